This design comes from an exercise in tuning for small area, a short achievable clock period and few clock cycles per item on the open sky130 flow, not from production work.
RTL that was checked went through simulation tests only; none was proved equivalent to the original.
Order is by start time. A run may have started before the one above it ended, and the first run may already hold edits.
Not every run is shown, and edits may drop behaviour that the tests do not exercise.
For runs 2 to 4, 6 to 9 and 11, only the layout was checked, not whether the RTL still works.
Power and IR drop assume default switching activity.

$ cat flow/config.mk
export PLATFORM = sky130hd
export DESIGN_NAME = s8b_decoder
export DESIGN_NICKNAME = s8b_decoder
export VERILOG_FILES = /design/flow/design.v
export SDC_FILE = /design/flow/constraint.sdc
export NUM_CORES = 4
export LEC_CHECK = 0
export CAP_MARGIN = 20
export CORE_MARGIN = 2
export CORE_UTILIZATION = 40
export SLEW_MARGIN = 20
$ cat flow/constraint.sdc
create_clock -name core_clock -period 7.5 [get_ports {clk}]
set_input_delay 1.5000 -clock core_clock [delete_from_list [all_inputs] [get_ports {clk}]]
set_output_delay 1.5000 -clock core_clock [all_outputs]
set_load 0.01 [all_outputs]
$ cat flow/design.v
`timescale 1ns/1ps
module s8b_decoder (
    input  wire        clk,
    input  wire        rst,
    input  wire        in_valid,
    output wire        in_ready,
    input  wire [63:0] in_word,
    output wire        out_valid,
    input  wire        out_ready,
    output wire [31:0] out_data,
    output wire        out_last,
    output wire [5:0]  out_width,
    output wire        err
);
    localparam S_LOAD   = 1'b0,
               S_UNPACK = 1'b1;
    function [6:0] s8b_n;
        input [3:0] s;
        case (s)
            4'd2:  s8b_n = 7'd60;
            4'd3:  s8b_n = 7'd30;
            4'd4:  s8b_n = 7'd20;
            4'd5:  s8b_n = 7'd15;
            4'd6:  s8b_n = 7'd12;
            4'd7:  s8b_n = 7'd10;
            4'd8:  s8b_n = 7'd8;
            4'd9:  s8b_n = 7'd7;
            4'd10: s8b_n = 7'd6;
            4'd11: s8b_n = 7'd5;
            4'd12: s8b_n = 7'd4;
            4'd13: s8b_n = 7'd3;
            4'd14: s8b_n = 7'd2;
            default: s8b_n = 7'd1;
        endcase
    endfunction
    function [5:0] s8b_b;
        input [3:0] s;
        case (s)
            4'd2:  s8b_b = 6'd1;
            4'd3:  s8b_b = 6'd2;
            4'd4:  s8b_b = 6'd3;
            4'd5:  s8b_b = 6'd4;
            4'd6:  s8b_b = 6'd5;
            4'd7:  s8b_b = 6'd6;
            4'd8:  s8b_b = 6'd7;
            4'd9:  s8b_b = 6'd8;
            4'd10: s8b_b = 6'd10;
            4'd11: s8b_b = 6'd12;
            4'd12: s8b_b = 6'd15;
            4'd13: s8b_b = 6'd20;
            4'd14: s8b_b = 6'd30;
            default: s8b_b = 6'd60;
        endcase
    endfunction
    reg        state;
    reg        err_r;
    reg [63:0] word_r;
    reg [6:0]  k;             
    reg [6:0]  m_r;           
    reg [6:0]  pos_in_blk;    
    reg [5:0]  maxw;          
    wire [3:0] in_sel  = in_word[63:60];
    wire       in_bad  = (in_sel < 4'd2) ||
                         (in_sel == 4'd15 && in_word[59:32] != 28'd0);
    wire [7:0] rem     = 8'd128 - {1'b0, pos_in_blk};
    wire [6:0] in_n    = s8b_n(in_sel);
    wire [6:0] in_m    = ({1'b0, in_n} < rem) ? in_n : rem[6:0];
    wire [3:0]  sel   = word_r[63:60];
    wire [5:0]  b     = s8b_b(sel);
    wire [12:0] shamt = k * b;
    wire [59:0] field = word_r[59:0] >> shamt;
    wire [59:0] mask  = (60'd1 << b) - 60'd1;
    wire [59:0] value = field & mask;
    wire [5:0]  wmax  = (b > maxw) ? b : maxw;
    assign in_ready  = (state == S_LOAD) || err_r;
    assign out_valid = (state == S_UNPACK) && !err_r;
    assign out_data  = value[31:0];
    assign out_last  = (pos_in_blk == 7'd127);
    assign out_width = wmax;
    assign err       = err_r;
    wire take = in_valid && in_ready;
    wire give = out_valid && out_ready;
    always @(posedge clk) begin
        if (rst) begin
            state      <= S_LOAD;
            err_r      <= 1'b0;
            word_r     <= 64'd0;
            k          <= 7'd0;
            m_r        <= 7'd0;
            pos_in_blk <= 7'd0;
            maxw       <= 6'd0;
        end else if (!err_r) begin
            case (state)
                S_LOAD: begin
                    if (take) begin
                        if (in_bad) begin
                            err_r <= 1'b1;
                        end else begin
                            word_r <= in_word;
                            k      <= 7'd0;
                            m_r    <= in_m;
                            state  <= S_UNPACK;
                        end
                    end
                end
                S_UNPACK: begin
                    if (give) begin
                        k          <= k + 7'd1;
                        pos_in_blk <= pos_in_blk + 7'd1;    
                        if (pos_in_blk == 7'd127)
                            maxw <= 6'd0;
                        else
                            maxw <= wmax;
                        if (k + 7'd1 == m_r)
                            state <= S_LOAD;
                    end
                end
            endcase
        end
    end
endmodule
$ cat flow/run.sh
#!/bin/bash
# synth_recipe.tcl (not shown) runs the flow's synth.tcl, then flattens the netlist and writes it again
# the make line also repeats each setting of config.mk as NAME=value (left out here)
make -C /OpenROAD-flow-scripts/flow DESIGN_CONFIG=/design/flow/config.mk WORK_HOME=/design/flow/orfs CLKGATE_MAP_FILE= SYNTH_SCRIPT=/design/flow/synth_recipe.tcl finish
==> results of run 1 <==
power groups by stage:
| stage | Sequential [uW] | Combinational, uW | Clock, uW |
|---|---|---|---|
| 2_1_floorplan | 599 | 448 | 0 |
| 3_3_place_gp | 618 | 689 | 0 |
| 3_5_place_dp | 620 | 690 | 0 |
| 4_1_cts | 608 | 692 | 512 |
| 5_1_grt | 616 | 762 | 533 |
| 6_report | 610 | 701 | 501 |
cell usage after synthesis (all sizes together) (9+ instances only):
master	number
a2111oi	17
mux4	30
fa	21
nor2b	22
nand3	25
xnor2	14
clkbuf	78
a21oi	115
ha	44
o21ai	53
and3	12
nor2	48
buf	35
and2	45
dfxtp	99
mux2i	143
nand2	199
nor3	28
mux2	9
inv	56
a211oi	55
xor2	13
nor4	15
through the flow:
stage               power, uW  area (um2)
floorplan                1047       10160
global placement         1306       11360
detailed placement       1310       11360
CTS                      1812       11690
global route             1911       11710
finish                   1812       11710
registers in the layout, indices dropped and copies added, names as in the netlist:
register and flops:
word_r 64, k 7, m_r 7, pos_in_blk 7, b 6, maxw 6
err_r 1, state 1
path summary, 6_finish.rpt:
path	startpoint	endpoint	slack [ps]	depth (start not counted)
setup / recovery	k[3]$_SDFFE_PP0P_	out_data[9]	370	16
hold / removal	word_r[0]$_SDFFE_PP0P_	word_r[0]$_SDFFE_PP0P_	460	2
setup reg to reg	b[0]$_DFF_P_	maxw[0]$_SDFFE_PP0P_	3900	11
hold reg to reg	word_r[0]$_SDFFE_PP0P_	word_r[0]$_SDFFE_PP0P_	460	2
cell families after synthesis:
| logic type | count (synthesis) | share of synthesized area, % |
|---|---|---|
| adders and majority gates | 65 | 9.559 |
| DFF | 99 | 19.51 |
| and+or+nand+nor | 430 | 19.99 |
| AOI/OAI and AO/OA | 313 | 19.93 |
| xor gates and xnor gates | 27 | 2.328 |
| muxes | 182 | 21.74 |
| buffers and inverters | 169 | 6.935 |
what timing repair did:
item	4_1_cts	5_1_grt
hold buffers	0	0
resized for setup	0	8
hold endpoints to repair	0	0
setup endpoints to repair	0	14
cell type report:
| cell class | count | area (um2) |
|---|---|---|
| Tap cell | 330 | 412.9 |
| Inverter | 56 | 210.2 |
| Multi-Input combinational cell | 1017 | 7528 |
| Clock buffer | 9 | 225.2 |
| Clock inverter | 7 | 98.84 |
| Fill cell | 2513 | 13330 |
| Sequential cell | 99 | 1987 |
| Timing Repair Buffer | 129 | 1244 |
metal layers:
layer / up-vias / global-route usage (%) / part of all wire (%)
li1: 4667 / - / -
met1: 4492 / 34.84 / 50
met2: 331 / 31.59 / 42
met3: 33 / 2.158 / 6.2
met4: 0 / 6.677 / 2.0
met5: - / 0 / 0
worst max-delay path, cell delays in order, from the launching register on:
cell	delay (ps)
dfxtp_1	420
and2_1	210
fa_1	530
inv_1	50
fa_1	460
fa_1	550
inv_1	40
ha_2	410
a21oi_1	150
o21a_1	240
o22ai_1	150
mux2_2	350
nor3_1	300
nand2b_1	90
buf_4	240
nor4_1	440
clkdlybuf4s50_1	620
==> flow_summary.json, run 1 <==
{
  "outcome": "complete, no violations",
  "intPower_uw": 1163,
  "dieArea_mm2": 0.02668,
  "synth-edff-count": 0,
  "layout_common_cells": "nand2_1, mux2i_1, a21oi_1",
  "drt_first_iter_violations": 1052,
  "dp_cells": 1631,
  "hold_ws_ps": 458.9,
  "drive_above_1_share_pct": 7.973,
  "drv_cap": 0,
  "first_pass_iters": 5,
  "num_rows": 58,
  "critical_path_class": "register to primary output",
  "grt_max_degree": 82,
  "hpwl_mm": 22.78,
  "critPathMaxFanout": 31,
  "cp_data_arrival_time_ps": 5630,
  "wl_per_cell_um": 18.00,
  "fin_nets": 1445,
  "cts.path.max_buffers": 2,
  "slew_viol_final": 0,
  "relSlewSlack_pct": 29.90,
  "post-route-min-period_ps": 7134,
  "combPwrFrac_pct": 38.7,
  "sw_frac_of_total_pct": 35.80,
  "peakVddDrop_uv": 109.4,
  "max_freq_ghz": 0.1402,
  "p_clk_share_pct": 27.6,
  "ys.warnings.count": 1,
  "final_common_cell": "nand2_1",
  "cts.clk_slew.worst_paths_ps": 70,
  "drt_wl_total_mm": 29.65,
  "p_per_area_mw_per_mm2": 154.8,
  "antenna_left": 0,
  "hold_viol": 0,
  "holdCritPathClass": "register to register",
  "vias": 9523,
  "overflow": 0,
  "p_seq_share_pct": 33.6,
  "antenna_found_initial": 0,
  "finalSetupTns_ps": 0,
  "postCtsSetupRepairBufs": 0,
  "tightestPinTransition_ps": 1037,
  "final_util_pct": 46.76,
  "numCtsBuffers": 9,
  "syn_avg_cell_area_um2": 7.904,
  "setup_ws_ps": 366.2,
  "ys_seq_elements": 99,
  "routabilityCongestion": 0.9794,
  "tritoncts": "built",
  "synthTopCellsByArea": "dfxtp_1, mux2i_1, nand2_1",
  "critPathLaunchType": "register",
  "grt_pass1_vias": 8681,
  "synth_nets": 1418,
  "ys_async_sr_fraction_pct": 0,
  "pre_cts_ws_ps": 634.8,
  "die_w_um": 163.4,
  "netlist_area_mm2": 0.01016,
  "num_antenna_cells": 0,
  "io_pins": 110,
  "stdcell_count": 1647,
  "grt_setup_unrepaired": "no",
  "p_sw_uw": 648.7,
  "numPortBuffers": 109,
  "viasPerCell": 5.782,
  "synthCells": 1285,
  "yosysTopAreaCellShare_pct": 19.51,
  "clkLatencyLatePin_ps": 360,
  "synth_ff_type": "dfxtp_1",
  "p_leak_uw": 0.004237,
  "drc_errors": 0,
  "synth-seq-area-share_pct": 19.51,
  "area_growth_pct": 15.25,
  "clock-sinks": 99,
  "cts-root-buf": "clkbuf_16",
  "die_h_um": 163.4,
  "start_util_pct": 40.57,
  "cp-end-kind": "primary output",
  "grt_util_all_layers_pct": 22.21,
  "timing.critical_path.required_ps": 6000,
  "grt_pass1_wl_mm": 47.52,
  "ys_types": 66,
  "fin_crit_sh_pct": 95.12,
  "final.setup_skew_ps": 10.29,
  "core_area_mm2": 0.02504,
  "htree_levels": 3,
  "yosys.area.top_type": "dfxtp_1",
  "setup_viol": 0
}
Testbench counts, summed over its fixed seeds: cycles 27,688, items 24,576.
==> run 2, diff against run 1 <==
==> flow/design.v (replaced) <==
`timescale 1ns/1ps
module s8b_decoder (
    input  wire        clk,
    input  wire        rst,
    input  wire        in_valid,
    output wire        in_ready,
    input  wire [63:0] in_word,
    output wire        out_valid,
    input  wire        out_ready,
    output wire [31:0] out_data,
    output wire        out_last,
    output wire [5:0]  out_width,
    output wire        err
);
    function [5:0] s8b_b;
        input [3:0] s;
        case (s)
            4'd2: s8b_b = 6'd1;
            4'd3: s8b_b = 6'd2;
            4'd4: s8b_b = 6'd3;
            4'd5: s8b_b = 6'd4;
            4'd6: s8b_b = 6'd5;
            4'd7: s8b_b = 6'd6;
            4'd8: s8b_b = 6'd7;
            4'd9: s8b_b = 6'd8;
            4'd10: s8b_b = 6'd10;
            4'd11: s8b_b = 6'd12;
            4'd12: s8b_b = 6'd15;
            4'd13: s8b_b = 6'd20;
            4'd14: s8b_b = 6'd30;
            default: s8b_b = 6'd60;
        endcase
    endfunction
    function s8b_pen;
        input [3:0] s;
        input [5:0] sh;
        case (s)
            4'd2: s8b_pen = (sh == 6'd58);
            4'd3: s8b_pen = (sh == 6'd56);
            4'd4: s8b_pen = (sh == 6'd54);
            4'd5: s8b_pen = (sh == 6'd52);
            4'd6: s8b_pen = (sh == 6'd50);
            4'd7: s8b_pen = (sh == 6'd48);
            4'd8: s8b_pen = (sh == 6'd42);
            4'd9: s8b_pen = (sh == 6'd40);
            4'd10: s8b_pen = (sh == 6'd40);
            4'd11: s8b_pen = (sh == 6'd36);
            4'd12: s8b_pen = (sh == 6'd30);
            4'd13: s8b_pen = (sh == 6'd20);
            4'd14: s8b_pen = (sh == 6'd0);
            default: s8b_pen = 1'b0;
        endcase
    endfunction
    reg        ov;           
    reg [31:0] od;           
    reg        ol;           
    reg [3:0]  maxsel;       
    reg        err_r;
    reg        first_r;      
    reg        last_r;       
    reg [5:0]  shamt;        
    reg [6:0]  pos;          
    wire [3:0] sel      = in_word[63:60];
    wire       sel_lo   = (sel[3:1] == 3'd0);            
    wire       sel_15   = (sel == 4'd15);
    wire       bad_now  = first_r && (sel_lo || (sel_15 && in_word[59:32] != 28'd0));
    wire       one_shot = first_r && (sel_lo || sel_15);
    wire can_load = !ov || out_ready;
    assign in_ready = err_r || (can_load && (last_r || one_shot));
    wire take = in_valid && in_ready;
    wire ext  = in_valid && can_load && !err_r && !bad_now;
    wire give = ov && out_ready;
    reg [31:0] field;
    always @(*)
        case (shamt)
            6'd0: field[0] = in_word[0];
            6'd1: field[0] = in_word[1];
            6'd2: field[0] = in_word[2];
            6'd3: field[0] = in_word[3];
            6'd4: field[0] = in_word[4];
            6'd5: field[0] = in_word[5];
            6'd6: field[0] = in_word[6];
            6'd7: field[0] = in_word[7];
            6'd8: field[0] = in_word[8];
            6'd9: field[0] = in_word[9];
            6'd10: field[0] = in_word[10];
            6'd11: field[0] = in_word[11];
            6'd12: field[0] = in_word[12];
            6'd13: field[0] = in_word[13];
            6'd14: field[0] = in_word[14];
            6'd15: field[0] = in_word[15];
            6'd16: field[0] = in_word[16];
            6'd17: field[0] = in_word[17];
            6'd18: field[0] = in_word[18];
            6'd19: field[0] = in_word[19];
            6'd20: field[0] = in_word[20];
            6'd21: field[0] = in_word[21];
            6'd22: field[0] = in_word[22];
            6'd23: field[0] = in_word[23];
            6'd24: field[0] = in_word[24];
            6'd25: field[0] = in_word[25];
            6'd26: field[0] = in_word[26];
            6'd27: field[0] = in_word[27];
            6'd28: field[0] = in_word[28];
            6'd29: field[0] = in_word[29];
            6'd30: field[0] = in_word[30];
            6'd31: field[0] = in_word[31];
            6'd32: field[0] = in_word[32];
            6'd33: field[0] = in_word[33];
            6'd34: field[0] = in_word[34];
            6'd35: field[0] = in_word[35];
            6'd36: field[0] = in_word[36];
            6'd37: field[0] = in_word[37];
            6'd38: field[0] = in_word[38];
            6'd39: field[0] = in_word[39];
            6'd40: field[0] = in_word[40];
            6'd41: field[0] = in_word[41];
            6'd42: field[0] = in_word[42];
            6'd43: field[0] = in_word[43];
            6'd44: field[0] = in_word[44];
            6'd45: field[0] = in_word[45];
            6'd46: field[0] = in_word[46];
            6'd47: field[0] = in_word[47];
            6'd48: field[0] = in_word[48];
            6'd49: field[0] = in_word[49];
            6'd50: field[0] = in_word[50];
            6'd51: field[0] = in_word[51];
            6'd52: field[0] = in_word[52];
            6'd53: field[0] = in_word[53];
            6'd54: field[0] = in_word[54];
            6'd55: field[0] = in_word[55];
            6'd56: field[0] = in_word[56];
            6'd57: field[0] = in_word[57];
            6'd58: field[0] = in_word[58];
            6'd59: field[0] = in_word[59];
            default: field[0] = 1'b0;
        endcase
    always @(*)
        case (shamt)
            6'd0: field[1] = in_word[1];
            6'd2: field[1] = in_word[3];
            6'd3: field[1] = in_word[4];
            6'd4: field[1] = in_word[5];
            6'd5: field[1] = in_word[6];
            6'd6: field[1] = in_word[7];
            6'd7: field[1] = in_word[8];
            6'd8: field[1] = in_word[9];
            6'd9: field[1] = in_word[10];
            6'd10: field[1] = in_word[11];
            6'd12: field[1] = in_word[13];
            6'd14: field[1] = in_word[15];
            6'd15: field[1] = in_word[16];
            6'd16: field[1] = in_word[17];
            6'd18: field[1] = in_word[19];
            6'd20: field[1] = in_word[21];
            6'd21: field[1] = in_word[22];
            6'd22: field[1] = in_word[23];
            6'd24: field[1] = in_word[25];
            6'd25: field[1] = in_word[26];
            6'd26: field[1] = in_word[27];
            6'd27: field[1] = in_word[28];
            6'd28: field[1] = in_word[29];
            6'd30: field[1] = in_word[31];
            6'd32: field[1] = in_word[33];
            6'd33: field[1] = in_word[34];
            6'd34: field[1] = in_word[35];
            6'd35: field[1] = in_word[36];
            6'd36: field[1] = in_word[37];
            6'd38: field[1] = in_word[39];
            6'd39: field[1] = in_word[40];
            6'd40: field[1] = in_word[41];
            6'd42: field[1] = in_word[43];
            6'd44: field[1] = in_word[45];
            6'd45: field[1] = in_word[46];
            6'd46: field[1] = in_word[47];
            6'd48: field[1] = in_word[49];
            6'd49: field[1] = in_word[50];
            6'd50: field[1] = in_word[51];
            6'd51: field[1] = in_word[52];
            6'd52: field[1] = in_word[53];
            6'd54: field[1] = in_word[55];
            6'd55: field[1] = in_word[56];
            6'd56: field[1] = in_word[57];
            6'd57: field[1] = in_word[58];
            6'd58: field[1] = in_word[59];
            default: field[1] = 1'b0;
        endcase
    always @(*)
        case (shamt)
            6'd0: field[2] = in_word[2];
            6'd3: field[2] = in_word[5];
            6'd4: field[2] = in_word[6];
            6'd5: field[2] = in_word[7];
            6'd6: field[2] = in_word[8];
            6'd7: field[2] = in_word[9];
            6'd8: field[2] = in_word[10];
            6'd9: field[2] = in_word[11];
            6'd10: field[2] = in_word[12];
            6'd12: field[2] = in_word[14];
            6'd14: field[2] = in_word[16];
            6'd15: field[2] = in_word[17];
            6'd16: field[2] = in_word[18];
            6'd18: field[2] = in_word[20];
            6'd20: field[2] = in_word[22];
            6'd21: field[2] = in_word[23];
            6'd24: field[2] = in_word[26];
            6'd25: field[2] = in_word[27];
            6'd27: field[2] = in_word[29];
            6'd28: field[2] = in_word[30];
            6'd30: field[2] = in_word[32];
            6'd32: field[2] = in_word[34];
            6'd33: field[2] = in_word[35];
            6'd35: field[2] = in_word[37];
            6'd36: field[2] = in_word[38];
            6'd39: field[2] = in_word[41];
            6'd40: field[2] = in_word[42];
            6'd42: field[2] = in_word[44];
            6'd44: field[2] = in_word[46];
            6'd45: field[2] = in_word[47];
            6'd48: field[2] = in_word[50];
            6'd49: field[2] = in_word[51];
            6'd50: field[2] = in_word[52];
            6'd51: field[2] = in_word[53];
            6'd52: field[2] = in_word[54];
            6'd54: field[2] = in_word[56];
            6'd55: field[2] = in_word[57];
            6'd56: field[2] = in_word[58];
            6'd57: field[2] = in_word[59];
            default: field[2] = 1'b0;
        endcase
    always @(*)
        case (shamt)
            6'd0: field[3] = in_word[3];
            6'd4: field[3] = in_word[7];
            6'd5: field[3] = in_word[8];
            6'd6: field[3] = in_word[9];
            6'd7: field[3] = in_word[10];
            6'd8: field[3] = in_word[11];
            6'd10: field[3] = in_word[13];
            6'd12: field[3] = in_word[15];
            6'd14: field[3] = in_word[17];
            6'd15: field[3] = in_word[18];
            6'd16: field[3] = in_word[19];
            6'd18: field[3] = in_word[21];
            6'd20: field[3] = in_word[23];
            6'd21: field[3] = in_word[24];
            6'd24: field[3] = in_word[27];
            6'd25: field[3] = in_word[28];
            6'd28: field[3] = in_word[31];
            6'd30: field[3] = in_word[33];
            6'd32: field[3] = in_word[35];
            6'd35: field[3] = in_word[38];
            6'd36: field[3] = in_word[39];
            6'd40: field[3] = in_word[43];
            6'd42: field[3] = in_word[45];
            6'd44: field[3] = in_word[47];
            6'd45: field[3] = in_word[48];
            6'd48: field[3] = in_word[51];
            6'd49: field[3] = in_word[52];
            6'd50: field[3] = in_word[53];
            6'd52: field[3] = in_word[55];
            6'd54: field[3] = in_word[57];
            6'd55: field[3] = in_word[58];
            6'd56: field[3] = in_word[59];
            default: field[3] = 1'b0;
        endcase
    always @(*)
        case (shamt)
            6'd0: field[4] = in_word[4];
            6'd5: field[4] = in_word[9];
            6'd6: field[4] = in_word[10];
            6'd7: field[4] = in_word[11];
            6'd8: field[4] = in_word[12];
            6'd10: field[4] = in_word[14];
            6'd12: field[4] = in_word[16];
            6'd14: field[4] = in_word[18];
            6'd15: field[4] = in_word[19];
            6'd16: field[4] = in_word[20];
            6'd18: field[4] = in_word[22];
            6'd20: field[4] = in_word[24];
            6'd21: field[4] = in_word[25];
            6'd24: field[4] = in_word[28];
            6'd25: field[4] = in_word[29];
            6'd28: field[4] = in_word[32];
            6'd30: field[4] = in_word[34];
            6'd32: field[4] = in_word[36];
            6'd35: field[4] = in_word[39];
            6'd36: field[4] = in_word[40];
            6'd40: field[4] = in_word[44];
            6'd42: field[4] = in_word[46];
            6'd45: field[4] = in_word[49];
            6'd48: field[4] = in_word[52];
            6'd49: field[4] = in_word[53];
            6'd50: field[4] = in_word[54];
            6'd54: field[4] = in_word[58];
            6'd55: field[4] = in_word[59];
            default: field[4] = 1'b0;
        endcase
    always @(*)
        case (shamt)
            6'd0: field[5] = in_word[5];
            6'd6: field[5] = in_word[11];
            6'd7: field[5] = in_word[12];
            6'd8: field[5] = in_word[13];
            6'd10: field[5] = in_word[15];
            6'd12: field[5] = in_word[17];
            6'd14: field[5] = in_word[19];
            6'd15: field[5] = in_word[20];
            6'd16: field[5] = in_word[21];
            6'd18: field[5] = in_word[23];
            6'd20: field[5] = in_word[25];
            6'd21: field[5] = in_word[26];
            6'd24: field[5] = in_word[29];
            6'd28: field[5] = in_word[33];
            6'd30: field[5] = in_word[35];
            6'd32: field[5] = in_word[37];
            6'd35: field[5] = in_word[40];
            6'd36: field[5] = in_word[41];
            6'd40: field[5] = in_word[45];
            6'd42: field[5] = in_word[47];
            6'd45: field[5] = in_word[50];
            6'd48: field[5] = in_word[53];
            6'd49: field[5] = in_word[54];
            6'd50: field[5] = in_word[55];
            6'd54: field[5] = in_word[59];
            default: field[5] = 1'b0;
        endcase
    always @(*)
        case (shamt)
            6'd0: field[6] = in_word[6];
            6'd7: field[6] = in_word[13];
            6'd8: field[6] = in_word[14];
            6'd10: field[6] = in_word[16];
            6'd12: field[6] = in_word[18];
            6'd14: field[6] = in_word[20];
            6'd15: field[6] = in_word[21];
            6'd16: field[6] = in_word[22];
            6'd20: field[6] = in_word[26];
            6'd21: field[6] = in_word[27];
            6'd24: field[6] = in_word[30];
            6'd28: field[6] = in_word[34];
            6'd30: field[6] = in_word[36];
            6'd32: field[6] = in_word[38];
            6'd35: field[6] = in_word[41];
            6'd36: field[6] = in_word[42];
            6'd40: field[6] = in_word[46];
            6'd42: field[6] = in_word[48];
            6'd45: field[6] = in_word[51];
            6'd48: field[6] = in_word[54];
            6'd49: field[6] = in_word[55];
            6'd50: field[6] = in_word[56];
            default: field[6] = 1'b0;
        endcase
    always @(*)
        case (shamt)
            6'd0: field[7] = in_word[7];
            6'd8: field[7] = in_word[15];
            6'd10: field[7] = in_word[17];
            6'd12: field[7] = in_word[19];
            6'd15: field[7] = in_word[22];
            6'd16: field[7] = in_word[23];
            6'd20: field[7] = in_word[27];
            6'd24: field[7] = in_word[31];
            6'd30: field[7] = in_word[37];
            6'd32: field[7] = in_word[39];
            6'd36: field[7] = in_word[43];
            6'd40: field[7] = in_word[47];
            6'd45: field[7] = in_word[52];
            6'd48: field[7] = in_word[55];
            6'd50: field[7] = in_word[57];
            default: field[7] = 1'b0;
        endcase
    always @(*)
        case (shamt)
            6'd0: field[8] = in_word[8];
            6'd10: field[8] = in_word[18];
            6'd12: field[8] = in_word[20];
            6'd15: field[8] = in_word[23];
            6'd20: field[8] = in_word[28];
            6'd24: field[8] = in_word[32];
            6'd30: field[8] = in_word[38];
            6'd36: field[8] = in_word[44];
            6'd40: field[8] = in_word[48];
            6'd45: field[8] = in_word[53];
            6'd48: field[8] = in_word[56];
            6'd50: field[8] = in_word[58];
            default: field[8] = 1'b0;
        endcase
    always @(*)
        case (shamt)
            6'd0: field[9] = in_word[9];
            6'd10: field[9] = in_word[19];
            6'd12: field[9] = in_word[21];
            6'd15: field[9] = in_word[24];
            6'd20: field[9] = in_word[29];
            6'd24: field[9] = in_word[33];
            6'd30: field[9] = in_word[39];
            6'd36: field[9] = in_word[45];
            6'd40: field[9] = in_word[49];
            6'd45: field[9] = in_word[54];
            6'd48: field[9] = in_word[57];
            6'd50: field[9] = in_word[59];
            default: field[9] = 1'b0;
        endcase
    always @(*)
        case (shamt)
            6'd0: field[10] = in_word[10];
            6'd12: field[10] = in_word[22];
            6'd15: field[10] = in_word[25];
            6'd20: field[10] = in_word[30];
            6'd24: field[10] = in_word[34];
            6'd30: field[10] = in_word[40];
            6'd36: field[10] = in_word[46];
            6'd40: field[10] = in_word[50];
            6'd45: field[10] = in_word[55];
            6'd48: field[10] = in_word[58];
            default: field[10] = 1'b0;
        endcase
    always @(*)
        case (shamt)
            6'd0: field[11] = in_word[11];
            6'd12: field[11] = in_word[23];
            6'd15: field[11] = in_word[26];
            6'd20: field[11] = in_word[31];
            6'd24: field[11] = in_word[35];
            6'd30: field[11] = in_word[41];
            6'd36: field[11] = in_word[47];
            6'd40: field[11] = in_word[51];
            6'd45: field[11] = in_word[56];
            6'd48: field[11] = in_word[59];
            default: field[11] = 1'b0;
        endcase
    always @(*)
        case (shamt)
            6'd0: field[12] = in_word[12];
            6'd15: field[12] = in_word[27];
            6'd20: field[12] = in_word[32];
            6'd30: field[12] = in_word[42];
            6'd40: field[12] = in_word[52];
            6'd45: field[12] = in_word[57];
            default: field[12] = 1'b0;
        endcase
    always @(*)
        case (shamt)
            6'd0: field[13] = in_word[13];
            6'd15: field[13] = in_word[28];
            6'd20: field[13] = in_word[33];
            6'd30: field[13] = in_word[43];
            6'd40: field[13] = in_word[53];
            6'd45: field[13] = in_word[58];
            default: field[13] = 1'b0;
        endcase
    always @(*)
        case (shamt)
            6'd0: field[14] = in_word[14];
            6'd15: field[14] = in_word[29];
            6'd20: field[14] = in_word[34];
            6'd30: field[14] = in_word[44];
            6'd40: field[14] = in_word[54];
            6'd45: field[14] = in_word[59];
            default: field[14] = 1'b0;
        endcase
    always @(*)
        case (shamt)
            6'd0: field[15] = in_word[15];
            6'd20: field[15] = in_word[35];
            6'd30: field[15] = in_word[45];
            6'd40: field[15] = in_word[55];
            default: field[15] = 1'b0;
        endcase
    always @(*)
        case (shamt)
            6'd0: field[16] = in_word[16];
            6'd20: field[16] = in_word[36];
            6'd30: field[16] = in_word[46];
            6'd40: field[16] = in_word[56];
            default: field[16] = 1'b0;
        endcase
    always @(*)
        case (shamt)
            6'd0: field[17] = in_word[17];
            6'd20: field[17] = in_word[37];
            6'd30: field[17] = in_word[47];
            6'd40: field[17] = in_word[57];
            default: field[17] = 1'b0;
        endcase
    always @(*)
        case (shamt)
            6'd0: field[18] = in_word[18];
            6'd20: field[18] = in_word[38];
            6'd30: field[18] = in_word[48];
            6'd40: field[18] = in_word[58];
            default: field[18] = 1'b0;
        endcase
    always @(*)
        case (shamt)
            6'd0: field[19] = in_word[19];
            6'd20: field[19] = in_word[39];
            6'd30: field[19] = in_word[49];
            6'd40: field[19] = in_word[59];
            default: field[19] = 1'b0;
        endcase
    always @(*)
        case (shamt)
            6'd0: field[20] = in_word[20];
            6'd30: field[20] = in_word[50];
            default: field[20] = 1'b0;
        endcase
    always @(*)
        case (shamt)
            6'd0: field[21] = in_word[21];
            6'd30: field[21] = in_word[51];
            default: field[21] = 1'b0;
        endcase
    always @(*)
        case (shamt)
            6'd0: field[22] = in_word[22];
            6'd30: field[22] = in_word[52];
            default: field[22] = 1'b0;
        endcase
    always @(*)
        case (shamt)
            6'd0: field[23] = in_word[23];
            6'd30: field[23] = in_word[53];
            default: field[23] = 1'b0;
        endcase
    always @(*)
        case (shamt)
            6'd0: field[24] = in_word[24];
            6'd30: field[24] = in_word[54];
            default: field[24] = 1'b0;
        endcase
    always @(*)
        case (shamt)
            6'd0: field[25] = in_word[25];
            6'd30: field[25] = in_word[55];
            default: field[25] = 1'b0;
        endcase
    always @(*)
        case (shamt)
            6'd0: field[26] = in_word[26];
            6'd30: field[26] = in_word[56];
            default: field[26] = 1'b0;
        endcase
    always @(*)
        case (shamt)
            6'd0: field[27] = in_word[27];
            6'd30: field[27] = in_word[57];
            default: field[27] = 1'b0;
        endcase
    always @(*)
        case (shamt)
            6'd0: field[28] = in_word[28];
            6'd30: field[28] = in_word[58];
            default: field[28] = 1'b0;
        endcase
    always @(*)
        case (shamt)
            6'd0: field[29] = in_word[29];
            6'd30: field[29] = in_word[59];
            default: field[29] = 1'b0;
        endcase
    always @(*) field[30] = in_word[30];
    always @(*) field[31] = in_word[31];
    wire [5:0]  b     = s8b_b(sel);
    wire [31:0] mask;
    assign mask[0] = (sel >= 4'd2);
    assign mask[1] = (sel >= 4'd3);
    assign mask[2] = (sel >= 4'd4);
    assign mask[3] = (sel >= 4'd5);
    assign mask[4] = (sel >= 4'd6);
    assign mask[5] = (sel >= 4'd7);
    assign mask[6] = (sel >= 4'd8);
    assign mask[7] = (sel >= 4'd9);
    assign mask[8] = (sel >= 4'd10);
    assign mask[9] = (sel >= 4'd10);
    assign mask[10] = (sel >= 4'd11);
    assign mask[11] = (sel >= 4'd11);
    assign mask[12] = (sel >= 4'd12);
    assign mask[13] = (sel >= 4'd12);
    assign mask[14] = (sel >= 4'd12);
    assign mask[15] = (sel >= 4'd13);
    assign mask[16] = (sel >= 4'd13);
    assign mask[17] = (sel >= 4'd13);
    assign mask[18] = (sel >= 4'd13);
    assign mask[19] = (sel >= 4'd13);
    assign mask[20] = (sel >= 4'd14);
    assign mask[21] = (sel >= 4'd14);
    assign mask[22] = (sel >= 4'd14);
    assign mask[23] = (sel >= 4'd14);
    assign mask[24] = (sel >= 4'd14);
    assign mask[25] = (sel >= 4'd14);
    assign mask[26] = (sel >= 4'd14);
    assign mask[27] = (sel >= 4'd14);
    assign mask[28] = (sel >= 4'd14);
    assign mask[29] = (sel >= 4'd14);
    assign mask[30] = (sel >= 4'd15);
    assign mask[31] = (sel >= 4'd15);
    wire [31:0] value = field & mask;
    assign out_valid = ov;
    assign out_data  = od;
    assign out_last  = ol;
    assign out_width = s8b_b(maxsel);
    assign err       = err_r;
    always @(posedge clk) begin
        if (ext)
            od <= value;
    end
    always @(posedge clk) begin
        if (rst) begin
            ov      <= 1'b0;
            ol      <= 1'b0;
            maxsel  <= 4'd0;
            err_r   <= 1'b0;
            first_r <= 1'b1;
            last_r  <= 1'b0;
            shamt   <= 6'd0;
            pos     <= 7'd0;
        end else begin
            if (take && bad_now)
                err_r <= 1'b1;
            if (ext) begin
                ov     <= 1'b1;
                ol     <= (pos == 7'd127);
                maxsel <= (pos == 7'd0 || sel > maxsel) ? sel : maxsel;
                pos    <= pos + 7'd1;
                if (take) begin
                    first_r <= 1'b1;
                    shamt   <= 6'd0;
                    last_r  <= (pos == 7'd126);
                end else begin
                    first_r <= 1'b0;
                    shamt   <= shamt + b;
                    last_r  <= s8b_pen(sel, shamt) || (pos == 7'd126);
                end
            end else if (give) begin
                ov <= 1'b0;
            end
        end
    end
endmodule
--- a/flow/config.mk
+++ b/flow/config.mk
@@ -5,7 +5,9 @@
 export SDC_FILE = /design/flow/constraint.sdc
 export NUM_CORES = 4
 export LEC_CHECK = 0
+export ABC_AREA = 1
 export CAP_MARGIN = 20
 export CORE_MARGIN = 2
 export CORE_UTILIZATION = 40
+export SETUP_SLACK_MARGIN = 4.0
 export SLEW_MARGIN = 20
==> flow_summary.json, run 2 <==
{
  "netlist_area_mm2": 0.005609,
  "finalSetupTns_ps": 0,
  "cts.path.max_buffers": 2,
  "grt_pass1_wl_mm": 38.62,
  "top_register": "od",
  "p_per_area_mw_per_mm2": 174.8,
  "post-route-min-period_ps": 3807,
  "die_h_um": 122.4,
  "register_area_mm2": 0.001521,
  "overflow": 0,
  "tightestPinTransition_ps": 881.0,
  "ys_types": 46,
  "drt_first_iter_violations": 1144,
  "vias": 7423,
  "multiInputGateArea_mm2": 0.003538,
  "nFillCells": 1441,
  "num_rows": 43,
  "cp_data_arrival_time_ps": 2310,
  "drive_above_1_share_pct": 9.851,
  "cp-end-kind": "primary output",
  "p_leak_uw": 0.003245,
  "outcome": "complete, no violations",
  "clock-sinks": 60,
  "synth_top_cells_by_count": "nand2_1, inv_1, nor2_1, o22ai_1, a21oi_1",
  "fin_nets": 1087,
  "numPortBuffers": 109,
  "setup_viol": 0,
  "clkLatencyLatePin_ps": 340,
  "tritoncts": "built",
  "drc_errors": 0,
  "ys_seq_elements": 60,
  "grt_pass1_vias": 6681,
  "grt_max_degree": 20,
  "grt_setup_unrepaired": "yes",
  "drv_cap": 0,
  "final_common_cell": "nand2_1",
  "yosysMostFrequentCell": "nand2_1",
  "timing.critical_path.required_ps": 6000,
  "synth-edff-count": 32,
  "antenna_left": 0,
  "max_freq_ghz": 0.2627,
  "largest_register_ffs": 32,
  "cp-startpoint": "in_word[61]",
  "critPathMaxFanout": 4,
  "hold_depth": 2,
  "numCtsBuffers": 9,
  "synthTopCellsByArea": "edfxtp_1, nand2_1, o22ai_1",
  "dieArea_mm2": 0.01499,
  "final_util_pct": 53.88,
  "hold_viol": 0,
  "slew_viol_final": 0,
  "critical_path_class": "input pin to primary output",
  "pre_cts_ws_ps": 2369,
  "hold_buffers": 0,
  "peakVddDrop_uv": 93.08,
  "ys.warnings.count": 1,
  "hpwl_mm": 19.77,
  "num_antenna_cells": 0,
  "relSlewSlack_pct": 41.05,
  "r2r.worst_path.cells": 10,
  "syn_avg_cell_area_um2": 6.374,
  "holdCritPathClass": "register to register",
  "viasPerCell": 6.264,
  "antenna_found_initial": 0,
  "die_w_um": 122.4,
  "area_growth_pct": 32.30,
  "yosysTopAreaCellShare_pct": 17.13,
  "start_util_pct": 40.72,
  "fin_crit_sh_pct": 50.76,
  "grt_util_all_layers_pct": 34.40,
  "layout_common_cells": "nand2_1, inv_1, o22ai_1",
  "routabilityCongestion": 1.129,
  "final.setup_skew_ps": 8.463,
  "drt_wl_total_mm": 26.14,
  "fin_area_mm2": 0.007421,
  "ys_async_sr_fraction_pct": 0,
  "synth_ff_type": "edfxtp_1",
  "r2r_start": "shamt[4]$_SDFFE_PP0P_",
  "yosys.area.top_type": "edfxtp_1",
  "first_pass_iters": 7,
  "synthCells": 880,
  "top_regs": "od x32, pos x7",
  "core_area_mm2": 0.01377,
  "holdCritStartpoint": "ol$_SDFFE_PP0P_",
  "wl_per_cell_um": 22.05,
  "cts.clk_slew.worst_paths_ps": 50,
  "critPathLaunchType": "input pin",
  "setup_ws_ps": 3693,
  "synth-seq-area-share_pct": 27.12,
  "htree_levels": 3,
  "place_area_mm2": 0.006875,
  "synth_nets": 967,
  "cts-root-buf": "clkbuf_16",
  "io_pins": 110
}
==> run 2: cell types whose count changed in the layout (fill, tap and decap cells not counted), sizes merged, moves of 26 or more <==
cell	change
a211oi	-54
a21oi	-75
and2	-44
dfxtp	-71
edfxtp	+32
ha	-26
inv	+83
mux2i	-143
mux4	-30
nor2	+56
o22ai	+98
==> run 2: worst max-delay path: stages <==
cell,delay (ps)
buf_12,110
ha_4,160
inv_4,60
nor2_4,30
inv_2,70
a21boi_4,50
o21ai_1,110
nand2_1,80
buf_2,140
==> run 2: worst paths after layout <==
| kind | to | slack (ps) |
|---|---|---|
| setup / recovery | in_ready | 3690 |
| hold / removal | ol$_SDFFE_PP0P_ | 460 |
| setup reg to reg | od[1]$_DFFE_PP_ | 4350 |
| hold reg to reg | ol$_SDFFE_PP0P_ | 460 |
==> run 2: routing by layer <==
layer	wire (um)	share of wire (%)	global-route usage (%)
met5	0	0	0
met4	1516	5.8	18.32
met3	3729	14	11.66
met2	10070	39	46.28
met1	10820	41	47.88
==> run 2: stage by stage <==
step	power (uW)	instances	hold WS (ps)
floorplan	650.7	880	460.6
detailed placement	854.7	1152	459.2
CTS	1282	1178	470.4
global placement	858.0	1152	463.3
finish	1297	1185	464.0
global route	1349	1185	504.2
==> run 2: repair_timing <==
item	4_1_cts	5_1_grt
gates cloned	1	0
setup buffers	9	7
endpoints found under the setup margin	49	16
gates resized for setup	46	32
pin swaps	6	1
==> run 2: cell families (layout without fill, tap and decap cells) <==
group	count (synthesis)	after routing	synth area share, %
AOI/OAI and AO/OA	231	231	26.01
xor gates and xnor gates	2	2	0.3123
adders and majority gates	19	19	4.372
buffers and inverters	160	285	11.04
DFF	60	60	27.12
and+or+nand+nor	408	408	31.14
==> run 2: area by class of cell <==
| cell class | count | share of cell area [%] |
|---|---|---|
| Clock inverter | 4 | 0.3541 |
| Sequential cell | 60 | 20.50 |
| Clock buffer | 12 | 3.760 |
| Tap cell | 180 | 3.035 |
| Multi-Input combinational cell | 660 | 47.68 |
| Timing Repair Buffer | 126 | 17.01 |
| Inverter | 142 | 7.537 |
| Timing Repair inverter | 1 | 0.1180 |
==> run 2: where the power goes <==
part,switching [uW],internal (uW),total (uW)
Sequential,16.5,390,406
Clock,148,264,412
Combinational,302,176,479
Total,467,830,1300
==> run 3, diff against run 2 <==
--- a/flow/config.mk
+++ b/flow/config.mk
@@ -9,5 +9,4 @@
 export CAP_MARGIN = 20
 export CORE_MARGIN = 2
 export CORE_UTILIZATION = 40
-export SETUP_SLACK_MARGIN = 4.0
 export SLEW_MARGIN = 20
==> flow_summary.json, run 3 <==
{
  "drive_above_1_share_pct": 5.471,
  "stdcell_count": 1167,
  "layout_common_cells": "nand2_1, inv_1, clkdlybuf4s50_1",
  "fin_nets": 1069,
  "synthSimpleGateAreaFrac_pct": 31.14,
  "setup_ws_ps": 2310,
  "drv_cap": 0,
  "outcome": "complete, no violations",
  "postCtsResizedCells": 0,
  "clkLatencyLatePin_ps": 340,
  "final.setup_skew_ps": 12.79,
  "grt_pass1_vias": 6419,
  "yosysTopAreaCellShare_pct": 17.13,
  "synthCells": 880,
  "synth-edff-count": 32,
  "syn_avg_cell_area_um2": 6.374,
  "postCtsSetupRepairBufs": 0,
  "synth_comb_area_leader": "simple AND/OR/NAND/NOR gates",
  "overflow": 0,
  "place_area_mm2": 0.006840,
  "vias": 7171,
  "die_h_um": 122.4,
  "yosys.area.top_type": "edfxtp_1",
  "drc_errors": 0,
  "critPathLaunchType": "input pin",
  "grt_setup_unrepaired": "no",
  "fin_crit_sh_pct": 69.21,
  "power_uw": 1276,
  "ys_types": 46,
  "critPathMaxFanout": 12,
  "hpwl_mm": 19.92,
  "final_common_cell": "nand2_1",
  "yosysMostFrequentCell": "nand2_1",
  "setup_viol": 0,
  "synth_top_cells_by_count": "nand2_1, inv_1, nor2_1, o22ai_1, a21oi_1",
  "wl_per_cell_um": 21.93,
  "cts.path.max_buffers": 2,
  "antenna_found_initial": 0,
  "io_pins": 110,
  "cts-root-buf": "clkbuf_16",
  "hold_buffers": 0,
  "fin_area_mm2": 0.007139,
  "tritoncts": "built",
  "routabilityCongestion": 1.066,
  "critical_path_class": "input pin to primary output",
  "drt_first_iter_violations": 1145,
  "grt_pass1_wl_mm": 38.25,
  "max_freq_ghz": 0.1927,
  "synthAdderAreaFrac_pct": 4.372,
  "start_util_pct": 40.72,
  "relSlewSlack_pct": 27.52,
  "numPortBuffers": 109,
  "ys.warnings.count": 1,
  "viasPerCell": 6.145,
  "antenna_left": 0,
  "tightestPinTransition_ps": 1083,
  "core_area_mm2": 0.01377,
  "htree_levels": 3,
  "synth-seq-area-share_pct": 27.12,
  "synth_ff_type": "edfxtp_1",
  "grt_max_degree": 38,
  "crit_family": "buffers and inverters",
  "netlist_area_mm2": 0.005609,
  "slew_viol_final": 0,
  "p_leak_uw": 0.003071,
  "area_growth_pct": 27.28,
  "synth_mux_area_share_pct": 0,
  "num_rows": 43,
  "pre_cts_ws_ps": 2339,
  "finalSetupTns_ps": 0,
  "peakVddDrop_uv": 93.18,
  "drt_wl_total_mm": 25.60,
  "synth_nets": 967,
  "post-route-min-period_ps": 5190,
  "num_antenna_cells": 0,
  "cts.clk_slew.worst_paths_ps": 60,
  "synthTopCellsByArea": "edfxtp_1, nand2_1, o22ai_1",
  "cp_data_arrival_time_ps": 3690,
  "crit_top_cell": "clkdlybuf4s50_1",
  "clock-sinks": 60,
  "cp-end-kind": "primary output",
  "hold_viol": 0,
  "max_stage_delay_ps": 770,
  "ys_async_sr_fraction_pct": 0,
  "largest_register_ffs": 32,
  "synth-compound-area-share_pct": 26.01,
  "timing.critical_path.required_ps": 6000,
  "numCtsBuffers": 9,
  "holdCritPathClass": "register to register",
  "top_register": "od",
  "synth_xor_area_share_pct": 0.3123,
  "ys_seq_elements": 60,
  "p_per_area_mw_per_mm2": 178.7,
  "grt_util_all_layers_pct": 34.12,
  "path_buf_inv": 3,
  "die_w_um": 122.4,
  "crit_chain": "clkdlybuf4s50_1 > nand2_2 > nor2_1 > inv_2 > a21boi_2 > o21ai_1 > nand2_1 > clkdlybuf4s50_1",
  "dieArea_mm2": 0.01499,
  "dp_cells": 1151,
  "top_regs": "od x32, pos x7",
  "first_pass_iters": 7,
  "crit_slowest_cell": "clkdlybuf4s50_1"
}
[run 3: cell counts after synthesis]
No cell type changed its count.
[run 3: worst min-delay path: stages, from the launching register on]
cell	delay, ps
dfxtp_1	310
nand2_1	60
a21oi_1	50
[run 3: per-stage QoR]
| stage | utilization [%] | hold WS, ps |
|---|---|---|
| final | 51.84 | 464.3 |
| after floorplan | - | 460.6 |
| after CTS | 51.84 | 469.3 |
| after global placement | 49.66 | 461.1 |
| after global routing | 51.84 | 484.2 |
| after detailed placement | 49.66 | 459.8 |
[run 3: cell type report]
class	count	area, um2
Timing Repair Buffer	109	1091
Clock buffer	9	225.2
Clock inverter	7	73.82
Sequential cell	60	1521
Multi-Input combinational cell	660	3468
Fill cell	1428	6634
Inverter	142	534.3
Tap cell	180	225.2
[run 3: kinds of logic (layout without fill, tap and decap cells)]
| kind of cell | after synthesis | in the layout |
|---|---|---|
| xor gates and xnor gates | 2 | 2 |
| adders and majority gates | 19 | 19 |
| DFF | 60 | 60 |
| and+or+nand+nor | 408 | 408 |
| buffers and inverters | 160 | 267 |
| AOI/OAI and AO/OA | 231 | 231 |
[run 3: path summary, 6_finish.rpt]
| check | start | endpoint | slack, ps | depth (start not counted) |
|---|---|---|---|---|
| max | in_word[63] | in_ready | 2310 | 8 |
| min | ol$_SDFFE_PP0P_ | ol$_SDFFE_PP0P_ | 460 | 2 |
| max reg2reg | shamt[4]$_SDFFE_PP0P_ | od[4]$_DFFE_PP_ | 3890 | 7 |
| min reg2reg | ol$_SDFFE_PP0P_ | ol$_SDFFE_PP0P_ | 460 | 2 |
[run 3: report_power, final]
group	internal [uW]	switching, uW	leakage [uW]	total, uW
Clock	259	153	0.000151	411
Combinational	165	294	0.00237	459
Sequential	390	16.5	0.000548	406
Total	813	463	0.00307	1280
[run 3: routing by layer]
metal	wire [um]	vias up	track usage, %
met1	10670	3169	49.23
met2	9859	606	44.97
met3	3680	124	10.73
li1	-	3272	-
met4	1386	0	17.03
met5	0	-	0
==> run 4, diff against run 3 <==
==> flow/design.v (replaced) <==
`timescale 1ns/1ps
module s8b_decoder (
    input  wire        clk,
    input  wire        rst,
    input  wire        in_valid,
    output wire        in_ready,
    input  wire [63:0] in_word,
    output wire        out_valid,
    input  wire        out_ready,
    output wire [31:0] out_data,
    output wire        out_last,
    output wire [5:0]  out_width,
    output wire        err
);
    function [5:0] s8b_b;
        input [3:0] s;
        case (s)
            4'd2: s8b_b = 6'd1;
            4'd3: s8b_b = 6'd2;
            4'd4: s8b_b = 6'd3;
            4'd5: s8b_b = 6'd4;
            4'd6: s8b_b = 6'd5;
            4'd7: s8b_b = 6'd6;
            4'd8: s8b_b = 6'd7;
            4'd9: s8b_b = 6'd8;
            4'd10: s8b_b = 6'd10;
            4'd11: s8b_b = 6'd12;
            4'd12: s8b_b = 6'd15;
            4'd13: s8b_b = 6'd20;
            4'd14: s8b_b = 6'd30;
            default: s8b_b = 6'd60;
        endcase
    endfunction
    function s8b_pen;
        input [3:0] s;
        input [5:0] sh;
        case (s)
            4'd2: s8b_pen = (sh == 6'd58);
            4'd3: s8b_pen = (sh == 6'd56);
            4'd4: s8b_pen = (sh == 6'd54);
            4'd5: s8b_pen = (sh == 6'd52);
            4'd6: s8b_pen = (sh == 6'd50);
            4'd7: s8b_pen = (sh == 6'd48);
            4'd8: s8b_pen = (sh == 6'd42);
            4'd9: s8b_pen = (sh == 6'd40);
            4'd10: s8b_pen = (sh == 6'd40);
            4'd11: s8b_pen = (sh == 6'd36);
            4'd12: s8b_pen = (sh == 6'd30);
            4'd13: s8b_pen = (sh == 6'd20);
            4'd14: s8b_pen = (sh == 6'd0);
            default: s8b_pen = 1'b0;
        endcase
    endfunction
    reg        ov;           
    reg [31:0] od;           
    reg        ol;           
    reg [3:0]  maxsel;       
    reg        err_r;
    reg        bad_r;        
    reg        drop_r;       
    reg        first_r;      
    reg        last_r;       
    reg [5:0]  shamt;        
    reg [6:0]  pos;          
    wire [3:0] sel      = in_word[63:60];
    wire       sel_lo   = (sel[3:1] == 3'd0);            
    wire       sel_15   = (sel == 4'd15);
    wire       big      = (in_word[59:32] != 28'd0);     
    wire can_load = !ov || out_ready;
    assign in_ready = drop_r || (can_load && (last_r || (first_r && sel_15)));
    wire take = in_valid && in_ready;
    wire good = in_valid && !drop_r && !(first_r && (sel_lo || (sel_15 && big)));
    wire adv  = can_load && good;        
    wire bad_take = take && (bad_r || (first_r && sel_15 && big));
    wire bad_next = bad_r || (in_valid && first_r && sel_lo);
    reg [31:0] field;
    wire [38:0] lsh5;
    assign lsh5[0] = shamt[5] ? in_word[32] : in_word[0];
    assign lsh5[1] = shamt[5] ? in_word[33] : in_word[1];
    assign lsh5[2] = shamt[5] ? in_word[34] : in_word[2];
    assign lsh5[3] = shamt[5] ? in_word[35] : in_word[3];
    assign lsh5[4] = shamt[5] ? in_word[36] : in_word[4];
    assign lsh5[5] = shamt[5] ? in_word[37] : in_word[5];
    assign lsh5[6] = shamt[5] ? in_word[38] : in_word[6];
    assign lsh5[7] = shamt[5] ? in_word[39] : in_word[7];
    assign lsh5[8] = shamt[5] ? in_word[40] : in_word[8];
    assign lsh5[9] = shamt[5] ? in_word[41] : in_word[9];
    assign lsh5[10] = shamt[5] ? in_word[42] : in_word[10];
    assign lsh5[11] = shamt[5] ? in_word[43] : in_word[11];
    assign lsh5[12] = shamt[5] ? in_word[44] : in_word[12];
    assign lsh5[13] = shamt[5] ? in_word[45] : in_word[13];
    assign lsh5[14] = shamt[5] ? in_word[46] : in_word[14];
    assign lsh5[15] = shamt[5] ? in_word[47] : in_word[15];
    assign lsh5[16] = shamt[5] ? in_word[48] : in_word[16];
    assign lsh5[17] = shamt[5] ? in_word[49] : in_word[17];
    assign lsh5[18] = shamt[5] ? in_word[50] : in_word[18];
    assign lsh5[19] = shamt[5] ? in_word[51] : in_word[19];
    assign lsh5[20] = shamt[5] ? in_word[52] : in_word[20];
    assign lsh5[21] = shamt[5] ? in_word[53] : in_word[21];
    assign lsh5[22] = shamt[5] ? in_word[54] : in_word[22];
    assign lsh5[23] = shamt[5] ? in_word[55] : in_word[23];
    assign lsh5[24] = shamt[5] ? in_word[56] : in_word[24];
    assign lsh5[25] = shamt[5] ? in_word[57] : in_word[25];
    assign lsh5[26] = shamt[5] ? in_word[58] : in_word[26];
    assign lsh5[27] = shamt[5] ? in_word[59] : in_word[27];
    assign lsh5[28] = shamt[5] ? 1'b0 : in_word[28];
    assign lsh5[29] = shamt[5] ? 1'b0 : in_word[29];
    assign lsh5[30] = shamt[5] ? 1'b0 : in_word[30];
    assign lsh5[31] = shamt[5] ? 1'b0 : in_word[31];
    assign lsh5[32] = shamt[5] ? 1'b0 : in_word[32];
    assign lsh5[33] = shamt[5] ? 1'b0 : in_word[33];
    assign lsh5[34] = shamt[5] ? 1'b0 : in_word[34];
    assign lsh5[35] = shamt[5] ? 1'b0 : in_word[35];
    assign lsh5[36] = shamt[5] ? 1'b0 : in_word[36];
    assign lsh5[37] = shamt[5] ? 1'b0 : in_word[37];
    assign lsh5[38] = shamt[5] ? 1'b0 : in_word[38];
    wire [22:0] lsh4;
    assign lsh4[0] = shamt[4] ? lsh5[16] : lsh5[0];
    assign lsh4[1] = shamt[4] ? lsh5[17] : lsh5[1];
    assign lsh4[2] = shamt[4] ? lsh5[18] : lsh5[2];
    assign lsh4[3] = shamt[4] ? lsh5[19] : lsh5[3];
    assign lsh4[4] = shamt[4] ? lsh5[20] : lsh5[4];
    assign lsh4[5] = shamt[4] ? lsh5[21] : lsh5[5];
    assign lsh4[6] = shamt[4] ? lsh5[22] : lsh5[6];
    assign lsh4[7] = shamt[4] ? lsh5[23] : lsh5[7];
    assign lsh4[8] = shamt[4] ? lsh5[24] : lsh5[8];
    assign lsh4[9] = shamt[4] ? lsh5[25] : lsh5[9];
    assign lsh4[10] = shamt[4] ? lsh5[26] : lsh5[10];
    assign lsh4[11] = shamt[4] ? lsh5[27] : lsh5[11];
    assign lsh4[12] = shamt[4] ? lsh5[28] : lsh5[12];
    assign lsh4[13] = shamt[4] ? lsh5[29] : lsh5[13];
    assign lsh4[14] = shamt[4] ? lsh5[30] : lsh5[14];
    assign lsh4[15] = shamt[4] ? lsh5[31] : lsh5[15];
    assign lsh4[16] = shamt[4] ? lsh5[32] : lsh5[16];
    assign lsh4[17] = shamt[4] ? lsh5[33] : lsh5[17];
    assign lsh4[18] = shamt[4] ? lsh5[34] : lsh5[18];
    assign lsh4[19] = shamt[4] ? lsh5[35] : lsh5[19];
    assign lsh4[20] = shamt[4] ? lsh5[36] : lsh5[20];
    assign lsh4[21] = shamt[4] ? lsh5[37] : lsh5[21];
    assign lsh4[22] = shamt[4] ? lsh5[38] : lsh5[22];
    wire [14:0] lsh3;
    assign lsh3[0] = shamt[3] ? lsh4[8] : lsh4[0];
    assign lsh3[1] = shamt[3] ? lsh4[9] : lsh4[1];
    assign lsh3[2] = shamt[3] ? lsh4[10] : lsh4[2];
    assign lsh3[3] = shamt[3] ? lsh4[11] : lsh4[3];
    assign lsh3[4] = shamt[3] ? lsh4[12] : lsh4[4];
    assign lsh3[5] = shamt[3] ? lsh4[13] : lsh4[5];
    assign lsh3[6] = shamt[3] ? lsh4[14] : lsh4[6];
    assign lsh3[7] = shamt[3] ? lsh4[15] : lsh4[7];
    assign lsh3[8] = shamt[3] ? lsh4[16] : lsh4[8];
    assign lsh3[9] = shamt[3] ? lsh4[17] : lsh4[9];
    assign lsh3[10] = shamt[3] ? lsh4[18] : lsh4[10];
    assign lsh3[11] = shamt[3] ? lsh4[19] : lsh4[11];
    assign lsh3[12] = shamt[3] ? lsh4[20] : lsh4[12];
    assign lsh3[13] = shamt[3] ? lsh4[21] : lsh4[13];
    assign lsh3[14] = shamt[3] ? lsh4[22] : lsh4[14];
    wire [10:0] lsh2;
    assign lsh2[0] = shamt[2] ? lsh3[4] : lsh3[0];
    assign lsh2[1] = shamt[2] ? lsh3[5] : lsh3[1];
    assign lsh2[2] = shamt[2] ? lsh3[6] : lsh3[2];
    assign lsh2[3] = shamt[2] ? lsh3[7] : lsh3[3];
    assign lsh2[4] = shamt[2] ? lsh3[8] : lsh3[4];
    assign lsh2[5] = shamt[2] ? lsh3[9] : lsh3[5];
    assign lsh2[6] = shamt[2] ? lsh3[10] : lsh3[6];
    assign lsh2[7] = shamt[2] ? lsh3[11] : lsh3[7];
    assign lsh2[8] = shamt[2] ? lsh3[12] : lsh3[8];
    assign lsh2[9] = shamt[2] ? lsh3[13] : lsh3[9];
    assign lsh2[10] = shamt[2] ? lsh3[14] : lsh3[10];
    wire [8:0] lsh1;
    assign lsh1[0] = shamt[1] ? lsh2[2] : lsh2[0];
    assign lsh1[1] = shamt[1] ? lsh2[3] : lsh2[1];
    assign lsh1[2] = shamt[1] ? lsh2[4] : lsh2[2];
    assign lsh1[3] = shamt[1] ? lsh2[5] : lsh2[3];
    assign lsh1[4] = shamt[1] ? lsh2[6] : lsh2[4];
    assign lsh1[5] = shamt[1] ? lsh2[7] : lsh2[5];
    assign lsh1[6] = shamt[1] ? lsh2[8] : lsh2[6];
    assign lsh1[7] = shamt[1] ? lsh2[9] : lsh2[7];
    assign lsh1[8] = shamt[1] ? lsh2[10] : lsh2[8];
    wire [7:0] lsh0;
    assign lsh0[0] = shamt[0] ? lsh1[1] : lsh1[0];
    assign lsh0[1] = shamt[0] ? lsh1[2] : lsh1[1];
    assign lsh0[2] = shamt[0] ? lsh1[3] : lsh1[2];
    assign lsh0[3] = shamt[0] ? lsh1[4] : lsh1[3];
    assign lsh0[4] = shamt[0] ? lsh1[5] : lsh1[4];
    assign lsh0[5] = shamt[0] ? lsh1[6] : lsh1[5];
    assign lsh0[6] = shamt[0] ? lsh1[7] : lsh1[6];
    assign lsh0[7] = shamt[0] ? lsh1[8] : lsh1[7];
    always @(*) field[7:0] = lsh0[7:0];
    always @(*)
        case (shamt)
            6'd0: field[8] = in_word[8];
            6'd10: field[8] = in_word[18];
            6'd12: field[8] = in_word[20];
            6'd15: field[8] = in_word[23];
            6'd20: field[8] = in_word[28];
            6'd24: field[8] = in_word[32];
            6'd30: field[8] = in_word[38];
            6'd36: field[8] = in_word[44];
            6'd40: field[8] = in_word[48];
            6'd45: field[8] = in_word[53];
            6'd48: field[8] = in_word[56];
            6'd50: field[8] = in_word[58];
            default: field[8] = 1'b0;
        endcase
    always @(*)
        case (shamt)
            6'd0: field[9] = in_word[9];
            6'd10: field[9] = in_word[19];
            6'd12: field[9] = in_word[21];
            6'd15: field[9] = in_word[24];
            6'd20: field[9] = in_word[29];
            6'd24: field[9] = in_word[33];
            6'd30: field[9] = in_word[39];
            6'd36: field[9] = in_word[45];
            6'd40: field[9] = in_word[49];
            6'd45: field[9] = in_word[54];
            6'd48: field[9] = in_word[57];
            6'd50: field[9] = in_word[59];
            default: field[9] = 1'b0;
        endcase
    always @(*)
        case (shamt)
            6'd0: field[10] = in_word[10];
            6'd12: field[10] = in_word[22];
            6'd15: field[10] = in_word[25];
            6'd20: field[10] = in_word[30];
            6'd24: field[10] = in_word[34];
            6'd30: field[10] = in_word[40];
            6'd36: field[10] = in_word[46];
            6'd40: field[10] = in_word[50];
            6'd45: field[10] = in_word[55];
            6'd48: field[10] = in_word[58];
            default: field[10] = 1'b0;
        endcase
    always @(*)
        case (shamt)
            6'd0: field[11] = in_word[11];
            6'd12: field[11] = in_word[23];
            6'd15: field[11] = in_word[26];
            6'd20: field[11] = in_word[31];
            6'd24: field[11] = in_word[35];
            6'd30: field[11] = in_word[41];
            6'd36: field[11] = in_word[47];
            6'd40: field[11] = in_word[51];
            6'd45: field[11] = in_word[56];
            6'd48: field[11] = in_word[59];
            default: field[11] = 1'b0;
        endcase
    always @(*)
        case (shamt)
            6'd0: field[12] = in_word[12];
            6'd15: field[12] = in_word[27];
            6'd20: field[12] = in_word[32];
            6'd30: field[12] = in_word[42];
            6'd40: field[12] = in_word[52];
            6'd45: field[12] = in_word[57];
            default: field[12] = 1'b0;
        endcase
    always @(*)
        case (shamt)
            6'd0: field[13] = in_word[13];
            6'd15: field[13] = in_word[28];
            6'd20: field[13] = in_word[33];
            6'd30: field[13] = in_word[43];
            6'd40: field[13] = in_word[53];
            6'd45: field[13] = in_word[58];
            default: field[13] = 1'b0;
        endcase
    always @(*)
        case (shamt)
            6'd0: field[14] = in_word[14];
            6'd15: field[14] = in_word[29];
            6'd20: field[14] = in_word[34];
            6'd30: field[14] = in_word[44];
            6'd40: field[14] = in_word[54];
            6'd45: field[14] = in_word[59];
            default: field[14] = 1'b0;
        endcase
    always @(*)
        case (shamt)
            6'd0: field[15] = in_word[15];
            6'd20: field[15] = in_word[35];
            6'd30: field[15] = in_word[45];
            6'd40: field[15] = in_word[55];
            default: field[15] = 1'b0;
        endcase
    always @(*)
        case (shamt)
            6'd0: field[16] = in_word[16];
            6'd20: field[16] = in_word[36];
            6'd30: field[16] = in_word[46];
            6'd40: field[16] = in_word[56];
            default: field[16] = 1'b0;
        endcase
    always @(*)
        case (shamt)
            6'd0: field[17] = in_word[17];
            6'd20: field[17] = in_word[37];
            6'd30: field[17] = in_word[47];
            6'd40: field[17] = in_word[57];
            default: field[17] = 1'b0;
        endcase
    always @(*)
        case (shamt)
            6'd0: field[18] = in_word[18];
            6'd20: field[18] = in_word[38];
            6'd30: field[18] = in_word[48];
            6'd40: field[18] = in_word[58];
            default: field[18] = 1'b0;
        endcase
    always @(*)
        case (shamt)
            6'd0: field[19] = in_word[19];
            6'd20: field[19] = in_word[39];
            6'd30: field[19] = in_word[49];
            6'd40: field[19] = in_word[59];
            default: field[19] = 1'b0;
        endcase
    always @(*)
        case (shamt)
            6'd0: field[20] = in_word[20];
            6'd30: field[20] = in_word[50];
            default: field[20] = 1'b0;
        endcase
    always @(*)
        case (shamt)
            6'd0: field[21] = in_word[21];
            6'd30: field[21] = in_word[51];
            default: field[21] = 1'b0;
        endcase
    always @(*)
        case (shamt)
            6'd0: field[22] = in_word[22];
            6'd30: field[22] = in_word[52];
            default: field[22] = 1'b0;
        endcase
    always @(*)
        case (shamt)
            6'd0: field[23] = in_word[23];
            6'd30: field[23] = in_word[53];
            default: field[23] = 1'b0;
        endcase
    always @(*)
        case (shamt)
            6'd0: field[24] = in_word[24];
            6'd30: field[24] = in_word[54];
            default: field[24] = 1'b0;
        endcase
    always @(*)
        case (shamt)
            6'd0: field[25] = in_word[25];
            6'd30: field[25] = in_word[55];
            default: field[25] = 1'b0;
        endcase
    always @(*)
        case (shamt)
            6'd0: field[26] = in_word[26];
            6'd30: field[26] = in_word[56];
            default: field[26] = 1'b0;
        endcase
    always @(*)
        case (shamt)
            6'd0: field[27] = in_word[27];
            6'd30: field[27] = in_word[57];
            default: field[27] = 1'b0;
        endcase
    always @(*)
        case (shamt)
            6'd0: field[28] = in_word[28];
            6'd30: field[28] = in_word[58];
            default: field[28] = 1'b0;
        endcase
    always @(*)
        case (shamt)
            6'd0: field[29] = in_word[29];
            6'd30: field[29] = in_word[59];
            default: field[29] = 1'b0;
        endcase
    always @(*) field[30] = in_word[30];
    always @(*) field[31] = in_word[31];
    wire [5:0]  b     = s8b_b(sel);
    wire [31:0] mask;
    assign mask[0] = (sel >= 4'd2);
    assign mask[1] = (sel >= 4'd3);
    assign mask[2] = (sel >= 4'd4);
    assign mask[3] = (sel >= 4'd5);
    assign mask[4] = (sel >= 4'd6);
    assign mask[5] = (sel >= 4'd7);
    assign mask[6] = (sel >= 4'd8);
    assign mask[7] = (sel >= 4'd9);
    assign mask[8] = (sel >= 4'd10);
    assign mask[9] = (sel >= 4'd10);
    assign mask[10] = (sel >= 4'd11);
    assign mask[11] = (sel >= 4'd11);
    assign mask[12] = (sel >= 4'd12);
    assign mask[13] = (sel >= 4'd12);
    assign mask[14] = (sel >= 4'd12);
    assign mask[15] = (sel >= 4'd13);
    assign mask[16] = (sel >= 4'd13);
    assign mask[17] = (sel >= 4'd13);
    assign mask[18] = (sel >= 4'd13);
    assign mask[19] = (sel >= 4'd13);
    assign mask[20] = (sel >= 4'd14);
    assign mask[21] = (sel >= 4'd14);
    assign mask[22] = (sel >= 4'd14);
    assign mask[23] = (sel >= 4'd14);
    assign mask[24] = (sel >= 4'd14);
    assign mask[25] = (sel >= 4'd14);
    assign mask[26] = (sel >= 4'd14);
    assign mask[27] = (sel >= 4'd14);
    assign mask[28] = (sel >= 4'd14);
    assign mask[29] = (sel >= 4'd14);
    assign mask[30] = (sel >= 4'd15);
    assign mask[31] = (sel >= 4'd15);
    wire [31:0] value = field & mask;
    assign out_valid = ov;
    assign out_data  = od;
    assign out_last  = ol;
    assign out_width = s8b_b(maxsel);
    assign err       = err_r;
    always @(posedge clk) begin
        if (can_load)
            od <= value;
    end
    always @(posedge clk) begin
        if (rst) begin
            ov      <= 1'b0;
            ol      <= 1'b0;
            maxsel  <= 4'd0;
            err_r   <= 1'b0;
            bad_r   <= 1'b0;
            drop_r  <= 1'b0;
            first_r <= 1'b1;
            last_r  <= 1'b0;
            shamt   <= 6'd0;
            pos     <= 7'd0;
        end else begin
            err_r  <= err_r || bad_take;
            bad_r  <= bad_next;
            drop_r <= err_r || bad_take || bad_next;
            if (can_load)
                ov <= good;
            if (adv) begin
                ol     <= (pos == 7'd127);
                maxsel <= (pos == 7'd0 || sel > maxsel) ? sel : maxsel;
                pos    <= pos + 7'd1;
                if (take) begin
                    first_r <= 1'b1;
                    shamt   <= 6'd0;
                    last_r  <= (pos == 7'd126);
                end else begin
                    first_r <= 1'b0;
                    shamt   <= shamt + b;
                    last_r  <= s8b_pen(sel, shamt) || (pos == 7'd126);
                end
            end
        end
    end
endmodule
--- a/flow/config.mk
+++ b/flow/config.mk
@@ -8,5 +8,6 @@
 export ABC_AREA = 1
 export CAP_MARGIN = 20
 export CORE_MARGIN = 2
-export CORE_UTILIZATION = 40
+export CORE_UTILIZATION = 55
+export SETUP_SLACK_MARGIN = 4.0
 export SLEW_MARGIN = 20
==> flow_summary.json, run 4 <==
{
  "outcome": "complete, no violations",
  "layout_common_cells": "nand2_1, clkdlybuf4s50_1, inv_1",
  "start_util_pct": 56.26,
  "p_seq_share_pct": 34.2,
  "num_rows": 34,
  "grt_pass1_wl_mm": 30.83,
  "combPwrFrac_pct": 42.8,
  "yosys.area.top_type": "edfxtp_1",
  "critPathLaunchType": "input pin",
  "routabilityCongestion": 1.065,
  "clkLatencyLatePin_ps": 360,
  "max_freq_ghz": 0.2626,
  "top_regs": "od x32, pos x7",
  "fin_crit_sh_pct": 50.77,
  "tritoncts": "built",
  "yosysMostFrequentCell": "nand2_1",
  "viasPerCell": 6.647,
  "synth-edff-count": 32,
  "intPower_uw": 784.2,
  "vias": 6454,
  "drt_wl_total_mm": 21.93,
  "core_area_mm2": 0.008678,
  "slew_viol_final": 0,
  "final.setup_skew_ps": 12.27,
  "clock-sinks": 62,
  "multiInputGateArea_mm2": 0.003059,
  "ys_types": 50,
  "area_growth_pct": 38.67,
  "synth_nets": 809,
  "fin_area_mm2": 0.006770,
  "crit_top_cell": "nand2_1",
  "ys_seq_elements": 62,
  "overflow": 0,
  "largest_register_ffs": 32,
  "cts.clk_slew.worst_paths_ps": 80,
  "cp-end-kind": "register",
  "synth-seq-area-share_pct": 31.98,
  "tightestPinTransition_ps": 1004,
  "relSlewSlack_pct": 32.97,
  "die_h_um": 98.22,
  "dieArea_mm2": 0.009646,
  "holdCritPathClass": "register to register",
  "drt_first_iter_violations": 1286,
  "yosysTopAreaCellShare_pct": 19.68,
  "cp_data_arrival_time_ps": 4030,
  "grt_setup_unrepaired": "yes",
  "first_pass_iters": 11,
  "hold_buffers": 0,
  "cts.path.max_buffers": 2,
  "setup_viol": 0,
  "pre_cts_ws_ps": 2531,
  "netlist_area_mm2": 0.004882,
  "grt_max_degree": 22,
  "syn_avg_cell_area_um2": 6.762,
  "crit_slowest_cell": "ha_1",
  "register_area_mm2": 0.001562,
  "peakVddDrop_uv": 143.1,
  "timing.critical_path.required_ps": 7720,
  "io_pins": 110,
  "finalSetupTns_ps": 0,
  "num_antenna_cells": 0,
  "power_uw": 1304,
  "p_sw_uw": 519.7,
  "grt_pass1_vias": 5751,
  "wl_per_cell_um": 22.59,
  "antenna_left": 0,
  "drv_cap": 0,
  "critical_path_class": "input pin to register",
  "drive_above_1_share_pct": 14.83,
  "cts-root-buf": "clkbuf_8",
  "htree_levels": 3,
  "final_common_cell": "nand2_1",
  "synth_ff_type": "edfxtp_1",
  "ys.warnings.count": 1,
  "place_area_mm2": 0.006041,
  "synthTopCellsByArea": "edfxtp_1, nand2_1, dfxtp_1",
  "nFillCells": 582,
  "hold_viol": 0,
  "numPortBuffers": 109,
  "numCtsBuffers": 9,
  "drc_errors": 0,
  "synth_top_cells_by_count": "nand2_1, inv_1, nor2_1",
  "top_register": "od",
  "p_per_area_mw_per_mm2": 192.6,
  "hpwl_mm": 14.39,
  "crit_chain": "buf_12 > buf_4 > clkinvlp_4 > ha_2 > inv_1 > nand2_1 > a22oi_1 > ha_1 > a21oi_2 > nand2_1 > nand2_1 > nand2_1 > a21oi_2 > xnor2_1 > a2bb2oi_1 > nor2_1",
  "synthCells": 722,
  "sw_frac_of_total_pct": 39.86,
  "fin_nets": 945,
  "ys_async_sr_fraction_pct": 0,
  "critPathMaxFanout": 8,
  "setup_ws_ps": 3693,
  "post-route-min-period_ps": 3807,
  "path_buf_inv": 4,
  "die_w_um": 98.22,
  "grt_util_all_layers_pct": 40.31,
  "max_stage_delay_ps": 330,
  "crit_family": "compound AO/OA/AOI/OAI gates",
  "antenna_found_initial": 0,
  "rrSetupSlack_ps": 4400,
  "p_leak_uw": 0.003007,
  "p_clk_share_pct": 23.0
}
## run 4: cell count changes in the layout (fill, tap and decap cells not counted), moves of 13 or more
cell / delta
nor2_1: -31
buf_4: +21
nand2_1: -34
nand2_2: +16
nor3_1: -17
o22ai_1: -78
o21ai_0: +13
inv_1: -35
## run 4: metrics by stage
stage,cells,hold slack (ps),util [%]
6_report,971,501.7,78.01
5_1_grt,971,521.4,78.01
4_1_cts,957,492.0,74.39
3_5_place_dp,920,474.2,69.61
3_3_place_gp,920,456.2,69.61
2_1_floorplan,722,443.4,-
## run 4: what timing repair did
item,4_1_cts,5_1_grt
pin swaps,6,22
setup buffers,18,14
resized for setup,47,64
setup endpoints to repair,17,16
cloned,3,0
hold endpoints to repair,0,0
## run 4: metal layers
layer | track usage, % | routed length (um)
met3 | 8.876 | 3247
met1 | 53.36 | 7629
met5 | 0 | 0
met2 | 64.65 | 9549
met4 | 15.70 | 1505
## run 4: layout make-up
cell class	count	share of cell area, %
multi-input cells	542	45.19
flip-flops and latches	62	23.06
repair buffers	141	21.12
inverters	102	5.877
clock buffers	14	2.569
well taps	108	1.996
clock inverters	2	0.1848
## run 4: worst reg2reg max path, stage by stage (launching register included)
cell	delay, ps
dfxtp_1	990
inv_2	190
nand2_2	260
nor2_1	120
nand2_1	310
inv_2	250
a221oi_1	380
o2111ai_1	230
nand2_1	100
inv_1	50
## run 4: final timing paths
kind / startpoint / to / cells after the start
setup / recovery: in_word[61] / shamt[5]$_SDFFE_PP0P_ / 16
hold / removal: ol$_SDFFE_PP0P_ / ol$_SDFFE_PP0P_ / 2
setup reg to reg: shamt[5]$_SDFFE_PP0P_ / od[10]$_DFFE_PP_ / 9
hold reg to reg: ol$_SDFFE_PP0P_ / ol$_SDFFE_PP0P_ / 2
## run 4: kinds of logic after synthesis
logic type,after synthesis,synth area share (%)
adders and majority gates,19,5.023
xor gates and xnor gates,5,0.8969
buffers and inverters,121,10.12
and+or+nand+nor,344,30.73
AOI/OAI and AO/OA,171,21.25
DFF,62,31.98
## run 4: power by group through the flow
stage / combinational [uW] / clock, uW / sequential, uW
floorplan: 271 / 0 / 452
global placement: 466 / 0 / 446
detailed placement: 478 / 0 / 448
CTS: 496 / 289 / 443
global route: 589 / 307 / 450
finish: 559 / 299 / 446
==> run 5, diff against run 4 <==
--- a/flow/design.v
+++ b/flow/design.v
@@ -64,13 +64,16 @@
     reg [6:0]  pos;          
     wire [3:0] sel      = in_word[63:60];
     wire       sel_lo   = (sel[3:1] == 3'd0);            
-    wire       sel_15   = (sel == 4'd15);
+    wire       sel_15   = &sel;
+    wire [3:0] sgt = sel & ~maxsel;
+    wire [3:0] seq = ~(sel ^ maxsel);
+    wire       sel_gt = sgt[3] | (seq[3] & (sgt[2] | (seq[2] & (sgt[1] | (seq[1] & sgt[0])))));
     wire       big      = (in_word[59:32] != 28'd0);     
     wire can_load = !ov || out_ready;
     assign in_ready = drop_r || (can_load && (last_r || (first_r && sel_15)));
     wire take = in_valid && in_ready;
     wire good = in_valid && !drop_r && !(first_r && (sel_lo || (sel_15 && big)));
-    wire adv  = can_load && good;        
+    wire adv  = can_load && in_valid && !drop_r;
     wire bad_take = take && (bad_r || (first_r && sel_15 && big));
     wire bad_next = bad_r || (in_valid && first_r && sel_lo);
     reg [31:0] field;
@@ -380,53 +383,72 @@
     always @(*) field[31] = in_word[31];
     wire [5:0]  b     = s8b_b(sel);
     wire [31:0] mask;
-    assign mask[0] = (sel >= 4'd2);
-    assign mask[1] = (sel >= 4'd3);
-    assign mask[2] = (sel >= 4'd4);
-    assign mask[3] = (sel >= 4'd5);
-    assign mask[4] = (sel >= 4'd6);
-    assign mask[5] = (sel >= 4'd7);
-    assign mask[6] = (sel >= 4'd8);
-    assign mask[7] = (sel >= 4'd9);
-    assign mask[8] = (sel >= 4'd10);
-    assign mask[9] = (sel >= 4'd10);
-    assign mask[10] = (sel >= 4'd11);
-    assign mask[11] = (sel >= 4'd11);
-    assign mask[12] = (sel >= 4'd12);
-    assign mask[13] = (sel >= 4'd12);
-    assign mask[14] = (sel >= 4'd12);
-    assign mask[15] = (sel >= 4'd13);
-    assign mask[16] = (sel >= 4'd13);
-    assign mask[17] = (sel >= 4'd13);
-    assign mask[18] = (sel >= 4'd13);
-    assign mask[19] = (sel >= 4'd13);
-    assign mask[20] = (sel >= 4'd14);
-    assign mask[21] = (sel >= 4'd14);
-    assign mask[22] = (sel >= 4'd14);
-    assign mask[23] = (sel >= 4'd14);
-    assign mask[24] = (sel >= 4'd14);
-    assign mask[25] = (sel >= 4'd14);
-    assign mask[26] = (sel >= 4'd14);
-    assign mask[27] = (sel >= 4'd14);
-    assign mask[28] = (sel >= 4'd14);
-    assign mask[29] = (sel >= 4'd14);
-    assign mask[30] = (sel >= 4'd15);
-    assign mask[31] = (sel >= 4'd15);
+    assign mask[0] = (sel[3] | (sel[2] | sel[1]));    
+    assign mask[1] = (sel[3] | (sel[2] | (sel[1] & sel[0])));    
+    assign mask[2] = (sel[3] | sel[2]);    
+    assign mask[3] = (sel[3] | (sel[2] & (sel[1] | sel[0])));    
+    assign mask[4] = (sel[3] | (sel[2] & sel[1]));    
+    assign mask[5] = (sel[3] | (sel[2] & (sel[1] & sel[0])));    
+    assign mask[6] = sel[3];    
+    assign mask[7] = (sel[3] & (sel[2] | (sel[1] | sel[0])));    
+    assign mask[8] = (sel[3] & (sel[2] | sel[1]));    
+    assign mask[9] = (sel[3] & (sel[2] | sel[1]));    
+    assign mask[10] = (sel[3] & (sel[2] | (sel[1] & sel[0])));    
+    assign mask[11] = (sel[3] & (sel[2] | (sel[1] & sel[0])));    
+    assign mask[12] = (sel[3] & sel[2]);    
+    assign mask[13] = (sel[3] & sel[2]);    
+    assign mask[14] = (sel[3] & sel[2]);    
+    assign mask[15] = (sel[3] & (sel[2] & (sel[1] | sel[0])));    
+    assign mask[16] = (sel[3] & (sel[2] & (sel[1] | sel[0])));    
+    assign mask[17] = (sel[3] & (sel[2] & (sel[1] | sel[0])));    
+    assign mask[18] = (sel[3] & (sel[2] & (sel[1] | sel[0])));    
+    assign mask[19] = (sel[3] & (sel[2] & (sel[1] | sel[0])));    
+    assign mask[20] = (sel[3] & (sel[2] & sel[1]));    
+    assign mask[21] = (sel[3] & (sel[2] & sel[1]));    
+    assign mask[22] = (sel[3] & (sel[2] & sel[1]));    
+    assign mask[23] = (sel[3] & (sel[2] & sel[1]));    
+    assign mask[24] = (sel[3] & (sel[2] & sel[1]));    
+    assign mask[25] = (sel[3] & (sel[2] & sel[1]));    
+    assign mask[26] = (sel[3] & (sel[2] & sel[1]));    
+    assign mask[27] = (sel[3] & (sel[2] & sel[1]));    
+    assign mask[28] = (sel[3] & (sel[2] & sel[1]));    
+    assign mask[29] = (sel[3] & (sel[2] & sel[1]));    
+    assign mask[30] = (sel[3] & (sel[2] & (sel[1] & sel[0])));    
+    assign mask[31] = (sel[3] & (sel[2] & (sel[1] & sel[0])));    
     wire [31:0] value = field & mask;
+    wire [5:0] sh_nx  = shamt + b;
+    wire       pen_nx = s8b_pen(sel, shamt);
+    wire [5:0] wdec =
+        (maxsel == 4'd2) ? 6'd1 :
+        (maxsel == 4'd3) ? 6'd2 :
+        (maxsel == 4'd4) ? 6'd3 :
+        (maxsel == 4'd5) ? 6'd4 :
+        (maxsel == 4'd6) ? 6'd5 :
+        (maxsel == 4'd7) ? 6'd6 :
+        (maxsel == 4'd8) ? 6'd7 :
+        (maxsel == 4'd9) ? 6'd8 :
+        (maxsel == 4'd10) ? 6'd10 :
+        (maxsel == 4'd11) ? 6'd12 :
+        (maxsel == 4'd12) ? 6'd15 :
+        (maxsel == 4'd13) ? 6'd20 :
+        (maxsel == 4'd14) ? 6'd30 :
+        6'd60;
     assign out_valid = ov;
     assign out_data  = od;
     assign out_last  = ol;
-    assign out_width = s8b_b(maxsel);
+    assign out_width = wdec;
     assign err       = err_r;
     always @(posedge clk) begin
         if (can_load)
             od <= value;
+        if (adv) begin
+            ol     <= (pos == 7'd127);
+            maxsel <= (pos == 7'd0 || sel_gt) ? sel : maxsel;
+        end
     end
     always @(posedge clk) begin
         if (rst) begin
             ov      <= 1'b0;
-            ol      <= 1'b0;
-            maxsel  <= 4'd0;
             err_r   <= 1'b0;
             bad_r   <= 1'b0;
             drop_r  <= 1'b0;
@@ -440,18 +462,17 @@
             drop_r <= err_r || bad_take || bad_next;
             if (can_load)
                 ov <= good;
-            if (adv) begin
-                ol     <= (pos == 7'd127);
-                maxsel <= (pos == 7'd0 || sel > maxsel) ? sel : maxsel;
+            if (adv)
                 pos    <= pos + 7'd1;
+            if (adv) begin
                 if (take) begin
                     first_r <= 1'b1;
                     shamt   <= 6'd0;
                     last_r  <= (pos == 7'd126);
                 end else begin
                     first_r <= 1'b0;
-                    shamt   <= shamt + b;
-                    last_r  <= s8b_pen(sel, shamt) || (pos == 7'd126);
+                    shamt   <= sh_nx;
+                    last_r  <= pen_nx || (pos == 7'd126);
                 end
             end
         end
==> flow/flow/run.sh (new file) <==
#!/bin/bash
# Own layout flow: the standard ORFS flow with two changes.
#  1. Synthesis is the standard one (synth_recipe.tcl, same passes, same
#     registers); only the ABC script that maps the combinational logic to
#     cells is replaced by flow/abc.script (area-oriented mapping without the
#     buffering/upsizing passes of ORFS's script; timing is repaired later by
#     the standard flow as usual).
#     Yosys's full-adder extraction is skipped too (ADDER_MAP_FILE empty), so
#     ABC maps the adders along with the rest.
#  2. Port buffers are the smallest buffer (buf_1) instead of ORFS's default
#     pick; every port still gets its buffer, and repair upsizes them as needed.
# Each step's full output goes to a log file in this folder (and ORFS's own
# logs under orfs/logs/).
set -euo pipefail
W=$(pwd)
rm -rf "$W/scripts_own"
cp -r "$FLOW_HOME/scripts" "$W/scripts_own"
cp "$W/flow/abc.script" "$W/scripts_own/abc_area.script"
cp "$W/flow/abc.script" "$W/scripts_own/abc_speed.script"
bash standard.sh SCRIPTS_DIR="$W/scripts_own" ADDER_MAP_FILE= synth > "$W/run_synth.log" 2>&1
bash standard.sh "BUFFER_PORTS_ARGS=-buffer_cell sky130_fd_sc_hd__buf_1" RECOVER_POWER=100 finish > "$W/run_layout.log" 2>&1
==> flow/flow/abc.script (new file) <==
strash
ifraig
dc2
dc2
strash
&get -n
&dch -f
&nf -R 1000
&put
topo
==> flow/standard.sh (new file) <==
#!/bin/bash
# synth_recipe.tcl (not shown) runs the flow's synth.tcl, then flattens the netlist and writes it again
# the make line also repeats each setting of config.mk as NAME=value (left out here)
make -C /OpenROAD-flow-scripts/flow DESIGN_CONFIG=/design/flow/config.mk WORK_HOME=/design/flow/orfs CLKGATE_MAP_FILE= SYNTH_SCRIPT=/design/flow/synth_recipe.tcl "${@:-finish}"
removed: flow/run.sh
==> flow_summary.json, run 5 <==
{
  "grt_max_degree": 25,
  "fin_crit_sh_pct": 58.60,
  "rrSetupSlack_ps": 3410,
  "io_pins": 110,
  "routabilityCongestion": 1.014,
  "outcome": "complete, no violations",
  "final_common_cell": "buf_1",
  "core_area_mm2": 0.006756,
  "timing.critical_path.required_ps": 7750,
  "top_usage_layer": "met2",
  "slew_viol_final": 0,
  "top_register": "od",
  "max_stage_delay_ps": 500,
  "tightestPinTransition_ps": 967.8,
  "crit_family": "buffers and inverters",
  "final.setup_skew_ps": 9.177,
  "num_rows": 30,
  "viasPerCell": 7.015,
  "met1_usage_pct": 51.11,
  "holdCritPathClass": "register to register",
  "die_w_um": 87.19,
  "cp.depth": 14,
  "r2r_end": "od[1]$_DFFE_PN_",
  "antenna_found_initial": 0,
  "drive_above_1_share_pct": 4.623,
  "max_freq_ghz": 0.2275,
  "crit_slowest_cell": "clkinvlp_2",
  "finalSetupTns_ps": 0,
  "critPathCapture": "shamt[5]$_SDFFE_PP0P_",
  "drc_errors": 0,
  "relSlewSlack_pct": 35.48,
  "r2r_start": "shamt[4]$_SDFFE_PP0P_",
  "synthTopCellsByArea": "edfxtp_1, dfxtp_1, a22oi_1",
  "area_growth_pct": 20.51,
  "top_regs": "od x32, pos x7, shamt x6",
  "cts-root-buf": "clkbuf_8",
  "yosysTopAreaCellShare_pct": 29.19,
  "ys_async_sr_fraction_pct": 0,
  "netlist_area_mm2": 0.003806,
  "cp-startpoint": "in_word[63]",
  "grtUsageMet2_pct": 56.28,
  "cts.clk_slew.worst_paths_ps": 110,
  "synth_ff_type": "edfxtp_1",
  "grt_pass1_wl_mm": 22.05,
  "drv_cap": 0,
  "crit_chain": "clkbuf_1 > clkbuf_1 > clkinvlp_2 > nand2_1 > a22oi_1 > xnor2_1 > or3_1 > nand2_1 > maj3_1 > nor2b_1 > o21ai_0 > a21o_1 > nand3_1 > a21oi_1",
  "synth-seq-area-share_pct": 39.18,
  "drt_wl_total_mm": 14.45,
  "num_antenna_cells": 0,
  "setup_ws_ps": 3105,
  "grt_setup_unrepaired": "yes",
  "wl_per_cell_um": 21.75,
  "hpwl_mm": 10.21,
  "hold_buffers": 0,
  "post-route-min-period_ps": 4395,
  "dieArea_mm2": 0.007602,
  "cp-end-kind": "register",
  "grt_pass1_vias": 4321,
  "layout_common_cells": "buf_1, nor2_1, nand2_1",
  "numCtsBuffers": 5,
  "ys_seq_elements": 56,
  "ys.warnings.count": 1,
  "synth_top_cells_by_count": "nor2_1, nand2_1, a22oi_1, edfxtp_1, a21oi_1",
  "cts.path.max_buffers": 2,
  "synth_nets": 517,
  "tritoncts": "built",
  "start_util_pct": 56.33,
  "htree_levels": 2,
  "numPortBuffers": 109,
  "p_per_area_mw_per_mm2": 198.6,
  "antenna_left": 0,
  "p_leak_uw": 0.001539,
  "clock-sinks": 56,
  "synth-edff-count": 37,
  "critPathLaunchType": "input pin",
  "first_pass_iters": 9,
  "ys_types": 47,
  "hold_viol": 0,
  "synthCells": 449,
  "grt_util_all_layers_pct": 37.58,
  "vias": 4658,
  "syn_avg_cell_area_um2": 8.477,
  "yosys.area.top_type": "edfxtp_1",
  "critPathMaxFanout": 13,
  "critical_path_class": "input pin to register",
  "cp_data_arrival_time_ps": 4650,
  "clkLatencyLatePin_ps": 320,
  "die_h_um": 87.19,
  "drt_first_iter_violations": 867,
  "fin_nets": 651,
  "power_uw": 911.0,
  "path_buf_inv": 3,
  "holdCritStartpoint": "last_r$_SDFFE_PP0P_",
  "gr-usage-met3_pct": 11.00,
  "yosysMostFrequentCell": "nor2_1",
  "r2r.worst_path.cells": 10,
  "pre_cts_ws_ps": 3105,
  "overflow": 0,
  "largest_register_ffs": 32,
  "setup_viol": 0,
  "peakVddDrop_uv": 97.02
}
[run 5: worst min-delay path by stage]
stage | depth (start not counted) | to | slack (ps)
floorplan | 2 | bad_r$_SDFF_PP0_ | 460
global placement | 2 | err_r$_SDFF_PP0_ | 470
detailed placement | 2 | bad_r$_SDFF_PP0_ | 490
CTS | 2 | last_r$_SDFFE_PP0P_ | 520
global route | 2 | bad_r$_SDFF_PP0_ | 550
finish | 2 | last_r$_SDFFE_PP0P_ | 520
[run 5: report_power, final]
group          internal [uW]  total [uW]  switching [uW]  leakage (uW)
logic                    119         328             209      0.000916
registers                367         399            32.5      0.000572
clock network           70.9         184             113     0.0000511
[run 5: metal layers]
metal	up-vias	share of wire, %
met5	-	0
met4	0	4.1
met2	400	44
met3	70	13
met1	2120	39
li1	2068	-
[run 5: cells by family after synthesis]
| group | count (synthesis) | share of synthesized area [%] |
|---|---|---|
| fa+ha+maj | 2 | 0.5260 |
| mux | 13 | 3.550 |
| simple gates | 182 | 22.03 |
| flops | 56 | 39.18 |
| xor+xnor | 8 | 1.841 |
| buf+inv | 15 | 1.479 |
| compound gates | 173 | 31.39 |
[run 5: timing repair]
action / in CTS / in global routing
resized for setup: 30 / 3
endpoints found under the setup margin: 4 / 12
setup buffers: 9 / 2
cloned: 1 / 0
pin swaps: 4 / 1
[run 5: worst min-delay path, cell delays in order (launching register included)]
cell and delay, ps:
dfxtp_1 340, nor2_1 100, nor3_1 50
[run 5: area by class of cell]
cell class	count	area, um2
fillers	618	2170
inverters	15	58.81
clock buffers	5	68.82
flip-flops and latches	56	1491
multi-input cells	379	2291
well taps	80	100.1
clock inverters	3	28.78
repair buffers	126	548.0
[run 5: metrics by stage]
stage / util (%) / hold slack, ps / std cells / area [um2]
3_5_place_dp: 64.93 / 494.7 / 644 / 4387
2_1_floorplan: - / 456.6 / 449 / 3830
6_report: 67.89 / 515.6 / 664 / 4587
5_1_grt: 67.89 / 551.9 / 664 / 4587
3_3_place_gp: 64.93 / 469.6 / 644 / 4387
4_1_cts: 68.94 / 520.8 / 662 / 4658
Testbench counts for the RTL of run 5, summed over its fixed seeds: cycles 24,584, items 24,576.
==> run 6, diff against run 5 <==
--- a/flow/design.v
+++ b/flow/design.v
@@ -12,25 +12,6 @@
     output wire [5:0]  out_width,
     output wire        err
 );
-    function [5:0] s8b_b;
-        input [3:0] s;
-        case (s)
-            4'd2: s8b_b = 6'd1;
-            4'd3: s8b_b = 6'd2;
-            4'd4: s8b_b = 6'd3;
-            4'd5: s8b_b = 6'd4;
-            4'd6: s8b_b = 6'd5;
-            4'd7: s8b_b = 6'd6;
-            4'd8: s8b_b = 6'd7;
-            4'd9: s8b_b = 6'd8;
-            4'd10: s8b_b = 6'd10;
-            4'd11: s8b_b = 6'd12;
-            4'd12: s8b_b = 6'd15;
-            4'd13: s8b_b = 6'd20;
-            4'd14: s8b_b = 6'd30;
-            default: s8b_b = 6'd60;
-        endcase
-    endfunction
     function s8b_pen;
         input [3:0] s;
         input [5:0] sh;
@@ -57,25 +38,28 @@
     reg [3:0]  maxsel;       
     reg        err_r;
     reg        bad_r;        
-    reg        drop_r;       
+    reg        done_r;       
+    reg        ht_r;         
     reg        first_r;      
     reg        last_r;       
     reg [5:0]  shamt;        
     reg [6:0]  pos;          
-    wire [3:0] sel      = in_word[63:60];
-    wire       sel_lo   = (sel[3:1] == 3'd0);            
-    wire       sel_15   = &sel;
-    wire [3:0] sgt = sel & ~maxsel;
-    wire [3:0] seq = ~(sel ^ maxsel);
+    wire [3:0] sel     = in_word[63:60];
+    wire       sel_lo  = ~|sel[3:1];                     
+    wire       sel_15  = &sel;
+    wire       big     = |in_word[59:32];
+    wire       bad_now = sel_lo || (sel_15 && big);      
+    wire [3:0] sgt    = sel & ~maxsel;
+    wire [3:0] seq    = ~(sel ^ maxsel);
     wire       sel_gt = sgt[3] | (seq[3] & (sgt[2] | (seq[2] & (sgt[1] | (seq[1] & sgt[0])))));
-    wire       big      = (in_word[59:32] != 28'd0);     
     wire can_load = !ov || out_ready;
-    assign in_ready = drop_r || (can_load && (last_r || (first_r && sel_15)));
+    assign in_ready = ht_r || (can_load && last_r);
     wire take = in_valid && in_ready;
-    wire good = in_valid && !drop_r && !(first_r && (sel_lo || (sel_15 && big)));
-    wire adv  = can_load && in_valid && !drop_r;
-    wire bad_take = take && (bad_r || (first_r && sel_15 && big));
-    wire bad_next = bad_r || (in_valid && first_r && sel_lo);
+    wire adv  = can_load && in_valid && !ht_r;
+    wire good = in_valid && !ht_r && !(first_r && bad_now);
+    wire err_nx  = err_r || (take && (bad_r || (first_r && bad_now)));
+    wire bad_nx  = bad_r || (adv && first_r && bad_now && !take);
+    wire done_nx = (done_r && !take) || (adv && first_r && sel_15 && !take);
     reg [31:0] field;
     wire [38:0] lsh5;
     assign lsh5[0] = shamt[5] ? in_word[32] : in_word[0];
@@ -381,7 +365,21 @@
         endcase
     always @(*) field[30] = in_word[30];
     always @(*) field[31] = in_word[31];
-    wire [5:0]  b     = s8b_b(sel);
+    wire [5:0] b =
+        (sel == 4'd2) ? 6'd1 :
+        (sel == 4'd3) ? 6'd2 :
+        (sel == 4'd4) ? 6'd3 :
+        (sel == 4'd5) ? 6'd4 :
+        (sel == 4'd6) ? 6'd5 :
+        (sel == 4'd7) ? 6'd6 :
+        (sel == 4'd8) ? 6'd7 :
+        (sel == 4'd9) ? 6'd8 :
+        (sel == 4'd10) ? 6'd10 :
+        (sel == 4'd11) ? 6'd12 :
+        (sel == 4'd12) ? 6'd15 :
+        (sel == 4'd13) ? 6'd20 :
+        (sel == 4'd14) ? 6'd30 :
+        6'd60;
     wire [31:0] mask;
     assign mask[0] = (sel[3] | (sel[2] | sel[1]));    
     assign mask[1] = (sel[3] | (sel[2] | (sel[1] & sel[0])));    
@@ -416,8 +414,6 @@
     assign mask[30] = (sel[3] & (sel[2] & (sel[1] & sel[0])));    
     assign mask[31] = (sel[3] & (sel[2] & (sel[1] & sel[0])));    
     wire [31:0] value = field & mask;
-    wire [5:0] sh_nx  = shamt + b;
-    wire       pen_nx = s8b_pen(sel, shamt);
     wire [5:0] wdec =
         (maxsel == 4'd2) ? 6'd1 :
         (maxsel == 4'd3) ? 6'd2 :
@@ -433,6 +429,8 @@
         (maxsel == 4'd13) ? 6'd20 :
         (maxsel == 4'd14) ? 6'd30 :
         6'd60;
+    wire [5:0] sh_nx  = shamt + b;
+    wire       pen_nx = s8b_pen(sel, shamt);
     assign out_valid = ov;
     assign out_data  = od;
     assign out_last  = ol;
@@ -451,30 +449,30 @@
             ov      <= 1'b0;
             err_r   <= 1'b0;
             bad_r   <= 1'b0;
-            drop_r  <= 1'b0;
+            done_r  <= 1'b0;
+            ht_r    <= 1'b0;
             first_r <= 1'b1;
             last_r  <= 1'b0;
             shamt   <= 6'd0;
             pos     <= 7'd0;
         end else begin
-            err_r  <= err_r || bad_take;
-            bad_r  <= bad_next;
-            drop_r <= err_r || bad_take || bad_next;
+            err_r  <= err_nx;
+            bad_r  <= bad_nx;
+            done_r <= done_nx;
+            ht_r   <= err_nx || bad_nx || done_nx;
             if (can_load)
                 ov <= good;
             if (adv)
-                pos    <= pos + 7'd1;
-            if (adv) begin
-                if (take) begin
-                    first_r <= 1'b1;
-                    shamt   <= 6'd0;
-                    last_r  <= (pos == 7'd126);
-                end else begin
-                    first_r <= 1'b0;
-                    shamt   <= sh_nx;
-                    last_r  <= pen_nx || (pos == 7'd126);
-                end
+                pos <= pos + 7'd1;
+            if (take) begin
+                first_r <= 1'b1;
+                shamt   <= 6'd0;
+            end else if (adv) begin
+                first_r <= 1'b0;
+                shamt   <= sh_nx;
             end
+            if (adv)
+                last_r <= (pos == 7'd126) || (!take && pen_nx);
         end
     end
 endmodule
--- a/flow/flow/run.sh
+++ b/flow/flow/run.sh
@@ -18,4 +18,4 @@
 cp "$W/flow/abc.script" "$W/scripts_own/abc_area.script"
 cp "$W/flow/abc.script" "$W/scripts_own/abc_speed.script"
 bash standard.sh SCRIPTS_DIR="$W/scripts_own" ADDER_MAP_FILE= synth > "$W/run_synth.log" 2>&1
-bash standard.sh "BUFFER_PORTS_ARGS=-buffer_cell sky130_fd_sc_hd__buf_1" RECOVER_POWER=100 finish > "$W/run_layout.log" 2>&1
+bash standard.sh "BUFFER_PORTS_ARGS=-buffer_cell sky130_fd_sc_hd__buf_1" finish > "$W/run_layout.log" 2>&1
==> flow_summary.json, run 6 <==
{
  "outcome": "complete, no violations",
  "drc_errors": 0,
  "syn_avg_cell_area_um2": 8.343,
  "synthTopCellsByArea": "edfxtp_1, dfxtp_1, nor2_1",
  "drt_wl_total_mm": 15.18,
  "htree_levels": 3,
  "final.setup_skew_ps": 13.20,
  "yosysMostFrequentCell": "nor2_1",
  "top_register": "od",
  "p_clk_share_pct": 24.8,
  "dieArea_mm2": 0.007678,
  "drive_above_1_share_pct": 13.34,
  "largest_register_ffs": 32,
  "hpwl_mm": 10.39,
  "hold_viol": 0,
  "setup_viol": 0,
  "wl_per_cell_um": 21.15,
  "fin_area_mm2": 0.005051,
  "die_w_um": 87.63,
  "hold_ws_ps": 485.8,
  "peakVddDrop_uv": 172.9,
  "tightestPinTransition_ps": 1167,
  "drt_first_iter_violations": 905,
  "viasPerCell": 6.784,
  "num_antenna_cells": 0,
  "fin_nets": 685,
  "synth-seq-area-share_pct": 39.30,
  "grt_setup_unrepaired": "yes",
  "ys.warnings.count": 1,
  "routabilityCongestion": 1.138,
  "path_buf_inv": 1,
  "first_pass_iters": 7,
  "grt_pass1_wl_mm": 22.27,
  "synthCells": 461,
  "synth_ff_type": "edfxtp_1",
  "crit_slowest_cell": "or3_4",
  "grt_max_degree": 28,
  "crit_top_cell": "maj3_2",
  "relSlewSlack_pct": 21.61,
  "start_util_pct": 56.61,
  "cts.clk_slew.worst_paths_ps": 80,
  "max_freq_ghz": 0.2683,
  "clock-sinks": 57,
  "synth_top_cells_by_count": "nor2_1, nand2_1, a21oi_1",
  "max_stage_delay_ps": 410,
  "core_area_mm2": 0.006794,
  "ys_seq_elements": 57,
  "io_pins": 110,
  "combPwrFrac_pct": 37.4,
  "intPower_uw": 660.1,
  "die_h_um": 87.63,
  "layout_common_cells": "buf_1, nand2_1, nor2_1",
  "grt_pass1_vias": 4180,
  "crit_chain": "buf_12 > or3_4 > nor2_4 > nor3_4 > xnor2_2 > nand3_2 > o21ai_2 > maj3_2 > maj3_2 > maj3_2 > o21ai_1 > a21oi_1 > xnor2_1 > nor2_1",
  "critPathMaxFanout": 5,
  "grt_util_all_layers_pct": 38.44,
  "antenna_found_initial": 0,
  "sw_frac_of_total_pct": 40.41,
  "synth-edff-count": 37,
  "numCtsBuffers": 9,
  "tritoncts": "built",
  "final_util_pct": 74.35,
  "area_growth_pct": 31.33,
  "finalSetupTns_ps": 0,
  "post-route-min-period_ps": 3727,
  "timing.critical_path.required_ps": 7710,
  "cp-end-kind": "register",
  "vias": 4871,
  "yosys.area.top_type": "edfxtp_1",
  "final_common_cell": "buf_1",
  "crit_family": "adder cells",
  "num_rows": 30,
  "fin_crit_sh_pct": 49.69,
  "clkLatencyLatePin_ps": 360,
  "critPathLaunchType": "input pin",
  "synth_nets": 529,
  "top_regs": "od x32, pos x7, shamt x6",
  "critical_path_class": "input pin to register",
  "ys_async_sr_fraction_pct": 0,
  "p_sw_uw": 447.6,
  "nFillCells": 538,
  "cp_data_arrival_time_ps": 3940,
  "cts-root-buf": "clkbuf_8",
  "drv_cap": 0,
  "place_area_mm2": 0.004472,
  "slew_viol_final": 0,
  "numPortBuffers": 109,
  "cts.path.max_buffers": 2,
  "p_per_area_mw_per_mm2": 219.3,
  "yosysTopAreaCellShare_pct": 28.89,
  "holdCritPathClass": "register to register",
  "overflow": 0,
  "p_leak_uw": 0.001787,
  "netlist_area_mm2": 0.003846,
  "p_seq_share_pct": 37.8,
  "ys_types": 45,
  "antenna_left": 0
}
run 6: changes by cell type after synthesis, moves of 4 or more:
| cell | before | now |
|---|---|---|
| nand2_1 | 48 | 61 |
| a22oi_1 | 37 | 25 |
| a32oi_1 | 10 | 2 |
| a211oi_1 | 4 | 11 |
| nand3_1 | 18 | 11 |
| a21oi_1 | 35 | 40 |
| a22o_1 | 3 | 8 |
| and2_0 | 8 | 3 |
| and3_1 | 6 | 11 |
| nor2_1 | 58 | 62 |
run 6: path summary, 6_finish.rpt:
| path | slack [ps] | endpoint | from | cells after the start |
|---|---|---|---|---|
| worst max-delay path | 3770 | shamt[5]$_SDFFE_PP0P_ | in_word[61] | 14 |
| worst max register to register | 3920 | od[7]$_DFFE_PN_ | shamt[5]$_SDFFE_PP0P_ | 11 |
| worst min-delay path | 490 | bad_r$_SDFF_PP0_ | bad_r$_SDFF_PP0_ | 2 |
| worst min register to register | 490 | bad_r$_SDFF_PP0_ | bad_r$_SDFF_PP0_ | 2 |
run 6: power groups by stage:
stage	registers [uW]	logic [uW]	clock network, uW
finish	419	414	275
global route	424	441	288
CTS	415	377	278
detailed placement	422	360	0
global placement	420	357	0
floorplan	429	217	0
run 6: timing repair:
item / CTS / global route
endpoints found under the setup margin: 7 / 16
setup buffers: 23 / 7
hold buffers: 0 / 0
cloned: 1 / 0
hold endpoints to repair: 0 / 0
gates resized for setup: 21 / 24
pin swaps: 10 / 12
run 6: cell families after synthesis:
logic type | count (synthesis) | share of synthesized area [%]
multiplexers | 11 | 2.895
AND/OR/NAND/NOR | 194 | 22.87
flip-flops | 57 | 39.30
XOR/XNOR | 9 | 2.050
AO/OA/AOI/OAI | 174 | 30.68
buffers and inverters | 12 | 1.171
adder cells (fa/ha/maj) | 4 | 1.041
run 6: through the flow:
step / power, uW / std cells / worst slack [ps]
3_3_place_gp: 777.1 / 671 / 2992
6_report: 1108 / 718 / 3773
2_1_floorplan: 645.4 / 461 / 3658
4_1_cts: 1070 / 711 / 3795
3_5_place_dp: 782.1 / 671 / 2906
5_1_grt: 1154 / 718 / 3692
run 6: per-layer routing:
metal,GRT usage [%],part of all wire (%),vias up
met1,52.30,38,2201
met3,11.22,13,89
li1,-,-,2151
met5,0,0,-
met2,56.40,44,430
met4,17.76,5.2,0
run 6: area by class of cell:
| cell class | count | area [um2] | area share (%) |
|---|---|---|---|
| repair buffers | 144 | 762.0 | 15.09 |
| clock buffers | 9 | 123.9 | 2.452 |
| inverters | 12 | 66.31 | 1.313 |
| clock inverters | 7 | 58.81 | 1.164 |
| flip-flops and latches | 57 | 1513 | 29.95 |
| well taps | 96 | 120.1 | 2.378 |
| multi-input cells | 393 | 2407 | 47.66 |
run 6: tightest hold or removal path, delay by kind of cell (launching register included):
kind / cells / cell delay, ps
AOI/OAI and AO/OA: 1 / 80
buffers and inverters: 1 / 50
DFF: 1 / 310
==> run 7, diff against run 6 <==
--- a/flow/design.v
+++ b/flow/design.v
@@ -429,8 +429,26 @@
         (maxsel == 4'd13) ? 6'd20 :
         (maxsel == 4'd14) ? 6'd30 :
         6'd60;
-    wire [5:0] sh_nx  = shamt + b;
-    wire       pen_nx = s8b_pen(sel, shamt);
+    reg  [3:0] sel_r;
+    always @(posedge clk)
+        if (adv) sel_r <= sel;
+    wire [5:0] b_r =
+        (sel_r == 4'd2) ? 6'd1 :
+        (sel_r == 4'd3) ? 6'd2 :
+        (sel_r == 4'd4) ? 6'd3 :
+        (sel_r == 4'd5) ? 6'd4 :
+        (sel_r == 4'd6) ? 6'd5 :
+        (sel_r == 4'd7) ? 6'd6 :
+        (sel_r == 4'd8) ? 6'd7 :
+        (sel_r == 4'd9) ? 6'd8 :
+        (sel_r == 4'd10) ? 6'd10 :
+        (sel_r == 4'd11) ? 6'd12 :
+        (sel_r == 4'd12) ? 6'd15 :
+        (sel_r == 4'd13) ? 6'd20 :
+        (sel_r == 4'd14) ? 6'd30 :
+        6'd60;
+    wire [5:0] sh_nx  = first_r ? b : shamt + b_r;
+    wire       pen_nx = first_r ? (sel == 4'd14) : s8b_pen(sel_r, shamt);
     assign out_valid = ov;
     assign out_data  = od;
     assign out_last  = ol;
==> flow_summary.json, run 7 <==
{
  "cts.path.max_buffers": 2,
  "tritoncts": "built",
  "io_pins": 110,
  "grt_setup_unrepaired": "yes",
  "largest_register_ffs": 32,
  "grt_pass1_wl_mm": 23.53,
  "peakVddDrop_uv": 99.16,
  "area_growth_pct": 21.08,
  "antenna_left": 0,
  "synth_mux_area_share_pct": 1.988,
  "drt_first_iter_violations": 595,
  "num_antenna_cells": 0,
  "numPortBuffers": 109,
  "grt_max_degree": 27,
  "first_pass_iters": 9,
  "wl_per_cell_um": 20.32,
  "synth_ff_type": "edfxtp_1",
  "die_h_um": 90.91,
  "relSlewSlack_pct": 50.06,
  "cts.clk_slew.worst_paths_ps": 60,
  "cts-root-buf": "clkbuf_8",
  "p_per_area_mw_per_mm2": 219.2,
  "antenna_found_initial": 0,
  "fin_nets": 705,
  "hold_depth": 1,
  "layout_common_cells": "buf_1, nand2_1, nor2_1",
  "grt_pass1_vias": 4527,
  "routabilityCongestion": 1.008,
  "synthAdderAreaFrac_pct": 0.2410,
  "hold_viol": 0,
  "hpwl_mm": 10.76,
  "overflow": 0,
  "hold_buffers": 0,
  "yosys.area.top_type": "edfxtp_1",
  "start_util_pct": 56.97,
  "ys_seq_elements": 61,
  "rrSetupSlack_ps": 4340,
  "synth-compound-area-share_pct": 32.68,
  "drive_above_1_share_pct": 6.386,
  "num_rows": 31,
  "drc_errors": 0,
  "top_regs": "od x32, pos x7, shamt x6",
  "synth_top_cells_by_count": "nand2_1, nor2_1, a21oi_1",
  "holdCritPathClass": "register to register",
  "power_uw": 1103,
  "clkLatencyLatePin_ps": 340,
  "yosysTopAreaCellShare_pct": 29.64,
  "outcome": "complete, no violations",
  "netlist_area_mm2": 0.004154,
  "cp_data_arrival_time_ps": 2060,
  "vias": 5006,
  "r2r.worst_path.cells": 11,
  "cp-end-kind": "primary output",
  "htree_levels": 3,
  "critPathMaxFanout": 2,
  "critPathLaunchType": "input pin",
  "viasPerCell": 6.756,
  "setup_viol": 0,
  "synth_xor_area_share_pct": 1.898,
  "ys.warnings.count": 1,
  "tightestPinTransition_ps": 748.1,
  "ys_types": 47,
  "drv_cap": 0,
  "final.setup_skew_ps": 14.25,
  "synthTopCellsByArea": "edfxtp_1, dfxtp_1, a22oi_1",
  "ys_async_sr_fraction_pct": 0,
  "numCtsBuffers": 9,
  "finalSetupTns_ps": 0,
  "final_common_cell": "buf_1",
  "slew_viol_final": 0,
  "top_register": "od",
  "dieArea_mm2": 0.008264,
  "core_area_mm2": 0.007292,
  "critical_path_class": "input pin to primary output",
  "max_freq_ghz": 0.2810,
  "syn_avg_cell_area_um2": 8.226,
  "die_w_um": 90.91,
  "grt_util_all_layers_pct": 36.14,
  "drt_wl_total_mm": 15.06,
  "synth_comb_area_leader": "compound AO/OA/AOI/OAI gates",
  "synth_nets": 573,
  "post-route-min-period_ps": 3559,
  "synth-seq-area-share_pct": 39.28,
  "p_leak_uw": 0.001729,
  "clock-sinks": 61,
  "fin_crit_sh_pct": 47.46,
  "synthCells": 505,
  "synthSimpleGateAreaFrac_pct": 22.74,
  "synth-edff-count": 41,
  "timing.critical_path.required_ps": 6000,
  "yosysMostFrequentCell": "nand2_1"
}
[run 7: what timing repair did]
item                                    CTS  global route
setup buffers                             3             0
gates cloned                              1             0
resized for setup                         7            10
endpoints found under the setup margin    3            14
pin swaps                                 1             0
[run 7: critical path: stages]
cell      delay, ps
buf_8            90
nand2b_4        150
a21oi_4         130
clkinv_2         70
buf_6           120
[run 7: where the power goes]
part | leakage, uW | total [uW] | switching [uW] | internal (uW)
clock | 0.000102 | 282 | 140 | 142
sequential | 0.000620 | 444 | 40.2 | 404
combinational | 0.00101 | 376 | 241 | 135
total | 0.00173 | 1100 | 422 | 681
[run 7: logic make-up after synthesis]
| family | after synthesis |
|---|---|
| xor gates and xnor gates | 9 |
| muxes | 8 |
| and+or+nand+nor | 207 |
| DFF | 61 |
| AOI/OAI and AO/OA | 206 |
| buffers and inverters | 13 |
| adders and majority gates | 1 |
[run 7: per-stage QoR]
stage	worst slack (ps)	std cells	hold slack, ps	instance area (um2)	util [%]
2_1_floorplan	3876	505	440.9	4167	-
6_report	3941	741	473.8	5030	68.98
5_1_grt	3910	741	501.8	5030	68.98
3_5_place_dp	3565	721	461.3	4765	65.34
4_1_cts	3939	741	476.3	5007	68.67
3_3_place_gp	3589	721	461.7	4765	65.34
[run 7: layout make-up]
class | count | area [um2]
clock buffer | 10 | 148.9
clock inverter | 6 | 42.54
fill | 655 | 2262
inverter | 13 | 55.05
multi-input combinational | 432 | 2512
sequential | 61 | 1633
tap | 99 | 123.9
timing repair buffer | 120 | 514.2
[run 7: per-layer routing]
metal / wire [um] / up-vias / track usage [%]
li1: - / 2269 / -
met1: 5911 / 2262 / 49.36
met2: 6596 / 410 / 55.91
met3: 1937 / 65 / 8.681
met4: 615 / 0 / 13.38
met5: 0 / - / 0
[run 7: path summary, 6_finish.rpt]
path                          to                  start
max                     in_ready              out_ready
min            done_r$_SDFF_PP0_      done_r$_SDFF_PP0_
max reg2reg  last_r$_SDFFE_PP0P_  shamt[4]$_SDFFE_PP0P_
min reg2reg    done_r$_SDFF_PP0_      done_r$_SDFF_PP0_
==> run 8, diff against run 7 <==
--- a/flow/design.v
+++ b/flow/design.v
@@ -37,7 +37,6 @@
     reg        ol;           
     reg [3:0]  maxsel;       
     reg        err_r;
-    reg        bad_r;        
     reg        done_r;       
     reg        ht_r;         
     reg        first_r;      
@@ -57,9 +56,8 @@
     wire take = in_valid && in_ready;
     wire adv  = can_load && in_valid && !ht_r;
     wire good = in_valid && !ht_r && !(first_r && bad_now);
-    wire err_nx  = err_r || (take && (bad_r || (first_r && bad_now)));
-    wire bad_nx  = bad_r || (adv && first_r && bad_now && !take);
-    wire done_nx = (done_r && !take) || (adv && first_r && sel_15 && !take);
+    wire err_nx  = err_r || (take && (first_r || done_r) && bad_now);
+    wire done_nx = (done_r && !take) || (adv && first_r && (sel_15 || sel_lo) && !take);
     reg [31:0] field;
     wire [38:0] lsh5;
     assign lsh5[0] = shamt[5] ? in_word[32] : in_word[0];
@@ -429,26 +427,8 @@
         (maxsel == 4'd13) ? 6'd20 :
         (maxsel == 4'd14) ? 6'd30 :
         6'd60;
-    reg  [3:0] sel_r;
-    always @(posedge clk)
-        if (adv) sel_r <= sel;
-    wire [5:0] b_r =
-        (sel_r == 4'd2) ? 6'd1 :
-        (sel_r == 4'd3) ? 6'd2 :
-        (sel_r == 4'd4) ? 6'd3 :
-        (sel_r == 4'd5) ? 6'd4 :
-        (sel_r == 4'd6) ? 6'd5 :
-        (sel_r == 4'd7) ? 6'd6 :
-        (sel_r == 4'd8) ? 6'd7 :
-        (sel_r == 4'd9) ? 6'd8 :
-        (sel_r == 4'd10) ? 6'd10 :
-        (sel_r == 4'd11) ? 6'd12 :
-        (sel_r == 4'd12) ? 6'd15 :
-        (sel_r == 4'd13) ? 6'd20 :
-        (sel_r == 4'd14) ? 6'd30 :
-        6'd60;
-    wire [5:0] sh_nx  = first_r ? b : shamt + b_r;
-    wire       pen_nx = first_r ? (sel == 4'd14) : s8b_pen(sel_r, shamt);
+    wire [5:0] sh_nx  = shamt + b;
+    wire       pen_nx = s8b_pen(sel, shamt);
     assign out_valid = ov;
     assign out_data  = od;
     assign out_last  = ol;
@@ -466,7 +446,6 @@
         if (rst) begin
             ov      <= 1'b0;
             err_r   <= 1'b0;
-            bad_r   <= 1'b0;
             done_r  <= 1'b0;
             ht_r    <= 1'b0;
             first_r <= 1'b1;
@@ -475,9 +454,8 @@
             pos     <= 7'd0;
         end else begin
             err_r  <= err_nx;
-            bad_r  <= bad_nx;
             done_r <= done_nx;
-            ht_r   <= err_nx || bad_nx || done_nx;
+            ht_r   <= err_nx || done_nx;
             if (can_load)
                 ov <= good;
             if (adv)
--- a/flow/config.mk
+++ b/flow/config.mk
@@ -9,5 +9,5 @@
 export CAP_MARGIN = 20
 export CORE_MARGIN = 2
 export CORE_UTILIZATION = 55
-export SETUP_SLACK_MARGIN = 4.0
+export SETUP_SLACK_MARGIN = 3.5
 export SLEW_MARGIN = 20
==> flow_summary.json, run 8 <==
{
  "sw_frac_of_total_pct": 40.53,
  "synth-edff-count": 37,
  "rrSetupSlack_ps": 4000,
  "nFillCells": 573,
  "multiInputGateArea_mm2": 0.002354,
  "synth-seq-area-share_pct": 38.93,
  "vias": 4707,
  "final_common_cell": "buf_1",
  "yosysMostFrequentCell": "nor2_1",
  "grt_setup_unrepaired": "yes",
  "cts-root-buf": "clkbuf_8",
  "antenna_left": 0,
  "die_h_um": 87.46,
  "first_pass_iters": 7,
  "cts.path.max_buffers": 2,
  "die_w_um": 87.46,
  "fin_crit_sh_pct": 52.82,
  "combPwrFrac_pct": 39.3,
  "yosys.area.top_type": "edfxtp_1",
  "holdCritStartpoint": "err_r$_SDFF_PP0_",
  "outcome": "complete, no violations",
  "synth_ff_type": "edfxtp_1",
  "top_regs": "od x32, pos x7, shamt x6",
  "netlist_area_mm2": 0.003831,
  "finalSetupTns_ps": 0,
  "num_antenna_cells": 0,
  "max_freq_ghz": 0.2524,
  "synthCells": 459,
  "grt_pass1_vias": 4019,
  "start_util_pct": 56.70,
  "numPortBuffers": 109,
  "hold_depth": 2,
  "drc_errors": 0,
  "p_leak_uw": 0.001535,
  "routabilityCongestion": 1.026,
  "synth_nets": 527,
  "tightestPinTransition_ps": 972.2,
  "holdCritPathClass": "register to register",
  "synthTopCellsByArea": "edfxtp_1, dfxtp_1, a22oi_1",
  "numCtsBuffers": 5,
  "overflow": 0,
  "antenna_found_initial": 0,
  "hold_buffers": 0,
  "htree_levels": 2,
  "p_sw_uw": 393.2,
  "slew_viol_final": 0,
  "synth_top_cells_by_count": "nor2_1, nand2_1, a22oi_1",
  "register_area_mm2": 0.001491,
  "wl_per_cell_um": 21.20,
  "viasPerCell": 7.057,
  "p_clk_share_pct": 18.7,
  "num_rows": 30,
  "fin_nets": 654,
  "grt_util_all_layers_pct": 35.87,
  "grt_max_degree": 36,
  "final.setup_skew_ps": 6.578,
  "hold_viol": 0,
  "p_per_area_mw_per_mm2": 211.9,
  "peakVddDrop_uv": 129.3,
  "critPathMaxFanout": 15,
  "ys_seq_elements": 56,
  "drt_wl_total_mm": 14.14,
  "timing.critical_path.required_ps": 7710,
  "syn_avg_cell_area_um2": 8.347,
  "r2r.worst_path.cells": 11,
  "critical_path_class": "input pin to register",
  "largest_register_ffs": 32,
  "clkLatencyLatePin_ps": 320,
  "intPower_uw": 577.1,
  "cp_data_arrival_time_ps": 4180,
  "setup_viol": 0,
  "core_area_mm2": 0.006756,
  "ys_types": 43,
  "drive_above_1_share_pct": 5.622,
  "min_to": "err_r$_SDFF_PP0_",
  "place_area_mm2": 0.004399,
  "layout_common_cells": "buf_1, nor2_1, nand2_1",
  "area_growth_pct": 19.50,
  "top_register": "od",
  "r2r_start": "shamt[4]$_SDFFE_PP0P_",
  "drv_cap": 0,
  "hpwl_mm": 10.05,
  "grt_pass1_wl_mm": 21.08,
  "io_pins": 110,
  "critPathLaunchType": "input pin",
  "post-route-min-period_ps": 3961,
  "r2r_end": "od[7]$_DFFE_PN_",
  "drt_first_iter_violations": 860,
  "ys_async_sr_fraction_pct": 0,
  "p_seq_share_pct": 42.0,
  "relSlewSlack_pct": 34.95,
  "cp-end-kind": "register",
  "clock-sinks": 56,
  "tritoncts": "built",
  "yosysTopAreaCellShare_pct": 29.00,
  "cts.clk_slew.worst_paths_ps": 110,
  "ys.warnings.count": 1,
  "fin_area_mm2": 0.004578,
  "dieArea_mm2": 0.007649
}
-- run 8: changes by cell type after synthesis, moves of 4 or more --
cell / change
a22o_1: -7
edfxtp_1: -4
a22oi_1: +5
a31oi_1: -5
and2_0: -4
nand3_1: -4
o21ai_0: -8
mux2i_1: +4
a211oi_1: +6
a21oi_1: -12
nand2_1: -15
-- run 8: power by group through the flow --
stage | registers (uW) | logic, uW | clock network, uW
CTS | 405 | 358 | 180
global route | 412 | 411 | 191
floorplan | 420 | 217 | 0
detailed placement | 413 | 355 | 0
finish | 408 | 381 | 181
global placement | 411 | 357 | 0
-- run 8: layer usage --
| layer | routed length (um) | share of wire (%) | global-route usage (%) | up-vias |
|---|---|---|---|---|
| li1 | - | - | - | 2075 |
| met3 | 1941 | 14 | 10.05 | 80 |
| met5 | 0 | 0 | 0 | - |
| met4 | 690 | 4.9 | 14.41 | 0 |
| met1 | 5434 | 38 | 51.40 | 2113 |
| met2 | 6076 | 43 | 50.83 | 439 |
-- run 8: stage by stage --
step,setup WS (ps),power [uW],cells,hold WS [ps],util [%]
5_1_grt,3411,1014,667,539.9,67.76
3_3_place_gp,2830,768.6,655,471.9,65.11
4_1_cts,3216,943.9,663,508.8,66.67
6_report,3539,970.3,667,507.4,67.76
3_5_place_dp,2707,767.9,655,482.0,65.11
2_1_floorplan,3376,637.1,459,449.7,-
-- run 8: final cells by class --
type                       instances  area share [%]
multi-input combinational        394           51.41
sequential                        56           32.58
timing repair buffer             119           10.85
tap                               80           2.186
clock buffer                       5           1.503
inverter                          10          0.9019
clock inverter                     3          0.5739
-- run 8: worst max-delay path by stage --
| stage | end | slack, ps | depth (start not counted) | startpoint |
|---|---|---|---|---|
| final | shamt[5]$_SDFFE_PP0P_ | 3540 | 15 | in_word[61] |
| after detailed placement | shamt[5]$_SDFFE_PP0P_ | 2710 | 15 | in_word[63] |
| after global routing | shamt[5]$_SDFFE_PP0P_ | 3410 | 15 | in_word[61] |
| after floorplan | shamt[5]$_SDFFE_PP0P_ | 3380 | 14 | in_word[61] |
| after CTS | shamt[5]$_SDFFE_PP0P_ | 3220 | 15 | in_word[61] |
| after global placement | shamt[5]$_SDFFE_PP0P_ | 2830 | 15 | in_word[63] |
-- run 8: logic make-up (layout without fill, tap and decap cells) --
| kind of cell | after synthesis | after routing | share of synthesized area (%) |
|---|---|---|---|
| xor gates and xnor gates | 9 | 9 | 2.058 |
| buffers and inverters | 10 | 137 | 0.9799 |
| adders and majority gates | 3 | 3 | 0.7838 |
| and+or+nand+nor | 190 | 191 | 22.80 |
| muxes | 12 | 12 | 3.201 |
| DFF | 56 | 56 | 38.93 |
| AOI/OAI and AO/OA | 179 | 179 | 31.25 |
-- run 8: worst max-delay path: stages --
cell      delay [ps]
buf_4            170
or2_4            290
a21oi_4          160
a21boi_4         190
nor2_1            80
xnor2_1          150
nand3_1          170
nand2_2           90
maj3_2           330
maj3_2           330
maj3_2           330
a21oi_2          100
a21oi_1           60
xnor2_1          170
nor2_1            60
-- run 8: what timing repair did --
action	CTS	global route
setup endpoints to repair	3	3
setup buffers	0	3
gates cloned	0	1
resized for setup	5	16
pin swaps	0	2
==> run 9, diff against run 8 <==
--- a/flow/config.mk
+++ b/flow/config.mk
@@ -9,5 +9,5 @@
 export CAP_MARGIN = 20
 export CORE_MARGIN = 2
 export CORE_UTILIZATION = 55
-export SETUP_SLACK_MARGIN = 3.5
+export SETUP_SLACK_MARGIN = 3.8
 export SLEW_MARGIN = 20
==> flow_summary.json, run 9 <==
{
  "max_freq_ghz": 0.2585,
  "clkLatencyLatePin_ps": 320,
  "holdCritStartpoint": "first_r$_SDFFE_PP1P_",
  "synthTopCellsByArea": "edfxtp_1, dfxtp_1, a22oi_1",
  "first_pass_iters": 9,
  "cp-end-kind": "register",
  "yosysMostFrequentCell": "nor2_1",
  "drt_wl_total_mm": 15.28,
  "fin_nets": 680,
  "peakVddDrop_uv": 109.5,
  "tightestPinTransition_ps": 1246,
  "die_h_um": 87.46,
  "power_uw": 1027,
  "nFillCells": 570,
  "path_buf_inv": 1,
  "cts.clk_slew.worst_paths_ps": 100,
  "yosys.area.top_type": "edfxtp_1",
  "timing.critical_path.required_ps": 7710,
  "synth_ff_type": "edfxtp_1",
  "htree_levels": 2,
  "tritoncts": "built",
  "num_antenna_cells": 0,
  "yosysTopAreaCellShare_pct": 29.00,
  "post-route-min-period_ps": 3868,
  "area_growth_pct": 27.17,
  "outcome": "complete, no violations",
  "cp_data_arrival_time_ps": 4070,
  "fin_crit_sh_pct": 51.58,
  "crit_slowest_cell": "maj3_2",
  "min_to": "first_r$_SDFFE_PP1P_",
  "finalSetupTns_ps": 0,
  "top_register": "od",
  "crit_chain": "buf_12 > or2_4 > a21oi_4 > a21boi_4 > nor2_4 > xnor2_2 > nand3_1 > nand2_1 > maj3_2 > maj3_2 > maj3_2 > a21oi_2 > a21oi_2 > xnor2_1 > nor2_1",
  "synthCells": 459,
  "netlist_area_mm2": 0.003831,
  "drt_first_iter_violations": 891,
  "top_regs": "od x32, pos x7, shamt x6",
  "core_area_mm2": 0.006756,
  "drc_errors": 0,
  "multiInputGateArea_mm2": 0.002380,
  "register_area_mm2": 0.001493,
  "rrSetupSlack_ps": 4030,
  "hpwl_mm": 10.32,
  "vias": 4960,
  "synth-edff-count": 37,
  "cts-root-buf": "clkbuf_8",
  "p_leak_uw": 0.001691,
  "syn_avg_cell_area_um2": 8.347,
  "largest_register_ffs": 32,
  "r2r.worst_path.cells": 7,
  "layout_common_cells": "buf_1, nor2_1, nand2_1",
  "routabilityCongestion": 1.025,
  "max_stage_delay_ps": 340,
  "crit_top_cell": "maj3_2",
  "antenna_found_initial": 0,
  "viasPerCell": 7.157,
  "synth-seq-area-share_pct": 38.93,
  "synth_top_cells_by_count": "nor2_1, nand2_1, a22oi_1",
  "grt_setup_unrepaired": "yes",
  "setup_viol": 0,
  "clock-sinks": 56,
  "antenna_left": 0,
  "drive_above_1_share_pct": 11.09,
  "critPathMaxFanout": 8,
  "overflow": 0,
  "grt_pass1_vias": 4373,
  "relSlewSlack_pct": 16.18,
  "wl_per_cell_um": 22.05,
  "cts.path.max_buffers": 2,
  "slew_viol_final": 0,
  "ys_types": 43,
  "hold_buffers": 0,
  "final.setup_skew_ps": 12.06,
  "critPathLaunchType": "input pin",
  "r2r_start": "shamt[3]$_SDFFE_PP0P_",
  "drv_cap": 0,
  "ys_seq_elements": 56,
  "crit_family": "adder cells",
  "grt_pass1_wl_mm": 22.94,
  "dieArea_mm2": 0.007649,
  "critical_path_class": "input pin to register",
  "start_util_pct": 56.70,
  "numCtsBuffers": 5,
  "r2r_end": "od[11]$_DFFE_PN_",
  "ys_async_sr_fraction_pct": 0,
  "final_common_cell": "buf_1",
  "hold_depth": 1,
  "synth_nets": 527,
  "io_pins": 110,
  "die_w_um": 87.46,
  "num_rows": 30,
  "ys.warnings.count": 1,
  "holdCritPathClass": "register to register",
  "hold_viol": 0,
  "grt_util_all_layers_pct": 39.13,
  "grt_max_degree": 24,
  "numPortBuffers": 109,
  "p_per_area_mw_per_mm2": 210.7
}
==> run 9: cell types whose count changed in the layout (fill, tap and decap cells not counted), sizes merged <==
cell | before | now
clkinvlp | 1 | 3
bufinv | 0 | 1
buf | 118 | 142
clkinv | 10 | 5
clkbuf | 6 | 9
inv | 2 | 3
==> run 9: power by group <==
part	internal [uW]	switching (uW)	total, uW
Sequential	370	35.3	405
Combinational	153	263	416
Clock	101	104	205
Total	624	403	1030
==> run 9: worst max-delay path by stage <==
| stage | start | end | slack (ps) | cells after the start |
|---|---|---|---|---|
| 2_1_floorplan | in_word[61] | shamt[5]$_SDFFE_PP0P_ | 3650 | 14 |
| 3_3_place_gp | in_word[63] | shamt[5]$_SDFFE_PP0P_ | 2990 | 15 |
| 3_5_place_dp | in_word[63] | shamt[5]$_SDFFE_PP0P_ | 2860 | 15 |
| 4_1_cts | in_word[61] | shamt[5]$_SDFFE_PP0P_ | 3620 | 15 |
| 5_1_grt | in_word[60] | shamt[5]$_SDFFE_PP0P_ | 3570 | 15 |
| 6_report | in_word[60] | shamt[5]$_SDFFE_PP0P_ | 3630 | 15 |
==> run 9: timing repair <==
item,in CTS,in global routing
setup endpoints to repair,3,9
gates cloned,1,1
resized for setup,11,20
setup buffers,16,12
pin swaps,4,8
==> run 9: final cells by class <==
| type | count | area share [%] |
|---|---|---|
| inverters | 10 | 1.053 |
| clock buffers | 6 | 1.489 |
| repair buffers | 145 | 15.13 |
| multi-input cells | 394 | 48.84 |
| well taps | 80 | 2.054 |
| flip-flops and latches | 56 | 30.64 |
| clock inverters | 2 | 0.7961 |
==> run 9: metrics by stage <==
stage,instances,hold slack [ps],setup slack (ps),instance area (um2),utilization [%]
2_1_floorplan,459,449.7,3650,3852,-
3_3_place_gp,655,467.3,2994,4417,65.37
3_5_place_dp,655,489.4,2856,4417,65.37
4_1_cts,680,514.4,3616,4679,69.26
5_1_grt,693,545.3,3569,4872,72.11
6_report,693,515.2,3632,4872,72.11
==> run 9: kinds of logic (layout without fill, tap and decap cells) <==
| logic type | Yosys count | after routing | share of synthesized area, % |
|---|---|---|---|
| AND/OR/NAND/NOR | 190 | 191 | 22.80 |
| multiplexers | 12 | 12 | 3.201 |
| flip-flops | 56 | 56 | 38.93 |
| buffers and inverters | 10 | 163 | 0.9799 |
| XOR/XNOR | 9 | 9 | 2.058 |
| AO/OA/AOI/OAI | 179 | 179 | 31.25 |
| adder cells (fa/ha/maj) | 3 | 3 | 0.7838 |
==> run 9: per-layer routing <==
layer | global-route usage (%) | routed length, um | up-vias
met4 | 14.41 | 1006 | 0
met2 | 59.37 | 6453 | 476
met3 | 9.858 | 2166 | 126
met1 | 53.87 | 5658 | 2222
met5 | 0 | 0 | -
li1 | - | - | 2136
==> run 10, diff against run 9 <==
==> flow/design.v: back to that of run 5 <==
--- a/flow/config.mk
+++ b/flow/config.mk
@@ -9,5 +9,5 @@
 export CAP_MARGIN = 20
 export CORE_MARGIN = 2
 export CORE_UTILIZATION = 55
-export SETUP_SLACK_MARGIN = 3.8
+export SETUP_SLACK_MARGIN = 4.0
 export SLEW_MARGIN = 20
==> flow_summary.json, run 10 <==
{
  "outcome": "complete, no violations",
  "yosysMostFrequentCell": "nor2_1",
  "tightestPinTransition_ps": 961.1,
  "p_sw_uw": 357.3,
  "drv_cap": 0,
  "synth-edff-count": 37,
  "fin_nets": 651,
  "area_growth_pct": 23.08,
  "syn_avg_cell_area_um2": 8.477,
  "intPower_uw": 561.5,
  "post-route-min-period_ps": 3769,
  "max_freq_ghz": 0.2653,
  "grt_setup_unrepaired": "yes",
  "num_antenna_cells": 0,
  "start_util_pct": 56.33,
  "combPwrFrac_pct": 36.3,
  "yosysTopAreaCellShare_pct": 29.19,
  "die_h_um": 87.19,
  "timing.critical_path.required_ps": 6000,
  "io_pins": 110,
  "clkLatencyLatePin_ps": 320,
  "hold_viol": 0,
  "synthCells": 449,
  "netlist_area_mm2": 0.003806,
  "antenna_left": 0,
  "hpwl_mm": 10.21,
  "slew_viol_final": 0,
  "final.setup_skew_ps": 7.307,
  "p_leak_uw": 0.001595,
  "clock-sinks": 56,
  "viasPerCell": 7.146,
  "drc_errors": 0,
  "antenna_found_initial": 0,
  "numCtsBuffers": 5,
  "die_w_um": 87.19,
  "grt_pass1_wl_mm": 22.05,
  "p_seq_share_pct": 43.5,
  "crit_chain": "buf_12 > nand2_4 > nor2_4 > a21oi_2 > clkinv_2 > a21o_1 > buf_2",
  "final_common_cell": "buf_1",
  "dieArea_mm2": 0.007602,
  "wl_per_cell_um": 21.86,
  "place_area_mm2": 0.004387,
  "max_stage_delay_ps": 170,
  "cts-root-buf": "clkbuf_8",
  "holdCritPathClass": "register to register",
  "routabilityCongestion": 1.014,
  "multiInputGateArea_mm2": 0.002332,
  "finalSetupTns_ps": 0,
  "synth_ff_type": "edfxtp_1",
  "fin_crit_sh_pct": 50.26,
  "tritoncts": "built",
  "setup_viol": 0,
  "critical_path_class": "input pin to primary output",
  "ys.warnings.count": 1,
  "cts.clk_slew.worst_paths_ps": 110,
  "drt_first_iter_violations": 793,
  "stdcell_count": 664,
  "htree_levels": 2,
  "drt_wl_total_mm": 14.51,
  "fin_area_mm2": 0.004684,
  "p_clk_share_pct": 20.2,
  "grt_pass1_vias": 4321,
  "top_register": "od",
  "largest_register_ffs": 32,
  "ys_async_sr_fraction_pct": 0,
  "core_area_mm2": 0.006756,
  "register_area_mm2": 0.001493,
  "ys_types": 47,
  "num_rows": 30,
  "first_pass_iters": 10,
  "crit_slowest_cell": "a21o_1",
  "ys_seq_elements": 56,
  "p_per_area_mw_per_mm2": 196.1,
  "yosys.area.top_type": "edfxtp_1",
  "nFillCells": 599,
  "cts.path.max_buffers": 2,
  "synthTopCellsByArea": "edfxtp_1, dfxtp_1, a22oi_1",
  "critPathLaunchType": "input pin",
  "grt_util_all_layers_pct": 37.58,
  "numPortBuffers": 109,
  "synth-seq-area-share_pct": 39.18,
  "overflow": 0,
  "synth_top_cells_by_count": "nor2_1, nand2_1, a22oi_1, edfxtp_1, a21oi_1",
  "vias": 4745,
  "cp-end-kind": "primary output",
  "cp_data_arrival_time_ps": 2270,
  "synth_nets": 517,
  "critPathMaxFanout": 2,
  "layout_common_cells": "buf_1, nor2_1, nand2_1",
  "grt_max_degree": 25,
  "sw_frac_of_total_pct": 38.88,
  "peakVddDrop_uv": 95.80,
  "dp_cells": 644,
  "drive_above_1_share_pct": 7.363,
  "top_regs": "od x32, pos x7, shamt x6",
  "relSlewSlack_pct": 35.93
}
## run 10: cell types whose count changed after synthesis, moves of 4 or more
| cell | delta |
|---|---|
| a211oi_1 | -4 |
| and2_0 | +5 |
| clkinv_1 | +5 |
| nand2b_1 | -6 |
| nand3_1 | +6 |
| a21oi_1 | -4 |
| a221oi_1 | -5 |
| nand2_1 | -7 |
## run 10: stage by stage
step           hold WS [ps]  total power, uW  util [%]  setup slack (ps)
6_report              518.7            918.8     69.33              3731
3_3_place_gp          469.6            708.3     64.93              3196
2_1_floorplan         456.6            593.5         -              3934
5_1_grt               551.9            959.5     69.33              3716
4_1_cts               520.8            904.7     68.94              3737
3_5_place_dp          494.7            712.1     64.93              3105
## run 10: worst paths after layout
check                         from             endpoint  slack, ps  cells after the start
max                    in_word[60]             in_ready       3730                      7
min            last_r$_SDFFE_PP0P_  last_r$_SDFFE_PP0P_        520                      2
max reg2reg  shamt[5]$_SDFFE_PP0P_      od[0]$_DFFE_PN_       4220                     10
min reg2reg    last_r$_SDFFE_PP0P_  last_r$_SDFFE_PP0P_        520                      2
## run 10: cells by family after synthesis
family / count (synthesis) / synth area share [%]
mux: 13 / 3.550
fa+ha+maj: 2 / 0.5260
compound gates: 173 / 31.39
flops: 56 / 39.18
simple gates: 182 / 22.03
xor+xnor: 8 / 1.841
buf+inv: 15 / 1.479
## run 10: final cells by class
| type | count | area share, % |
|---|---|---|
| Inverter | 15 | 1.255 |
| Timing Repair Buffer | 126 | 12.87 |
| Multi-Input combinational cell | 379 | 49.79 |
| Clock buffer | 5 | 1.469 |
| Sequential cell | 56 | 31.86 |
| Clock inverter | 3 | 0.6143 |
| Tap cell | 80 | 2.137 |
## run 10: power by group through the flow
| stage | clock network (uW) | registers (uW) | logic [uW] |
|---|---|---|---|
| after floorplan | 0 | 413 | 181 |
| after global placement | 0 | 404 | 304 |
| after detailed placement | 0 | 405 | 307 |
| after CTS | 187 | 399 | 320 |
| after global routing | 195 | 405 | 359 |
| final | 185 | 400 | 334 |
## run 10: routing by layer
metal | routed length (um) | global-route usage [%]
met4 | 614 | 15.10
met5 | 0 | 0
met1 | 5622 | 51.11
met2 | 6311 | 56.28
met3 | 1963 | 11.00
## run 10: timing repair
item,CTS,global route
hold buffers,0,0
setup buffers,9,2
cloned,1,0
pin swaps,4,1
endpoints found under the setup margin,4,12
resized for setup,30,3
## run 10: worst max-delay path, delay by kind of cell
family / cells / cell delay [ps]
compound gates: 2 / 330
buf+inv: 3 / 320
simple gates: 2 / 130
Testbench counts for the RTL of run 10, summed over its fixed seeds: cycles 24,584, items 24,576.
==> run 11, diff against run 10 <==
--- a/flow/design.v
+++ b/flow/design.v
@@ -12,25 +12,6 @@
     output wire [5:0]  out_width,
     output wire        err
 );
-    function [5:0] s8b_b;
-        input [3:0] s;
-        case (s)
-            4'd2: s8b_b = 6'd1;
-            4'd3: s8b_b = 6'd2;
-            4'd4: s8b_b = 6'd3;
-            4'd5: s8b_b = 6'd4;
-            4'd6: s8b_b = 6'd5;
-            4'd7: s8b_b = 6'd6;
-            4'd8: s8b_b = 6'd7;
-            4'd9: s8b_b = 6'd8;
-            4'd10: s8b_b = 6'd10;
-            4'd11: s8b_b = 6'd12;
-            4'd12: s8b_b = 6'd15;
-            4'd13: s8b_b = 6'd20;
-            4'd14: s8b_b = 6'd30;
-            default: s8b_b = 6'd60;
-        endcase
-    endfunction
     function s8b_pen;
         input [3:0] s;
         input [5:0] sh;
@@ -56,26 +37,28 @@
     reg        ol;           
     reg [3:0]  maxsel;       
     reg        err_r;
-    reg        bad_r;        
-    reg        drop_r;       
+    reg        done_r;       
+    reg        ht_r;         
     reg        first_r;      
     reg        last_r;       
     reg [5:0]  shamt;        
     reg [6:0]  pos;          
-    wire [3:0] sel      = in_word[63:60];
-    wire       sel_lo   = (sel[3:1] == 3'd0);            
-    wire       sel_15   = &sel;
-    wire [3:0] sgt = sel & ~maxsel;
-    wire [3:0] seq = ~(sel ^ maxsel);
+    wire [3:0] sel     = in_word[63:60];
+    wire       sel_lo  = ~|sel[3:1];                     
+    wire       sel_15  = &sel;
+    wire       big     = |in_word[59:32];
+    wire       bad_now = sel_lo || (sel_15 && big);      
+    wire [3:0] sgt    = sel & ~maxsel;
+    wire [3:0] seq    = ~(sel ^ maxsel);
     wire       sel_gt = sgt[3] | (seq[3] & (sgt[2] | (seq[2] & (sgt[1] | (seq[1] & sgt[0])))));
-    wire       big      = (in_word[59:32] != 28'd0);     
     wire can_load = !ov || out_ready;
-    assign in_ready = drop_r || (can_load && (last_r || (first_r && sel_15)));
+    wire rd_ok = first_r || iv_r;
+    assign in_ready = ht_r || (can_load && last_r && rd_ok);
     wire take = in_valid && in_ready;
-    wire good = in_valid && !drop_r && !(first_r && (sel_lo || (sel_15 && big)));
-    wire adv  = can_load && in_valid && !drop_r;
-    wire bad_take = take && (bad_r || (first_r && sel_15 && big));
-    wire bad_next = bad_r || (in_valid && first_r && sel_lo);
+    wire adv  = can_load && in_valid && !ht_r && rd_ok;
+    wire good = in_valid && !ht_r && rd_ok && !(first_r && bad_now);
+    wire err_nx  = err_r || (take && (first_r || done_r) && bad_now);
+    wire done_nx = (done_r && !take) || (adv && first_r && (sel_15 || sel_lo) && !take);
     reg [31:0] field;
     wire [38:0] lsh5;
     assign lsh5[0] = shamt[5] ? in_word[32] : in_word[0];
@@ -381,7 +364,21 @@
         endcase
     always @(*) field[30] = in_word[30];
     always @(*) field[31] = in_word[31];
-    wire [5:0]  b     = s8b_b(sel);
+    wire [5:0] b =
+        (sel == 4'd2) ? 6'd1 :
+        (sel == 4'd3) ? 6'd2 :
+        (sel == 4'd4) ? 6'd3 :
+        (sel == 4'd5) ? 6'd4 :
+        (sel == 4'd6) ? 6'd5 :
+        (sel == 4'd7) ? 6'd6 :
+        (sel == 4'd8) ? 6'd7 :
+        (sel == 4'd9) ? 6'd8 :
+        (sel == 4'd10) ? 6'd10 :
+        (sel == 4'd11) ? 6'd12 :
+        (sel == 4'd12) ? 6'd15 :
+        (sel == 4'd13) ? 6'd20 :
+        (sel == 4'd14) ? 6'd30 :
+        6'd60;
     wire [31:0] mask;
     assign mask[0] = (sel[3] | (sel[2] | sel[1]));    
     assign mask[1] = (sel[3] | (sel[2] | (sel[1] & sel[0])));    
@@ -416,8 +413,6 @@
     assign mask[30] = (sel[3] & (sel[2] & (sel[1] & sel[0])));    
     assign mask[31] = (sel[3] & (sel[2] & (sel[1] & sel[0])));    
     wire [31:0] value = field & mask;
-    wire [5:0] sh_nx  = shamt + b;
-    wire       pen_nx = s8b_pen(sel, shamt);
     wire [5:0] wdec =
         (maxsel == 4'd2) ? 6'd1 :
         (maxsel == 4'd3) ? 6'd2 :
@@ -433,6 +428,29 @@
         (maxsel == 4'd13) ? 6'd20 :
         (maxsel == 4'd14) ? 6'd30 :
         6'd60;
+    reg  [3:0] sel_r;
+    reg        iv_r;
+    always @(posedge clk) begin
+        sel_r <= sel;
+        iv_r  <= in_valid;
+    end
+    wire [5:0] b_r =
+        (sel_r == 4'd2) ? 6'd1 :
+        (sel_r == 4'd3) ? 6'd2 :
+        (sel_r == 4'd4) ? 6'd3 :
+        (sel_r == 4'd5) ? 6'd4 :
+        (sel_r == 4'd6) ? 6'd5 :
+        (sel_r == 4'd7) ? 6'd6 :
+        (sel_r == 4'd8) ? 6'd7 :
+        (sel_r == 4'd9) ? 6'd8 :
+        (sel_r == 4'd10) ? 6'd10 :
+        (sel_r == 4'd11) ? 6'd12 :
+        (sel_r == 4'd12) ? 6'd15 :
+        (sel_r == 4'd13) ? 6'd20 :
+        (sel_r == 4'd14) ? 6'd30 :
+        6'd60;
+    wire [5:0] sh_nx  = first_r ? b : shamt + b_r;
+    wire       pen_nx = first_r ? (sel == 4'd14) : s8b_pen(sel_r, shamt);
     assign out_valid = ov;
     assign out_data  = od;
     assign out_last  = ol;
@@ -450,31 +468,29 @@
         if (rst) begin
             ov      <= 1'b0;
             err_r   <= 1'b0;
-            bad_r   <= 1'b0;
-            drop_r  <= 1'b0;
+            done_r  <= 1'b0;
+            ht_r    <= 1'b0;
             first_r <= 1'b1;
             last_r  <= 1'b0;
             shamt   <= 6'd0;
             pos     <= 7'd0;
         end else begin
-            err_r  <= err_r || bad_take;
-            bad_r  <= bad_next;
-            drop_r <= err_r || bad_take || bad_next;
+            err_r  <= err_nx;
+            done_r <= done_nx;
+            ht_r   <= err_nx || done_nx;
             if (can_load)
                 ov <= good;
             if (adv)
-                pos    <= pos + 7'd1;
-            if (adv) begin
-                if (take) begin
-                    first_r <= 1'b1;
-                    shamt   <= 6'd0;
-                    last_r  <= (pos == 7'd126);
-                end else begin
-                    first_r <= 1'b0;
-                    shamt   <= sh_nx;
-                    last_r  <= pen_nx || (pos == 7'd126);
-                end
+                pos <= pos + 7'd1;
+            if (take) begin
+                first_r <= 1'b1;
+                shamt   <= 6'd0;
+            end else if (adv) begin
+                first_r <= 1'b0;
+                shamt   <= sh_nx;
             end
+            if (adv)
+                last_r <= (pos == 7'd126) || (!take && pen_nx);
         end
     end
 endmodule
==> flow_summary.json, run 11 <==
{
  "p_sw_uw": 413.7,
  "ys_types": 48,
  "grt_pass1_vias": 4384,
  "die_h_um": 90.17,
  "area_growth_pct": 20.83,
  "synth-edff-count": 37,
  "clock-sinks": 61,
  "vias": 4942,
  "tritoncts": "built",
  "cts.path.max_buffers": 2,
  "combPwrFrac_pct": 33.4,
  "final.setup_skew_ps": 13.88,
  "post-route-min-period_ps": 3642,
  "drive_above_1_share_pct": 6.452,
  "outcome": "complete, no violations",
  "critical_path_class": "input pin to primary output",
  "die_w_um": 90.17,
  "synth_top_cells_by_count": "nor2_1, a21oi_1, nand2_1",
  "cp-end-kind": "primary output",
  "slew_viol_final": 0,
  "sw_frac_of_total_pct": 38.78,
  "synth_nets": 550,
  "synthTopCellsByArea": "edfxtp_1, dfxtp_1, a21oi_1",
  "p_leak_uw": 0.001664,
  "critPathLaunchType": "input pin",
  "viasPerCell": 6.873,
  "critPathMaxFanout": 2,
  "finalSetupTns_ps": 0,
  "ys_seq_elements": 61,
  "final_util_pct": 68.40,
  "core_area_mm2": 0.007214,
  "final_common_cell": "buf_1",
  "holdCritPathClass": "register to register",
  "cp_data_arrival_time_ps": 2140,
  "timing.critical_path.required_ps": 6000,
  "numPortBuffers": 109,
  "rrSetupSlack_ps": 4040,
  "largest_register_ffs": 32,
  "drt_first_iter_violations": 667,
  "drt_wl_total_mm": 14.74,
  "fin_nets": 683,
  "syn_avg_cell_area_um2": 8.473,
  "hold_viol": 0,
  "grt_pass1_wl_mm": 23.06,
  "cts-root-buf": "clkbuf_8",
  "synthCells": 482,
  "synth-seq-area-share_pct": 38.97,
  "htree_levels": 3,
  "yosysTopAreaCellShare_pct": 27.21,
  "p_per_area_mw_per_mm2": 216.2,
  "intPower_uw": 653.1,
  "dieArea_mm2": 0.008131,
  "yosysMostFrequentCell": "nor2_1",
  "place_area_mm2": 0.004691,
  "antenna_left": 0,
  "setup_viol": 0,
  "grt_max_degree": 28,
  "num_rows": 31,
  "drc_errors": 0,
  "start_util_pct": 56.61,
  "grt_setup_unrepaired": "yes",
  "fin_area_mm2": 0.004935,
  "hpwl_mm": 10.55,
  "relSlewSlack_pct": 28.11,
  "clkLatencyLatePin_ps": 350,
  "layout_common_cells": "buf_1, nor2_1, a21oi_1",
  "first_pass_iters": 7,
  "antenna_found_initial": 0,
  "p_clk_share_pct": 25.0,
  "routabilityCongestion": 0.9752,
  "p_seq_share_pct": 41.6,
  "io_pins": 110,
  "drv_cap": 0,
  "synth_ff_type": "edfxtp_1",
  "wl_per_cell_um": 20.50,
  "yosys.area.top_type": "edfxtp_1",
  "top_regs": "od x32, pos x7, shamt x6",
  "cts.clk_slew.worst_paths_ps": 80,
  "hold_buffers": 0,
  "max_freq_ghz": 0.2746,
  "top_register": "od",
  "ys.warnings.count": 1,
  "numCtsBuffers": 9,
  "fin_crit_sh_pct": 48.56,
  "peakVddDrop_uv": 125.7,
  "tightestPinTransition_ps": 1078,
  "netlist_area_mm2": 0.004084,
  "num_antenna_cells": 0,
  "ys_async_sr_fraction_pct": 0,
  "grt_util_all_layers_pct": 35.90,
  "overflow": 0
}
-- run 11: changes by cell type after synthesis, sizes merged, moves of 4 or more --
cell	change
nand2	-4
a22oi	-5
a22o	+6
o22ai	+4
dfxtp	+5
nand2b	+5
a21oi	+19
a211oi	+8
and2	-5
o21ai	-4
-- run 11: area by class of cell --
type	count	area, um2
clock buffer	9	123.9
timing repair buffer	121	515.5
fill	605	2280
sequential	61	1593
clock inverter	7	50.05
tap	99	123.9
multi-input combinational	408	2475
inverter	14	53.80
-- run 11: repair_timing --
| action | in CTS | in global routing |
|---|---|---|
| endpoints found under the setup margin | 5 | 13 |
| setup buffers | 3 | 2 |
| pin swaps | 1 | 1 |
| resized for setup | 3 | 7 |
| gates cloned | 1 | 0 |
-- run 11: power groups by stage --
stage	Combinational, uW	Clock (uW)	Sequential (uW)
5_1_grt	381	282	450
4_1_cts	339	268	442
2_1_floorplan	200	0	454
3_3_place_gp	332	0	447
6_report	356	267	444
3_5_place_dp	333	0	448
-- run 11: worst max-delay path, stage by stage --
cell      delay [ps]
buf_6             90
nand2b_4         130
o21a_1           120
a21oi_2          130
inv_2             50
buf_6            110
-- run 11: path summary, 6_finish.rpt --
check,from,end,cells after the start
setup / recovery,out_ready,in_ready,6
hold / removal,done_r$_SDFF_PP0_,done_r$_SDFF_PP0_,2
setup reg to reg,shamt[5]$_SDFFE_PP0P_,od[7]$_DFFE_PN_,12
hold reg to reg,done_r$_SDFF_PP0_,done_r$_SDFF_PP0_,2
-- run 11: metal layers --
| metal | wire length, um | vias to the layer above | track usage [%] |
|---|---|---|---|
| met2 | 6195 | 422 | 53.51 |
| li1 | - | 2193 | - |
| met5 | 0 | - | 0 |
| met4 | 718 | 0 | 14.49 |
| met1 | 5826 | 2243 | 49.16 |
| met3 | 2002 | 84 | 10.48 |
-- run 11: per-stage QoR --
| stage | instances | total power [uW] | hold slack, ps | setup WS [ps] |
|---|---|---|---|---|
| floorplan | 482 | 654.6 | 432.5 | 3782 |
| global placement | 697 | 778.8 | 459.9 | 3529 |
| global route | 719 | 1113 | 525.5 | 3831 |
| CTS | 717 | 1048 | 477.6 | 3792 |
| finish | 719 | 1067 | 483.4 | 3858 |
| detailed placement | 697 | 781.3 | 464.9 | 3499 |
-- run 11: kinds of logic (layout without fill, tap and decap cells) --
kind of cell               after synthesis  in the layout  share of synthesized area, %
adders and majority gates                3              3                        0.7353
xor gates and xnor gates                10             10                         2.145
DFF                                     61             61                         38.97
muxes                                   12             12                         2.972
and+or+nand+nor                        182            183                         20.86
buffers and inverters                   14            151                         1.287
AOI/OAI and AO/OA                      200            200                         33.03
==> run 12, diff against run 11 <==
--- a/flow/design.v
+++ b/flow/design.v
@@ -53,7 +53,8 @@
     wire       sel_gt = sgt[3] | (seq[3] & (sgt[2] | (seq[2] & (sgt[1] | (seq[1] & sgt[0])))));
     wire can_load = !ov || out_ready;
     wire rd_ok = first_r || iv_r;
-    assign in_ready = ht_r || (can_load && last_r && rd_ok);
+    reg ra_r, r3_r;
+    assign in_ready = ra_r || (r3_r && out_ready);
     wire take = in_valid && in_ready;
     wire adv  = can_load && in_valid && !ht_r && rd_ok;
     wire good = in_valid && !ht_r && rd_ok && !(first_r && bad_now);
@@ -464,6 +465,19 @@
             maxsel <= (pos == 7'd0 || sel_gt) ? sel : maxsel;
         end
     end
+    wire ov_nx    = can_load ? good : ov;
+    wire first_nx = take || (first_r && !adv);
+    wire last_nx  = adv ? ((pos == 7'd126) || (!take && pen_nx)) : last_r;
+    wire lr_nx    = last_nx && (first_nx || in_valid);
+    always @(posedge clk) begin
+        if (rst) begin
+            ra_r <= 1'b0;
+            r3_r <= 1'b0;
+        end else begin
+            ra_r <= err_nx || done_nx || (lr_nx && !ov_nx);
+            r3_r <= lr_nx && ov_nx;
+        end
+    end
     always @(posedge clk) begin
         if (rst) begin
             ov      <= 1'b0;
==> flow_summary.json, run 12 <==
{
  "drc_errors": 0,
  "holdCritPathClass": "register to register",
  "power_uw": 1091,
  "clkLatencyLatePin_ps": 360,
  "netlist_area_mm2": 0.004160,
  "drive_above_1_share_pct": 4.341,
  "htree_levels": 3,
  "yosysTopAreaCellShare_pct": 26.71,
  "vias": 4903,
  "critPathLaunchType": "register",
  "hold_buffers": 0,
  "slew_viol_final": 0,
  "max_freq_ghz": 0.2942,
  "yosys.area.top_type": "edfxtp_1",
  "outcome": "complete, no violations",
  "numPortBuffers": 109,
  "synth_top_cells_by_count": "nor2_1, nand2_1, a21oi_1",
  "dieArea_mm2": 0.008276,
  "antenna_left": 0,
  "start_util_pct": 57.05,
  "numCtsBuffers": 9,
  "area_growth_pct": 18.26,
  "hpwl_mm": 11.23,
  "peakVddDrop_uv": 117.8,
  "wl_per_cell_um": 20.99,
  "syn_avg_cell_area_um2": 8.456,
  "first_pass_iters": 6,
  "ys_async_sr_fraction_pct": 0,
  "cp-end-kind": "register",
  "critPathMaxFanout": 16,
  "largest_register_ffs": 32,
  "tightestPinTransition_ps": 897.1,
  "fin_crit_sh_pct": 45.31,
  "routabilityCongestion": 1.022,
  "yosysMostFrequentCell": "nor2_1",
  "stdcell_count": 721,
  "nFillCells": 650,
  "cts.clk_slew.worst_paths_ps": 70,
  "grt_setup_unrepaired": "yes",
  "die_w_um": 90.97,
  "grt_max_degree": 33,
  "synthCells": 492,
  "synth-seq-area-share_pct": 39.22,
  "ys_types": 49,
  "hold_viol": 0,
  "grt_pass1_vias": 4480,
  "clock-sinks": 63,
  "drt_first_iter_violations": 764,
  "timing.critical_path.required_ps": 7600,
  "tritoncts": "built",
  "cts-root-buf": "clkbuf_8",
  "layout_common_cells": "buf_1, nor2_1, nand2_1",
  "p_per_area_mw_per_mm2": 221.8,
  "overflow": 0,
  "hold_ws_ps": 500.8,
  "cts.path.max_buffers": 2,
  "viasPerCell": 6.800,
  "setup_viol": 0,
  "finalSetupTns_ps": 0,
  "top_regs": "od x32, pos x7, shamt x6",
  "ys.warnings.count": 1,
  "fin_nets": 685,
  "cp_data_arrival_time_ps": 3500,
  "p_leak_uw": 0.001625,
  "dp_cells": 705,
  "ys_seq_elements": 63,
  "grt_pass1_wl_mm": 23.53,
  "top_register": "od",
  "final.setup_skew_ps": 11.53,
  "drv_cap": 0,
  "synth-edff-count": 37,
  "num_rows": 31,
  "io_pins": 110,
  "synth_nets": 560,
  "relSlewSlack_pct": 40.11,
  "post-route-min-period_ps": 3399,
  "grt_util_all_layers_pct": 36.28,
  "antenna_found_initial": 0,
  "final_common_cell": "buf_1",
  "drt_wl_total_mm": 15.13,
  "die_h_um": 90.97,
  "num_antenna_cells": 0,
  "synth_ff_type": "edfxtp_1",
  "synthTopCellsByArea": "edfxtp_1, dfxtp_1, a22oi_1",
  "critical_path_class": "register to register",
  "core_area_mm2": 0.007292,
  "final_util_pct": 67.47
}
-- run 12: area by class of cell --
| class | count | area [um2] | area share, % |
|---|---|---|---|
| multi-input cells | 416 | 2496 | 50.74 |
| flip-flops and latches | 63 | 1635 | 33.24 |
| repair buffers | 114 | 449.2 | 9.130 |
| clock buffers | 11 | 131.4 | 2.670 |
| well taps | 99 | 123.9 | 2.518 |
| inverters | 13 | 48.80 | 0.9919 |
| clock inverters | 5 | 35.03 | 0.7121 |
-- run 12: routing by layer --
metal,track usage (%),vias to the layer above,wire (um)
met1,49.89,2230,6181
li1,-,2215,-
met4,16.54,0,563
met5,0,-,0
met2,54.38,390,6546
met3,8.465,68,1841
-- run 12: cells by family (layout without fill, tap and decap cells) --
| family | count (synthesis) | in the layout | share of synthesized area (%) |
|---|---|---|---|
| xor+xnor | 10 | 10 | 2.105 |
| buf+inv | 13 | 143 | 1.173 |
| flops | 63 | 63 | 39.22 |
| mux | 8 | 8 | 1.955 |
| compound gates | 202 | 202 | 32.66 |
| simple gates | 193 | 193 | 22.17 |
| fa+ha+maj | 3 | 3 | 0.7218 |
-- run 12: path summary, 6_finish.rpt --
path,slack [ps],end,start,depth (start not counted)
hold reg to reg,500,err_r$_SDFF_PP0_,err_r$_SDFF_PP0_,2
setup / recovery,4100,od[6]$_DFFE_PN_,shamt[5]$_SDFFE_PP0P_,11
hold / removal,500,err_r$_SDFF_PP0_,err_r$_SDFF_PP0_,2
setup reg to reg,4100,od[6]$_DFFE_PN_,shamt[5]$_SDFFE_PP0P_,11
-- run 12: worst max-delay path, stage by stage (launching register included) --
cell     delay, ps
dfxtp_1        860
nor2_1         400
buf_4          300
a22oi_1        200
and3_1         220
nor2_1          50
a21oi_1        310
o22ai_1        120
o21ai_0        200
o21ai_0        190
a21oi_1        220
nor2_1          60
-- run 12: report_power, final --
group / switching (uW) / internal, uW / leakage, uW
Clock: 142 / 120 / 0.0000833
Sequential: 44.9 / 415 / 0.000632
Combinational: 237 / 132 / 0.000910
Total: 424 / 667 / 0.00162
-- run 12: per-stage QoR --
step	setup slack [ps]	cell area, um2
after global placement	3980	4737
after floorplan	4296	4160
after global routing	3997	4920
after detailed placement	3879	4737
after CTS	4139	4903
final	4101	4920
-- run 12: timing repair --
item	4_1_cts	5_1_grt
setup endpoints to repair	0	11
setup buffers	0	0
gates resized for setup	0	6
hold endpoints to repair	0	0
Testbench counts for the RTL of run 12, summed over its fixed seeds: cycles 25,005, items 24,576.
==> run 13, diff against run 12 <==
--- a/flow/config.mk
+++ b/flow/config.mk
@@ -9,5 +9,5 @@
 export CAP_MARGIN = 20
 export CORE_MARGIN = 2
 export CORE_UTILIZATION = 55
-export SETUP_SLACK_MARGIN = 4.0
+export SETUP_SLACK_MARGIN = 4.2
 export SLEW_MARGIN = 20
==> flow_summary.json, run 13 <==
{
  "outcome": "complete, no violations",
  "overflow": 0,
  "max_freq_ghz": 0.2976,
  "post-route-min-period_ps": 3360,
  "area_growth_pct": 18.59,
  "holdCritPathClass": "register to register",
  "ys_async_sr_fraction_pct": 0,
  "cts.clk_slew.worst_paths_ps": 70,
  "yosysMostFrequentCell": "nor2_1",
  "tritoncts": "built",
  "hold_ws_ps": 501.1,
  "max_stage_delay_ps": 160,
  "setup_viol": 0,
  "ys_seq_elements": 63,
  "die_h_um": 90.97,
  "synth_nets": 560,
  "tightestPinTransition_ps": 716.2,
  "synth_ff_type": "edfxtp_1",
  "crit_chain": "buf_1 > a21o_1 > clkbuf_2",
  "synthTopCellsByArea": "edfxtp_1, dfxtp_1, a22oi_1",
  "drive_above_1_share_pct": 5.466,
  "grt_pass1_wl_mm": 23.53,
  "peakVddDrop_uv": 119.2,
  "r2r_start": "shamt[0]$_SDFFE_PP0P_",
  "syn_avg_cell_area_um2": 8.456,
  "layout_common_cells": "buf_1, nor2_1, nand2_1",
  "drv_cap": 0,
  "top_register": "od",
  "timing.critical_path.required_ps": 6000,
  "final_common_cell": "buf_1",
  "drt_first_iter_violations": 687,
  "holdCritStartpoint": "err_r$_SDFF_PP0_",
  "core_area_mm2": 0.007292,
  "hpwl_mm": 11.23,
  "final.setup_skew_ps": 12.57,
  "grt_setup_unrepaired": "yes",
  "netlist_area_mm2": 0.004160,
  "fin_area_mm2": 0.004933,
  "hold_viol": 0,
  "clock-sinks": 63,
  "top_regs": "od x32, pos x7, shamt x6",
  "p_sw_uw": 427.8,
  "num_antenna_cells": 0,
  "intPower_uw": 668.2,
  "antenna_found_initial": 0,
  "first_pass_iters": 7,
  "cp-end-kind": "primary output",
  "numCtsBuffers": 9,
  "dieArea_mm2": 0.008276,
  "p_per_area_mw_per_mm2": 222.1,
  "p_seq_share_pct": 42.0,
  "clkLatencyLatePin_ps": 350,
  "drt_wl_total_mm": 15.16,
  "die_w_um": 90.97,
  "sw_frac_of_total_pct": 39.03,
  "synthCells": 492,
  "largest_register_ffs": 32,
  "synth-seq-area-share_pct": 39.22,
  "postCtsSetupRepairBufs": 0,
  "io_pins": 110,
  "viasPerCell": 6.832,
  "antenna_left": 0,
  "critPathMaxFanout": 2,
  "cp-startpoint": "out_ready",
  "grt_util_all_layers_pct": 36.28,
  "num_rows": 31,
  "power_uw": 1096,
  "routabilityCongestion": 1.022,
  "cts-root-buf": "clkbuf_8",
  "start_util_pct": 57.05,
  "grt_max_degree": 33,
  "htree_levels": 3,
  "fin_crit_sh_pct": 44.80,
  "drc_errors": 0,
  "cts.path.max_buffers": 2,
  "numPortBuffers": 109,
  "cp_data_arrival_time_ps": 1860,
  "ys_types": 49,
  "p_leak_uw": 0.001636,
  "place_area_mm2": 0.004737,
  "yosysTopAreaCellShare_pct": 26.71,
  "vias": 4926,
  "critical_path_class": "input pin to primary output",
  "wl_per_cell_um": 21.02,
  "combPwrFrac_pct": 33.8,
  "grt_pass1_vias": 4480,
  "synth-edff-count": 37,
  "crit_slowest_cell": "a21o_1",
  "p_clk_share_pct": 24.2,
  "ys.warnings.count": 1,
  "slew_viol_final": 0,
  "yosys.area.top_type": "edfxtp_1",
  "synth_top_cells_by_count": "nor2_1, nand2_1, a21oi_1",
  "critPathLaunchType": "input pin",
  "relSlewSlack_pct": 51.90,
  "finalSetupTns_ps": 0,
  "fin_nets": 685
}
run 13: repair_timing:
| action | in CTS | in global routing |
|---|---|---|
| resized for setup | 0 | 13 |
| pin swaps | 0 | 0 |
| cloned | 0 | 0 |
| setup endpoints to repair | 1 | 20 |
| hold buffers | 0 | 0 |
run 13: worst paths after layout:
check / endpoint / depth (start not counted) / slack (ps)
min: err_r$_SDFF_PP0_ / 2 / 500
max reg2reg: ra_r$_SDFF_PP0_ / 14 / 4320
min reg2reg: err_r$_SDFF_PP0_ / 2 / 500
max: in_ready / 3 / 4140
run 13: cell type report:
| class | instances | area [um2] |
|---|---|---|
| Tap cell | 99 | 123.9 |
| Clock buffer | 11 | 131.4 |
| Sequential cell | 63 | 1638 |
| Fill cell | 642 | 2359 |
| Multi-Input combinational cell | 416 | 2504 |
| Inverter | 13 | 48.80 |
| Timing Repair Buffer | 114 | 452.9 |
| Clock inverter | 5 | 35.03 |
run 13: through the flow:
stage / cells / setup slack [ps] / util (%)
6_report: 721 / 4140 / 67.66
5_1_grt: 721 / 4106 / 67.66
4_1_cts: 721 / 4139 / 67.24
3_5_place_dp: 705 / 3879 / 64.96
3_3_place_gp: 705 / 3980 / 64.96
2_1_floorplan: 492 / 4296 / -
run 13: power by group through the flow:
stage / registers [uW] / logic, uW / clock network [uW]
floorplan: 471 / 208 / 0
global placement: 463 / 348 / 0
detailed placement: 466 / 352 / 0
CTS: 458 / 353 / 265
global route: 466 / 397 / 278
finish: 461 / 370 / 265
run 13: cell families after synthesis:
| logic type | share of synthesized area, % |
|---|---|
| fa+ha+maj | 0.7218 |
| flops | 39.22 |
| mux | 1.955 |
| simple gates | 22.17 |
| buf+inv | 1.173 |
| compound gates | 32.66 |
| xor+xnor | 2.105 |
run 13: worst max-delay path, delay by kind of cell:
family | cells | cell delay [ps]
buf+inv | 2 | 200
compound gates | 1 | 160
run 13: per-layer routing:
layer / routed length (um) / global-route usage [%] / vias up
met3: 1937 / 8.465 / 72
met2: 6551 / 54.38 / 416
met4: 563 / 16.54 / 0
li1: - / - / 2209
met1: 6105 / 49.89 / 2229
met5: 0 / 0 / -
==> run 14, diff against run 13 <==
--- a/flow/design.v
+++ b/flow/design.v
@@ -454,14 +454,13 @@
     wire       pen_nx = first_r ? (sel == 4'd14) : s8b_pen(sel_r, shamt);
     assign out_valid = ov;
     assign out_data  = od;
-    assign out_last  = ol;
+    assign out_last  = (pos == 7'd0);
     assign out_width = wdec;
     assign err       = err_r;
     always @(posedge clk) begin
         if (can_load)
             od <= value;
         if (adv) begin
-            ol     <= (pos == 7'd127);
             maxsel <= (pos == 7'd0 || sel_gt) ? sel : maxsel;
         end
     end
==> flow_summary.json, run 14 <==
{
  "synth_xor_area_share_pct": 2.763,
  "ys_async_sr_fraction_pct": 0,
  "gr-usage-met3_pct": 11.60,
  "area_growth_pct": 22.99,
  "post-route-min-period_ps": 3407,
  "core_area_mm2": 0.007253,
  "timing.critical_path.required_ps": 6000,
  "ys.warnings.count": 1,
  "tightestPinTransition_ps": 823.6,
  "synthTopCellsByArea": "edfxtp_1, dfxtp_1, a22oi_1",
  "cp-end-kind": "primary output",
  "synthSimpleGateAreaFrac_pct": 20.59,
  "critical_path_class": "input pin to primary output",
  "synth_top_cells_by_count": "nor2_1, a21oi_1, nand2_1",
  "clkLatencyLatePin_ps": 360,
  "overflow": 0,
  "routabilityCongestion": 1.036,
  "top_register": "od",
  "drt_wl_total_mm": 16.08,
  "ys_seq_elements": 62,
  "hpwl_mm": 11.33,
  "setup_viol": 0,
  "max_freq_ghz": 0.2935,
  "yosys.area.top_type": "edfxtp_1",
  "antenna_found_initial": 0,
  "largest_register_ffs": 32,
  "numCtsBuffers": 9,
  "final_common_cell": "buf_1",
  "critPathLaunchType": "input pin",
  "viasPerCell": 7.048,
  "synth-edff-count": 36,
  "drt_first_iter_violations": 957,
  "dieArea_mm2": 0.008199,
  "cp_data_arrival_time_ps": 1910,
  "path_buf_inv": 2,
  "synthAdderAreaFrac_pct": 0.4859,
  "grt_pass1_vias": 4615,
  "fin_crit_sh_pct": 45.43,
  "synth-seq-area-share_pct": 38.87,
  "crit_slowest_cell": "a21o_1",
  "numPortBuffers": 109,
  "relSlewSlack_pct": 45.09,
  "cts-root-buf": "clkbuf_8",
  "die_w_um": 90.55,
  "synth_ff_type": "edfxtp_1",
  "synth_mux_area_share_pct": 3.523,
  "synth_nets": 546,
  "fin_nets": 678,
  "die_h_um": 90.55,
  "io_pins": 110,
  "critPathMaxFanout": 2,
  "start_util_pct": 56.81,
  "cts.clk_slew.worst_paths_ps": 70,
  "vias": 5032,
  "yosysTopAreaCellShare_pct": 26.24,
  "holdCritPathClass": "register to register",
  "hold_buffers": 0,
  "tritoncts": "built",
  "slew_viol_final": 0,
  "num_antenna_cells": 0,
  "first_pass_iters": 7,
  "grt_max_degree": 25,
  "num_rows": 31,
  "finalSetupTns_ps": 0,
  "layout_common_cells": "buf_1, nor2_1, a21oi_1",
  "hold_viol": 0,
  "grt_pass1_wl_mm": 24.66,
  "max_stage_delay_ps": 160,
  "cts.path.max_buffers": 2,
  "drive_above_1_share_pct": 7.967,
  "crit_family": "buffers and inverters",
  "top_regs": "od x32, pos x7, shamt x6",
  "antenna_left": 0,
  "ys_types": 51,
  "synth-compound-area-share_pct": 32.40,
  "grtUsageMet2_pct": 56.09,
  "outcome": "complete, no violations",
  "crit_chain": "buf_6 > a21o_1 > buf_2",
  "top_usage_layer": "met2",
  "drv_cap": 0,
  "grt_setup_unrepaired": "yes",
  "synthCells": 478,
  "final.setup_skew_ps": 13.24,
  "yosysMostFrequentCell": "nor2_1",
  "p_leak_uw": 0.001698,
  "drc_errors": 0,
  "grt_util_all_layers_pct": 37.98,
  "synth_comb_area_leader": "compound AO/OA/AOI/OAI gates",
  "met1_usage_pct": 52.88,
  "netlist_area_mm2": 0.004120,
  "p_per_area_mw_per_mm2": 224.4,
  "clock-sinks": 62,
  "peakVddDrop_uv": 99.73,
  "wl_per_cell_um": 22.52,
  "syn_avg_cell_area_um2": 8.620,
  "htree_levels": 3,
  "hold_ws_ps": 480.0
}
==> run 14: cell types whose count changed after synthesis, sizes merged, moves of 4 or more <==
cell,delta
a221oi,-6
o22ai,-4
nor2,-8
a222oi,+7
nor3,-6
nor2b,-5
==> run 14: worst paths after layout <==
path,start,endpoint,slack (ps),cells after the start
setup / recovery,out_ready,in_ready,4090,3
hold / removal,err_r$_SDFF_PP0_,err_r$_SDFF_PP0_,480,2
setup reg to reg,shamt[5]$_SDFFE_PP0P_,ra_r$_SDFF_PP0_,4340,13
hold reg to reg,err_r$_SDFF_PP0_,err_r$_SDFF_PP0_,480,2
==> run 14: worst reg2reg max path, delay by kind of cell (launching register included) <==
kind	cells	cell delay, ps
AOI/OAI and AO/OA	5	540
and+or+nand+nor	6	1840
buffers and inverters	2	400
DFF	1	320
==> run 14: cell type report <==
class | instances | area [um2]
inverter | 15 | 56.30
tap | 99 | 123.9
multi-input combinational | 401 | 2527
fill | 605 | 2186
clock buffer | 10 | 148.9
timing repair buffer | 121 | 529.3
clock inverter | 6 | 72.57
sequential | 62 | 1609
==> run 14: report_power, final <==
part / total (uW) / switching (uW) / leakage, uW / internal (uW)
clock: 335 / 156 / 0.000115 / 179
combinational: 355 / 226 / 0.000960 / 130
sequential: 447 / 43.1 / 0.000624 / 404
==> run 14: cell families after synthesis <==
| family | after synthesis |
|---|---|
| adder cells (fa/ha/maj) | 2 |
| XOR/XNOR | 13 |
| AO/OA/AOI/OAI | 196 |
| multiplexers | 14 |
| AND/OR/NAND/NOR | 176 |
| flip-flops | 62 |
| buffers and inverters | 15 |
==> run 14: timing repair <==
item	in CTS	in global routing
resized for setup	8	18
setup endpoints to repair	5	8
setup buffers	2	1
pin swaps	1	1
==> run 14: metal layers <==
layer | up-vias | part of all wire [%]
li1 | 2204 | -
met5 | - | 0
met4 | 0 | 3.5
met1 | 2276 | 38
met3 | 82 | 14
met2 | 470 | 44
==> run 14: stage by stage <==
stage	cell area [um2]	total power, uW	std cells	utilization, %	setup WS, ps
after global routing	5067	1183	714	69.86	4032
final	5067	1137	714	69.86	4093
after floorplan	4120	649.8	478	-	4265
after global placement	4716	779.4	694	65.02	3847
after detailed placement	4743	785.4	695	65.40	3830
after CTS	5002	1120	713	68.97	4079
Testbench counts for the RTL of run 14, summed over its fixed seeds: cycles 25,005, items 24,576.
==> run 15, diff against run 14 <==
--- a/flow/config.mk
+++ b/flow/config.mk
@@ -8,6 +8,9 @@
 export ABC_AREA = 1
 export CAP_MARGIN = 20
 export CORE_MARGIN = 2
-export CORE_UTILIZATION = 55
+export CORE_UTILIZATION = 65
+export CTS_BUF_LIST = sky130_fd_sc_hd__clkbuf_16
+export CTS_CLUSTER_DIAMETER = 200
+export CTS_CLUSTER_SIZE = 32
 export SETUP_SLACK_MARGIN = 4.2
 export SLEW_MARGIN = 20
==> flow_summary.json, run 15 <==
{
  "outcome": "complete, no violations",
  "num_antenna_cells": 0,
  "synth_top_cells_by_count": "nor2_1, a21oi_1, nand2_1",
  "hold_viol": 0,
  "yosysTopAreaCellShare_pct": 26.24,
  "final.setup_skew_ps": 7.208,
  "synth_nets": 546,
  "hpwl_mm": 11.09,
  "stdcell_count": 690,
  "htree_levels": 3,
  "cp-end-kind": "primary output",
  "wl_per_cell_um": 24.05,
  "relSlewSlack_pct": 49.50,
  "yosys.area.top_type": "edfxtp_1",
  "cts.path.max_buffers": 2,
  "first_pass_iters": 12,
  "p_leak_uw": 0.001730,
  "wl_met2_mm": 7.095,
  "io_pins": 110,
  "synthTopCellsByArea": "edfxtp_1, dfxtp_1, a22oi_1",
  "intPower_uw": 813.0,
  "overflow": 0,
  "dp_cells": 672,
  "dieArea_mm2": 0.006991,
  "critPathMaxFanout": 2,
  "fin_crit_sh_pct": 45.23,
  "vias": 5290,
  "cts-root-buf": "clkbuf_16",
  "numPortBuffers": 109,
  "p_per_area_mw_per_mm2": 247.0,
  "post-route-min-period_ps": 3392,
  "tritoncts": "built",
  "die_h_um": 83.62,
  "viasPerCell": 7.667,
  "cp_data_arrival_time_ps": 1890,
  "sw_frac_of_total_pct": 35.61,
  "route.layer.met1.wl_mm": 5.494,
  "routed.top_layer": "met4",
  "largest_register_ffs": 32,
  "ys_types": 51,
  "routabilityCongestion": 1.065,
  "clkLatencyLatePin_ps": 340,
  "antenna_left": 0,
  "top_register": "od",
  "max_stage_delay_ps": 160,
  "finalSetupTns_ps": 0,
  "critPathLaunchType": "input pin",
  "timing.critical_path.required_ps": 6000,
  "combPwrFrac_pct": 28.2,
  "crit_chain": "buf_6 > a21o_1 > buf_2",
  "layout_common_cells": "buf_1, nor2_1, a21oi_1, nand2_1, a22oi_1",
  "grt_pass1_vias": 4755,
  "synth-edff-count": 36,
  "max_freq_ghz": 0.2948,
  "synth_ff_type": "edfxtp_1",
  "grt_max_degree": 25,
  "antenna_found_initial": 1,
  "drt_first_iter_violations": 1024,
  "p_clk_share_pct": 35.8,
  "final_common_cell": "buf_1",
  "peakVddDrop_uv": 211.4,
  "area_growth_pct": 24.08,
  "core_area_mm2": 0.006241,
  "hold_buffers": 0,
  "clock-sinks": 62,
  "num_rows": 29,
  "drive_above_1_share_pct": 7.830,
  "ys.warnings.count": 1,
  "numCtsBuffers": 9,
  "p_seq_share_pct": 35.9,
  "slew_viol_final": 0,
  "critical_path_class": "input pin to primary output",
  "p_sw_uw": 449.7,
  "drv_cap": 0,
  "drc_errors": 0,
  "grt_util_all_layers_pct": 45.75,
  "grt_setup_unrepaired": "yes",
  "die_w_um": 83.62,
  "yosysMostFrequentCell": "nor2_1",
  "hold_ws_ps": 496.4,
  "syn_avg_cell_area_um2": 8.620,
  "cts.clk_slew.worst_paths_ps": 60,
  "nFillCells": 408,
  "setup_viol": 0,
  "top_regs": "od x32, pos x7, shamt x6",
  "synthCells": 478,
  "ys_async_sr_fraction_pct": 0,
  "netlist_area_mm2": 0.004120,
  "ys_seq_elements": 62,
  "start_util_pct": 66.02,
  "wl_met3_mm": 2.688,
  "tightestPinTransition_ps": 756.5,
  "drt_wl_total_mm": 16.60,
  "synth-seq-area-share_pct": 38.87,
  "holdCritPathClass": "register to register",
  "crit_slowest_cell": "a21o_1",
  "fin_nets": 676,
  "grt_pass1_wl_mm": 25.08
}
==> run 15: final timing paths <==
kind | cells after the start | startpoint | endpoint | slack (ps)
hold reg to reg | 2 | err_r$_SDFF_PP0_ | err_r$_SDFF_PP0_ | 500
hold / removal | 2 | err_r$_SDFF_PP0_ | err_r$_SDFF_PP0_ | 500
setup / recovery | 3 | out_ready | in_ready | 4110
setup reg to reg | 11 | shamt[2]$_SDFFE_PP0P_ | ra_r$_SDFF_PP0_ | 4170
==> run 15: area by class of cell <==
class	count	area [um2]	area share, %
timing repair buffer	119	513.0	10.03
multi-input combinational	401	2522	49.34
sequential	62	1610	31.50
clock inverter	6	63.81	1.248
inverter	15	56.30	1.101
clock buffer	10	250.2	4.895
tap	77	96.34	1.884
==> run 15: routing by layer <==
metal  up-vias  global-route usage, %
met4         0                  25.37
met2       608                  68.95
met5         -                      0
met1      2338                  57.96
li1       2193                      -
met3       151                  15.03
==> run 15: kinds of logic after synthesis <==
logic type	Yosys count	synth area share, %
AOI/OAI and AO/OA	196	32.40
and+or+nand+nor	176	20.59
DFF	62	38.87
buffers and inverters	15	1.366
muxes	14	3.523
xor gates and xnor gates	13	2.763
adders and majority gates	2	0.4859
==> run 15: timing repair <==
item                                    CTS  global route
gates resized for setup                   3            29
setup buffers                             1             1
endpoints found under the setup margin    4            13
pin swaps                                 1             2
hold endpoints to repair                  0             0
==> run 15: power by group through the flow <==
stage          sequential, uW  combinational (uW)  clock (uW)
2_1_floorplan             456                 194           0
3_3_place_gp              451                 321           0
3_5_place_dp              454                 327           0
4_1_cts                   448                 334         448
5_1_grt                   456                 376         462
6_report                  454                 357         453
==> run 15: metrics by stage <==
step / total power (uW) / utilization [%] / worst slack, ps / area [um2]
5_1_grt: 1294 / 81.92 / 4091 / 5112
6_report: 1263 / 81.92 / 4108 / 5112
4_1_cts: 1230 / 80.59 / 4106 / 5030
3_3_place_gp: 772.0 / 74.84 / 3926 / 4671
2_1_floorplan: 649.8 / - / 4265 / 4120
3_5_place_dp: 781.5 / 75.34 / 3896 / 4702
==> run 15: critical path, delay by kind of cell <==
kind | cells | cell delay, ps
buffers and inverters | 2 | 230
AOI/OAI and AO/OA | 1 | 160
==> run 16, diff against run 15 <==
--- a/flow/design.v
+++ b/flow/design.v
@@ -454,13 +454,14 @@
     wire       pen_nx = first_r ? (sel == 4'd14) : s8b_pen(sel_r, shamt);
     assign out_valid = ov;
     assign out_data  = od;
-    assign out_last  = (pos == 7'd0);
+    assign out_last  = ol;
     assign out_width = wdec;
     assign err       = err_r;
     always @(posedge clk) begin
         if (can_load)
             od <= value;
         if (adv) begin
+            ol     <= (pos == 7'd127);
             maxsel <= (pos == 7'd0 || sel_gt) ? sel : maxsel;
         end
     end
--- a/flow/flow/run.sh
+++ b/flow/flow/run.sh
@@ -2,7 +2,7 @@
 # Own layout flow: the standard ORFS flow with two changes.
 #  1. Synthesis is the standard one (synth_recipe.tcl, same passes, same
 #     registers); only the ABC script that maps the combinational logic to
-#     cells is replaced by flow/abc.script (area-oriented mapping without the
+#     cells is replaced by flow/abc.script (area-oriented mapping, after a time-limited deep AIG resynthesis, without the
 #     buffering/upsizing passes of ORFS's script; timing is repaired later by
 #     the standard flow as usual).
 #     Yosys's full-adder extraction is skipped too (ADDER_MAP_FILE empty), so
==> flow/flow/abc.script (replaced) <==
strash
ifraig
dc2
strash
&get -n
&deepsyn -T 120
&put
strash
&get -n
&dch -f
&nf -R 1000
&put
--- a/flow/config.mk
+++ b/flow/config.mk
@@ -8,9 +8,6 @@
 export ABC_AREA = 1
 export CAP_MARGIN = 20
 export CORE_MARGIN = 2
-export CORE_UTILIZATION = 65
-export CTS_BUF_LIST = sky130_fd_sc_hd__clkbuf_16
-export CTS_CLUSTER_DIAMETER = 200
-export CTS_CLUSTER_SIZE = 32
+export CORE_UTILIZATION = 55
 export SETUP_SLACK_MARGIN = 4.2
 export SLEW_MARGIN = 20
==> flow_summary.json, run 16 <==
{
  "drv_cap": 0,
  "final_util_pct": 68.36,
  "wl_per_cell_um": 21.42,
  "first_pass_iters": 7,
  "synth_top_cells_by_count": "nand2_1, nor2_1, a21oi_1",
  "synth_ff_type": "edfxtp_1",
  "area_growth_pct": 21.92,
  "ys.warnings.count": 1,
  "numPortBuffers": 109,
  "die_h_um": 89.30,
  "syn_avg_cell_area_um2": 8.459,
  "synthCells": 473,
  "critPathLaunchType": "input pin",
  "tritoncts": "built",
  "grt_max_degree": 35,
  "start_util_pct": 56.07,
  "dieArea_mm2": 0.007974,
  "slew_viol_final": 0,
  "cts-root-buf": "clkbuf_8",
  "hpwl_mm": 10.83,
  "drt_first_iter_violations": 909,
  "top_register": "od",
  "numCtsBuffers": 9,
  "tightestPinTransition_ps": 978.0,
  "cp_data_arrival_time_ps": 1920,
  "drc_errors": 0,
  "place_area_mm2": 0.004574,
  "routabilityCongestion": 1.047,
  "io_pins": 110,
  "ys_async_sr_fraction_pct": 0,
  "grt_setup_unrepaired": "yes",
  "finalSetupTns_ps": 0,
  "die_w_um": 89.30,
  "num_rows": 31,
  "yosys.area.top_type": "edfxtp_1",
  "max_freq_ghz": 0.2927,
  "cts.path.max_buffers": 2,
  "peakVddDrop_uv": 135.0,
  "post-route-min-period_ps": 3417,
  "cp-end-kind": "primary output",
  "synth-seq-area-share_pct": 40.78,
  "drt_wl_total_mm": 15.12,
  "relSlewSlack_pct": 34.56,
  "overflow": 0,
  "register_area_mm2": 0.001634,
  "critical_path_class": "input pin to primary output",
  "ys_seq_elements": 63,
  "pre_cts_ws_ps": 3717,
  "outcome": "complete, no violations",
  "grt_pass1_wl_mm": 22.29,
  "vias": 4883,
  "layout_common_cells": "buf_1, nand2_1, nor2_1",
  "grt_pass1_vias": 4213,
  "hold_buffers": 0,
  "multiInputGateArea_mm2": 0.002369,
  "p_leak_uw": 0.001747,
  "critPathMaxFanout": 3,
  "antenna_left": 0,
  "p_per_area_mw_per_mm2": 247.2,
  "top_regs": "od x32, pos x7, shamt x6",
  "setup_viol": 0,
  "holdCritPathClass": "register to register",
  "synth_nets": 541,
  "grt_util_all_layers_pct": 37.49,
  "final_common_cell": "buf_1",
  "yosysMostFrequentCell": "nand2_1",
  "viasPerCell": 6.916,
  "drive_above_1_share_pct": 6.260,
  "netlist_area_mm2": 0.004001,
  "antenna_found_initial": 0,
  "synthTopCellsByArea": "edfxtp_1, dfxtp_1, nand2_1",
  "largest_register_ffs": 32,
  "hold_ws_ps": 476.8,
  "num_antenna_cells": 0,
  "final.setup_skew_ps": 8.534,
  "ys_types": 47,
  "synth-edff-count": 37,
  "fin_crit_sh_pct": 45.55,
  "cts.clk_slew.worst_paths_ps": 70,
  "fin_nets": 670,
  "setup_ws_ps": 4084,
  "clkLatencyLatePin_ps": 350,
  "core_area_mm2": 0.007137,
  "clock-sinks": 63,
  "nFillCells": 629,
  "hold_viol": 0,
  "timing.critical_path.required_ps": 6000,
  "htree_levels": 3,
  "fin_area_mm2": 0.004878,
  "yosysTopAreaCellShare_pct": 27.77
}
-- run 16: cell types whose count changed after synthesis, moves of 8 or more --
| cell | change |
|---|---|
| a22oi_1 | -16 |
| nand2_1 | +15 |
| nor3_1 | +14 |
| a22o_1 | +9 |
| xnor2_1 | -9 |
| mux2i_1 | -8 |
| o22ai_1 | +8 |
-- run 16: cells by family after synthesis --
kind of cell           share of synthesized area (%)
multiplexers                                   1.063
AND/OR/NAND/NOR                                23.70
flip-flops                                     40.78
AO/OA/AOI/OAI                                  32.11
XOR/XNOR                                       1.313
buffers and inverters                          1.032
-- run 16: critical path, stage by stage --
cell and delay (ps):
buf_8 100, a21o_1 180, buf_2 140
-- run 16: path summary, 6_finish.rpt --
kind | cells past startpoint | slack, ps | endpoint | from
hold / removal | 2 | 480 | err_r$_SDFF_PP0_ | err_r$_SDFF_PP0_
setup reg to reg | 6 | 4250 | od[7]$_DFFE_PN_ | shamt[2]$_SDFFE_PP0P_
setup / recovery | 3 | 4080 | in_ready | out_ready
hold reg to reg | 2 | 480 | err_r$_SDFF_PP0_ | err_r$_SDFF_PP0_
-- run 16: report_power, final --
group | internal [uW] | switching, uW | leakage, uW
Combinational | 142 | 262 | 0.000999
Clock | 185 | 147 | 0.000116
Sequential | 420 | 49.3 | 0.000632
-- run 16: metrics by stage --
step                      cells  power, uW
after CTS                   701       1181
after detailed placement    685      852.5
after floorplan             473      708.9
final                       706       1206
after global routing        706       1257
after global placement      685      854.6
-- run 16: timing repair --
item / 4_1_cts / 5_1_grt
resized for setup: 6 / 11
pin swaps: 0 / 5
setup endpoints to repair: 7 / 15
gates cloned: 0 / 1
setup buffers: 0 / 4
-- run 16: area by class of cell --
class,instances,area share (%)
repair buffers,117,10.00
flip-flops and latches,63,33.50
clock buffers,11,3.334
clock inverters,5,1.231
inverters,11,0.8464
multi-input cells,400,48.55
well taps,99,2.539
-- run 16: routing by layer --
| metal | GRT usage (%) | vias up | part of all wire [%] |
|---|---|---|---|
| met5 | 0 | - | 0 |
| met4 | 17.10 | 0 | 4.9 |
| met3 | 5.725 | 83 | 12 |
| met2 | 57.04 | 447 | 43 |
| met1 | 52.70 | 2194 | 39 |
| li1 | - | 2159 | - |
Testbench counts for the RTL of run 16, summed over its fixed seeds: cycles 25,005, items 24,576.
==> run 17, diff against run 16 <==
--- a/flow/design.v
+++ b/flow/design.v
@@ -454,14 +454,13 @@
     wire       pen_nx = first_r ? (sel == 4'd14) : s8b_pen(sel_r, shamt);
     assign out_valid = ov;
     assign out_data  = od;
-    assign out_last  = ol;
+    assign out_last  = (pos == 7'd0);
     assign out_width = wdec;
     assign err       = err_r;
     always @(posedge clk) begin
         if (can_load)
             od <= value;
         if (adv) begin
-            ol     <= (pos == 7'd127);
             maxsel <= (pos == 7'd0 || sel_gt) ? sel : maxsel;
         end
     end
==> flow/flow/run.sh (replaced) <==
#!/bin/bash
# Own layout flow: the standard ORFS flow with three changes.
#  1. Synthesis is the standard one (synth_recipe.tcl, same passes, same
#     registers); only the ABC script that maps the combinational logic to
#     cells is replaced by flow/abc.script (area-oriented mapping, after a time-limited deep AIG resynthesis, without the
#     buffering/upsizing passes of ORFS's script; timing is repaired later by
#     the standard flow as usual).
#     Yosys's full-adder extraction is skipped too (ADDER_MAP_FILE empty), so
#     ABC maps the adders along with the rest.
#  2. Port buffers are the smallest buffer (buf_1) instead of ORFS's default
#     pick; every port still gets its buffer, and repair upsizes them as needed.
#  3. flow/io.tcl (IO_CONSTRAINTS) places the out_ready and in_ready pins
#     next to each other; the pin placer places all pins as usual.
# Each step's full output goes to a log file in this folder (and ORFS's own
# logs under orfs/logs/).
set -euo pipefail
W=$(pwd)
rm -rf "$W/scripts_own"
cp -r "$FLOW_HOME/scripts" "$W/scripts_own"
cp "$W/flow/abc.script" "$W/scripts_own/abc_area.script"
cp "$W/flow/abc.script" "$W/scripts_own/abc_speed.script"
bash standard.sh SCRIPTS_DIR="$W/scripts_own" ADDER_MAP_FILE= synth > "$W/run_synth.log" 2>&1
bash standard.sh "BUFFER_PORTS_ARGS=-buffer_cell sky130_fd_sc_hd__buf_1" "IO_CONSTRAINTS=$W/flow/io.tcl" finish > "$W/run_layout.log" 2>&1
==> flow/flow/io.tcl (new file) <==
# Keep out_ready and in_ready side by side on the die edge: the only path
# from an input port to an output port runs between them.
set_io_pin_constraint -group -order -pin_names {out_ready in_ready}
==> flow_summary.json, run 17 <==
{
  "final_common_cell": "buf_1",
  "ys.warnings.count": 1,
  "htree_levels": 3,
  "grt_util_all_layers_pct": 37.91,
  "numPortBuffers": 109,
  "synth_comb_area_leader": "compound AO/OA/AOI/OAI gates",
  "holdCritStartpoint": "err_r$_SDFF_PP0_",
  "yosysTopAreaCellShare_pct": 27.34,
  "top_regs": "od x32, pos x7, shamt x6",
  "synthAdderAreaFrac_pct": 0.5063,
  "setup_ws_ps": 4108,
  "clkLatencyLatePin_ps": 350,
  "area_growth_pct": 21.42,
  "cts-root-buf": "clkbuf_8",
  "netlist_area_mm2": 0.003954,
  "clock-sinks": 62,
  "die_h_um": 88.79,
  "min_to": "err_r$_SDFF_PP0_",
  "p_leak_uw": 0.001684,
  "holdCritPathClass": "register to register",
  "max_stage_delay_ps": 160,
  "grt_pass1_wl_mm": 22.31,
  "critPathMaxFanout": 2,
  "p_per_area_mw_per_mm2": 269.9,
  "ys_async_sr_fraction_pct": 0,
  "drv_cap": 0,
  "pre_cts_ws_ps": 3618,
  "hold_ws_ps": 481.0,
  "layout_common_cells": "buf_1, nand2_1, nor2_1",
  "num_rows": 30,
  "ys_seq_elements": 62,
  "die_w_um": 88.79,
  "slew_viol_final": 0,
  "multiInputGateArea_mm2": 0.002380,
  "viasPerCell": 7.157,
  "synth_mux_area_share_pct": 1.582,
  "synth_top_cells_by_count": "nand2_1, nor2_1, a21oi_1",
  "hpwl_mm": 11.20,
  "finalSetupTns_ps": 0,
  "wl_per_cell_um": 22.42,
  "synth_nets": 530,
  "relSlewSlack_pct": 24.12,
  "antenna_found_initial": 0,
  "drt_wl_total_mm": 15.56,
  "post-route-min-period_ps": 3392,
  "grt_pass1_vias": 4251,
  "start_util_pct": 57.56,
  "timing.critical_path.required_ps": 6000,
  "cts.path.max_buffers": 2,
  "yosys.area.top_type": "edfxtp_1",
  "register_area_mm2": 0.001603,
  "dieArea_mm2": 0.007883,
  "yosysMostFrequentCell": "nand2_1",
  "vias": 4967,
  "final.setup_skew_ps": 9.290,
  "r2r_start": "shamt[4]$_SDFFE_PP0P_",
  "hold_buffers": 0,
  "drive_above_1_share_pct": 6.522,
  "synth_ff_type": "edfxtp_1",
  "synthCells": 462,
  "cts.clk_slew.worst_paths_ps": 70,
  "hold_viol": 0,
  "core_area_mm2": 0.006869,
  "num_antenna_cells": 0,
  "max_freq_ghz": 0.2948,
  "grt_max_degree": 35,
  "hold_depth": 2,
  "nFillCells": 601,
  "numCtsBuffers": 9,
  "grt_setup_unrepaired": "yes",
  "critical_path_class": "input pin to primary output",
  "ys_types": 47,
  "synth-seq-area-share_pct": 40.51,
  "tightestPinTransition_ps": 1134,
  "fin_crit_sh_pct": 45.23,
  "outcome": "complete, no violations",
  "antenna_left": 0,
  "crit_slowest_cell": "a21o_1",
  "path_buf_inv": 2,
  "rrSetupSlack_ps": 4150,
  "tritoncts": "built",
  "cp-end-kind": "primary output",
  "io_pins": 110,
  "overflow": 0,
  "synth_xor_area_share_pct": 2.437,
  "top_register": "od",
  "r2r_end": "od[7]$_DFFE_PN_",
  "crit_family": "buffers and inverters",
  "largest_register_ffs": 32,
  "cp_data_arrival_time_ps": 1890,
  "syn_avg_cell_area_um2": 8.558,
  "synth-edff-count": 36,
  "peakVddDrop_uv": 155.3,
  "setup_viol": 0,
  "routabilityCongestion": 0.9843,
  "first_pass_iters": 8,
  "crit_chain": "buf_6 > a21o_1 > buf_2",
  "synthTopCellsByArea": "edfxtp_1, dfxtp_1, a21oi_1",
  "drt_first_iter_violations": 889,
  "fin_nets": 661,
  "r2r.worst_path.cells": 10,
  "drc_errors": 0,
  "synth-compound-area-share_pct": 31.49,
  "synthSimpleGateAreaFrac_pct": 22.63,
  "critPathLaunchType": "input pin"
}
[run 17: repair_timing]
item,4_1_cts,5_1_grt
setup endpoints to repair,8,19
gates cloned,0,1
pin swaps,2,1
resized for setup,3,10
setup buffers,3,1
[run 17: logic make-up (layout without fill, tap and decap cells)]
logic type | after synthesis | count (layout)
DFF | 62 | 62
buffers and inverters | 9 | 144
adders and majority gates | 2 | 2
muxes | 6 | 6
AOI/OAI and AO/OA | 181 | 181
and+or+nand+nor | 191 | 192
xor gates and xnor gates | 11 | 11
[run 17: through the flow]
stage	util (%)	total power (uW)	instance area, um2	instances
after floorplan	-	806.8	3973	462
after global placement	66.19	994.0	4547	673
after detailed placement	66.19	993.6	4547	673
after CTS	69.16	1256	4751	692
after global routing	69.89	1345	4801	694
final	69.89	1296	4801	694
[run 17: area by class of cell]
class / instances / share of cell area (%)
clock buffers: 10 / 2.737
clock inverters: 6 / 0.7558
flip-flops and latches: 62 / 33.39
repair buffers: 119 / 10.32
multi-input cells: 392 / 49.57
well taps: 96 / 2.502
inverters: 9 / 0.7297
[run 17: power by group]
part	internal, uW	switching (uW)	leakage [uW]	total [uW]
combinational	191	366	0.000969	557
sequential	424	52.5	0.000622	476
clock	123	140	0.0000941	263
[run 17: how the worst max path moves through the flow]
| stage | startpoint | endpoint | depth (start not counted) |
|---|---|---|---|
| after global routing | out_ready | in_ready | 3 |
| final | out_ready | in_ready | 3 |
| after floorplan | out_ready | r3_r$_SDFF_PP0_ | 7 |
| after global placement | out_ready | r3_r$_SDFF_PP0_ | 8 |
| after CTS | out_ready | in_ready | 3 |
| after detailed placement | out_ready | r3_r$_SDFF_PP0_ | 8 |
[run 17: worst reg2reg max path: stages, from the launching register on]
cell and delay [ps]:
dfxtp_1 420, nor2_1 910, a22oi_1 290, a21oi_1 300, a311oi_1 90, nor2b_1 170
o31ai_1 320, o21ai_0 200, o21ai_0 270, a31oi_1 70, a21oi_1 170
[run 17: layer usage]
layer,GRT usage [%],up-vias,share of wire [%]
met3,9.795,97,14
met4,22.18,0,6.0
met1,50.81,2260,37
li1,-,2104,-
met2,55.02,506,43
met5,0,-,0
Testbench counts for the RTL of run 17, summed over its fixed seeds: cycles 25,005, items 24,576.
==> run 18, diff against run 17 <==
--- a/flow/config.mk
+++ b/flow/config.mk
@@ -9,5 +9,5 @@
 export CAP_MARGIN = 20
 export CORE_MARGIN = 2
 export CORE_UTILIZATION = 55
-export SETUP_SLACK_MARGIN = 4.2
+export SETUP_SLACK_MARGIN = 4.35
 export SLEW_MARGIN = 20
==> flow_summary.json, run 18 <==
{
  "outcome": "complete, no violations",
  "cp-end-kind": "primary output",
  "cts.clk_slew.worst_paths_ps": 70,
  "largest_register_ffs": 32,
  "hold_viol": 0,
  "drive_above_1_share_pct": 7.960,
  "synth_top_cells_by_count": "nand2_1, a21oi_1, o21ai_0",
  "synth_ff_type": "edfxtp_1",
  "drt_first_iter_violations": 837,
  "critPathLaunchType": "input pin",
  "critPathMaxFanout": 2,
  "antenna_found_initial": 0,
  "yosys.area.top_type": "edfxtp_1",
  "crit_family": "buffers and inverters",
  "post-route-min-period_ps": 3377,
  "dieArea_mm2": 0.007883,
  "area_growth_pct": 22.88,
  "final_common_cell": "buf_1",
  "cp_data_arrival_time_ps": 1880,
  "grt_pass1_wl_mm": 21.86,
  "critical_path_class": "input pin to primary output",
  "hold_ws_ps": 495.6,
  "grt_pass1_vias": 4264,
  "r2r.worst_path.cells": 10,
  "ys.warnings.count": 1,
  "ys_types": 49,
  "r2r_end": "od[5]$_DFFE_PN_",
  "io_pins": 110,
  "synthTopCellsByArea": "edfxtp_1, dfxtp_1, a21oi_1",
  "peakVddDrop_uv": 146.0,
  "critPathCapture": "in_ready",
  "fin_crit_sh_pct": 45.03,
  "rrSetupSlack_ps": 4470,
  "num_rows": 30,
  "tritoncts": "built",
  "vias": 4832,
  "numPortBuffers": 109,
  "synthCells": 468,
  "fin_nets": 666,
  "core_area_mm2": 0.006869,
  "ys_async_sr_fraction_pct": 0,
  "first_pass_iters": 10,
  "start_util_pct": 57.56,
  "numCtsBuffers": 9,
  "grt_max_degree": 36,
  "grtUsageMet2_pct": 52.92,
  "layout_common_cells": "buf_1, nand2_1, a21oi_1",
  "die_w_um": 88.79,
  "yosysMostFrequentCell": "nand2_1",
  "die_h_um": 88.79,
  "gr-usage-met3_pct": 11.19,
  "top_usage_layer": "met2",
  "synth-seq-area-share_pct": 40.51,
  "finalSetupTns_ps": 0,
  "tightestPinTransition_ps": 946.6,
  "relSlewSlack_pct": 36.41,
  "timing.critical_path.required_ps": 6000,
  "hpwl_mm": 10.09,
  "clkLatencyLatePin_ps": 360,
  "synth_nets": 536,
  "htree_levels": 3,
  "num_antenna_cells": 0,
  "cts-root-buf": "clkbuf_8",
  "drv_cap": 0,
  "syn_avg_cell_area_um2": 8.448,
  "overflow": 0,
  "cp-startpoint": "out_ready",
  "antenna_left": 0,
  "max_freq_ghz": 0.2961,
  "viasPerCell": 6.913,
  "r2r_start": "shamt[4]$_SDFFE_PP0P_",
  "cp.depth": 3,
  "p_per_area_mw_per_mm2": 256.5,
  "yosysTopAreaCellShare_pct": 27.34,
  "max_stage_delay_ps": 150,
  "holdCritPathClass": "register to register",
  "grt_util_all_layers_pct": 36.55,
  "ys_seq_elements": 62,
  "setup_viol": 0,
  "grt_setup_unrepaired": "yes",
  "netlist_area_mm2": 0.003954,
  "met1_usage_pct": 50.88,
  "drt_wl_total_mm": 14.57,
  "synth-edff-count": 36,
  "clock-sinks": 62,
  "top_register": "od",
  "crit_slowest_cell": "a21o_1",
  "slew_viol_final": 0,
  "cts.path.max_buffers": 2,
  "nFillCells": 606,
  "p_leak_uw": 0.001695,
  "hold_buffers": 0,
  "final.setup_skew_ps": 10.65,
  "wl_per_cell_um": 20.84,
  "crit_chain": "buf_6 > a21o_1 > buf_2",
  "routabilityCongestion": 1.052,
  "path_buf_inv": 2,
  "drc_errors": 0,
  "top_regs": "od x32, pos x7, shamt x6"
}
-- run 18: cell count changes after synthesis, sizes merged, moves of 5 or more --
cell / previous run / this run
a21oi: 47 / 59
xnor2: 9 / 4
o21ai: 27 / 39
nand2: 57 / 65
nor2: 52 / 34
-- run 18: cells by family after synthesis --
family	Yosys count	synth area share, %
and+or+nand+nor	181	21.46
buffers and inverters	9	0.8544
adders and majority gates	1	0.2532
muxes	2	0.5063
AOI/OAI and AO/OA	204	34.43
DFF	62	40.51
xor gates and xnor gates	9	1.994
-- run 18: worst min-delay path by stage --
| stage | endpoint | start | cells after the start |
|---|---|---|---|
| 3_5_place_dp | err_r$_SDFF_PP0_ | err_r$_SDFF_PP0_ | 2 |
| 2_1_floorplan | pos[6]$_SDFFE_PP0P_ | pos[6]$_SDFFE_PP0P_ | 1 |
| 5_1_grt | err_r$_SDFF_PP0_ | err_r$_SDFF_PP0_ | 2 |
| 4_1_cts | err_r$_SDFF_PP0_ | err_r$_SDFF_PP0_ | 2 |
| 3_3_place_gp | err_r$_SDFF_PP0_ | err_r$_SDFF_PP0_ | 2 |
| 6_report | err_r$_SDFF_PP0_ | err_r$_SDFF_PP0_ | 2 |
-- run 18: routing by layer --
metal	routed length, um	up-vias
li1	-	2142
met1	5669	2189
met2	6235	418
met3	2033	83
met4	628	0
met5	0	-
-- run 18: metrics by stage --
step	area [um2]	power, uW	std cells	util [%]	worst slack, ps
finish	4858	1246	699	70.73	4123
global placement	4549	915.6	678	66.23	3597
global route	4858	1304	699	70.73	4101
detailed placement	4549	920.8	678	66.23	3492
floorplan	3983	760.1	468	-	4279
CTS	4795	1220	698	69.80	4105
-- run 18: repair_timing --
item / in CTS / in global routing
resized for setup: 5 / 15
pin swaps: 2 / 1
setup buffers: 4 / 0
setup endpoints to repair: 11 / 33
gates cloned: 0 / 1
-- run 18: final cells by class --
cell class	instances	area (um2)	area share, %
multi-input cells	398	2406	49.52
clock buffers	10	148.9	3.065
flip-flops and latches	62	1602	32.96
inverters	9	37.54	0.7726
repair buffers	118	496.7	10.22
well taps	96	120.1	2.472
clock inverters	6	47.55	0.9786
-- run 18: where the power goes --
part / switching (uW) / total, uW / internal (uW) / leakage, uW
clock: 152 / 296 / 144 / 0.000104
combinational: 319 / 491 / 172 / 0.000970
sequential: 39.1 / 459 / 420 / 0.000621
total: 510 / 1250 / 736 / 0.00170
-- run 18: worst min-delay path, delay by kind of cell, from the launching register on --
kind / cells / cell delay (ps)
DFF: 1 / 330
AOI/OAI and AO/OA: 1 / 60
buffers and inverters: 1 / 50
==> run 19, diff against run 18 <==
==> flow/flow/run.sh (replaced) <==
#!/bin/bash
# Own layout flow: the standard ORFS flow with two changes.
#  1. Synthesis is the standard one (synth_recipe.tcl, same passes, same
#     registers); only the ABC script that maps the combinational logic to
#     cells is replaced by flow/abc.script (area-oriented mapping, after a time-limited deep AIG resynthesis, without the
#     buffering/upsizing passes of ORFS's script; timing is repaired later by
#     the standard flow as usual).
#     Yosys's full-adder extraction is skipped too (ADDER_MAP_FILE empty), so
#     ABC maps the adders along with the rest.
#  2. Port buffers are the smallest buffer (buf_1) instead of ORFS's default
#     pick; every port still gets its buffer, and repair upsizes them as needed.
# Each step's full output goes to a log file in this folder (and ORFS's own
# logs under orfs/logs/).
set -euo pipefail
W=$(pwd)
rm -rf "$W/scripts_own"
cp -r "$FLOW_HOME/scripts" "$W/scripts_own"
cp "$W/flow/abc.script" "$W/scripts_own/abc_area.script"
cp "$W/flow/abc.script" "$W/scripts_own/abc_speed.script"
bash standard.sh SCRIPTS_DIR="$W/scripts_own" ADDER_MAP_FILE= synth > "$W/run_synth.log" 2>&1
bash standard.sh "BUFFER_PORTS_ARGS=-buffer_cell sky130_fd_sc_hd__buf_1" finish > "$W/run_layout.log" 2>&1
--- a/flow/config.mk
+++ b/flow/config.mk
@@ -9,5 +9,5 @@
 export CAP_MARGIN = 20
 export CORE_MARGIN = 2
 export CORE_UTILIZATION = 55
-export SETUP_SLACK_MARGIN = 4.35
+export SETUP_SLACK_MARGIN = 4.2
 export SLEW_MARGIN = 20
removed: flow/flow/io.tcl
==> flow_summary.json, run 19 <==
{
  "ys_async_sr_fraction_pct": 0,
  "dieArea_mm2": 0.007883,
  "drc_errors": 0,
  "yosysTopAreaCellShare_pct": 27.34,
  "hold_viol": 0,
  "setup_ws_ps": 4121,
  "fin_crit_sh_pct": 45.05,
  "ys_seq_elements": 62,
  "cts-root-buf": "clkbuf_8",
  "ys_types": 47,
  "rrSetupSlack_ps": 4570,
  "largest_register_ffs": 32,
  "grt_pass1_vias": 4398,
  "syn_avg_cell_area_um2": 8.558,
  "top_register": "od",
  "cp-end-kind": "primary output",
  "netlist_area_mm2": 0.003954,
  "viasPerCell": 6.973,
  "relSlewSlack_pct": 25.88,
  "layout_common_cells": "buf_1, nand2_1, nor2_1",
  "r2r.worst_path.cells": 10,
  "htree_levels": 3,
  "final_common_cell": "buf_1",
  "setup_viol": 0,
  "finalSetupTns_ps": 0,
  "clock-sinks": 62,
  "synthTopCellsByArea": "edfxtp_1, dfxtp_1, a21oi_1",
  "nFillCells": 535,
  "r2r_start": "shamt[4]$_SDFFE_PP0P_",
  "die_w_um": 88.79,
  "critPathMaxFanout": 2,
  "grt_pass1_wl_mm": 22.57,
  "p_per_area_mw_per_mm2": 277.4,
  "drive_above_1_share_pct": 6.365,
  "holdCritPathClass": "register to register",
  "pre_cts_ws_ps": 3588,
  "synth_nets": 530,
  "multiInputGateArea_mm2": 0.002372,
  "synth_ff_type": "edfxtp_1",
  "area_growth_pct": 22.18,
  "top_regs": "od x32, pos x7, shamt x6",
  "drv_cap": 0,
  "cts.path.max_buffers": 2,
  "grt_util_all_layers_pct": 38.17,
  "synth_top_cells_by_count": "nand2_1, nor2_1, a21oi_1",
  "hpwl_mm": 10.89,
  "vias": 4832,
  "ys.warnings.count": 1,
  "critical_path_class": "input pin to primary output",
  "start_util_pct": 57.56,
  "post-route-min-period_ps": 3379,
  "antenna_found_initial": 0,
  "numPortBuffers": 109,
  "first_pass_iters": 9,
  "dp_cells": 674,
  "io_pins": 110,
  "cts.clk_slew.worst_paths_ps": 80,
  "wl_per_cell_um": 22.03,
  "routabilityCongestion": 1.001,
  "outcome": "complete, no violations",
  "p_leak_uw": 0.001694,
  "critPathCapture": "in_ready",
  "final.setup_skew_ps": 13.14,
  "cp-startpoint": "out_ready",
  "drt_wl_total_mm": 15.27,
  "slew_viol_final": 0,
  "fin_nets": 660,
  "tightestPinTransition_ps": 1102,
  "final_util_pct": 70.33,
  "tritoncts": "built",
  "synth-seq-area-share_pct": 40.51,
  "die_h_um": 88.79,
  "num_rows": 30,
  "hold_buffers": 0,
  "stdcell_count": 693,
  "grt_setup_unrepaired": "yes",
  "synth-edff-count": 36,
  "drt_first_iter_violations": 911,
  "numCtsBuffers": 9,
  "clkLatencyLatePin_ps": 350,
  "antenna_left": 0,
  "peakVddDrop_uv": 146.3,
  "timing.critical_path.required_ps": 6000,
  "synthCells": 462,
  "max_freq_ghz": 0.2960,
  "cp_data_arrival_time_ps": 1880,
  "register_area_mm2": 0.001602,
  "overflow": 0,
  "num_antenna_cells": 0,
  "r2r_end": "od[7]$_DFFE_PN_",
  "grt_max_degree": 35,
  "yosys.area.top_type": "edfxtp_1",
  "core_area_mm2": 0.006869,
  "yosysMostFrequentCell": "nand2_1",
  "critPathLaunchType": "input pin"
}
run 19: timing repair:
action                                  4_1_cts  5_1_grt
setup buffers                                 3        0
pin swaps                                     2        1
endpoints found under the setup margin        8       10
resized for setup                             4        8
run 19: layout make-up:
| class | instances | area share (%) |
|---|---|---|
| Tap cell | 96 | 2.486 |
| Inverter | 9 | 0.7252 |
| Clock buffer | 10 | 2.849 |
| Clock inverter | 6 | 1.399 |
| Timing Repair Buffer | 119 | 10.28 |
| Multi-Input combinational cell | 391 | 49.11 |
| Sequential cell | 62 | 33.15 |
run 19: how the worst min path moves through the flow:
stage / from / to / cells past startpoint
after floorplan: done_r$_SDFF_PP0_ / done_r$_SDFF_PP0_ / 2
after global placement: err_r$_SDFF_PP0_ / err_r$_SDFF_PP0_ / 2
after detailed placement: err_r$_SDFF_PP0_ / err_r$_SDFF_PP0_ / 2
after CTS: err_r$_SDFF_PP0_ / err_r$_SDFF_PP0_ / 2
after global routing: err_r$_SDFF_PP0_ / err_r$_SDFF_PP0_ / 2
final: err_r$_SDFF_PP0_ / err_r$_SDFF_PP0_ / 2
run 19: per-stage QoR:
step	area (um2)	hold WS, ps	power [uW]
6_report	4831	471.5	1340
3_5_place_dp	4554	455.1	994.6
4_1_cts	4797	471.2	1306
3_3_place_gp	4554	453.7	999.3
2_1_floorplan	3973	447.4	806.8
5_1_grt	4831	481.2	1398
run 19: worst max-delay path, stage by stage:
cell	delay (ps)
buf_6	90
a21o_1	150
buf_2	140
run 19: cells by family (layout without fill, tap and decap cells):
kind of cell | after synthesis | in the layout | share of synthesized area, %
adder cells (fa/ha/maj) | 2 | 2 | 0.5063
buffers and inverters | 9 | 144 | 0.8544
multiplexers | 6 | 6 | 1.582
flip-flops | 62 | 62 | 40.51
AO/OA/AOI/OAI | 181 | 181 | 31.49
XOR/XNOR | 11 | 11 | 2.437
AND/OR/NAND/NOR | 191 | 191 | 22.63
run 19: metal layers:
layer	wire [um]	up-vias	GRT usage [%]	part of all wire, %
met2	6611	461	56.17	43
met1	5771	2166	50.58	38
met5	0	-	0	0
met4	829	0	21.76	5.4
met3	2054	95	10.07	13
li1	-	2110	-	-
run 19: where the power goes:
part,switching [uW],internal [uW]
Clock,145,164
Sequential,38.2,423
Combinational,375,194
Total,558,782
==> run 20, diff against run 19 <==
--- a/flow/config.mk
+++ b/flow/config.mk
@@ -8,6 +8,6 @@
 export ABC_AREA = 1
 export CAP_MARGIN = 20
 export CORE_MARGIN = 2
-export CORE_UTILIZATION = 55
+export CORE_UTILIZATION = 45
 export SETUP_SLACK_MARGIN = 4.2
 export SLEW_MARGIN = 20
==> flow_summary.json, run 20 <==
{
  "synthSimpleGateAreaFrac_pct": 21.46,
  "clock-sinks": 62,
  "power_uw": 1271,
  "die_w_um": 97.74,
  "peakVddDrop_uv": 133.3,
  "ys_seq_elements": 62,
  "holdCritStartpoint": "err_r$_SDFF_PP0_",
  "start_util_pct": 45.78,
  "cts.path.max_buffers": 2,
  "final_common_cell": "buf_1",
  "core_area_mm2": 0.008636,
  "io_pins": 110,
  "netlist_area_mm2": 0.003954,
  "synthCells": 468,
  "num_rows": 34,
  "synthAdderAreaFrac_pct": 0.2532,
  "clkLatencyLatePin_ps": 340,
  "synth_ff_type": "edfxtp_1",
  "tritoncts": "built",
  "die_h_um": 97.74,
  "post-route-min-period_ps": 3383,
  "overflow": 0,
  "timing.critical_path.required_ps": 6000,
  "nFillCells": 841,
  "synth-seq-area-share_pct": 40.51,
  "synth-edff-count": 36,
  "layout_common_cells": "buf_1, nand2_1, a21oi_1",
  "hpwl_mm": 11.17,
  "top_regs": "od x32, pos x7, shamt x6",
  "fin_area_mm2": 0.004858,
  "hold_viol": 0,
  "yosysMostFrequentCell": "nand2_1",
  "yosysTopAreaCellShare_pct": 27.34,
  "ys_async_sr_fraction_pct": 0,
  "pre_cts_ws_ps": 3436,
  "min_to": "err_r$_SDFF_PP0_",
  "yosys.area.top_type": "edfxtp_1",
  "grt_pass1_wl_mm": 24.03,
  "synth_mux_area_share_pct": 0.5063,
  "p_leak_uw": 0.001689,
  "top_register": "od",
  "critical_path_class": "input pin to primary output",
  "drt_wl_total_mm": 15.61,
  "critPathLaunchType": "input pin",
  "p_per_area_mw_per_mm2": 261.5,
  "ys.warnings.count": 1,
  "slew_viol_final": 0,
  "critPathMaxFanout": 2,
  "setup_ws_ps": 4117,
  "routabilityCongestion": 1.009,
  "drc_errors": 0,
  "holdCritPathClass": "register to register",
  "numCtsBuffers": 9,
  "synth_xor_area_share_pct": 1.994,
  "relSlewSlack_pct": 20.25,
  "outcome": "complete, no violations",
  "place_area_mm2": 0.004569,
  "cp-end-kind": "primary output",
  "grt_pass1_vias": 4283,
  "cp_data_arrival_time_ps": 1880,
  "htree_levels": 3,
  "first_pass_iters": 9,
  "synth-compound-area-share_pct": 34.43,
  "synth_nets": 536,
  "antenna_left": 0,
  "finalSetupTns_ps": 0,
  "viasPerCell": 6.699,
  "tightestPinTransition_ps": 1185,
  "hold_depth": 2,
  "cts.clk_slew.worst_paths_ps": 70,
  "wl_per_cell_um": 21.95,
  "dieArea_mm2": 0.009552,
  "grt_max_degree": 36,
  "drv_cap": 0,
  "antenna_found_initial": 0,
  "fin_nets": 666,
  "synthTopCellsByArea": "edfxtp_1, dfxtp_1, a21oi_1",
  "setup_viol": 0,
  "r2r_start": "shamt[4]$_SDFFE_PP0P_",
  "cts-root-buf": "clkbuf_8",
  "rrSetupSlack_ps": 4460,
  "largest_register_ffs": 32,
  "numPortBuffers": 109,
  "grt_setup_unrepaired": "yes",
  "ys_types": 49,
  "synth_comb_area_leader": "compound AO/OA/AOI/OAI gates",
  "max_freq_ghz": 0.2956,
  "r2r_end": "od[5]$_DFFE_PN_",
  "num_antenna_cells": 0,
  "drt_first_iter_violations": 707,
  "vias": 4763,
  "final.setup_skew_ps": 11.69,
  "syn_avg_cell_area_um2": 8.448,
  "r2r.worst_path.cells": 10,
  "area_growth_pct": 22.88,
  "synth_top_cells_by_count": "nand2_1, a21oi_1, o21ai_0",
  "drive_above_1_share_pct": 6.468,
  "fin_crit_sh_pct": 45.11,
  "grt_util_all_layers_pct": 31.78
}
==> run 20: how the worst max path moves through the flow <==
| stage | slack (ps) | to | startpoint | cells past startpoint |
|---|---|---|---|---|
| floorplan | 4240 | ra_r$_SDFF_PP0_ | out_ready | 10 |
| global placement | 3570 | ra_r$_SDFF_PP0_ | in_word[63] | 10 |
| detailed placement | 3440 | ra_r$_SDFF_PP0_ | in_word[63] | 10 |
| CTS | 4080 | in_ready | out_ready | 3 |
| global route | 4090 | in_ready | out_ready | 3 |
| finish | 4120 | in_ready | out_ready | 3 |
==> run 20: layer usage <==
| layer | track usage, % | wire length, um |
|---|---|---|
| met2 | 45.04 | 6669 |
| met4 | 15.81 | 701 |
| met5 | 0 | 0 |
| met1 | 46.31 | 6516 |
| met3 | 6.156 | 1719 |
==> run 20: report_power, final <==
group	internal [uW]	switching, uW	leakage [uW]
clock network	160	150	0.000107
registers	420	39.5	0.000621
logic	173	328	0.000961
==> run 20: final cells by class <==
cell class              count  area [um2]  share of cell area [%]
clock buffers              12       177.7                   3.657
clock inverters             4       25.02                  0.5151
inverters                   9       37.54                  0.7726
multi-input cells         397        2376                   48.91
flip-flops and latches     62        1602                   32.96
well taps                 108       135.1                   2.781
repair buffers            119       505.5                   10.40
==> run 20: timing repair <==
| action | in CTS | in global routing |
|---|---|---|
| hold buffers | 0 | 0 |
| setup buffers | 3 | 1 |
| pin swaps | 2 | 1 |
| endpoints found under the setup margin | 10 | 11 |
| resized for setup | 3 | 13 |
==> run 20: worst max-delay path, stage by stage <==
cell	delay, ps
buf_6	90
a21o_1	170
buf_6	120
==> run 20: cells by family (layout without fill, tap and decap cells) <==
group | after synthesis | in the layout
muxes | 2 | 2
AOI/OAI and AO/OA | 204 | 204
xor gates and xnor gates | 9 | 9
and+or+nand+nor | 181 | 181
adders and majority gates | 1 | 1
buffers and inverters | 9 | 144
DFF | 62 | 62
==> run 20: through the flow <==
stage	utilization, %	cells	hold WS, ps
after detailed placement	52.91	691	465.0
after floorplan	-	468	445.3
after global routing	56.26	711	515.7
after global placement	52.91	691	457.2
after CTS	55.62	710	485.8
final	56.26	711	486.6

-- separate check: timing with driven ports --
The flow's constraints put no driver on any port. The routed layouts listed below were extracted and timed again, unchanged, in two steps. Step 1 assumes that a clkbuf_16 drives the clock port and a buf_2 every other input. Step 2 adds t to the input delays and takes it off the output delays; t is the mean of the earliest and latest rising clock arrival at the registers after step 1. Input paths then give back, and output paths get back, about the clock's delay inside the block. Three values: ideal ports, drivers, drivers and shift; two values: the first two.
| run | t, ns | setup WS [ns] | worst hold slack (ns) |
|---|---|---|---|
| run 1 | 0.397 | 0.366 / 0.320 / 0.717 | 0.459 / 0.459 / 0.459 |
| run 2 | 0.380 | 3.693 / 3.644 / 3.623 | 0.464 / 0.464 / 0.464 |
| run 3 | 0.378 | 2.310 / 2.287 / 2.287 | 0.464 / 0.464 / 0.464 |
| run 4 | 0.386 | 3.693 / 3.667 / 3.281 | 0.502 / 0.502 / 0.502 |
| run 5 | 0.350 | 3.105 / 3.113 / 2.763 | 0.516 / 0.516 / 0.516 |
| run 6 | 0.380 | 3.773 / 3.741 / 3.361 | 0.486 / 0.486 / 0.486 |
| run 7 | 0.369 | 3.941 / 3.901 / 3.725 | 0.474 / 0.474 / 0.474 |
| run 8 | 0.350 | 3.539 / 3.542 / 3.192 | 0.507 / 0.507 / 0.507 |
| run 9 | 0.342 | 3.632 / 3.584 / 3.242 | 0.515 / 0.515 / 0.515 |
| run 10 | 0.355 | 3.731 / 3.675 / 3.556 | 0.519 / 0.519 / 0.519 |
| run 11 | 0.380 | 3.858 / 3.825 / 3.797 | 0.483 / 0.483 / 0.483 |
| run 12 | 0.382 | 4.101 / 4.101 / 3.791 | 0.501 / 0.501 / 0.501 |
| run 13 | 0.379 | 4.140 / 4.120 / 3.991 | 0.501 / 0.501 / 0.501 |
| run 14 | 0.384 | 4.093 / 4.042 / 3.795 | 0.480 / 0.480 / 0.480 |
| run 15 | 0.374 | 4.108 / 4.075 / 3.881 | 0.496 / 0.496 / 0.496 |
| run 16 | 0.382 | 4.084 / 4.043 / 3.814 | 0.477 / 0.477 / 0.477 |
| run 17 | 0.373 | 4.108 / 4.077 / 3.848 | 0.481 / 0.481 / 0.481 |
| run 18 | 0.389 | 4.123 / 4.089 / 4.013 | 0.496 / 0.496 / 0.496 |
| run 19 | 0.377 | 4.121 / 4.090 / 3.924 | 0.471 / 0.471 / 0.471 |
| run 20 | 0.373 | 4.116 / 4.083 / 3.932 | 0.487 / 0.487 / 0.487 |
After both steps every run listed still meets setup and hold.
